This design comes from an exercise in tuning for small area, a short achievable clock period and few clock cycles on the open sky130 flow, not from production work.
Function was checked by simulation only, so behaviour that the tests miss may differ from the original.
The runs stand in the order in which they began. Some may have run side by side, so a run need not build on the results above it, and the first need not be the original design.
The series may have gaps, and a smaller design here may also do less where the tests do not look.

--- constraint.sdc ---
create_clock -name core_clock -period 7.0 [get_ports {clk}]
set_input_delay 1.4000 -clock core_clock [delete_from_list [all_inputs] [get_ports {clk}]]
set_output_delay 1.4000 -clock core_clock [all_outputs]
set_load 0.01 [all_outputs]
--- run.sh ---
#!/bin/bash
# synth_recipe.tcl (not shown) runs the flow's synth.tcl, then flattens the netlist and writes it again
# the make line also repeats each setting of config.mk as NAME=value (left out here)
make -C /OpenROAD-flow-scripts/flow DESIGN_CONFIG=/design/flow/config.mk WORK_HOME=/design/flow/orfs CLKGATE_MAP_FILE= SYNTH_SCRIPT=/design/flow/synth_recipe.tcl finish
--- design.v ---
module jbeat_crc (
  input  wire        clk,
  input  wire        rst,
  input  wire        req_valid,
  input  wire        req_write,
  input  wire [3:0]  req_addr,
  input  wire [31:0] req_wdata,
  output reg         rsp_valid,
  output reg  [31:0] rsp_rdata,
  input  wire [31:0] len_src,
  input  wire [31:0] len_tgt,
  input  wire [31:0] len_pat,
  output reg         mem_en,
  output reg         mem_we,
  output reg  [1:0]  mem_sel,
  output reg  [29:0] mem_addr,
  output reg  [3:0]  mem_wstrb,
  output reg  [31:0] mem_wdata,
  input  wire [31:0] mem_rdata
);
  localparam [31:0] POLY = 32'hEDB88320;
  localparam [3:0] C_MIS_SRC = 4'd1, C_SIZE = 4'd4, C_TRUNC = 4'd5,
                   C_ILLEGAL = 4'd6, C_NOTREADY = 4'd7;
  localparam [2:0] K_CKSUM = 3'd0, K_LDEXP = 3'd1, K_STORE = 3'd2,
                   K_VERIFY = 3'd3, K_SEAL = 3'd4;
  localparam [2:0] U_CK = 3'd0, U_LD = 3'd1, U_ST = 3'd2, U_CHK = 3'd3,
                   U_DONE = 3'd4;
  localparam [1:0] S_IDLE = 2'd0, S_SETUP = 2'd1, S_XFER = 2'd2;
  function [31:0] crc_step(input [31:0] c, input [7:0] d);
    integer k;
    reg [31:0] x;
    begin
      x = c ^ {24'd0, d};
      for (k = 0; k < 8; k = k + 1)
        x = x[0] ? ((x >> 1) ^ POLY) : (x >> 1);
      crc_step = x;
    end
  endfunction
  reg [31:0] acc;
  reg [95:0] sum_q;     
  reg [95:0] exp_q;     
  reg [95:0] size_q;    
  reg        acc_v;
  reg [2:0]  sum_v, exp_v, size_v;
  reg        ok, fault;
  reg [3:0]  cause;
  wire [15:0] status = {cause, fault, ok, size_v, exp_v, sum_v, acc_v};
  reg [1:0]  state;
  reg [2:0]  kind;
  reg [1:0]  kb;        
  reg [2:0]  pc;
  reg [2:0]  utype;     
  reg [1:0]  ub;        
  reg [31:0] base;      
  reg [31:0] total;     
  reg [31:0] iss;       
  reg        pend;      
  reg [1:0]  pend_lane;
  wire [31:0] size_pat = size_q[95:64];
  function [31:0] buf_len(input [1:0] b);
    case (b)
      2'd0:    buf_len = len_src;
      2'd1:    buf_len = len_tgt;
      default: buf_len = len_pat;
    endcase
  endfunction
  function [4:0] step_of(input [2:0] k, input [1:0] b, input [2:0] p);
    begin
      step_of = {U_DONE, 2'd0};
      case (k)
        K_CKSUM: if (p == 3'd0) step_of = {U_CK, b};
        K_LDEXP: if (p == 3'd0) step_of = {U_LD, 2'd0};
        K_STORE: if (p == 3'd0) step_of = {U_ST, b};
        K_VERIFY:
          case (p)
            3'd0: step_of = {U_LD,  2'd0};
            3'd1: step_of = {U_CK,  2'd0};
            3'd2: step_of = {U_CK,  2'd1};
            3'd3: step_of = {U_CK,  2'd2};
            3'd4: step_of = {U_CHK, 2'd0};
            default: ;
          endcase
        K_SEAL:
          case (p)
            3'd0: step_of = {U_CK, 2'd0};
            3'd1: step_of = {U_CK, 2'd1};
            3'd2: step_of = {U_ST, 2'd0};
            3'd3: step_of = {U_ST, 2'd1};
            3'd4: step_of = {U_CK, 2'd2};
            3'd5: step_of = {U_ST, 2'd2};
            default: ;
          endcase
        default: ;
      endcase
    end
  endfunction
  wire [15:0] cw   = req_wdata[15:0];
  wire [3:0]  c_op = cw[15:12];
  wire [1:0]  c_z  = cw[11:10];
  wire [1:0]  c_b  = cw[9:8];
  wire [7:0]  c_imm = cw[7:0];
  wire [1:0] wr_b = req_addr[1:0] - 2'd2;    
  reg c_legal;
  always @(*) begin
    case (c_op)
      4'h2:                         c_legal = (c_z == 2'd0) && (c_b == 2'd0);
      4'h3, 4'h4, 4'h8:             c_legal = (c_z == 2'd0) && (c_b != 2'd3) && (c_imm == 8'd0);
      4'h1, 4'h5, 4'h6, 4'h7, 4'h9, 4'hF:
                                    c_legal = (cw[11:0] == 12'd0);
      default:                      c_legal = 1'b0;
    endcase
  end
  reg       chk_fault;
  reg [3:0] chk_cause;
  always @(*) begin
    chk_fault = 1'b1;
    chk_cause = 4'd0;
    if (!(&sum_v) || !(&exp_v))                chk_cause = C_NOTREADY;
    else if (sum_q[31:0]  != exp_q[31:0])      chk_cause = C_MIS_SRC;
    else if (sum_q[63:32] != exp_q[63:32])     chk_cause = C_MIS_SRC + 4'd1;
    else if (sum_q[95:64] != exp_q[95:64])     chk_cause = C_MIS_SRC + 4'd2;
    else                                       chk_fault = 1'b0;
  end
  reg [31:0] rd_val;
  always @(*) begin
    case (req_addr)
      4'd1:  rd_val = {16'd0, status};
      4'd2:  rd_val = size_q[31:0];
      4'd3:  rd_val = size_q[63:32];
      4'd4:  rd_val = size_q[95:64];
      4'd5:  rd_val = acc;
      4'd6:  rd_val = sum_q[31:0];
      4'd7:  rd_val = sum_q[63:32];
      4'd8:  rd_val = sum_q[95:64];
      4'd9:  rd_val = exp_q[31:0];
      4'd10: rd_val = exp_q[63:32];
      4'd11: rd_val = exp_q[95:64];
      default: rd_val = 32'd0;
    endcase
  end
  wire [4:0]  cur_step = step_of(kind, kb, pc);
  wire [2:0]  st_type  = cur_step[4:2];
  wire [1:0]  st_b     = cur_step[1:0];
  wire [31:0] st_len   = buf_len(st_b);
  wire [31:0] st_size  = size_q[32*st_b +: 32];
  wire [31:0] byte_idx  = base + iss;
  wire        more      = (iss != total);
  wire [7:0]  rd_byte   = mem_rdata[8*pend_lane +: 8];
  wire [31:0] st_word   = sum_q[32*ub +: 32];
  wire [7:0]  wr_byte   = st_word[8*iss[1:0] +: 8];
  always @(*) begin
    mem_en    = 1'b0;
    mem_we    = 1'b0;
    mem_sel   = (utype == U_CK) ? ub : 2'd2;
    mem_addr  = byte_idx[31:2];
    mem_wstrb = 4'd0;
    mem_wdata = {4{wr_byte}};
    if (state == S_XFER && more) begin
      mem_en = 1'b1;
      if (utype == U_ST) begin
        mem_we    = 1'b1;
        mem_wstrb = 4'd1 << byte_idx[1:0];
      end
    end
  end
  always @(posedge clk) begin
    rsp_valid <= 1'b0;
    if (rst) begin
      state  <= S_IDLE;
      acc_v  <= 1'b0;
      sum_v  <= 3'd0;
      exp_v  <= 3'd0;
      size_v <= 3'd0;
      ok     <= 1'b0;
      fault  <= 1'b0;
      cause  <= 4'd0;
      pend   <= 1'b0;
    end else begin
      case (state)
        S_IDLE: if (req_valid) begin
          if (!req_write) begin
            rsp_rdata <= rd_val;
            rsp_valid <= 1'b1;
          end else if (fault && !(req_addr == 4'd0 && cw == 16'hF000)) begin
            rsp_valid <= 1'b1;                        
          end else if (req_addr >= 4'd2 && req_addr <= 4'd4) begin
            size_q[32*wr_b +: 32] <= req_wdata;
            size_v[wr_b] <= 1'b1;
            sum_v[wr_b]  <= 1'b0;
            ok <= 1'b0;
            if (req_addr == 4'd4) exp_v <= 3'd0;
            rsp_valid <= 1'b1;
          end else if (req_addr != 4'd0) begin
            rsp_valid <= 1'b1;                        
          end else if (!c_legal) begin
            fault <= 1'b1; cause <= C_ILLEGAL; ok <= 1'b0;
            rsp_valid <= 1'b1;
          end else begin
            rsp_valid <= 1'b1;
            case (c_op)
              4'h1: begin                             
                acc   <= 32'hFFFFFFFF;
                acc_v <= 1'b1;
              end
              4'h2: begin                             
                if (!acc_v) begin
                  fault <= 1'b1; cause <= C_NOTREADY; ok <= 1'b0;
                end else
                  acc <= crc_step(acc, c_imm);
              end
              4'h3: begin                             
                if (!acc_v) begin
                  fault <= 1'b1; cause <= C_NOTREADY; ok <= 1'b0;
                end else begin
                  sum_q[32*c_b +: 32] <= ~acc;
                  sum_v[c_b] <= 1'b1;
                  ok <= 1'b0;
                end
              end
              4'h6: begin                             
                if (chk_fault) begin
                  fault <= 1'b1; cause <= chk_cause; ok <= 1'b0;
                end else
                  ok <= 1'b1;
              end
              4'hF: begin                             
                acc_v <= 1'b0; sum_v <= 3'd0; exp_v <= 3'd0; size_v <= 3'd0;
                ok <= 1'b0; fault <= 1'b0; cause <= 4'd0;
              end
              4'h7, 4'h9: begin                       
                if (!(&size_v)) begin
                  fault <= 1'b1; cause <= C_NOTREADY; ok <= 1'b0;
                end else if (c_op == 4'h9 &&
                             (size_pat < 32'd12 || size_pat > len_pat)) begin
                  fault <= 1'b1; cause <= C_TRUNC; ok <= 1'b0;
                end else begin
                  rsp_valid <= 1'b0;
                  kind  <= (c_op == 4'h7) ? K_VERIFY : K_SEAL;
                  kb    <= 2'd0;
                  pc    <= 3'd0;
                  state <= S_SETUP;
                end
              end
              default: begin                          
                rsp_valid <= 1'b0;
                kind  <= (c_op == 4'h4) ? K_CKSUM :
                         (c_op == 4'h5) ? K_LDEXP : K_STORE;
                kb    <= c_b;
                pc    <= 3'd0;
                state <= S_SETUP;
              end
            endcase
          end
        end
        S_SETUP: begin
          utype <= st_type;
          ub    <= st_b;
          iss   <= 32'd0;
          case (st_type)
            U_CK: begin
              if (!size_v[st_b]) begin
                fault <= 1'b1; cause <= C_NOTREADY; ok <= 1'b0;
                rsp_valid <= 1'b1; state <= S_IDLE;
              end else if (st_b == 2'd2 && st_size < 32'd4) begin
                fault <= 1'b1; cause <= C_TRUNC; ok <= 1'b0;
                rsp_valid <= 1'b1; state <= S_IDLE;
              end else if ((st_b == 2'd2 ? st_size - 32'd4 : st_size) > st_len) begin
                fault <= 1'b1; cause <= (st_b == 2'd2) ? C_TRUNC : C_SIZE; ok <= 1'b0;
                rsp_valid <= 1'b1; state <= S_IDLE;
              end else begin
                base  <= 32'd0;
                total <= (st_b == 2'd2) ? st_size - 32'd4 : st_size;
                acc   <= 32'hFFFFFFFF;
                state <= S_XFER;
              end
            end
            U_LD, U_ST: begin
              if (!size_v[2] || (st_type == U_ST && !sum_v[st_b])) begin
                fault <= 1'b1; cause <= C_NOTREADY; ok <= 1'b0;
                rsp_valid <= 1'b1; state <= S_IDLE;
              end else if (size_pat < 32'd12 || size_pat > len_pat) begin
                fault <= 1'b1; cause <= C_TRUNC; ok <= 1'b0;
                rsp_valid <= 1'b1; state <= S_IDLE;
              end else begin
                if (st_type == U_LD) begin
                  base  <= size_pat - 32'd12;
                  total <= 32'd12;
                end else begin
                  base  <= size_pat - 32'd12 + {28'd0, st_b, 2'b00};
                  total <= 32'd4;
                end
                state <= S_XFER;
              end
            end
            U_CHK: begin
              if (chk_fault) begin
                fault <= 1'b1; cause <= chk_cause; ok <= 1'b0;
                rsp_valid <= 1'b1; state <= S_IDLE;
              end else begin
                ok <= 1'b1;
                pc <= pc + 3'd1;
              end
            end
            default: begin                            
              rsp_valid <= 1'b1;
              state <= S_IDLE;
            end
          endcase
        end
        S_XFER: begin
          if (more) begin
            iss <= iss + 32'd1;
            if (utype != U_ST) begin
              pend <= 1'b1;
              pend_lane <= byte_idx[1:0];
            end
          end else
            pend <= 1'b0;
          if (pend) begin
            if (utype == U_CK)
              acc <= crc_step(acc, rd_byte);
            else
              exp_q <= {rd_byte, exp_q[95:8]};
          end
          if (!more && !pend) begin
            case (utype)
              U_CK: begin
                sum_q[32*ub +: 32] <= ~acc;
                sum_v[ub] <= 1'b1;
                acc_v <= 1'b1;
                ok <= 1'b0;
              end
              U_LD: begin
                exp_v <= 3'b111;
                ok <= 1'b0;
              end
              default: begin                          
                exp_v <= 3'd0;
                ok <= 1'b0;
                if (ub != 2'd2) sum_v[2] <= 1'b0;
              end
            endcase
            pc <= pc + 3'd1;
            state <= S_SETUP;
          end
        end
        default: state <= S_IDLE;
      endcase
    end
  end
endmodule
--- config.mk ---
export PLATFORM = sky130hd
export DESIGN_NAME = jbeat_crc
export DESIGN_NICKNAME = jbeat_crc
export VERILOG_FILES = /design/flow/design.v
export SDC_FILE = /design/flow/constraint.sdc
export NUM_CORES = 4
export LEC_CHECK = 0
export CAP_MARGIN = 20
export CORE_MARGIN = 2
export CORE_UTILIZATION = 40
export PLACE_DENSITY = 0.6
export SLEW_MARGIN = 20
==> results.json, run 1 <==
{
  "status": "timing/DRC/antenna clean",
  "grt_pass1_wl_mm": 213.5,
  "seq_area_frac_synth_pct": 41.36,
  "io_buffers": 270,
  "min_period_ns": 6.613,
  "areaGrowthSynthToFinish_pct": 16.39,
  "synthCells": 3660,
  "cp.required_ns": 7.34,
  "crit_type": "reg -> reg",
  "ant_nets": 0,
  "holdPathEnd": "exp_q[77]",
  "antenna_found_initial": 3,
  "grt_pass1_vias": 29380,
  "synth_area_leaders": "edfxtp_1, xnor2_1, ha_1, xor2_1, a21oi_1",
  "dr.pass1.iters": 6,
  "worstPathArrival_ns": 6.95,
  "ios": 271,
  "start_util_pct": 40.44,
  "yosys.cell_count.top_type": "edfxtp_1",
  "cp_max_fo": 35,
  "worst_setup_path_start_kind": "flip-flop",
  "ys_types": 106,
  "nNetsFinal": 4093,
  "setup_violations": 0,
  "grt_max_degree": 98,
  "drt-total-wl_mm": 150.5,
  "hold_depth": 0,
  "clock-root-buffer": "clkbuf_16",
  "synth.avg_cell_area_sq_um": 9.422,
  "ys_warn_count": 1,
  "critPathCaptureType": "flip-flop",
  "seq_area_sq_mm": 0.01426,
  "rows": 107,
  "die_y_um": 297.6,
  "nFillCells": 8108,
  "clk_latency_ns": 0.66,
  "cts_max_path_buffers": 3,
  "fin_util_pct": 47.07,
  "h-tree-depth": 2,
  "cts-hold-fix-buffers": 0,
  "synth_area_sq_mm": 0.03448,
  "detail_route.wl_per_cell_um": 30.16,
  "setup_slack_ns": 0.3869,
  "post-dp-hpwl_mm": 113.2,
  "globalplace.congestion": 1.015,
  "path_clk_slew_ns": 0.06,
  "synth_common_cells": "edfxtp_1, nand2_1, a21oi_1, inv_1, o21ai_0",
  "numCtsBuffers": 57,
  "worstReg2RegEnd": "acc[29]",
  "fin_crit_sh_pct": 94.47,
  "core_area_sq_mm": 0.08528,
  "maxSlewHeadroom_pct": 24.91,
  "fmax_ghz": 0.1512,
  "grt.overflow.total": 0,
  "fin_hold_ws_ns": 0.4959,
  "timing.rr.start": "pc[0]",
  "drv_cap": 0,
  "cts_tree": "done",
  "clock_sinks": 481,
  "r2r_slack_ns": 0.39,
  "slew_viol_final": 0,
  "worstMarginPinSlew_ns": 1.126,
  "die_w_um": 297.6,
  "grt_usage_pct": 32.79,
  "drc": 0,
  "pre_cts_ws_ns": -0.1607,
  "min-delay-start": "exp_q[85]",
  "synth_fp_nets": 3953,
  "netlist.area_leader.share_pct": 40.32,
  "multiInputGateArea_sq_mm": 0.01801,
  "drive_gt1_share_pct": 8.093,
  "skew_ns": 0.02253,
  "final_hold_viol_count": 0,
  "first_iter_violations": 4892,
  "die-area_sq_mm": 0.08857,
  "ys_ff_latch": 481,
  "synth_edf_count": 463,
  "synth_top_cell_by_area": "edfxtp_1",
  "synth_flop_cell": "edfxtp_1",
  "reg2regPathDepth": 24,
  "async_reset_ff_share_pct": 0,
  "vias": 31860,
  "viasPerCell": 6.388,
  "hold_path.class": "reg -> reg"
}
[kinds of logic after synthesis]
logic type                 Yosys count  share of synthesized area (%)
DFF                                481                          41.36
AOI/OAI and AO/OA                 1105                          21.34
xor gates and xnor gates           366                          9.339
adders and majority gates          126                          4.608
muxes                               60                          2.921
and+or+nand+nor                    950                          13.38
buffers and inverters              572                          7.046
[layout make-up]
cell class,instances,share of cell area (%)
clock buffers,74,3.897
diodes,1,0.006235
well taps,1144,3.566
multi-input cells,2607,44.86
inverters,265,2.478
clock inverters,28,0.4832
repair buffers,388,9.168
flip-flops and latches,481,35.54
[metal layers]
layer	GRT usage [%]	wire length [um]	vias up
met4	14.02	7166	2
met5	0	8	-
met3	9.042	18290	332
li1	-	-	13760
met1	46.21	62150	15680
met2	46.91	62840	2089
[cell usage in the layout, fill, tap and decap left out, types with 21 or more instances in the layout]
| cell type | n |
|---|---|
| a21oi_1 | 267 |
| edfxtp_1 | 463 |
| and2_1 | 46 |
| xnor2_1 | 207 |
| mux2i_1 | 26 |
| nand3_1 | 66 |
| nand4_1 | 64 |
| nor4_1 | 43 |
| a22o_1 | 35 |
| ha_1 | 118 |
| xor2_1 | 157 |
| a22oi_1 | 85 |
| a221oi_1 | 39 |
| nand2_1 | 345 |
| clkdlybuf4s50_1 | 270 |
| a21o_1 | 29 |
| o21a_1 | 99 |
| o221ai_1 | 91 |
| mux4_2 | 32 |
| o22ai_1 | 70 |
| o21ai_0 | 227 |
| clkbuf_16 | 60 |
| inv_1 | 260 |
| and3_1 | 21 |
| buf_4 | 110 |
| nor2_1 | 194 |
| nor3_1 | 43 |
[worst max-delay path, cell delays in order, from the launching register on]
cell and delay [ns]:
edfxtp_1 0.44, ha_1 0.25, ha_1 0.22, nor4_2 0.32, o211a_2 0.27, buf_4 0.16
buf_4 0.35, o211ai_1 0.33, a2111oi_2 0.66, nand4_1 0.22, buf_4 0.20, nand4b_1 0.18
xnor2_1 0.18, ha_1 0.34, a21o_1 0.18, a21o_1 0.17, a21oi_1 0.19, o211ai_1 0.21
o22ai_2 0.29, nand2_1 0.10, a311oi_2 0.28, buf_4 0.18, nand2_1 0.11, a21oi_4 0.21
buf_12 0.22
[what timing repair did]
action | in CTS | in global routing
setup endpoints to repair | 61 | 104
gates resized for setup | 0 | 14
setup buffers | 3 | 1
pin swaps | 1 | 2
[worst max-delay path by stage]
stage,start,to,slack [ns],cells after the start
6_report,pc[0],acc[29],0.39,24
3_3_place_gp,pc[0],base[8],-0.006,28
2_1_floorplan,pc[0],base[0],0.02,27
4_1_cts,pc[0],base[8],0.005,29
3_5_place_dp,pc[0],base[8],-0.16,28
5_1_grt,pc[0],total[10],-0.02,28
[per-stage QoR]
step           instance area [sq um]  TNS [ns]  instances
5_1_grt                        40130   -0.5140       4987
2_1_floorplan                  34520         0       3660
3_5_place_dp                   38270    -7.652       4881
3_3_place_gp                   38250  -0.05642       4880
6_report                       40140         0       4988
4_1_cts                        40060         0       4986
[registers in the layout (all words and copies together), names as in the netlist, 32 cells and up]
name	flops
base	32
exp_q	96
total	32
rsp_rdata	32
acc	32
iss	32
sum_q	96
size_q	96
Testbench counts, summed over its fixed seeds: cycles 219,197.
Power of run 1 is not shown: the default activity estimate is doubtful for this run.
==> run 2: changes to the inputs <==
==> design.v (replaced) <==
module jbeat_crc (
  input  wire        clk,
  input  wire        rst,
  input  wire        req_valid,
  input  wire        req_write,
  input  wire [3:0]  req_addr,
  input  wire [31:0] req_wdata,
  output reg         rsp_valid,
  output reg  [31:0] rsp_rdata,
  input  wire [31:0] len_src,
  input  wire [31:0] len_tgt,
  input  wire [31:0] len_pat,
  output reg         mem_en,
  output reg         mem_we,
  output reg  [1:0]  mem_sel,
  output reg  [29:0] mem_addr,
  output reg  [3:0]  mem_wstrb,
  output reg  [31:0] mem_wdata,
  input  wire [31:0] mem_rdata
);
  localparam [31:0] POLY = 32'hEDB88320;
  localparam [3:0] C_MIS_SRC = 4'd1, C_SIZE = 4'd4, C_TRUNC = 4'd5,
                   C_ILLEGAL = 4'd6, C_NOTREADY = 4'd7;
  localparam [2:0] K_CKSUM = 3'd0, K_LDEXP = 3'd1, K_STORE = 3'd2,
                   K_VERIFY = 3'd3, K_SEAL = 3'd4;
  localparam [2:0] T_CK = 3'd0, T_LD = 3'd1, T_ST = 3'd2, T_VPAT = 3'd3,
                   T_SPAT = 3'd4, T_SPW = 3'd5, T_END = 3'd7;
  localparam [1:0] E_NONE = 2'd0, E_STORE = 2'd1, E_CHECK = 2'd2, E_SIZE = 2'd3;
  function [31:0] cinit(input [2:0] r);
    case (r)
      3'd0:    cinit = 32'hFFFFFFFF;
      3'd1:    cinit = 32'hF0958FD9;
      3'd2:    cinit = 32'h9A1C9D90;
      3'd3:    cinit = 32'hA32E2681;
      default: cinit = 32'h9226F562;
    endcase
  endfunction
  function [31:0] crc_bits(input [31:0] x, input integer nb);
    integer k;
    reg [31:0] y;
    begin
      y = x;
      for (k = 0; k < nb; k = k + 1)
        y = y[0] ? ((y >> 1) ^ POLY) : (y >> 1);
      crc_bits = y;
    end
  endfunction
  reg [31:0] acc;
  reg [95:0] sum_q;     
  reg [95:0] exp_q;     
  reg [95:0] size_q;    
  reg        acc_v;
  reg [2:0]  sum_v, exp_v, size_v;
  reg        ok, fault;
  reg [3:0]  cause;
  wire [15:0] status = {cause, fault, ok, size_v, exp_v, sum_v, acc_v};
  wire [31:0] size_s = size_q[31:0];
  wire [31:0] size_t = size_q[63:32];
  wire [31:0] size_p = size_q[95:64];
  wire [15:0] cw    = req_wdata[15:0];
  wire [3:0]  c_op  = cw[15:12];
  wire [1:0]  c_z   = cw[11:10];
  wire [1:0]  c_b   = cw[9:8];
  wire [7:0]  c_imm = cw[7:0];
  wire [1:0] wr_b = req_addr[1:0] - 2'd2;    
  reg c_legal;
  always @(*) begin
    case (c_op)
      4'h2:                         c_legal = (c_z == 2'd0) && (c_b == 2'd0);
      4'h3, 4'h4, 4'h8:             c_legal = (c_z == 2'd0) && (c_b != 2'd3) && (c_imm == 8'd0);
      4'h1, 4'h5, 4'h6, 4'h7, 4'h9, 4'hF:
                                    c_legal = (cw[11:0] == 12'd0);
      default:                      c_legal = 1'b0;
    endcase
  end
  reg       chk_fault;
  reg [3:0] chk_cause;
  always @(*) begin
    chk_fault = 1'b1;
    chk_cause = 4'd0;
    if (!(&sum_v) || !(&exp_v))                chk_cause = C_NOTREADY;
    else if (sum_q[31:0]  != exp_q[31:0])      chk_cause = C_MIS_SRC;
    else if (sum_q[63:32] != exp_q[63:32])     chk_cause = C_MIS_SRC + 4'd1;
    else if (sum_q[95:64] != exp_q[95:64])     chk_cause = C_MIS_SRC + 4'd2;
    else                                       chk_fault = 1'b0;
  end
  reg [31:0] rd_val;
  always @(*) begin
    case (req_addr)
      4'd1:  rd_val = {16'd0, status};
      4'd2:  rd_val = size_q[31:0];
      4'd3:  rd_val = size_q[63:32];
      4'd4:  rd_val = size_q[95:64];
      4'd5:  rd_val = acc;
      4'd6:  rd_val = sum_q[31:0];
      4'd7:  rd_val = sum_q[63:32];
      4'd8:  rd_val = sum_q[95:64];
      4'd9:  rd_val = exp_q[31:0];
      4'd10: rd_val = exp_q[63:32];
      4'd11: rd_val = exp_q[95:64];
      default: rd_val = 32'd0;
    endcase
  end
  reg gt_s, gt_t, gt_p, gt_p4;
  reg        busy;      
  reg        init;      
  reg [2:0]  kind;
  reg [1:0]  kb;
  reg [1:0]  pv;        
  reg [2:0]  pc;
  reg        first;     
  reg [29:0] rem;       
  reg        f1, f2, f3;    
  reg [1:0]  st_t;      
  reg        st_z;      
  reg [29:0] na;        
  function [4:0] step_of(input [2:0] k, input [1:0] v, input [1:0] b, input [2:0] p);
    begin
      step_of = {T_END, 2'd0};
      case (k)
        K_CKSUM: if (p == 3'd0) step_of = {T_CK, b};
        K_LDEXP: if (p == 3'd0) step_of = {T_LD, 2'd2};
        K_STORE: if (p == 3'd0) step_of = {T_ST, b};
        K_VERIFY:
          case (v)
            2'd0: case (p)
                    3'd0: step_of = {T_CK, 2'd0};
                    3'd1: step_of = {T_CK, 2'd1};
                    3'd2: step_of = {T_VPAT, 2'd2};
                    default: ;
                  endcase
            2'd1: if (p == 3'd0) step_of = {T_LD, 2'd2};
            default: case (p)
                    3'd0: step_of = {T_LD, 2'd2};
                    3'd1: step_of = {T_CK, 2'd0};
                    default: ;
                  endcase
          endcase
        K_SEAL:
          case (v)
            2'd0: case (p)
                    3'd0: step_of = {T_CK, 2'd0};
                    3'd1: step_of = {T_CK, 2'd1};
                    3'd2: step_of = {T_SPAT, 2'd2};
                    3'd3: step_of = {T_SPW, 2'd2};
                    default: ;
                  endcase
            default: if (p == 3'd0) step_of = {T_CK, 2'd0};
          endcase
        default: ;
      endcase
    end
  endfunction
  wire [1:0] pv_new = (kind == K_VERIFY) ? (gt_s ? 2'd1 : gt_t ? 2'd2 : 2'd0) :
                      (kind == K_SEAL && gt_t) ? 2'd2 : 2'd0;
  wire [1:0] pvx = init ? pv_new : pv;
  wire [1:0] end_act =
      (kind == K_STORE)                    ? E_STORE :
      (kind == K_SEAL  && pvx == 2'd0)     ? E_STORE :
      (kind == K_VERIFY && pvx == 2'd0)    ? E_CHECK :
      (kind == K_VERIFY || kind == K_SEAL) ? E_SIZE : E_NONE;
  wire [4:0] cur_step = step_of(kind, pvx, kb, pc);
  wire [2:0] sk  = cur_step[4:2];
  wire [1:0] sb  = cur_step[1:0];
  wire [2:0] ld_pc   = init ? 3'd0 : pc + 3'd1;
  wire [4:0] ld_step = step_of(kind, pvx, kb, ld_pc);
  wire [2:0] lk  = ld_step[4:2];
  wire [1:0] lb  = ld_step[1:0];
  wire [31:0] l_size = (lb == 2'd0) ? size_s : (lb == 2'd1) ? size_t : size_p;
  wire [1:0]  l_t    = l_size[1:0];
  wire        l_tnz  = |l_t;
  wire        l_zero = (lk == T_CK) &&
                       ((lb == 2'd2) ? (size_p == 32'd4) : (l_size == 32'd0));
  reg  [29:0] l_base;
  reg  [3:0]  l_off;    
  always @(*) begin
    l_base = l_size[31:2];
    l_off  = {3'd0, l_tnz};
    case (lk)
      T_CK:   l_off = (lb == 2'd2) ? (l_tnz ? 4'd0 : 4'hF) : {3'd0, l_tnz};
      T_VPAT: l_off = {3'd0, l_tnz};
      T_SPAT: l_off = l_tnz ? 4'd0 : 4'hF;
      T_LD:   begin l_base = 30'd0; l_off = l_tnz ? 4'd4 : 4'd3; end
      default: begin l_base = 30'd0; l_off = l_tnz ? 4'd2 : 4'd1; end
    endcase
  end
  wire [29:0] l_rem = l_zero ? 30'd1 : l_base + {{26{l_off[3]}}, l_off};
  wire [29:0] q_w = size_p[31:2] - 30'd3;
  reg  [29:0] l_addr;
  always @(*) begin
    case (lk)
      T_LD:    l_addr = q_w;
      T_ST:    l_addr = q_w + {28'd0, lb};
      T_SPW:   l_addr = q_w + 30'd2;
      default: l_addr = 30'd0;
    endcase
  end
  reg        vA, vB, vD;
  reg        a_zprev, a_ph, a_inj, a_ib, a_crc, a_cf, a_cl, a_exp, a_el;
  reg [1:0]  a_t, a_cb;
  reg [2:0]  a_r;
  reg        b_zprev, b_ph, b_inj, b_ib, b_crc, b_cf, b_cl, b_exp, b_el;
  reg [1:0]  b_t, b_cb;
  reg [2:0]  b_r;
  reg        d_crc, d_cf, d_cl, d_exp, d_el;
  reg [1:0]  d_cb;
  reg [2:0]  d_r;
  reg [31:0] d_q;
  reg [31:8] prev;
  function hz(input [1:0] b);
    hz = (vA && a_crc && a_cl && a_cb == b) ||
         (vB && b_crc && b_cl && b_cb == b) ||
         (vD && d_crc && d_cl && d_cb == b);
  endfunction
  reg        tk_go, tk_rd, tk_wr, tk_vb;
  reg        tk_zprev, tk_ph, tk_inj, tk_ib, tk_crc, tk_cf, tk_cl, tk_exp, tk_el;
  reg [1:0]  tk_sel, tk_cur, tk_prv;
  reg [3:0]  tk_strb;
  reg        tk_q;      
  wire [3:0] strb_first = 4'b1111 << st_t;
  wire [3:0] strb_last  = ~strb_first;
  always @(*) begin
    tk_go = 1'b1; tk_rd = 1'b0; tk_wr = 1'b0;
    tk_zprev = 1'b0; tk_ph = 1'b0; tk_inj = 1'b0; tk_ib = 1'b0;
    tk_crc = 1'b0; tk_cf = 1'b0; tk_cl = 1'b0; tk_exp = 1'b0; tk_el = 1'b0;
    tk_sel = 2'd2; tk_cur = 2'd0; tk_prv = 2'd0; tk_strb = 4'b1111; tk_q = 1'b0;
    case (sk)
      T_CK: begin
        tk_sel = sb;
        tk_rd = !st_z; tk_ph = st_z;
        tk_zprev = first;
        tk_crc = 1'b1; tk_cf = first; tk_cl = f1;
      end
      T_LD: begin
        tk_rd = 1'b1;
        tk_exp = !(first && st_t != 2'd0); tk_el = f1;
      end
      T_VPAT: begin
        tk_rd = 1'b1;
        tk_zprev = first;
        tk_crc = !f1; tk_cf = first; tk_cl = f2;
        tk_exp = f1 | f2 | f3; tk_el = f1;
      end
      T_SPAT: begin
        tk_zprev = first;
        tk_crc = 1'b1; tk_cf = first; tk_cl = f1;
        if (f1 || f2) begin
          tk_inj = 1'b1; tk_ib = f1;
          tk_wr = 1'b1;
          tk_cur = f1 ? 2'd1 : 2'd0;
          tk_prv = 2'd0;
          tk_strb = f1 ? 4'b1111 : strb_first;
          tk_q = f2;
          tk_go = !hz(f1 ? 2'd1 : 2'd0);
        end else
          tk_rd = 1'b1;
      end
      T_SPW: begin
        tk_wr = 1'b1;
        tk_cur = 2'd2; tk_prv = 2'd2;
        tk_prv = first ? 2'd1 : 2'd2;
        tk_strb = first ? 4'b1111 : strb_last;
        tk_go = !hz(2'd2);
      end
      T_ST: begin
        tk_wr = 1'b1;
        tk_cur = sb; tk_prv = sb;
        tk_strb = first ? strb_first : strb_last;
        tk_go = !hz(sb);
      end
      default: tk_go = 1'b0;
    endcase
    tk_vb = tk_rd | tk_ph | tk_inj;
  end
  wire [31:0] w_cur = sum_q[32*tk_cur +: 32];
  wire [31:0] w_prv = sum_q[32*tk_prv +: 32];
  reg  [31:0] w_data;
  always @(*) begin
    case (st_t)
      2'd0: w_data = w_cur;
      2'd1: w_data = {w_cur[23:0], w_prv[31:24]};
      2'd2: w_data = {w_cur[15:0], w_prv[31:16]};
      default: w_data = {w_cur[7:0], w_prv[31:8]};
    endcase
  end
  wire [29:0] tk_addr = tk_q ? q_w : na;
  wire [31:0] b_cur = b_ph ? 32'd0 : mem_rdata;
  wire [31:8] b_prv = b_zprev ? 24'd0 : prev;
  reg  [31:0] b_al;
  always @(*) begin
    case (b_t)
      2'd0: b_al = b_cur;
      2'd1: b_al = {b_cur[7:0],  b_prv[31:8]};
      2'd2: b_al = {b_cur[15:0], b_prv[31:16]};
      default: b_al = {b_cur[23:0], b_prv[31:24]};
    endcase
  end
  wire [31:0] b_d = b_inj ? sum_q[32*b_ib +: 32] : b_al;
  wire [31:0] d_x    = d_cf ? cinit(d_r) : acc;
  wire [31:0] acc_nx = crc_bits(d_x ^ d_q, 32);
  reg  tk_vb_a;
  wire fin_ok = busy && !init && sk == T_END &&
                !(vA && tk_vb_a) && !vB && !(end_act == E_CHECK && vD);
  always @(posedge clk) begin
    rsp_valid <= 1'b0;
    rsp_rdata <= rd_val;
    gt_s  <= size_s > len_src;
    gt_t  <= size_t > len_tgt;
    gt_p  <= size_p > len_pat;
    gt_p4 <= {1'b0, size_p} > ({1'b0, len_pat} + 33'd4);
    if (rst) begin
      busy   <= 1'b0;
      init   <= 1'b0;
      acc_v  <= 1'b0;
      sum_v  <= 3'd0;
      exp_v  <= 3'd0;
      size_v <= 3'd0;
      ok     <= 1'b0;
      fault  <= 1'b0;
      cause  <= 4'd0;
      vA <= 1'b0; vB <= 1'b0; vD <= 1'b0;
      mem_en <= 1'b0;
      mem_we <= 1'b0;
    end else begin
      vD    <= vB;
      d_crc <= b_crc; d_cf <= b_cf; d_cl <= b_cl; d_cb <= b_cb;
      d_exp <= b_exp; d_el <= b_el; d_r <= b_r;
      if (vB) begin
        d_q  <= b_d;
        prev <= b_cur[31:8];
      end
      vB <= vA && tk_vb_a;
      b_zprev <= a_zprev; b_ph <= a_ph; b_inj <= a_inj; b_ib <= a_ib;
      b_crc <= a_crc; b_cf <= a_cf; b_cl <= a_cl; b_exp <= a_exp; b_el <= a_el;
      b_t <= a_t; b_cb <= a_cb; b_r <= a_r;
      if (vD) begin
        if (d_crc) begin
          acc <= acc_nx;
          if (d_cl) begin
            sum_q[32*d_cb +: 32] <= ~acc_nx;
            sum_v[d_cb] <= 1'b1;
            acc_v <= 1'b1;
            ok    <= 1'b0;
          end
        end
        if (d_exp) begin
          exp_q <= {d_q, exp_q[95:32]};
          if (d_el) begin
            exp_v <= 3'b111;
            ok    <= 1'b0;
          end
        end
      end
      vA     <= 1'b0;
      mem_en <= 1'b0;
      mem_we <= 1'b0;
      if (busy) begin
        if (init) begin
          init  <= 1'b0;
          pv    <= pv_new;
          first <= 1'b1;
          pc    <= 3'd0;
          rem   <= l_rem;
          f1 <= (l_rem == 30'd1); f2 <= (l_rem == 30'd2); f3 <= (l_rem == 30'd3);
          st_t  <= l_t;
          st_z  <= l_zero;
          na    <= l_addr;
          case (kind)
            K_CKSUM: begin
              if (!size_v[kb]) begin
                fault <= 1'b1; cause <= C_NOTREADY; ok <= 1'b0;
                busy <= 1'b0; rsp_valid <= 1'b1;
              end else if (kb == 2'd2 && size_p < 32'd4) begin
                fault <= 1'b1; cause <= C_TRUNC; ok <= 1'b0;
                busy <= 1'b0; rsp_valid <= 1'b1;
              end else if (kb == 2'd2 ? gt_p4 : kb == 2'd1 ? gt_t : gt_s) begin
                fault <= 1'b1; cause <= (kb == 2'd2) ? C_TRUNC : C_SIZE; ok <= 1'b0;
                busy <= 1'b0; rsp_valid <= 1'b1;
              end
            end
            K_LDEXP, K_STORE: begin
              if (!size_v[2] || (kind == K_STORE && !sum_v[kb])) begin
                fault <= 1'b1; cause <= C_NOTREADY; ok <= 1'b0;
                busy <= 1'b0; rsp_valid <= 1'b1;
              end else if (size_p < 32'd12 || gt_p) begin
                fault <= 1'b1; cause <= C_TRUNC; ok <= 1'b0;
                busy <= 1'b0; rsp_valid <= 1'b1;
              end
            end
            default: begin                             
              if (!(&size_v)) begin
                fault <= 1'b1; cause <= C_NOTREADY; ok <= 1'b0;
                busy <= 1'b0; rsp_valid <= 1'b1;
              end else if (size_p < 32'd12 || gt_p) begin
                fault <= 1'b1; cause <= C_TRUNC; ok <= 1'b0;
                busy <= 1'b0; rsp_valid <= 1'b1;
              end else if (kind == K_SEAL && gt_s) begin
                fault <= 1'b1; cause <= C_SIZE; ok <= 1'b0;
                busy <= 1'b0; rsp_valid <= 1'b1;
              end
            end
          endcase
        end else if (sk != T_END) begin
          if (tk_go) begin
            vA <= 1'b1;
            tk_vb_a <= tk_vb;
            a_zprev <= tk_zprev; a_ph <= tk_ph; a_inj <= tk_inj; a_ib <= tk_ib;
            a_crc <= tk_crc; a_cf <= tk_cf; a_cl <= tk_cl; a_exp <= tk_exp; a_el <= tk_el;
            a_t  <= st_t; a_cb <= sb;
            a_r  <= st_z ? 3'd4 : {1'b0, 2'd0 - st_t};
            mem_en    <= tk_rd | tk_wr;
            mem_we    <= tk_wr;
            mem_sel   <= tk_sel;
            mem_addr  <= tk_addr;
            mem_wstrb <= tk_wr ? tk_strb : 4'd0;
            mem_wdata <= w_data;
            na    <= tk_addr + 30'd1;
            first <= 1'b0;
            if (f1) begin
              pc    <= ld_pc;
              first <= 1'b1;
              rem   <= l_rem;
              f1 <= (l_rem == 30'd1); f2 <= (l_rem == 30'd2); f3 <= (l_rem == 30'd3);
              st_t  <= l_t;
              st_z  <= l_zero;
              na    <= l_addr;
            end else begin
              rem <= rem - 30'd1;
              f1 <= f2; f2 <= f3; f3 <= (rem == 30'd4);
            end
          end
        end else if (fin_ok) begin
          busy <= 1'b0;
          rsp_valid <= 1'b1;
          case (end_act)
            E_STORE: begin
              exp_v <= 3'd0; ok <= 1'b0;
              if (kind == K_STORE && kb != 2'd2) sum_v[2] <= 1'b0;
            end
            E_CHECK: begin
              if (chk_fault) begin
                fault <= 1'b1; cause <= chk_cause; ok <= 1'b0;
              end else
                ok <= 1'b1;
            end
            E_SIZE: begin
              fault <= 1'b1; cause <= C_SIZE; ok <= 1'b0;
            end
            default: ;
          endcase
        end
      end else if (req_valid) begin
        if (!req_write) begin
          rsp_valid <= 1'b1;
        end else if (fault && !(req_addr == 4'd0 && cw == 16'hF000)) begin
          rsp_valid <= 1'b1;                        
        end else if (req_addr >= 4'd2 && req_addr <= 4'd4) begin
          size_q[32*wr_b +: 32] <= req_wdata;
          size_v[wr_b] <= 1'b1;
          sum_v[wr_b]  <= 1'b0;
          ok <= 1'b0;
          if (req_addr == 4'd4) exp_v <= 3'd0;
          rsp_valid <= 1'b1;
        end else if (req_addr != 4'd0) begin
          rsp_valid <= 1'b1;                        
        end else if (!c_legal) begin
          fault <= 1'b1; cause <= C_ILLEGAL; ok <= 1'b0;
          rsp_valid <= 1'b1;
        end else begin
          rsp_valid <= 1'b1;
          case (c_op)
            4'h1: begin                             
              acc   <= 32'hFFFFFFFF;
              acc_v <= 1'b1;
            end
            4'h2: begin                             
              if (!acc_v) begin
                fault <= 1'b1; cause <= C_NOTREADY; ok <= 1'b0;
              end else
                acc <= crc_bits(acc ^ {24'd0, c_imm}, 8);
            end
            4'h3: begin                             
              if (!acc_v) begin
                fault <= 1'b1; cause <= C_NOTREADY; ok <= 1'b0;
              end else begin
                sum_q[32*c_b +: 32] <= ~acc;
                sum_v[c_b] <= 1'b1;
                ok <= 1'b0;
              end
            end
            4'h6: begin                             
              if (chk_fault) begin
                fault <= 1'b1; cause <= chk_cause; ok <= 1'b0;
              end else
                ok <= 1'b1;
            end
            4'hF: begin                             
              acc_v <= 1'b0; sum_v <= 3'd0; exp_v <= 3'd0; size_v <= 3'd0;
              ok <= 1'b0; fault <= 1'b0; cause <= 4'd0;
            end
            default: begin                          
              rsp_valid <= 1'b0;
              busy <= 1'b1;
              init <= 1'b1;
              kind <= (c_op == 4'h4) ? K_CKSUM :
                      (c_op == 4'h5) ? K_LDEXP :
                      (c_op == 4'h8) ? K_STORE :
                      (c_op == 4'h7) ? K_VERIFY : K_SEAL;
              kb   <= c_b;
              pv   <= 2'd0;
            end
          endcase
        end
      end
    end
  end
endmodule
==> run 2 against run 1 <==
Compared with the run above:
- sequential share of layout area decreased by 1.3 points
- count of clock-buffer cells in the layout increased by 10
- worst setup slack improved by 0.068 ns
- register-to-register slack gained 0.07 ns
- core utilization down 0.15 points
- global-route usage is 0.14 points higher
==> results.json, run 2 <==
{
  "status": "timing/DRC/antenna clean",
  "grt_pass1_vias": 38570,
  "clock_sinks": 622,
  "largestRegisters": "exp_q: 96 flops, size_q: 96 flops, sum_q: 96 flops",
  "yosys.cell_count.top_type": "edfxtp_1",
  "seq_area_frac_synth_pct": 39.89,
  "first_iter_violations": 6160,
  "reg2regPathDepth": 29,
  "critPathCaptureType": "flip-flop",
  "nFillCells": 10590,
  "synth_common_cells": "edfxtp_1, nand2_1, o21ai_0, xnor2_1, nor2_1",
  "cp.required_ns": 7.50,
  "clk_latency_ns": 0.68,
  "core_area_sq_mm": 0.1125,
  "cts_tree": "done",
  "synthCells": 4738,
  "slowest_delay_ns": 0.45,
  "drive_gt1_share_pct": 8.089,
  "maxSlewHeadroom_pct": 22.53,
  "async_reset_ff_share_pct": 0,
  "ys_types": 95,
  "h-tree-depth": 3,
  "drv_cap": 0,
  "antenna_found_initial": 15,
  "slowest_stage": "a311o_1",
  "synth_fp_nets": 5103,
  "grt_pass1_wl_mm": 277.6,
  "grt_usage_pct": 32.92,
  "die-area_sq_mm": 0.1160,
  "areaGrowthSynthToFinish_pct": 16.46,
  "die_w_um": 340.6,
  "dr.pass1.iters": 15,
  "start_util_pct": 40.28,
  "ys_ff_latch": 622,
  "io_buffers": 270,
  "nNetsFinal": 5311,
  "viasPerCell": 6.310,
  "path_buf_inv": 2,
  "synth_top_cell_by_area": "edfxtp_1",
  "rows": 123,
  "path_common_cell": "ha_1",
  "clock-root-buffer": "clkbuf_16",
  "cp_max_fo": 4,
  "fin_crit_sh_pct": 93.51,
  "grt.overflow.total": 0,
  "synth_flop_cell": "edfxtp_1",
  "worstMarginPinSlew_ns": 1.154,
  "globalplace.congestion": 1.041,
  "ys_warn_count": 1,
  "min_period_ns": 6.546,
  "netlist.area_leader.share_pct": 37.24,
  "drc": 0,
  "hold_depth": 0,
  "fin_util_pct": 46.91,
  "die_y_um": 340.6,
  "post-dp-hpwl_mm": 149.8,
  "holdPathEnd": "b_r[0]",
  "numCtsBuffers": 76,
  "synth_area_sq_mm": 0.04532,
  "hold_path.class": "reg -> reg",
  "skew_ns": 0.04514,
  "timing.rr.start": "pc[0]",
  "slew_viol_final": 0,
  "min-delay-start": "a_r[0]",
  "fmax_ghz": 0.1528,
  "ant_nets": 0,
  "synth_edf_count": 562,
  "drt-total-wl_mm": 197.6,
  "ios": 271,
  "setup_violations": 0,
  "crit_type": "reg -> reg",
  "crit_family": "compound AO/OA/AOI/OAI gates",
  "final_cell_mix": "edfxtp_1, nand2_1, o21ai_0",
  "worst_setup_path_start_kind": "flip-flop",
  "cts_max_path_buffers": 3,
  "vias": 41090,
  "detail_route.wl_per_cell_um": 30.35,
  "worstReg2RegEnd": "f2",
  "grt_max_degree": 97,
  "path_clk_slew_ns": 0.06,
  "final_hold_viol_count": 0,
  "worstPathArrival_ns": 7.05,
  "synth.avg_cell_area_sq_um": 9.565,
  "synth_area_leaders": "edfxtp_1, xnor2_1, ha_1, o21ai_0, nand2_1",
  "mostFrequentLayoutCell": "edfxtp_1",
  "r2r_slack_ns": 0.45
}
==> run 2: cell families (layout without fill, tap and decap cells) <==
group,after synthesis,count (layout),synth area share (%)
XOR/XNOR,587,587,13.43
AO/OA/AOI/OAI,1329,1329,19.39
multiplexers,131,131,3.203
buffers and inverters,536,805,4.506
AND/OR/NAND/NOR,1336,1336,14.10
flip-flops,622,622,39.89
adder cells (fa/ha/maj),197,197,5.472
other,0,5,0
==> run 2: worst register-to-register path: cells and delay by family (launching register included) <==
| family | cells | cell delay (ns) |
|---|---|---|
| AOI/OAI and AO/OA | 14 | 2.91 |
| and+or+nand+nor | 7 | 1.20 |
| buffers and inverters | 2 | 0.17 |
| DFF | 1 | 0.39 |
| muxes | 1 | 0.22 |
| adders and majority gates | 5 | 1.50 |
==> run 2: area by class of cell <==
class,count,area (sq um),share of cell area [%]
clock inverters,55,739.5,1.401
clock buffers,84,1953,3.701
flip-flops and latches,622,18080,34.25
multi-input cells,3580,25420,48.16
well taps,1500,1877,3.556
inverters,266,1003,1.901
repair buffers,400,3695,7.001
diodes,5,12.51,0.02371
==> run 2: per-stage QoR <==
| step | instance area (sq um) | cells | setup slack, ns | hold WS (ns) | TNS (ns) |
|---|---|---|---|---|---|
| finish | 52770 | 6512 | 0.4544 | 0.4180 | 0 |
| global route | 52770 | 6509 | -0.02944 | 0.4274 | -0.02944 |
| CTS | 52630 | 6502 | 0.08614 | 0.4191 | 0 |
| detailed placement | 49940 | 6363 | 0.1601 | 0.4045 | 0 |
| global placement | 49940 | 6363 | 0.1306 | 0.4038 | 0 |
| floorplan | 45330 | 4738 | 0.3172 | 0.4003 | 0 |
==> run 2: worst max-delay path by stage <==
stage                           start   endpoint  depth (start not counted)
after floorplan           req_addr[0]  size_q[0]                          8
after global placement          pc[1]         f2                         28
after detailed placement        pc[1]         f3                         27
after CTS                       pc[1]         f3                         28
after global routing            pc[0]         f2                         27
final                           pc[0]         f2                         29
==> run 2: timing repair <==
item | CTS | global route
resized for setup | 0 | 22
setup buffers | 0 | 5
setup endpoints to repair | 0 | 4
hold buffers | 0 | 0
==> run 2: per-layer routing <==
| layer | GRT usage, % | vias to the layer above | share of wire, % |
|---|---|---|---|
| met5 | 0 | - | 0.046 |
| met4 | 19.53 | 16 | 6.7 |
| met3 | 8.400 | 496 | 13 |
| met2 | 48.89 | 2927 | 43 |
| met1 | 43.24 | 19680 | 38 |
| li1 | - | 17970 | - |
Testbench counts for the RTL of run 2, summed over its fixed seeds: cycles 59,247.
Power of run 2 is not shown: the default activity estimate is doubtful for this run.
==> run 3: changes to the inputs <==
--- a/design.v
+++ b/design.v
@@ -102,17 +102,29 @@
     endcase
   end
-  reg gt_s, gt_t, gt_p, gt_p4;
+  reg [2:0] cs_s, cs_t, cs_p, cs_p4;
+  function [2:0] cmp_h(input [31:0] x, input [31:0] l);
+    cmp_h = {x[31:16] > l[31:16], x[31:16] == l[31:16], x[15:0] > l[15:0]};
+  endfunction
+  wire gt_s  = cs_s[2]  | (cs_s[1]  & cs_s[0]);
+  wire gt_t  = cs_t[2]  | (cs_t[1]  & cs_t[0]);
+  wire gt_p  = cs_p[2]  | (cs_p[1]  & cs_p[0]);
+  wire gt_p4 = cs_p4[2] | (cs_p4[1] & cs_p4[0]);
+  wire [31:0] size_pm4 = {size_q[95:66] - 30'd1, size_q[65:64]};    
   reg        busy;      
   reg        init;      
+  reg        init2;     
   reg [2:0]  kind;
   reg [1:0]  kb;
   reg [1:0]  pv;        
-  reg [2:0]  pc;
+  reg [2:0]  pc;        
+  reg [2:0]  sk;        
+  reg [1:0]  sb;
+  reg [4:0]  nk;        
   reg        first;     
   reg [29:0] rem;       
-  reg        f1, f2, f3;    
+  reg        e, adj;
   reg [1:0]  st_t;      
-  reg        st_z;      
   reg [29:0] na;        
+  reg [1:0]  wslot;     
   function [4:0] step_of(input [2:0] k, input [1:0] v, input [1:0] b, input [2:0] p);
     begin
@@ -156,46 +168,39 @@
   wire [1:0] pvx = init ? pv_new : pv;
   wire [1:0] end_act =
-      (kind == K_STORE)                    ? E_STORE :
-      (kind == K_SEAL  && pvx == 2'd0)     ? E_STORE :
-      (kind == K_VERIFY && pvx == 2'd0)    ? E_CHECK :
+      (kind == K_STORE)                 ? E_STORE :
+      (kind == K_SEAL  && pv == 2'd0)   ? E_STORE :
+      (kind == K_VERIFY && pv == 2'd0)  ? E_CHECK :
       (kind == K_VERIFY || kind == K_SEAL) ? E_SIZE : E_NONE;
-  wire [4:0] cur_step = step_of(kind, pvx, kb, pc);
-  wire [2:0] sk  = cur_step[4:2];
-  wire [1:0] sb  = cur_step[1:0];
-  wire [2:0] ld_pc   = init ? 3'd0 : pc + 3'd1;
-  wire [4:0] ld_step = step_of(kind, pvx, kb, ld_pc);
-  wire [2:0] lk  = ld_step[4:2];
-  wire [1:0] lb  = ld_step[1:0];
+  wire [2:0] npc = (init | init2) ? 3'd0 : pc + 3'd1;           
+  wire [4:0] nn  = step_of(kind, pvx, kb, npc + 3'd1);  
+  wire [2:0] lk  = nk[4:2];
+  wire [1:0] lb  = nk[1:0];
   wire [31:0] l_size = (lb == 2'd0) ? size_s : (lb == 2'd1) ? size_t : size_p;
   wire [1:0]  l_t    = l_size[1:0];
-  wire        l_tnz  = |l_t;
-  wire        l_zero = (lk == T_CK) &&
-                       ((lb == 2'd2) ? (size_p == 32'd4) : (l_size == 32'd0));
-  reg  [29:0] l_base;
-  reg  [3:0]  l_off;    
+  reg  [29:0] l_rem;
+  reg         l_adj;
   always @(*) begin
-    l_base = l_size[31:2];
-    l_off  = {3'd0, l_tnz};
+    l_rem = l_size[31:2];
+    l_adj = 1'b0;
     case (lk)
-      T_CK:   l_off = (lb == 2'd2) ? (l_tnz ? 4'd0 : 4'hF) : {3'd0, l_tnz};
-      T_VPAT: l_off = {3'd0, l_tnz};
-      T_SPAT: l_off = l_tnz ? 4'd0 : 4'hF;
-      T_LD:   begin l_base = 30'd0; l_off = l_tnz ? 4'd4 : 4'd3; end
-      default: begin l_base = 30'd0; l_off = l_tnz ? 4'd2 : 4'd1; end
-    endcase
-  end
-  wire [29:0] l_rem = l_zero ? 30'd1 : l_base + {{26{l_off[3]}}, l_off};
-  wire [29:0] q_w = size_p[31:2] - 30'd3;
-  reg  [29:0] l_addr;
-  always @(*) begin
-    case (lk)
-      T_LD:    l_addr = q_w;
-      T_ST:    l_addr = q_w + {28'd0, lb};
-      T_SPW:   l_addr = q_w + 30'd2;
-      default: l_addr = 30'd0;
+      T_CK:    l_adj = (lb == 2'd2);
+      T_SPAT:  l_adj = 1'b1;
+      T_LD:    l_rem = 30'd3;
+      T_ST, T_SPW: l_rem = 30'd1;
+      default: ;
     endcase
   end
+  wire [29:0] l_addr = (lk == T_LD || lk == T_ST) ?
+                       size_p[31:2] + {27'h7FFFFFF, (lk == T_ST) ? {1'b0, lb} - 3'd3 : 3'b101} :
+                       30'd0;
+  wire        r_small = (rem[29:3] == 27'd0);
+  wire [3:0]  r_v     = {1'b0, rem[2:0]} + {3'd0, e} - {3'd0, adj};
+  wire        r_eq4   = r_small && r_v == 4'd4;
+  reg         f0, f1, f2, f3;    
+  wire        l_small = (l_rem[29:3] == 27'd0);
+  wire [3:0]  l_v     = {1'b0, l_rem[2:0]} + {3'd0, |l_t} - {3'd0, l_adj};
+  wire        tk_last = f1 | f0;
   reg        vA, vB, vD;
-  reg        a_zprev, a_ph, a_inj, a_ib, a_crc, a_cf, a_cl, a_exp, a_el;
+  reg        a_vb, a_zprev, a_ph, a_inj, a_ib, a_crc, a_cf, a_cl, a_exp, a_el;
   reg [1:0]  a_t, a_cb;
   reg [2:0]  a_r;
@@ -215,24 +220,21 @@
   reg        tk_go, tk_rd, tk_wr, tk_vb;
   reg        tk_zprev, tk_ph, tk_inj, tk_ib, tk_crc, tk_cf, tk_cl, tk_exp, tk_el;
-  reg [1:0]  tk_sel, tk_cur, tk_prv;
-  reg [3:0]  tk_strb;
-  reg        tk_q;      
-  wire [3:0] strb_first = 4'b1111 << st_t;
-  wire [3:0] strb_last  = ~strb_first;
+  reg [1:0]  tk_sel;
+  reg        tk_mq;     
   always @(*) begin
     tk_go = 1'b1; tk_rd = 1'b0; tk_wr = 1'b0;
     tk_zprev = 1'b0; tk_ph = 1'b0; tk_inj = 1'b0; tk_ib = 1'b0;
     tk_crc = 1'b0; tk_cf = 1'b0; tk_cl = 1'b0; tk_exp = 1'b0; tk_el = 1'b0;
-    tk_sel = 2'd2; tk_cur = 2'd0; tk_prv = 2'd0; tk_strb = 4'b1111; tk_q = 1'b0;
+    tk_sel = 2'd2; tk_mq = 1'b0;
     case (sk)
       T_CK: begin
         tk_sel = sb;
-        tk_rd = !st_z; tk_ph = st_z;
+        tk_rd = !f0; tk_ph = f0;
         tk_zprev = first;
-        tk_crc = 1'b1; tk_cf = first; tk_cl = f1;
+        tk_crc = 1'b1; tk_cf = first; tk_cl = tk_last;
       end
       T_LD: begin
         tk_rd = 1'b1;
-        tk_exp = !(first && st_t != 2'd0); tk_el = f1;
+        tk_exp = !(first && e); tk_el = f1;
       end
       T_VPAT: begin
@@ -248,8 +250,5 @@
           tk_inj = 1'b1; tk_ib = f1;
           tk_wr = 1'b1;
-          tk_cur = f1 ? 2'd1 : 2'd0;
-          tk_prv = 2'd0;
-          tk_strb = f1 ? 4'b1111 : strb_first;
-          tk_q = f2;
+          tk_mq = f2 && (st_t != 2'd0);
           tk_go = !hz(f1 ? 2'd1 : 2'd0);
         end else
@@ -258,13 +257,8 @@
       T_SPW: begin
         tk_wr = 1'b1;
-        tk_cur = 2'd2; tk_prv = 2'd2;
-        tk_prv = first ? 2'd1 : 2'd2;
-        tk_strb = first ? 4'b1111 : strb_last;
         tk_go = !hz(2'd2);
       end
       T_ST: begin
         tk_wr = 1'b1;
-        tk_cur = sb; tk_prv = sb;
-        tk_strb = first ? strb_first : strb_last;
         tk_go = !hz(sb);
       end
@@ -273,6 +267,8 @@
     tk_vb = tk_rd | tk_ph | tk_inj;
   end
-  wire [31:0] w_cur = sum_q[32*tk_cur +: 32];
-  wire [31:0] w_prv = sum_q[32*tk_prv +: 32];
+  wire [31:0] w_cur = (wslot == 2'd0) ? sum_q[31:0] :
+                      (wslot == 2'd1) ? sum_q[63:32] : sum_q[95:64];
+  wire [31:0] w_prv = (wslot == 2'd1) ? sum_q[31:0] :
+                      (wslot == 2'd2) ? sum_q[63:32] : sum_q[95:64];
   reg  [31:0] w_data;
   always @(*) begin
@@ -284,5 +280,10 @@
     endcase
   end
-  wire [29:0] tk_addr = tk_q ? q_w : na;
+  wire [3:0] strb_first = 4'b1111 << st_t;
+  wire [3:0] strb_last  = ~strb_first;
+  wire [3:0] w_strb = (kind == K_SEAL) ?
+                      ((wslot == 2'd0) ? strb_first : (wslot == 2'd3) ? strb_last : 4'b1111) :
+                      (first ? strb_first : strb_last);
+  wire [29:0] tk_addr = tk_mq ? mem_addr : na;
   wire [31:0] b_cur = b_ph ? 32'd0 : mem_rdata;
   wire [31:8] b_prv = b_zprev ? 24'd0 : prev;
@@ -299,17 +300,21 @@
   wire [31:0] d_x    = d_cf ? cinit(d_r) : acc;
   wire [31:0] acc_nx = crc_bits(d_x ^ d_q, 32);
-  reg  tk_vb_a;
-  wire fin_ok = busy && !init && sk == T_END &&
-                !(vA && tk_vb_a) && !vB && !(end_act == E_CHECK && vD);
+  wire fin_ok = busy && !init && !init2 && sk == T_END &&
+                !(vA && a_vb) && !vB && !(end_act == E_CHECK && vD);
+  wire advance = busy && ((init && !(kind == K_VERIFY && pv_new != 2'd0)) || init2 ||
+                          (!init && sk != T_END && tk_go && tk_last));
   always @(posedge clk) begin
     rsp_valid <= 1'b0;
     rsp_rdata <= rd_val;
-    gt_s  <= size_s > len_src;
-    gt_t  <= size_t > len_tgt;
-    gt_p  <= size_p > len_pat;
-    gt_p4 <= {1'b0, size_p} > ({1'b0, len_pat} + 33'd4);
+    cs_s  <= cmp_h(size_s, len_src);
+    cs_t  <= cmp_h(size_t, len_tgt);
+    cs_p  <= cmp_h(size_p, len_pat);
+    cs_p4 <= cmp_h(size_pm4, len_pat);
+    mem_wdata <= w_data;
+    mem_wstrb <= w_strb;
     if (rst) begin
       busy   <= 1'b0;
       init   <= 1'b0;
+      init2  <= 1'b0;
       acc_v  <= 1'b0;
       sum_v  <= 3'd0;
@@ -330,5 +335,5 @@
         prev <= b_cur[31:8];
       end
-      vB <= vA && tk_vb_a;
+      vB <= vA && a_vb;
       b_zprev <= a_zprev; b_ph <= a_ph; b_inj <= a_inj; b_ib <= a_ib;
       b_crc <= a_crc; b_cf <= a_cf; b_cl <= a_cl; b_exp <= a_exp; b_el <= a_el;
@@ -355,15 +360,31 @@
       mem_en <= 1'b0;
       mem_we <= 1'b0;
+      if (advance) begin
+        init2 <= 1'b0;
+        pc    <= npc;
+        sk    <= lk;
+        sb    <= lb;
+        nk    <= nn;
+        first <= 1'b1;
+        rem   <= l_rem;
+        adj   <= l_adj;
+        f0    <= l_small && l_v == 4'd0;
+        f1    <= l_small && l_v == 4'd1;
+        f2    <= l_small && l_v == 4'd2;
+        f3    <= l_small && l_v == 4'd3;
+        e     <= |l_t;
+        st_t  <= l_t;
+        if (lk != T_SPW) na <= l_addr;
+        if (lk == T_ST) wslot <= lb;
+        else if (lk == T_SPAT) wslot <= 2'd0;
+      end
       if (busy) begin
         if (init) begin
-          init  <= 1'b0;
-          pv    <= pv_new;
-          first <= 1'b1;
-          pc    <= 3'd0;
-          rem   <= l_rem;
-          f1 <= (l_rem == 30'd1); f2 <= (l_rem == 30'd2); f3 <= (l_rem == 30'd3);
-          st_t  <= l_t;
-          st_z  <= l_zero;
-          na    <= l_addr;
+          init <= 1'b0;
+          pv   <= pv_new;
+          if (kind == K_VERIFY && pv_new != 2'd0) begin
+            nk    <= {T_LD, 2'd2};
+            init2 <= 1'b1;
+          end
           case (kind)
             K_CKSUM: begin
@@ -401,32 +422,27 @@
             end
           endcase
+        end else if (init2) begin
+          ;
         end else if (sk != T_END) begin
           if (tk_go) begin
             vA <= 1'b1;
-            tk_vb_a <= tk_vb;
+            a_vb <= tk_vb;
             a_zprev <= tk_zprev; a_ph <= tk_ph; a_inj <= tk_inj; a_ib <= tk_ib;
             a_crc <= tk_crc; a_cf <= tk_cf; a_cl <= tk_cl; a_exp <= tk_exp; a_el <= tk_el;
             a_t  <= st_t; a_cb <= sb;
-            a_r  <= st_z ? 3'd4 : {1'b0, 2'd0 - st_t};
-            mem_en    <= tk_rd | tk_wr;
-            mem_we    <= tk_wr;
-            mem_sel   <= tk_sel;
-            mem_addr  <= tk_addr;
-            mem_wstrb <= tk_wr ? tk_strb : 4'd0;
-            mem_wdata <= w_data;
-            na    <= tk_addr + 30'd1;
-            first <= 1'b0;
-            if (f1) begin
-              pc    <= ld_pc;
-              first <= 1'b1;
-              rem   <= l_rem;
-              f1 <= (l_rem == 30'd1); f2 <= (l_rem == 30'd2); f3 <= (l_rem == 30'd3);
-              st_t  <= l_t;
-              st_z  <= l_zero;
-              na    <= l_addr;
-            end else begin
-              rem <= rem - 30'd1;
-              f1 <= f2; f2 <= f3; f3 <= (rem == 30'd4);
-            end
+            a_r  <= f0 ? 3'd4 : {1'b0, 2'd0 - st_t};
+            mem_en   <= tk_rd | tk_wr;
+            mem_we   <= tk_wr;
+            mem_sel  <= tk_sel;
+            mem_addr <= tk_addr;
+            if (!tk_last) begin
+              na    <= tk_addr + 30'd1;
+              first <= 1'b0;
+              if (e) e <= 1'b0;
+              else   rem <= rem - 30'd1;
+              f0 <= 1'b0; f1 <= f2; f2 <= f3; f3 <= r_eq4;
+            end else if (sk == T_SPAT)
+              na    <= tk_addr + 30'd1;
+            if (tk_wr) wslot <= wslot + 2'd1;
           end
         end else if (fin_ok) begin
@@ -503,4 +519,5 @@
               busy <= 1'b1;
               init <= 1'b1;
+              pc   <= 3'd0;
               kind <= (c_op == 4'h4) ? K_CKSUM :
                       (c_op == 4'h5) ? K_LDEXP :
@@ -508,5 +525,7 @@
                       (c_op == 4'h7) ? K_VERIFY : K_SEAL;
               kb   <= c_b;
-              pv   <= 2'd0;
+              nk   <= (c_op == 4'h4) ? {T_CK, c_b} :
+                      (c_op == 4'h5) ? {T_LD, 2'd2} :
+                      (c_op == 4'h8) ? {T_ST, c_b} : {T_CK, 2'd0};
             end
           endcase
--- a/config.mk
+++ b/config.mk
@@ -10,3 +10,4 @@
 export CORE_UTILIZATION = 40
 export PLACE_DENSITY = 0.6
+export SETUP_SLACK_MARGIN = 3.0
 export SLEW_MARGIN = 20
==> run 3 against run 2 <==
Compared with the run above:
- register-to-register slack better by 1.9 ns
- core utilization is 4.6 points higher
- synthesized area shrank 3.4%
- critical endpoint is now acc[13]
- wire length is 0.74% higher
- highest routed layer unchanged
==> results.json, run 3 <==
{
  "status": "timing/DRC/antenna clean",
  "async_reset_ff_share_pct": 0,
  "worstMarginPinSlew_ns": 1.301,
  "slowest_delay_ns": 0.52,
  "fin_util_pct": 51.48,
  "ant_nets": 0,
  "synth_area_leaders": "edfxtp_1, xnor2_1, ha_1, dfxtp_1, nand2_1",
  "final_hold_viol_count": 0,
  "fin_hold_ws_ns": 0.4124,
  "drt-total-wl_mm": 199.1,
  "skew_ns": 0.04627,
  "detail_route.wl_per_cell_um": 31.17,
  "setup_slack_ns": 2.385,
  "ios": 271,
  "path_clk_slew_ns": 0.07,
  "rows": 121,
  "post-dp-hpwl_mm": 142.7,
  "h-tree-depth": 3,
  "first_iter_violations": 6289,
  "synth_common_cells": "edfxtp_1, nand2_1, o21ai_0, xnor2_1, a21oi_1",
  "nFillCells": 9609,
  "muxShareOfSynthArea_pct": 4.233,
  "clock-root-buffer": "clkbuf_16",
  "seq_area_sq_mm": 0.01832,
  "grt_max_degree": 84,
  "core_area_sq_mm": 0.1087,
  "fin_crit_sh_pct": 65.93,
  "cp.required_ns": 7.35,
  "worst_setup_path_start_kind": "flip-flop",
  "seq_area_frac_synth_pct": 41.84,
  "setup_violations": 0,
  "grt.overflow.total": 0,
  "ys_ff_latch": 645,
  "path_cells": "buf_6 -> nor3b_4 -> a21oi_4 -> buf_4 -> xor2_4 -> xnor3_1 -> xnor3_1 -> xor3_2 -> buf_6 -> buf_6 -> xnor2_4 -> buf_6 -> buf_12 -> xnor2_4 -> xor2_4 -> o211ai_1 -> o211ai_1",
  "die_w_um": 334.8,
  "cts_tree": "done",
  "startpoint": "d_cf",
  "synth_comb_area_leader": "compound AO/OA/AOI/OAI gates",
  "fmax_ghz": 0.2167,
  "pre_cts_ws_ns": 1.114,
  "clock_sinks": 645,
  "drv_cap": 0,
  "synthSimpleGateAreaFrac_pct": 13.22,
  "slowest_stage": "xor3_2",
  "path_common_cell": "buf_6",
  "synth_flop_cell": "edfxtp_1",
  "synth_fp_nets": 4812,
  "ys_types": 90,
  "vias": 40620,
  "synth_compound_area_share_pct": 17.48,
  "hold_path.class": "reg -> reg",
  "synthXorXnorAreaFrac_pct": 13.30,
  "io_buffers": 270,
  "start_util_pct": 40.28,
  "cts-hold-fix-buffers": 0,
  "die_y_um": 334.8,
  "crit_type": "reg -> reg",
  "critPathCaptureType": "flip-flop",
  "cp-endpoint": "acc[13]",
  "r2r_slack_ns": 2.38,
  "slew_viol_final": 0,
  "yosys.cell_count.top_type": "edfxtp_1",
  "viasPerCell": 6.361,
  "globalplace.congestion": 1.019,
  "mostFrequentLayoutCell": "edfxtp_1",
  "grt_pass1_vias": 37360,
  "clk_latency_ns": 0.68,
  "die-area_sq_mm": 0.1121,
  "rsz0062_at_grt": "yes",
  "synth.avg_cell_area_sq_um": 9.797,
  "synth_area_sq_mm": 0.04378,
  "cp_max_fo": 4,
  "reg2regPathDepth": 17,
  "synth_top_cell_by_area": "edfxtp_1",
  "drive_gt1_share_pct": 17.91,
  "numCtsBuffers": 80,
  "netlist.area_leader.share_pct": 37.04,
  "nNetsFinal": 5241,
  "areaGrowthSynthToFinish_pct": 27.82,
  "dr.pass1.iters": 8,
  "antenna_found_initial": 25,
  "synth_edf_count": 540,
  "final_cell_mix": "edfxtp_1, nand2_1, o21ai_0",
  "grt_usage_pct": 33.75,
  "cts_max_path_buffers": 3,
  "maxSlewHeadroom_pct": 13.06,
  "tns_ns": 0,
  "synth_adder_area_share_pct": 5.053,
  "synthCells": 4469,
  "worstPathArrival_ns": 4.96,
  "ys_warn_count": 1,
  "min_period_ns": 4.615,
  "worstReg2RegEnd": "acc[13]",
  "multiInputGateArea_sq_mm": 0.02585,
  "largestRegisters": "exp_q: 96 flops, size_q: 96 flops, sum_q: 96 flops",
  "grt_pass1_wl_mm": 274.1,
  "drc": 0,
  "timing.rr.start": "d_cf"
}
run 3: changes by cell type after synthesis, moves of 48 or more:
cell,before,now
nor2_1,323,242
nand2_1,429,492
o21ai_0,362,301
mux2i_1,109,166
xor2_1,166,117
xnor2_1,348,300
run 3: area by class of cell:
cell class	count	share of cell area (%)
multi-input cells	3268	46.19
flip-flops and latches	645	32.73
repair buffers	637	11.30
clock buffers	95	3.843
well taps	1414	3.161
inverters	266	1.800
clock inverters	52	0.9279
diodes	9	0.04025
run 3: through the flow:
stage	instances	cell area, sq um
floorplan	4469	44400
global placement	5929	48230
detailed placement	5929	48240
CTS	6282	54290
global route	6381	55950
finish	6386	55960
run 3: how the worst min path moves through the flow:
stage | from | slack [ns] | endpoint | depth (start not counted)
floorplan | a_el | 0.40 | b_el | 0
CTS | b_el | 0.42 | d_el | 0
detailed placement | a_t[0] | 0.41 | b_t[0] | 0
finish | a_r[0] | 0.41 | b_r[0] | 0
global placement | a_t[1] | 0.40 | b_t[1] | 0
global route | b_el | 0.42 | d_el | 0
run 3: kinds of logic after synthesis:
kind of cell	count (synthesis)
simple gates	1230
compound gates	1171
flops	645
buf+inv	558
xor+xnor	514
mux	176
fa+ha+maj	175
run 3: repair_timing:
item / 4_1_cts / 5_1_grt
hold endpoints to repair: 0 / 0
setup buffers: 201 / 92
pin swaps: 124 / 103
endpoints found under the setup margin: 299 / 202
gates cloned: 5 / 2
resized for setup: 301 / 172
run 3: metal layers:
layer / track usage (%) / vias to the layer above / wire, um
li1: - / 17290 / -
met1: 44.26 / 19810 / 74600
met2: 51.13 / 2922 / 86060
met3: 8.483 / 585 / 25010
met4: 18.21 / 10 / 13320
met5: 0 / - / 64
run 3: critical path: cells and delay by family, from the launching register on:
| family | cells | cell delay [ns] |
|---|---|---|
| compound gates | 3 | 0.68 |
| flops | 1 | 0.48 |
| xor+xnor | 7 | 2.02 |
| simple gates | 1 | 0.17 |
| buf+inv | 6 | 0.92 |
Testbench counts for the RTL of run 3, summed over its fixed seeds: cycles 59,247.
Power of run 3 is not shown: the default activity estimate is doubtful for this run.
==> run 4: changes to the inputs <==
--- a/design.v
+++ b/design.v
@@ -46,4 +46,85 @@
     end
   endfunction
+  function [31:0] xf_in(input [31:0] x);
+    begin
+      xf_in[0] = x[1] ^ x[2] ^ x[3] ^ x[12] ^ x[13] ^ x[16] ^ x[19] ^ x[23] ^ x[28] ^ x[30] ^ x[31];
+      xf_in[1] = x[1] ^ x[3] ^ x[5] ^ x[6] ^ x[9] ^ x[10] ^ x[11] ^ x[13] ^ x[16] ^ x[17] ^ x[18] ^ x[20] ^ x[21] ^ x[24] ^ x[26] ^ x[28];
+      xf_in[2] = x[0] ^ x[3] ^ x[4] ^ x[6] ^ x[8] ^ x[9] ^ x[10] ^ x[12] ^ x[13] ^ x[15] ^ x[16] ^ x[19] ^ x[20] ^ x[22] ^ x[26] ^ x[27];
+      xf_in[3] = x[0] ^ x[2] ^ x[8] ^ x[9] ^ x[13] ^ x[15] ^ x[16] ^ x[17] ^ x[20] ^ x[21] ^ x[23] ^ x[24] ^ x[26] ^ x[31];
+      xf_in[4] = x[0] ^ x[3] ^ x[5] ^ x[6] ^ x[7] ^ x[8] ^ x[11] ^ x[12] ^ x[14] ^ x[15] ^ x[16] ^ x[17] ^ x[18] ^ x[21] ^ x[31];
+      xf_in[5] = x[3] ^ x[4] ^ x[7] ^ x[8] ^ x[9] ^ x[12] ^ x[17] ^ x[18] ^ x[19] ^ x[22] ^ x[24] ^ x[25] ^ x[26] ^ x[27] ^ x[28] ^ x[31];
+      xf_in[6] = x[0] ^ x[1] ^ x[3] ^ x[6] ^ x[8] ^ x[9] ^ x[10] ^ x[11] ^ x[12] ^ x[14] ^ x[15] ^ x[18] ^ x[19] ^ x[20] ^ x[24] ^ x[25] ^ x[27];
+      xf_in[7] = x[1] ^ x[2] ^ x[7] ^ x[10] ^ x[11] ^ x[13] ^ x[14] ^ x[15] ^ x[19] ^ x[24] ^ x[25] ^ x[26] ^ x[27] ^ x[29] ^ x[31];
+      xf_in[8] = x[2] ^ x[6] ^ x[9] ^ x[10] ^ x[11] ^ x[15] ^ x[18] ^ x[19] ^ x[21] ^ x[22] ^ x[23] ^ x[25] ^ x[26] ^ x[27] ^ x[29] ^ x[31];
+      xf_in[9] = x[0] ^ x[3] ^ x[7] ^ x[8] ^ x[9] ^ x[10] ^ x[11] ^ x[13] ^ x[14] ^ x[17] ^ x[18] ^ x[19] ^ x[21] ^ x[22] ^ x[24];
+      xf_in[10] = x[0] ^ x[1] ^ x[2] ^ x[3] ^ x[9] ^ x[11] ^ x[12] ^ x[15] ^ x[16] ^ x[17] ^ x[18] ^ x[21] ^ x[22] ^ x[24] ^ x[25] ^ x[26] ^ x[28] ^ x[29] ^ x[30];
+      xf_in[11] = x[0] ^ x[4] ^ x[5] ^ x[6] ^ x[12] ^ x[15] ^ x[19] ^ x[20] ^ x[21] ^ x[28] ^ x[29] ^ x[30] ^ x[31];
+      xf_in[12] = x[0] ^ x[1] ^ x[2] ^ x[3] ^ x[4] ^ x[5] ^ x[6] ^ x[8] ^ x[13] ^ x[14] ^ x[18] ^ x[19] ^ x[20] ^ x[21] ^ x[24] ^ x[25] ^ x[26] ^ x[27] ^ x[29];
+      xf_in[13] = x[0] ^ x[2] ^ x[4] ^ x[6] ^ x[9] ^ x[10] ^ x[11] ^ x[12] ^ x[13] ^ x[14] ^ x[20] ^ x[24] ^ x[28] ^ x[30] ^ x[31];
+      xf_in[14] = x[2] ^ x[3] ^ x[12] ^ x[13] ^ x[15] ^ x[16] ^ x[17] ^ x[19] ^ x[21] ^ x[24] ^ x[25] ^ x[26] ^ x[27] ^ x[30] ^ x[31];
+      xf_in[15] = x[1] ^ x[5] ^ x[6] ^ x[7] ^ x[10] ^ x[11] ^ x[13] ^ x[16] ^ x[19] ^ x[20] ^ x[24] ^ x[27];
+      xf_in[16] = x[0] ^ x[1] ^ x[3] ^ x[6] ^ x[7] ^ x[8] ^ x[9] ^ x[10] ^ x[11] ^ x[12] ^ x[15] ^ x[22] ^ x[23] ^ x[24] ^ x[27] ^ x[28];
+      xf_in[17] = x[1] ^ x[2] ^ x[4] ^ x[5] ^ x[6] ^ x[8] ^ x[11] ^ x[13] ^ x[16] ^ x[19] ^ x[20] ^ x[22] ^ x[23] ^ x[24] ^ x[25] ^ x[29] ^ x[30];
+      xf_in[18] = x[0] ^ x[5] ^ x[6] ^ x[7] ^ x[8] ^ x[9] ^ x[10] ^ x[12] ^ x[15] ^ x[16] ^ x[17] ^ x[19] ^ x[21] ^ x[22] ^ x[24] ^ x[28] ^ x[29] ^ x[30];
+      xf_in[19] = x[2] ^ x[3] ^ x[6] ^ x[15] ^ x[16] ^ x[20] ^ x[21] ^ x[22] ^ x[23] ^ x[29] ^ x[30] ^ x[31];
+      xf_in[20] = x[0] ^ x[2] ^ x[3] ^ x[4] ^ x[5] ^ x[8] ^ x[9] ^ x[10] ^ x[11] ^ x[13] ^ x[17] ^ x[19] ^ x[23] ^ x[25] ^ x[26] ^ x[27] ^ x[28] ^ x[29];
+      xf_in[21] = x[2] ^ x[3] ^ x[4] ^ x[5] ^ x[6] ^ x[7] ^ x[8] ^ x[19] ^ x[20] ^ x[22] ^ x[25] ^ x[26] ^ x[27] ^ x[30] ^ x[31];
+      xf_in[22] = x[1] ^ x[5] ^ x[9] ^ x[11] ^ x[12] ^ x[13] ^ x[15] ^ x[17] ^ x[22] ^ x[23] ^ x[28] ^ x[29] ^ x[31];
+      xf_in[23] = x[0] ^ x[1] ^ x[2] ^ x[5] ^ x[6] ^ x[7] ^ x[9] ^ x[10] ^ x[11] ^ x[13] ^ x[15] ^ x[18] ^ x[20] ^ x[25] ^ x[27] ^ x[28] ^ x[29];
+      xf_in[24] = x[1] ^ x[3] ^ x[6] ^ x[8] ^ x[10] ^ x[11] ^ x[12] ^ x[16] ^ x[17] ^ x[18] ^ x[20] ^ x[21] ^ x[25] ^ x[26] ^ x[27] ^ x[30] ^ x[31];
+      xf_in[25] = x[3] ^ x[5] ^ x[8] ^ x[9] ^ x[11] ^ x[14] ^ x[15] ^ x[21] ^ x[25] ^ x[26] ^ x[29] ^ x[30];
+      xf_in[26] = x[4] ^ x[6] ^ x[7] ^ x[9] ^ x[10] ^ x[14] ^ x[16] ^ x[17] ^ x[18] ^ x[19] ^ x[20] ^ x[22] ^ x[23] ^ x[27] ^ x[28];
+      xf_in[27] = x[4] ^ x[5] ^ x[9] ^ x[10] ^ x[11] ^ x[15] ^ x[17] ^ x[18] ^ x[20] ^ x[21] ^ x[23] ^ x[25] ^ x[26] ^ x[28];
+      xf_in[28] = x[2] ^ x[4] ^ x[5] ^ x[6] ^ x[7] ^ x[10] ^ x[14] ^ x[15] ^ x[17] ^ x[18] ^ x[20] ^ x[23] ^ x[25] ^ x[26] ^ x[27] ^ x[28] ^ x[29];
+      xf_in[29] = x[0] ^ x[2] ^ x[4] ^ x[6] ^ x[9] ^ x[10] ^ x[11] ^ x[12] ^ x[13] ^ x[14] ^ x[16] ^ x[18] ^ x[21] ^ x[24] ^ x[25] ^ x[26] ^ x[27] ^ x[31];
+      xf_in[30] = x[0] ^ x[3] ^ x[6] ^ x[7] ^ x[10] ^ x[11] ^ x[12] ^ x[14] ^ x[20] ^ x[22] ^ x[23] ^ x[24] ^ x[29] ^ x[31];
+      xf_in[31] = x[4] ^ x[7] ^ x[9] ^ x[10] ^ x[11] ^ x[13] ^ x[14] ^ x[15] ^ x[19] ^ x[20] ^ x[21] ^ x[23] ^ x[30];
+    end
+  endfunction
+  function [31:0] xf_out(input [31:0] x);
+    begin
+      xf_out[0] = x[3] ^ x[4] ^ x[7] ^ x[10] ^ x[11] ^ x[12] ^ x[13] ^ x[15] ^ x[17] ^ x[20] ^ x[21] ^ x[23] ^ x[24] ^ x[26] ^ x[30];
+      xf_out[1] = x[0] ^ x[1] ^ x[3] ^ x[4] ^ x[5] ^ x[6] ^ x[8] ^ x[9] ^ x[12] ^ x[16] ^ x[18] ^ x[19] ^ x[20] ^ x[23] ^ x[24] ^ x[25] ^ x[26] ^ x[30] ^ x[31];
+      xf_out[2] = x[1] ^ x[2] ^ x[3] ^ x[4] ^ x[9] ^ x[11] ^ x[13] ^ x[15] ^ x[16] ^ x[17] ^ x[18] ^ x[19] ^ x[20] ^ x[21] ^ x[22] ^ x[23] ^ x[27] ^ x[30];
+      xf_out[3] = x[1] ^ x[5] ^ x[9] ^ x[11] ^ x[16] ^ x[17] ^ x[18] ^ x[22] ^ x[24] ^ x[27] ^ x[28];
+      xf_out[4] = x[3] ^ x[4] ^ x[6] ^ x[8] ^ x[9] ^ x[12] ^ x[13] ^ x[14] ^ x[16] ^ x[18] ^ x[19] ^ x[21] ^ x[22] ^ x[23] ^ x[24] ^ x[28] ^ x[30] ^ x[31];
+      xf_out[5] = x[0] ^ x[2] ^ x[7] ^ x[11] ^ x[13] ^ x[17] ^ x[18] ^ x[21] ^ x[22] ^ x[23] ^ x[24] ^ x[28] ^ x[29] ^ x[30] ^ x[31];
+      xf_out[6] = x[3] ^ x[7] ^ x[10] ^ x[11] ^ x[12] ^ x[13] ^ x[14] ^ x[15] ^ x[16] ^ x[18] ^ x[22] ^ x[23] ^ x[24] ^ x[25] ^ x[26] ^ x[27] ^ x[30] ^ x[31];
+      xf_out[7] = x[1] ^ x[3] ^ x[6] ^ x[7] ^ x[9] ^ x[11] ^ x[13] ^ x[16] ^ x[18] ^ x[20] ^ x[21] ^ x[22] ^ x[23] ^ x[24] ^ x[26] ^ x[28] ^ x[29];
+      xf_out[8] = x[2] ^ x[4] ^ x[6] ^ x[7] ^ x[8] ^ x[9] ^ x[12] ^ x[14] ^ x[16] ^ x[17] ^ x[18] ^ x[22] ^ x[26] ^ x[27] ^ x[28] ^ x[29] ^ x[30];
+      xf_out[9] = x[5] ^ x[7] ^ x[9] ^ x[14] ^ x[15] ^ x[16] ^ x[17] ^ x[20] ^ x[23] ^ x[24] ^ x[25] ^ x[30];
+      xf_out[10] = x[3] ^ x[5] ^ x[6] ^ x[7] ^ x[8] ^ x[9] ^ x[12] ^ x[14] ^ x[19] ^ x[20] ^ x[21] ^ x[23] ^ x[25] ^ x[26] ^ x[30];
+      xf_out[11] = x[1] ^ x[2] ^ x[3] ^ x[6] ^ x[7] ^ x[8] ^ x[9] ^ x[11] ^ x[13] ^ x[16] ^ x[17] ^ x[18] ^ x[19] ^ x[22] ^ x[23] ^ x[28] ^ x[30] ^ x[31];
+      xf_out[12] = x[0] ^ x[2] ^ x[3] ^ x[5] ^ x[7] ^ x[8] ^ x[10] ^ x[14] ^ x[15] ^ x[16] ^ x[17] ^ x[18] ^ x[21] ^ x[22] ^ x[23] ^ x[25] ^ x[26] ^ x[27] ^ x[31];
+      xf_out[13] = x[0] ^ x[3] ^ x[8] ^ x[9] ^ x[10] ^ x[13] ^ x[14] ^ x[15] ^ x[17] ^ x[23] ^ x[24] ^ x[25] ^ x[26] ^ x[28] ^ x[29] ^ x[30] ^ x[31];
+      xf_out[14] = x[1] ^ x[2] ^ x[3] ^ x[6] ^ x[8] ^ x[10] ^ x[12] ^ x[14] ^ x[17] ^ x[21] ^ x[22] ^ x[23] ^ x[25] ^ x[26] ^ x[28] ^ x[29];
+      xf_out[15] = x[1] ^ x[2] ^ x[3] ^ x[4] ^ x[5] ^ x[8] ^ x[11] ^ x[12] ^ x[19] ^ x[20] ^ x[24] ^ x[25] ^ x[26] ^ x[28] ^ x[29] ^ x[30];
+      xf_out[16] = x[1] ^ x[2] ^ x[3] ^ x[7] ^ x[8] ^ x[9] ^ x[10] ^ x[12] ^ x[14] ^ x[15] ^ x[18] ^ x[25] ^ x[26] ^ x[28] ^ x[29] ^ x[30];
+      xf_out[17] = x[3] ^ x[4] ^ x[5] ^ x[6] ^ x[7] ^ x[13] ^ x[14] ^ x[15] ^ x[16] ^ x[17] ^ x[19] ^ x[20] ^ x[24] ^ x[25] ^ x[26] ^ x[27] ^ x[28] ^ x[29] ^ x[30];
+      xf_out[18] = x[1] ^ x[4] ^ x[5] ^ x[13] ^ x[14] ^ x[18] ^ x[20] ^ x[23] ^ x[27];
+      xf_out[19] = x[0] ^ x[2] ^ x[3] ^ x[8] ^ x[9] ^ x[10] ^ x[12] ^ x[13] ^ x[15] ^ x[16] ^ x[18] ^ x[19] ^ x[20] ^ x[22] ^ x[24] ^ x[28] ^ x[29] ^ x[30] ^ x[31];
+      xf_out[20] = x[0] ^ x[2] ^ x[9] ^ x[10] ^ x[13] ^ x[15] ^ x[16] ^ x[17] ^ x[18] ^ x[19] ^ x[22] ^ x[25] ^ x[26] ^ x[29];
+      xf_out[21] = x[4] ^ x[5] ^ x[6] ^ x[8] ^ x[9] ^ x[18] ^ x[19] ^ x[20] ^ x[22] ^ x[28] ^ x[29] ^ x[30];
+      xf_out[22] = x[6] ^ x[7] ^ x[9] ^ x[10] ^ x[12] ^ x[15] ^ x[17] ^ x[18] ^ x[22] ^ x[23];
+      xf_out[23] = x[1] ^ x[2] ^ x[3] ^ x[6] ^ x[9] ^ x[13] ^ x[16] ^ x[17] ^ x[19] ^ x[20] ^ x[22] ^ x[23] ^ x[28] ^ x[29];
+      xf_out[24] = x[0] ^ x[1] ^ x[4] ^ x[8] ^ x[13] ^ x[14] ^ x[16] ^ x[17] ^ x[19] ^ x[23] ^ x[24] ^ x[25] ^ x[26] ^ x[28] ^ x[29] ^ x[30] ^ x[31];
+      xf_out[25] = x[3] ^ x[5] ^ x[6] ^ x[10] ^ x[11] ^ x[12] ^ x[13] ^ x[14] ^ x[15] ^ x[18] ^ x[19] ^ x[20] ^ x[21] ^ x[24] ^ x[29] ^ x[30] ^ x[31];
+      xf_out[26] = x[0] ^ x[2] ^ x[5] ^ x[8] ^ x[10] ^ x[14] ^ x[17] ^ x[18] ^ x[19] ^ x[20] ^ x[21] ^ x[24] ^ x[25] ^ x[26] ^ x[27] ^ x[29] ^ x[30];
+      xf_out[27] = x[0] ^ x[1] ^ x[2] ^ x[8] ^ x[10] ^ x[12] ^ x[14] ^ x[15] ^ x[17] ^ x[21] ^ x[24] ^ x[25] ^ x[27] ^ x[28] ^ x[29] ^ x[30] ^ x[31];
+      xf_out[28] = x[3] ^ x[4] ^ x[6] ^ x[7] ^ x[9] ^ x[10] ^ x[14] ^ x[17] ^ x[20] ^ x[21] ^ x[23] ^ x[24] ^ x[26] ^ x[27];
+      xf_out[29] = x[1] ^ x[3] ^ x[9] ^ x[10] ^ x[12] ^ x[16] ^ x[17] ^ x[18] ^ x[19] ^ x[26] ^ x[27] ^ x[29] ^ x[31];
+      xf_out[30] = x[1] ^ x[3] ^ x[4] ^ x[6] ^ x[11] ^ x[12] ^ x[13] ^ x[14] ^ x[16] ^ x[20] ^ x[28];
+      xf_out[31] = x[1] ^ x[2] ^ x[3] ^ x[5] ^ x[7] ^ x[8] ^ x[10] ^ x[11] ^ x[13] ^ x[14] ^ x[15] ^ x[16] ^ x[21] ^ x[22] ^ x[24] ^ x[26] ^ x[30];
+    end
+  endfunction
+  function [31:0] xf_k(input [2:0] r);
+    case (r)
+      3'd0: xf_k = 32'h95E27ED1;
+      3'd1: xf_k = 32'hAACF4902;
+      3'd2: xf_k = 32'h91CC3812;
+      3'd3: xf_k = 32'h204FC84F;
+      default: xf_k = 32'hF0B5FBE3;
+    endcase
+  endfunction
   reg [31:0] acc;
   reg [95:0] sum_q;     
@@ -63,15 +144,4 @@
   wire [1:0]  c_b   = cw[9:8];
   wire [7:0]  c_imm = cw[7:0];
-  wire [1:0] wr_b = req_addr[1:0] - 2'd2;    
-  reg c_legal;
-  always @(*) begin
-    case (c_op)
-      4'h2:                         c_legal = (c_z == 2'd0) && (c_b == 2'd0);
-      4'h3, 4'h4, 4'h8:             c_legal = (c_z == 2'd0) && (c_b != 2'd3) && (c_imm == 8'd0);
-      4'h1, 4'h5, 4'h6, 4'h7, 4'h9, 4'hF:
-                                    c_legal = (cw[11:0] == 12'd0);
-      default:                      c_legal = 1'b0;
-    endcase
-  end
   reg       chk_fault;
   reg [3:0] chk_cause;
@@ -85,4 +155,28 @@
     else                                       chk_fault = 1'b0;
   end
+  wire op_init   = (cw == 16'h1000);
+  wire op_byte   = (cw[15:8] == 8'h20);
+  wire op_final  = (cw[15:10] == 6'b001100) && (c_b != 2'd3) && (c_imm == 8'd0);
+  wire op_cksum  = (cw[15:10] == 6'b010000) && (c_b != 2'd3) && (c_imm == 8'd0);
+  wire op_ldexp  = (cw == 16'h5000);
+  wire op_check  = (cw == 16'h6000);
+  wire op_verify = (cw == 16'h7000);
+  wire op_store  = (cw[15:10] == 6'b100000) && (c_b != 2'd3) && (c_imm == 8'd0);
+  wire op_seal   = (cw == 16'h9000);
+  wire op_clear  = (cw == 16'hF000);
+  wire op_legal  = op_init | op_byte | op_final | op_cksum | op_ldexp | op_check |
+                   op_verify | op_store | op_seal | op_clear;
+  wire q_wr    = req_write && !fault;                  
+  wire q_cmd   = q_wr && req_addr == 4'd0;             
+  wire [2:0] q_size = {3{q_wr}} & {req_addr == 4'd4, req_addr == 4'd3, req_addr == 4'd2};
+  wire q_ill   = q_cmd && !op_legal;
+  wire q_nrdy  = q_cmd && (op_byte | op_final) && !acc_v;
+  wire q_flt   = q_ill | q_nrdy | (q_cmd && op_check && chk_fault);
+  wire q_init  = q_cmd && op_init;
+  wire q_byte  = q_cmd && op_byte && acc_v;
+  wire q_final = q_cmd && op_final && acc_v;
+  wire q_chk   = q_cmd && op_check && !chk_fault;
+  wire q_clr   = req_write && req_addr == 4'd0 && op_clear;
+  wire q_long  = q_cmd && (op_cksum | op_ldexp | op_store | op_verify | op_seal);
   reg [31:0] rd_val;
   always @(*) begin
@@ -125,5 +219,4 @@
   reg        e, adj;
   reg [1:0]  st_t;      
-  reg [29:0] na;        
   reg [1:0]  wslot;     
   function [4:0] step_of(input [2:0] k, input [1:0] v, input [1:0] b, input [2:0] p);
@@ -191,15 +284,32 @@
     endcase
   end
-  wire [29:0] l_addr = (lk == T_LD || lk == T_ST) ?
-                       size_p[31:2] + {27'h7FFFFFF, (lk == T_ST) ? {1'b0, lb} - 3'd3 : 3'b101} :
+  wire [29:0] s_addr = (sk == T_LD || sk == T_ST) ?
+                       size_p[31:2] + {27'h7FFFFFF, (sk == T_ST) ? {1'b0, sb} - 3'd3 : 3'b101} :
                        30'd0;
+  function [3:0] cflags(input [29:0] hi, input ex, input aj);
+    reg [3:0] v;
+    begin
+      v = {1'b0, hi[2:0]} + {3'd0, ex} - {3'd0, aj};
+      cflags = (hi[29:3] == 27'd0) ? {v == 4'd3, v == 4'd2, v == 4'd1, v == 4'd0} : 4'd0;
+    end
+  endfunction
+  reg [3:0] cf_s, cf_t, cf_pm, cf_p0;
+  wire      p_e = |size_p[1:0];
+  reg [3:0] l_f;
+  always @(*) begin
+    case (lk)
+      T_CK:    l_f = (lb == 2'd0) ? cf_s : (lb == 2'd1) ? cf_t : cf_pm;
+      T_SPAT:  l_f = cf_pm;
+      T_VPAT:  l_f = cf_p0;
+      T_LD:    l_f = p_e ? 4'b0000 : 4'b1000;
+      default: l_f = p_e ? 4'b0100 : 4'b0010;
+    endcase
+  end
   wire        r_small = (rem[29:3] == 27'd0);
   wire [3:0]  r_v     = {1'b0, rem[2:0]} + {3'd0, e} - {3'd0, adj};
   wire        r_eq4   = r_small && r_v == 4'd4;
   reg         f0, f1, f2, f3;    
-  wire        l_small = (l_rem[29:3] == 27'd0);
-  wire [3:0]  l_v     = {1'b0, l_rem[2:0]} + {3'd0, |l_t} - {3'd0, l_adj};
   wire        tk_last = f1 | f0;
-  reg        vA, vB, vD;
+  reg        vA, vB, vD, vU, vE;
   reg        a_vb, a_zprev, a_ph, a_inj, a_ib, a_crc, a_cf, a_cl, a_exp, a_el;
   reg [1:0]  a_t, a_cb;
@@ -212,9 +322,13 @@
   reg [2:0]  d_r;
   reg [31:0] d_q;
+  reg        u_cf, u_cl;
+  reg [1:0]  u_cb, e_cb;
+  reg [31:0] u_q, s_q;
   reg [31:8] prev;
   function hz(input [1:0] b);
     hz = (vA && a_crc && a_cl && a_cb == b) ||
          (vB && b_crc && b_cl && b_cb == b) ||
-         (vD && d_crc && d_cl && d_cb == b);
+         (vD && d_crc && d_cl && d_cb == b) ||
+         (vU && u_cl && u_cb == b) || (vE && e_cb == b);
   endfunction
   reg        tk_go, tk_rd, tk_wr, tk_vb;
@@ -285,5 +399,5 @@
                       ((wslot == 2'd0) ? strb_first : (wslot == 2'd3) ? strb_last : 4'b1111) :
                       (first ? strb_first : strb_last);
-  wire [29:0] tk_addr = tk_mq ? mem_addr : na;
+  wire [29:0] tk_addr = (first && sk != T_SPW) ? s_addr : tk_mq ? mem_addr : mem_addr + 30'd1;
   wire [31:0] b_cur = b_ph ? 32'd0 : mem_rdata;
   wire [31:8] b_prv = b_zprev ? 24'd0 : prev;
@@ -298,8 +412,10 @@
   end
   wire [31:0] b_d = b_inj ? sum_q[32*b_ib +: 32] : b_al;
-  wire [31:0] d_x    = d_cf ? cinit(d_r) : acc;
-  wire [31:0] acc_nx = crc_bits(d_x ^ d_q, 32);
+  wire [31:0] c_u  = xf_in(d_q) ^ (d_cf ? xf_k(d_r) : 32'd0);
+  wire [31:0] s_g  = u_cf ? 32'd0 : s_q;
+  wire [31:0] s_nx = ({1'b0, s_g[31:1]} ^ (s_g[0] ? POLY : 32'd0)) ^ u_q;
+  wire [31:0] e_acc = xf_out(s_q);
   wire fin_ok = busy && !init && !init2 && sk == T_END &&
-                !(vA && a_vb) && !vB && !(end_act == E_CHECK && vD);
+                !(vA && a_vb) && !vB && !vD && !vU && !(end_act == E_CHECK && vE);
   wire advance = busy && ((init && !(kind == K_VERIFY && pv_new != 2'd0)) || init2 ||
                           (!init && sk != T_END && tk_go && tk_last));
@@ -307,4 +423,8 @@
     rsp_valid <= 1'b0;
     rsp_rdata <= rd_val;
+    cf_s  <= cflags(size_s[31:2], |size_s[1:0], 1'b0);
+    cf_t  <= cflags(size_t[31:2], |size_t[1:0], 1'b0);
+    cf_pm <= cflags(size_p[31:2], p_e, 1'b1);
+    cf_p0 <= cflags(size_p[31:2], p_e, 1'b0);
     cs_s  <= cmp_h(size_s, len_src);
     cs_t  <= cmp_h(size_t, len_tgt);
@@ -324,5 +444,5 @@
       fault  <= 1'b0;
       cause  <= 4'd0;
-      vA <= 1'b0; vB <= 1'b0; vD <= 1'b0;
+      vA <= 1'b0; vB <= 1'b0; vD <= 1'b0; vU <= 1'b0; vE <= 1'b0;
       mem_en <= 1'b0;
       mem_we <= 1'b0;
@@ -339,20 +459,22 @@
       b_crc <= a_crc; b_cf <= a_cf; b_cl <= a_cl; b_exp <= a_exp; b_el <= a_el;
       b_t <= a_t; b_cb <= a_cb; b_r <= a_r;
-      if (vD) begin
-        if (d_crc) begin
-          acc <= acc_nx;
-          if (d_cl) begin
-            sum_q[32*d_cb +: 32] <= ~acc_nx;
-            sum_v[d_cb] <= 1'b1;
-            acc_v <= 1'b1;
-            ok    <= 1'b0;
-          end
-        end
-        if (d_exp) begin
-          exp_q <= {d_q, exp_q[95:32]};
-          if (d_el) begin
-            exp_v <= 3'b111;
-            ok    <= 1'b0;
-          end
+      vU   <= vD && d_crc;
+      u_cf <= d_cf; u_cl <= d_cl; u_cb <= d_cb;
+      if (vD) u_q <= c_u;
+      vE   <= vU && u_cl;
+      e_cb <= u_cb;
+      if (vU) s_q <= s_nx;
+      if (vE) begin
+        acc <= e_acc;
+        sum_q[32*e_cb +: 32] <= ~e_acc;
+        sum_v[e_cb] <= 1'b1;
+        acc_v <= 1'b1;
+        ok    <= 1'b0;
+      end
+      if (vD && d_exp) begin
+        exp_q <= {d_q, exp_q[95:32]};
+        if (d_el) begin
+          exp_v <= 3'b111;
+          ok    <= 1'b0;
         end
       end
@@ -369,11 +491,7 @@
         rem   <= l_rem;
         adj   <= l_adj;
-        f0    <= l_small && l_v == 4'd0;
-        f1    <= l_small && l_v == 4'd1;
-        f2    <= l_small && l_v == 4'd2;
-        f3    <= l_small && l_v == 4'd3;
+        {f3, f2, f1, f0} <= l_f;
         e     <= |l_t;
         st_t  <= l_t;
-        if (lk != T_SPW) na <= l_addr;
         if (lk == T_ST) wslot <= lb;
         else if (lk == T_SPAT) wslot <= 2'd0;
@@ -437,11 +555,9 @@
             mem_addr <= tk_addr;
             if (!tk_last) begin
-              na    <= tk_addr + 30'd1;
               first <= 1'b0;
               if (e) e <= 1'b0;
               else   rem <= rem - 30'd1;
               f0 <= 1'b0; f1 <= f2; f2 <= f3; f3 <= r_eq4;
-            end else if (sk == T_SPAT)
-              na    <= tk_addr + 30'd1;
+            end
             if (tk_wr) wslot <= wslot + 2'd1;
           end
@@ -467,67 +583,36 @@
         end
       end else if (req_valid) begin
-        if (!req_write) begin
-          rsp_valid <= 1'b1;
-        end else if (fault && !(req_addr == 4'd0 && cw == 16'hF000)) begin
-          rsp_valid <= 1'b1;                        
-        end else if (req_addr >= 4'd2 && req_addr <= 4'd4) begin
-          size_q[32*wr_b +: 32] <= req_wdata;
-          size_v[wr_b] <= 1'b1;
-          sum_v[wr_b]  <= 1'b0;
+        rsp_valid <= !q_long;
+        if (q_size[0]) begin size_q[31:0]  <= req_wdata; size_v[0] <= 1'b1; sum_v[0] <= 1'b0; end
+        if (q_size[1]) begin size_q[63:32] <= req_wdata; size_v[1] <= 1'b1; sum_v[1] <= 1'b0; end
+        if (q_size[2]) begin size_q[95:64] <= req_wdata; size_v[2] <= 1'b1; sum_v[2] <= 1'b0; exp_v <= 3'd0; end
+        if (|q_size) ok <= 1'b0;
+        if (q_flt) begin
+          fault <= 1'b1; ok <= 1'b0;
+          cause <= q_ill ? C_ILLEGAL : q_nrdy ? C_NOTREADY : chk_cause;
+        end
+        if (q_init) begin acc <= 32'hFFFFFFFF; acc_v <= 1'b1; end
+        if (q_byte) acc <= crc_bits(acc ^ {24'd0, c_imm}, 8);
+        if (q_final) begin
+          if (c_b == 2'd0) sum_q[31:0]  <= ~acc;
+          if (c_b == 2'd1) sum_q[63:32] <= ~acc;
+          if (c_b == 2'd2) sum_q[95:64] <= ~acc;
+          sum_v[c_b] <= 1'b1;
           ok <= 1'b0;
-          if (req_addr == 4'd4) exp_v <= 3'd0;
-          rsp_valid <= 1'b1;
-        end else if (req_addr != 4'd0) begin
-          rsp_valid <= 1'b1;                        
-        end else if (!c_legal) begin
-          fault <= 1'b1; cause <= C_ILLEGAL; ok <= 1'b0;
-          rsp_valid <= 1'b1;
-        end else begin
-          rsp_valid <= 1'b1;
-          case (c_op)
-            4'h1: begin                             
-              acc   <= 32'hFFFFFFFF;
-              acc_v <= 1'b1;
-            end
-            4'h2: begin                             
-              if (!acc_v) begin
-                fault <= 1'b1; cause <= C_NOTREADY; ok <= 1'b0;
-              end else
-                acc <= crc_bits(acc ^ {24'd0, c_imm}, 8);
-            end
-            4'h3: begin                             
-              if (!acc_v) begin
-                fault <= 1'b1; cause <= C_NOTREADY; ok <= 1'b0;
-              end else begin
-                sum_q[32*c_b +: 32] <= ~acc;
-                sum_v[c_b] <= 1'b1;
-                ok <= 1'b0;
-              end
-            end
-            4'h6: begin                             
-              if (chk_fault) begin
-                fault <= 1'b1; cause <= chk_cause; ok <= 1'b0;
-              end else
-                ok <= 1'b1;
-            end
-            4'hF: begin                             
-              acc_v <= 1'b0; sum_v <= 3'd0; exp_v <= 3'd0; size_v <= 3'd0;
-              ok <= 1'b0; fault <= 1'b0; cause <= 4'd0;
-            end
-            default: begin                          
-              rsp_valid <= 1'b0;
-              busy <= 1'b1;
-              init <= 1'b1;
-              pc   <= 3'd0;
-              kind <= (c_op == 4'h4) ? K_CKSUM :
-                      (c_op == 4'h5) ? K_LDEXP :
-                      (c_op == 4'h8) ? K_STORE :
-                      (c_op == 4'h7) ? K_VERIFY : K_SEAL;
-              kb   <= c_b;
-              nk   <= (c_op == 4'h4) ? {T_CK, c_b} :
-                      (c_op == 4'h5) ? {T_LD, 2'd2} :
-                      (c_op == 4'h8) ? {T_ST, c_b} : {T_CK, 2'd0};
-            end
-          endcase
+        end
+        if (q_chk) ok <= 1'b1;
+        if (q_clr) begin
+          acc_v <= 1'b0; sum_v <= 3'd0; exp_v <= 3'd0; size_v <= 3'd0;
+          ok <= 1'b0; fault <= 1'b0; cause <= 4'd0;
+        end
+        if (q_long) begin
+          busy <= 1'b1;
+          init <= 1'b1;
+          pc   <= 3'd0;
+          kind <= op_cksum ? K_CKSUM : op_ldexp ? K_LDEXP : op_store ? K_STORE :
+                  op_verify ? K_VERIFY : K_SEAL;
+          kb   <= c_b;
+          nk   <= op_cksum ? {T_CK, c_b} : op_ldexp ? {T_LD, 2'd2} :
+                  op_store ? {T_ST, c_b} : {T_CK, 2'd0};
         end
       end
--- a/config.mk
+++ b/config.mk
@@ -10,4 +10,4 @@
 export CORE_UTILIZATION = 40
 export PLACE_DENSITY = 0.6
-export SETUP_SLACK_MARGIN = 3.0
+export SETUP_SLACK_MARGIN = 3.5
 export SLEW_MARGIN = 20
==> run 4 against run 3 <==
Compared with the run above:
- hold slack better by 0.0063 ns
- sequential share of layout area up 4.7 points
- global-route usage down 2.5 points
- synthesized cell count down 1.4%
- final area down 5.1%
- flip-flop and latch count up 57
- first-iteration DRC count down 17%
- via count down 5.1%
- critical path depth down 11
- critical path type is now in -> reg
- critical endpoint is now acc[22]
==> results.json, run 4 <==
{
  "numCtsBuffers": 84,
  "io_buffers": 270,
  "drt-total-wl_mm": 186.9,
  "reg2regPathDepth": 10,
  "drc": 0,
  "status": "timing/DRC/antenna clean",
  "critPathCaptureType": "flip-flop",
  "grt_pass1_wl_mm": 262.7,
  "viasPerCell": 6.256,
  "synth_edf_count": 580,
  "drv_cap": 0,
  "grt_usage_pct": 31.24,
  "areaGrowthSynthToFinish_pct": 17.80,
  "clock_sinks": 702,
  "worstPathArrival_ns": 3.76,
  "ys_warn_count": 1,
  "skew_ns": 0.03606,
  "cts_tree": "done",
  "start_util_pct": 40.20,
  "synth_area_sq_mm": 0.04510,
  "yosys.cell_count.top_type": "xnor2_1",
  "synthCells": 4407,
  "tns_ns": 0,
  "crit_type": "in -> reg",
  "die_y_um": 339.8,
  "vias": 38550,
  "die-area_sq_mm": 0.1154,
  "rows": 123,
  "dr.pass1.iters": 7,
  "synth_flop_cell": "edfxtp_1",
  "post-dp-hpwl_mm": 137.5,
  "antenna_found_initial": 16,
  "drive_gt1_share_pct": 8.929,
  "cp.required_ns": 7.29,
  "min_period_ns": 3.471,
  "clock-root-buffer": "clkbuf_16",
  "synth_top_cell_by_area": "edfxtp_1",
  "nNetsFinal": 4923,
  "ant_nets": 0,
  "worstMarginPinSlew_ns": 1.229,
  "fin_util_pct": 47.35,
  "hold_depth": 0,
  "cts_max_path_buffers": 3,
  "ys_types": 82,
  "mostFrequentLayoutCell": "xnor2_1",
  "nFillCells": 10400,
  "fin_crit_sh_pct": 49.58,
  "worstReg2RegEnd": "rem[18]",
  "async_reset_ff_share_pct": 0,
  "synth.avg_cell_area_sq_um": 10.23,
  "final_hold_viol_count": 0,
  "slew_viol_final": 0,
  "synth_common_cells": "xnor2_1, edfxtp_1, a21oi_1, nor2_1, clkbuf_1",
  "h-tree-depth": 3,
  "rsz0062_at_grt": "yes",
  "r2r_slack_ns": 3.57,
  "ys_ff_latch": 702,
  "core_area_sq_mm": 0.1122,
  "holdPathEnd": "d_exp",
  "setup_violations": 0,
  "seq_area_frac_synth_pct": 44.04,
  "final_cell_mix": "xnor2_1, edfxtp_1, a21oi_1",
  "detail_route.wl_per_cell_um": 30.32,
  "fmax_ghz": 0.2881,
  "die_w_um": 339.8,
  "grt.overflow.total": 0,
  "grt_pass1_vias": 35470,
  "first_iter_violations": 5212,
  "timing.rr.start": "sb[0]",
  "finalNonFillerCells": 6163,
  "ios": 271,
  "maxSlewHeadroom_pct": 17.17,
  "synth_area_leaders": "edfxtp_1, xnor2_1, dfxtp_1, ha_1, xor2_1",
  "path_clk_slew_ns": 0.06,
  "netlist.area_leader.share_pct": 38.62,
  "hold_path.class": "reg -> reg",
  "synth_fp_nets": 4739,
  "clk_latency_ns": 0.67,
  "min-delay-start": "b_exp",
  "cp_max_fo": 72,
  "placed_cells": 5941,
  "worst_setup_path_start_kind": "primary input",
  "globalplace.congestion": 1.030,
  "grt_max_degree": 73,
  "largestRegisters": "exp_q: 96 flops, size_q: 96 flops, sum_q: 96 flops"
}
## run 4: routing by layer
layer  GRT usage, %  vias up  routed length, um
met5              0        -                 95
met4          15.73       16              11260
met3          7.740      459              21920
met2          46.02     2612              78590
met1          42.59    18770              74980
li1               -    16700                  -
## run 4: how the worst max path moves through the flow
| stage | start | end | slack, ns | depth (start not counted) |
|---|---|---|---|---|
| finish | rst | acc[22] | 3.53 | 6 |
| global route | sb[0] | rem[18] | 3.45 | 10 |
| CTS | req_addr[3] | size_q[55] | 3.21 | 5 |
| detailed placement | req_wdata[3] | sum_q[60] | 1.93 | 9 |
| global placement | req_wdata[3] | sum_q[59] | 1.97 | 9 |
| floorplan | rst | exp_q[0] | 1.07 | 2 |
## run 4: area by class of cell
type / count / area [sq um] / area share (%)
Clock inverter: 50 / 546.8 / 1.029
Inverter: 152 / 578.1 / 1.088
Timing Repair Buffer: 402 / 3872 / 7.290
Clock buffer: 104 / 2257 / 4.249
Tap cell: 1500 / 1877 / 3.533
Sequential cell: 702 / 19860 / 37.39
Multi-Input combinational cell: 3249 / 24120 / 45.41
Antenna cell: 4 / 10.01 / 0.01884
## run 4: logic make-up after synthesis
| group | synth area share, % |
|---|---|
| and+or+nand+nor | 11.25 |
| muxes | 4.323 |
| AOI/OAI and AO/OA | 16.37 |
| adders and majority gates | 4.583 |
| DFF | 44.04 |
| xor gates and xnor gates | 15.58 |
| buffers and inverters | 3.865 |
## run 4: worst max-delay path, stage by stage
cell and delay (ns):
clkdlybuf4s50_1 0.45, buf_4 0.26, clkinvlp_4 0.20, buf_4 0.19, buf_6 0.57, buf_6 0.56
## run 4: stage by stage
stage          hold WS [ns]  instance area, sq um  worst slack, ns
3_3_place_gp         0.4007                 49170            1.970
5_1_grt              0.4340                 53110            3.449
2_1_floorplan        0.4003                 45140            1.066
4_1_cts              0.4174                 52510            3.207
6_report             0.4187                 53120            3.529
3_5_place_dp         0.4045                 49170            1.934
## run 4: what timing repair did
item                                    CTS  global route
hold buffers                              0             0
setup buffers                            28            32
gates resized for setup                  59            85
endpoints found under the setup margin  453           297
gates cloned                              3             1
hold endpoints to repair                  0             0
pin swaps                                 8            22
Testbench counts for the RTL of run 4, summed over its fixed seeds: cycles 60,293.
Power of run 4 is not shown: the default activity estimate is doubtful for this run.
==> run 5: changes to the inputs <==
--- a/design.v
+++ b/design.v
@@ -127,4 +127,44 @@
     endcase
   endfunction
+  function [29:0] add30(input [29:0] a, input [29:0] b);
+    reg [29:0] g, p, gg, pp;
+    integer i, d;
+    begin
+      g = a & b; p = a ^ b; gg = g; pp = p;
+      for (d = 1; d < 30; d = d * 2)
+        for (i = 29; i >= d; i = i - 1) begin
+          gg[i] = gg[i] | (pp[i] & gg[i-d]);
+          pp[i] = pp[i] & pp[i-d];
+        end
+      add30 = p ^ {gg[28:0], 1'b0};
+    end
+  endfunction
+  function [29:0] inc30(input [29:0] a);
+    integer i;
+    begin
+      for (i = 0; i < 30; i = i + 1)
+        inc30[i] = a[i] ^ ((i == 0) ? 1'b1 : &(a | ~((30'd1 << i) - 30'd1)));
+    end
+  endfunction
+  function [29:0] dec30(input [29:0] a);
+    integer i;
+    begin
+      for (i = 0; i < 30; i = i + 1)
+        dec30[i] = a[i] ^ ((i == 0) ? 1'b1 : ~|(a & ((30'd1 << i) - 30'd1)));
+    end
+  endfunction
+  function gt32(input [31:0] a, input [31:0] b);
+    reg [31:0] g, e;
+    integer i, w;
+    begin
+      g = a & ~b; e = ~(a ^ b);
+      for (w = 1; w < 32; w = w * 2)
+        for (i = 0; i < 32; i = i + 2 * w) begin
+          g[i] = g[i + w] | (e[i + w] & g[i]);
+          e[i] = e[i + w] & e[i];
+        end
+      gt32 = g[0];
+    end
+  endfunction
   reg [31:0] acc;
   reg [95:0] sum_q;     
@@ -196,13 +236,24 @@
     endcase
   end
-  reg [2:0] cs_s, cs_t, cs_p, cs_p4;
-  function [2:0] cmp_h(input [31:0] x, input [31:0] l);
-    cmp_h = {x[31:16] > l[31:16], x[31:16] == l[31:16], x[15:0] > l[15:0]};
+  reg gt_s, gt_t, gt_p, gt_p4;
+  function gt_m4(input [31:0] a, input [31:0] l);
+    reg [31:0] nl, s3, c3, y, g, p;
+    integer i, w;
+    begin
+      nl = ~l;
+      s3 = a ^ nl ^ 32'hFFFFFFFC;
+      c3 = (a & nl) | (a & 32'hFFFFFFFC) | (nl & 32'hFFFFFFFC);
+      y  = {c3[30:0], 1'b0};
+      g  = s3 & y; p = s3 | y;
+      for (w = 1; w < 32; w = w * 2)
+        for (i = 0; i < 32; i = i + 2 * w) begin
+          g[i] = g[i + w] | (p[i + w] & g[i]);
+          p[i] = p[i + w] & p[i];
+        end
+      gt_m4 = c3[31] & g[0];
+    end
   endfunction
-  wire gt_s  = cs_s[2]  | (cs_s[1]  & cs_s[0]);
-  wire gt_t  = cs_t[2]  | (cs_t[1]  & cs_t[0]);
-  wire gt_p  = cs_p[2]  | (cs_p[1]  & cs_p[0]);
-  wire gt_p4 = cs_p4[2] | (cs_p4[1] & cs_p4[0]);
-  wire [31:0] size_pm4 = {size_q[95:66] - 30'd1, size_q[65:64]};    
+  wire p_lt4  = (size_q[95:66] == 30'd0);
+  wire p_lt12 = (size_q[95:68] == 28'd0) && (size_q[67:66] != 2'b11);
   reg        busy;      
   reg        init;      
@@ -284,7 +335,5 @@
     endcase
   end
-  wire [29:0] s_addr = (sk == T_LD || sk == T_ST) ?
-                       size_p[31:2] + {27'h7FFFFFF, (sk == T_ST) ? {1'b0, sb} - 3'd3 : 3'b101} :
-                       30'd0;
+  wire [29:0] l_addr_m1 = add30(size_p[31:2], {27'h7FFFFFF, (lk != T_ST) ? 3'b100 : (lb == 2'd0) ? 3'b100 : (lb == 2'd1) ? 3'b101 : 3'b110});
   function [3:0] cflags(input [29:0] hi, input ex, input aj);
     reg [3:0] v;
@@ -326,9 +375,7 @@
   reg [31:0] u_q, s_q;
   reg [31:8] prev;
+  reg [2:0] pend;
   function hz(input [1:0] b);
-    hz = (vA && a_crc && a_cl && a_cb == b) ||
-         (vB && b_crc && b_cl && b_cb == b) ||
-         (vD && d_crc && d_cl && d_cb == b) ||
-         (vU && u_cl && u_cb == b) || (vE && e_cb == b);
+    hz = pend[b];
   endfunction
   reg        tk_go, tk_rd, tk_wr, tk_vb;
@@ -399,5 +446,6 @@
                       ((wslot == 2'd0) ? strb_first : (wslot == 2'd3) ? strb_last : 4'b1111) :
                       (first ? strb_first : strb_last);
-  wire [29:0] tk_addr = (first && sk != T_SPW) ? s_addr : tk_mq ? mem_addr : mem_addr + 30'd1;
+  wire [29:0] tk_addr = (first && (sk == T_CK || sk == T_VPAT || sk == T_SPAT)) ? 30'd0 :
+                        tk_mq ? mem_addr : inc30(mem_addr);
   wire [31:0] b_cur = b_ph ? 32'd0 : mem_rdata;
   wire [31:8] b_prv = b_zprev ? 24'd0 : prev;
@@ -427,8 +475,8 @@
     cf_pm <= cflags(size_p[31:2], p_e, 1'b1);
     cf_p0 <= cflags(size_p[31:2], p_e, 1'b0);
-    cs_s  <= cmp_h(size_s, len_src);
-    cs_t  <= cmp_h(size_t, len_tgt);
-    cs_p  <= cmp_h(size_p, len_pat);
-    cs_p4 <= cmp_h(size_pm4, len_pat);
+    gt_s  <= gt32(size_s, len_src);
+    gt_t  <= gt32(size_t, len_tgt);
+    gt_p  <= gt32(size_p, len_pat);
+    gt_p4 <= gt_m4(size_p, len_pat);
     mem_wdata <= w_data;
     mem_wstrb <= w_strb;
@@ -445,4 +493,5 @@
       cause  <= 4'd0;
       vA <= 1'b0; vB <= 1'b0; vD <= 1'b0; vU <= 1'b0; vE <= 1'b0;
+      pend <= 3'd0;
       mem_en <= 1'b0;
       mem_we <= 1'b0;
@@ -463,4 +512,5 @@
       if (vD) u_q <= c_u;
       vE   <= vU && u_cl;
+      if (vE) pend[e_cb] <= 1'b0;
       e_cb <= u_cb;
       if (vU) s_q <= s_nx;
@@ -494,4 +544,5 @@
         e     <= |l_t;
         st_t  <= l_t;
+        if (lk == T_LD || lk == T_ST) mem_addr <= l_addr_m1;
         if (lk == T_ST) wslot <= lb;
         else if (lk == T_SPAT) wslot <= 2'd0;
@@ -510,5 +561,5 @@
                 fault <= 1'b1; cause <= C_NOTREADY; ok <= 1'b0;
                 busy <= 1'b0; rsp_valid <= 1'b1;
-              end else if (kb == 2'd2 && size_p < 32'd4) begin
+              end else if (kb == 2'd2 && p_lt4) begin
                 fault <= 1'b1; cause <= C_TRUNC; ok <= 1'b0;
                 busy <= 1'b0; rsp_valid <= 1'b1;
@@ -522,5 +573,5 @@
                 fault <= 1'b1; cause <= C_NOTREADY; ok <= 1'b0;
                 busy <= 1'b0; rsp_valid <= 1'b1;
-              end else if (size_p < 32'd12 || gt_p) begin
+              end else if (p_lt12 || gt_p) begin
                 fault <= 1'b1; cause <= C_TRUNC; ok <= 1'b0;
                 busy <= 1'b0; rsp_valid <= 1'b1;
@@ -531,5 +582,5 @@
                 fault <= 1'b1; cause <= C_NOTREADY; ok <= 1'b0;
                 busy <= 1'b0; rsp_valid <= 1'b1;
-              end else if (size_p < 32'd12 || gt_p) begin
+              end else if (p_lt12 || gt_p) begin
                 fault <= 1'b1; cause <= C_TRUNC; ok <= 1'b0;
                 busy <= 1'b0; rsp_valid <= 1'b1;
@@ -557,8 +608,9 @@
               first <= 1'b0;
               if (e) e <= 1'b0;
-              else   rem <= rem - 30'd1;
+              else   rem <= dec30(rem);
               f0 <= 1'b0; f1 <= f2; f2 <= f3; f3 <= r_eq4;
             end
             if (tk_wr) wslot <= wslot + 2'd1;
+            if (tk_crc && tk_cl) pend[sb] <= 1'b1;
           end
         end else if (fin_ok) begin
--- a/config.mk
+++ b/config.mk
@@ -10,4 +10,4 @@
 export CORE_UTILIZATION = 40
 export PLACE_DENSITY = 0.6
-export SETUP_SLACK_MARGIN = 3.5
+export SETUP_SLACK_MARGIN = 4.0
 export SLEW_MARGIN = 20
==> run 5 against run 4 <==
Compared with the run above:
- register-to-register slack improved by 0.41 ns
- sequential share of layout area down 1.3 points
- final area rose by 3.0%
- count of clock-buffer cells in the layout rose by 2
- worst setup slack better by 0.39 ns
- cell count is 1.7% higher
- synthesized cell count is 0.61% higher
- critical path depth grew 7
- flip-flop and latch count shrank 5
- core utilization grew 2.0 points
- via count rose by 0.39%
- critical endpoint is now sum_q[17]
==> results.json, run 5 <==
{
  "clock-root-buffer": "clkbuf_16",
  "tns_ns": 0,
  "drc": 0,
  "h-tree-depth": 3,
  "synth_common_cells": "edfxtp_1, xnor2_1, nand2_1, nor2_1, o21ai_0",
  "die_y_um": 339.1,
  "worstReg2RegEnd": "mem_wdata[18]",
  "drt-total-wl_mm": 191.9,
  "ios": 271,
  "status": "timing/DRC/antenna clean",
  "grt_usage_pct": 31.44,
  "synthCells": 4434,
  "slew_viol_final": 0,
  "nFillCells": 10190,
  "seq_area_frac_synth_pct": 44.00,
  "slowest_stage": "or3b_4",
  "worst_setup_path_start_kind": "primary input",
  "path_common_cell": "buf_12",
  "ys_types": 96,
  "clock_sinks": 697,
  "worstPathArrival_ns": 3.48,
  "cp.required_ns": 7.39,
  "die_w_um": 339.1,
  "async_reset_ff_share_pct": 0,
  "cp_max_fo": 8,
  "reg2regPathDepth": 7,
  "largestRegisters": "exp_q: 96 flops, size_q: 96 flops, sum_q: 96 flops",
  "nNetsFinal": 5034,
  "slowest_delay_ns": 0.41,
  "dr_wl_met2_mm": 82.03,
  "synth_area_leaders": "edfxtp_1, xnor2_1, dfxtp_1, xor2_1, ha_1",
  "final_cell_mix": "edfxtp_1, xnor2_1, nand2_1",
  "cts_max_path_buffers": 3,
  "synth_fp_nets": 4764,
  "maxSlewHeadroom_pct": 27.04,
  "hold_path.class": "reg -> reg",
  "critPathCaptureType": "flip-flop",
  "setup_violations": 0,
  "vias": 38700,
  "hold_depth": 0,
  "fmax_ghz": 0.3241,
  "rsz0062_at_grt": "yes",
  "detail_route.wl_per_cell_um": 30.62,
  "path_cells": "buf_12 -> inv_12 -> ha_4 -> or3b_4 -> or2_4 -> nor2_4 -> and3_4 -> buf_12 -> nand3_4 -> buf_12 -> buf_16 -> nand2_2 -> o21ai_1",
  "path_clk_slew_ns": 0.06,
  "cts-hold-fix-buffers": 0,
  "grt.overflow.total": 0,
  "synth_top_cell_by_area": "edfxtp_1",
  "ys_warn_count": 1,
  "holdPathEnd": "u_cb[1]",
  "r2r_slack_ns": 3.98,
  "grt_pass1_vias": 35380,
  "die-area_sq_mm": 0.1150,
  "areaGrowthSynthToFinish_pct": 21.86,
  "skew_ns": 0.03667,
  "grt_max_degree": 137,
  "mostFrequentLayoutCell": "edfxtp_1",
  "first_iter_violations": 5354,
  "antenna_found_initial": 10,
  "wl_met3_mm": 21.83,
  "io_buffers": 270,
  "worstMarginPinSlew_ns": 1.064,
  "crit_family": "simple AND/OR/NAND/NOR gates",
  "maxUsedRoutingLayer": "met5",
  "path_depth": 13,
  "viasPerCell": 6.176,
  "synth_flop_cell": "edfxtp_1",
  "wl_met1_mm": 77.51,
  "clk_latency_ns": 0.68,
  "numCtsBuffers": 83,
  "globalplace.congestion": 1.002,
  "timing.rr.start": "wslot[1]",
  "crit_type": "in -> reg",
  "grt_pass1_wl_mm": 263.4,
  "dr.pass1.iters": 9,
  "path_buf_inv": 5,
  "synth.avg_cell_area_sq_um": 10.13,
  "ant_nets": 0,
  "drv_cap": 0,
  "netlist.area_leader.share_pct": 38.79,
  "synth_edf_count": 580,
  "min-delay-start": "d_cb[1]",
  "yosys.cell_count.top_type": "edfxtp_1",
  "fin_crit_sh_pct": 44.07,
  "min_period_ns": 3.085,
  "post-dp-hpwl_mm": 136.8,
  "final_hold_viol_count": 0,
  "core_area_sq_mm": 0.1110,
  "synth_area_sq_mm": 0.04491,
  "cts_tree": "done",
  "start_util_pct": 40.46,
  "rows": 122,
  "ys_ff_latch": 697,
  "drive_gt1_share_pct": 14.24
}
## run 5: repair_timing
| item | 4_1_cts | 5_1_grt |
|---|---|---|
| setup endpoints to repair | 469 | 249 |
| gates resized for setup | 299 | 250 |
| pin swaps | 42 | 60 |
| gates cloned | 12 | 13 |
| setup buffers | 57 | 50 |
| hold endpoints to repair | 0 | 0 |
## run 5: how the worst max path moves through the flow
stage                start           end  slack, ns
2_1_floorplan          rst      sum_v[0]       1.78
3_3_place_gp   req_addr[3]     sum_q[82]       2.14
3_5_place_dp   req_addr[3]     sum_q[75]       2.14
4_1_cts        len_pat[19]         gt_p4       4.00
5_1_grt              nk[2]  mem_addr[27]       3.90
6_report       req_addr[3]     sum_q[17]       3.91
## run 5: metal layers
| layer | track usage (%) | vias up |
|---|---|---|
| li1 | - | 16820 |
| met2 | 47.14 | 2481 |
| met4 | 13.93 | 12 |
| met3 | 7.414 | 424 |
| met1 | 42.98 | 18970 |
| met5 | 0.7917 | - |
## run 5: cells by family after synthesis
family	Yosys count	synth area share (%)
flip-flops	697	44.00
AND/OR/NAND/NOR	1054	11.33
multiplexers	157	3.756
buffers and inverters	458	3.970
XOR/XNOR	740	14.88
adder cells (fa/ha/maj)	165	4.614
AO/OA/AOI/OAI	1163	17.44
## run 5: worst reg2reg max path: cells and delay by family, from the launching register on
kind	cells	cell delay (ns)
AO/OA/AOI/OAI	3	1.35
adder cells (fa/ha/maj)	1	0.27
buffers and inverters	2	0.68
flip-flops	1	0.44
multiplexers	1	0.16
## run 5: final cells by class
cell class / instances / area [sq um] / share of cell area, %
tap: 1488 / 1862 / 3.402
clock buffer: 106 / 2320 / 4.239
sequential: 697 / 19770 / 36.13
clock inverter: 50 / 601.8 / 1.100
inverter: 176 / 688.2 / 1.258
antenna: 4 / 10.01 / 0.01829
timing repair buffer: 460 / 4557 / 8.327
multi-input combinational: 3286 / 24910 / 45.53
## run 5: metrics by stage
step / hold slack, ns / util, % / std cells / setup slack (ns) / area [sq um]
finish: 0.4175 / 49.31 / 6267 / 3.915 / 54720
global route: 0.4252 / 49.31 / 6265 / 3.900 / 54720
CTS: 0.4196 / 47.99 / 6200 / 4.000 / 53260
detailed placement: 0.4045 / 44.18 / 5975 / 2.137 / 49030
global placement: 0.4019 / 44.18 / 5975 / 2.145 / 49030
floorplan: 0.4003 / - / 4434 / 1.781 / 45220
Testbench counts for the RTL of run 5, summed over its fixed seeds: cycles 60,293.
Power of run 5 is not shown: the default activity estimate is doubtful for this run.
==> run 6: changes to the inputs <==
--- a/design.v
+++ b/design.v
@@ -155,12 +155,12 @@
   endfunction
   function gt32(input [31:0] a, input [31:0] b);
-    reg [31:0] g, e;
+    reg [31:0] g, l;
     integer i, w;
     begin
-      g = a & ~b; e = ~(a ^ b);
+      g = a & ~b; l = ~a & b;
       for (w = 1; w < 32; w = w * 2)
         for (i = 0; i < 32; i = i + 2 * w) begin
-          g[i] = g[i + w] | (e[i + w] & g[i]);
-          e[i] = e[i + w] & e[i];
+          g[i] = g[i + w] | (~l[i + w] & g[i]);
+          l[i] = l[i + w] | (~g[i + w] & l[i]);
         end
       gt32 = g[0];
@@ -237,21 +237,4 @@
   end
   reg gt_s, gt_t, gt_p, gt_p4;
-  function gt_m4(input [31:0] a, input [31:0] l);
-    reg [31:0] nl, s3, c3, y, g, p;
-    integer i, w;
-    begin
-      nl = ~l;
-      s3 = a ^ nl ^ 32'hFFFFFFFC;
-      c3 = (a & nl) | (a & 32'hFFFFFFFC) | (nl & 32'hFFFFFFFC);
-      y  = {c3[30:0], 1'b0};
-      g  = s3 & y; p = s3 | y;
-      for (w = 1; w < 32; w = w * 2)
-        for (i = 0; i < 32; i = i + 2 * w) begin
-          g[i] = g[i + w] | (p[i + w] & g[i]);
-          p[i] = p[i + w] & p[i];
-        end
-      gt_m4 = c3[31] & g[0];
-    end
-  endfunction
   wire p_lt4  = (size_q[95:66] == 30'd0);
   wire p_lt12 = (size_q[95:68] == 28'd0) && (size_q[67:66] != 2'b11);
@@ -259,4 +242,5 @@
   reg        init;      
   reg        init2;     
+  reg        init4;     
   reg [2:0]  kind;
   reg [1:0]  kb;
@@ -316,5 +300,5 @@
       (kind == K_VERIFY && pv == 2'd0)  ? E_CHECK :
       (kind == K_VERIFY || kind == K_SEAL) ? E_SIZE : E_NONE;
-  wire [2:0] npc = (init | init2) ? 3'd0 : pc + 3'd1;           
+  wire [2:0] npc = (init | init2 | init4) ? 3'd0 : pc + 3'd1;           
   wire [4:0] nn  = step_of(kind, pvx, kb, npc + 3'd1);  
   wire [2:0] lk  = nk[4:2];
@@ -464,7 +448,8 @@
   wire [31:0] s_nx = ({1'b0, s_g[31:1]} ^ (s_g[0] ? POLY : 32'd0)) ^ u_q;
   wire [31:0] e_acc = xf_out(s_q);
-  wire fin_ok = busy && !init && !init2 && sk == T_END &&
+  wire fin_ok = busy && !init && !init2 && !init4 && sk == T_END &&
                 !(vA && a_vb) && !vB && !vD && !vU && !(end_act == E_CHECK && vE);
-  wire advance = busy && ((init && !(kind == K_VERIFY && pv_new != 2'd0)) || init2 ||
+  wire advance = busy && ((init && !(kind == K_VERIFY && pv_new != 2'd0) &&
+                           !(kind == K_CKSUM && kb == 2'd2)) || init2 || (init4 && !gt_p4) ||
                           (!init && sk != T_END && tk_go && tk_last));
   always @(posedge clk) begin
@@ -478,5 +463,5 @@
     gt_t  <= gt32(size_t, len_tgt);
     gt_p  <= gt32(size_p, len_pat);
-    gt_p4 <= gt_m4(size_p, len_pat);
+    gt_p4 <= gt32({mem_addr, size_p[1:0]}, len_pat);
     mem_wdata <= w_data;
     mem_wstrb <= w_strb;
@@ -485,4 +470,5 @@
       init   <= 1'b0;
       init2  <= 1'b0;
+      init4  <= 1'b0;
       acc_v  <= 1'b0;
       sum_v  <= 3'd0;
@@ -530,4 +516,5 @@
       end
       vA     <= 1'b0;
+      if (!busy) mem_addr <= dec30(size_p[31:2]);
       mem_en <= 1'b0;
       mem_we <= 1'b0;
@@ -564,8 +551,9 @@
                 fault <= 1'b1; cause <= C_TRUNC; ok <= 1'b0;
                 busy <= 1'b0; rsp_valid <= 1'b1;
-              end else if (kb == 2'd2 ? gt_p4 : kb == 2'd1 ? gt_t : gt_s) begin
-                fault <= 1'b1; cause <= (kb == 2'd2) ? C_TRUNC : C_SIZE; ok <= 1'b0;
+              end else if (kb == 2'd1 ? gt_t : kb == 2'd0 ? gt_s : 1'b0) begin
+                fault <= 1'b1; cause <= C_SIZE; ok <= 1'b0;
                 busy <= 1'b0; rsp_valid <= 1'b1;
-              end
+              end else if (kb == 2'd2)
+                init4 <= 1'b1;
             end
             K_LDEXP, K_STORE: begin
@@ -591,4 +579,10 @@
             end
           endcase
+        end else if (init4) begin
+          init4 <= 1'b0;
+          if (gt_p4) begin
+            fault <= 1'b1; cause <= C_TRUNC; ok <= 1'b0;
+            busy <= 1'b0; rsp_valid <= 1'b1;
+          end
         end else if (init2) begin
           ;
==> run 6 against run 5 <==
Compared with the run above:
- maximum frequency about the same
- register-to-register slack got worse by 0.05 ns
- still clean
- critical path depth decreased by 3
- critical endpoint is now gt_t
- flip-flop and latch count rose by 1
- non-clock buffer count is 39 higher
- synthesized area is 0.54% lower
- cell count rose by 0.86%
- count of clock-buffer cells in the layout shrank 3
- core utilization down 0.15 points
==> results.json, run 6 <==
{
  "critPathCaptureType": "flip-flop",
  "synth_top_cell_by_area": "edfxtp_1",
  "largestRegisters": "exp_q: 96 flops, size_q: 96 flops, sum_q: 96 flops",
  "start_util_pct": 40.36,
  "worstReg2RegEnd": "cause[2]",
  "die_y_um": 338.2,
  "tns_ns": 0,
  "core_area_sq_mm": 0.1107,
  "synth_area_sq_mm": 0.04466,
  "ys_warn_count": 1,
  "cp.required_ns": 7.60,
  "post-dp-hpwl_mm": 137.0,
  "areaGrowthSynthToFinish_pct": 21.82,
  "fin_crit_sh_pct": 44.09,
  "pre_cts_ws_ns": 2.065,
  "vias": 39290,
  "grt_pass1_vias": 35560,
  "final_cell_mix": "edfxtp_1, xnor2_1, nand2_1",
  "clock-root-buffer": "clkbuf_16",
  "grt_max_degree": 160,
  "setup_violations": 0,
  "final_hold_viol_count": 0,
  "cts_max_path_buffers": 3,
  "skew_ns": 0.05696,
  "grt_usage_pct": 31.70,
  "cts-hold-fix-buffers": 0,
  "timing.rr.start": "size_q[78]",
  "drc": 0,
  "grt.overflow.total": 0,
  "worstMarginPinSlew_ns": 1.162,
  "seq_area_frac_synth_pct": 44.28,
  "min_period_ns": 3.087,
  "die_w_um": 338.2,
  "synth_area_leaders": "edfxtp_1, xnor2_1, dfxtp_1, xor2_1, mux2i_1",
  "ant_nets": 0,
  "rsz0062_at_grt": "yes",
  "dr.pass1.iters": 9,
  "holdPathEnd": "d_cb[1]",
  "nNetsFinal": 4965,
  "synth.avg_cell_area_sq_um": 9.992,
  "hold_depth": 0,
  "yosys.cell_count.top_type": "edfxtp_1",
  "worst_setup_path_start_kind": "primary input",
  "status": "timing/DRC/antenna clean",
  "ios": 271,
  "setup_slack_ns": 3.913,
  "synth_edf_count": 580,
  "async_reset_ff_share_pct": 0,
  "rows": 122,
  "min-delay-start": "b_cb[1]",
  "grt_pass1_wl_mm": 264.9,
  "synth_common_cells": "edfxtp_1, xnor2_1, nand2_1, o21ai_0, clkbuf_1",
  "slew_viol_final": 0,
  "maxSlewHeadroom_pct": 20.35,
  "first_iter_violations": 5712,
  "path_clk_slew_ns": 0.06,
  "viasPerCell": 6.216,
  "antenna_found_initial": 17,
  "ys_types": 88,
  "ys_ff_latch": 698,
  "mostFrequentLayoutCell": "edfxtp_1",
  "worstPathArrival_ns": 3.68,
  "synth_fp_nets": 4680,
  "drive_gt1_share_pct": 13.81,
  "clk_latency_ns": 0.68,
  "cp_max_fo": 1,
  "hold_path.class": "reg -> reg",
  "io_buffers": 270,
  "cts_tree": "done",
  "clock_sinks": 698,
  "fmax_ghz": 0.3240,
  "reg2regPathDepth": 9,
  "drv_cap": 0,
  "numCtsBuffers": 83,
  "netlist.area_leader.share_pct": 38.99,
  "globalplace.congestion": 1.052,
  "h-tree-depth": 3,
  "r2r_slack_ns": 3.93,
  "crit_type": "in -> reg",
  "synthCells": 4470,
  "die-area_sq_mm": 0.1143,
  "drt-total-wl_mm": 191.8,
  "synth_flop_cell": "edfxtp_1",
  "detail_route.wl_per_cell_um": 30.34
}
==> run 6: cell types whose count changed after synthesis, moves of 50 or more <==
| cell | change |
|---|---|
| a22oi_1 | +55 |
| clkbuf_1 | +58 |
| ha_1 | -120 |
| maj3_1 | +87 |
| nor2_1 | -50 |
| xnor2_1 | +71 |
==> run 6: how the worst max path moves through the flow <==
stage | slack, ns | end | from | cells after the start
after global placement | 2.13 | cause[2] | req_wdata[5] | 10
after floorplan | 1.32 | size_q[64] | rst | 3
after detailed placement | 2.06 | kind[1] | req_wdata[0] | 8
final | 3.91 | gt_t | len_tgt[0] | 10
after global routing | 3.83 | cause[0] | size_q[78] | 9
after CTS | 3.98 | acc[17] | s_q[16] | 8
==> run 6: routing by layer <==
layer / vias up / wire length (um) / GRT usage, %
met5: - / 321 / 0
met4: 20 / 14360 / 19.02
li1: 16950 / - / -
met2: 2734 / 79490 / 45.96
met1: 18990 / 73950 / 41.70
met3: 597 / 23670 / 9.232
==> run 6: stage by stage <==
| step | util (%) | instance area (sq um) | hold slack (ns) | instances |
|---|---|---|---|---|
| 2_1_floorplan | - | 44700 | 0.4003 | 4470 |
| 3_3_place_gp | 44.08 | 48790 | 0.4035 | 5995 |
| 3_5_place_dp | 44.09 | 48800 | 0.4054 | 5996 |
| 4_1_cts | 48.02 | 53150 | 0.4071 | 6238 |
| 5_1_grt | 49.16 | 54400 | 0.4212 | 6317 |
| 6_report | 49.16 | 54410 | 0.4093 | 6321 |
==> run 6: final cells by class <==
class / count / area, sq um
Fill cell: 10170 / 56260
Multi-Input combinational cell: 3329 / 24670
Sequential cell: 698 / 19780
Timing Repair Buffer: 499 / 4636
Clock buffer: 103 / 2298
Tap cell: 1488 / 1862
Clock inverter: 51 / 590.6
Inverter: 144 / 544.3
Antenna cell: 9 / 22.52
==> run 6: worst max-delay path, cell delays in order <==
cell	delay, ns
clkbuf_2	0.08
nand2b_4	0.12
maj3_2	0.37
a221oi_2	0.30
o2bb2ai_2	0.11
maj3_2	0.38
a311o_1	0.35
a221oi_2	0.24
o221ai_1	0.16
a21oi_1	0.17
==> run 6: cell families after synthesis <==
logic type,share of synthesized area (%)
xor gates and xnor gates,15.35
adders and majority gates,3.227
DFF,44.28
muxes,4.544
and+or+nand+nor,12.13
buffers and inverters,3.801
AOI/OAI and AO/OA,16.66
==> run 6: what timing repair did <==
action / CTS / global route
setup endpoints to repair: 457 / 348
gates cloned: 6 / 10
pin swaps: 53 / 70
resized for setup: 290 / 191
setup buffers: 82 / 64
Testbench counts for the RTL of run 6, summed over its fixed seeds: cycles 60,293.
Power of run 6 is not shown: the default activity estimate is doubtful for this run.
==> run 7: changes to the inputs <==
--- a/config.mk
+++ b/config.mk
@@ -8,6 +8,6 @@
 export CAP_MARGIN = 20
 export CORE_MARGIN = 2
-export CORE_UTILIZATION = 40
-export PLACE_DENSITY = 0.6
+export CORE_UTILIZATION = 55
+export PLACE_DENSITY = 0.7
 export SETUP_SLACK_MARGIN = 4.0
 export SLEW_MARGIN = 20
==> run 7 against run 6 <==
Compared with the run above:
- sequential share of layout area increased by 0.34 points
- via count up 1.8%
- register-to-register slack got worse by 0.05 ns
- cell count down 7.1%
- wire length down 3.5%
- clock skew down 0.027 ns
- critical endpoint is now cause[0]
- critical path depth down 2
- first-iteration DRC count grew 21%
- still clean
- hold slack improved by 0.0063 ns
- die area fell by 27%
- synthesized cell count stayed put
- highest routed layer unchanged
==> results.json, run 7 <==
{
  "status": "timing/DRC/antenna clean",
  "path_buf_inv": 0,
  "netlist.area_leader.share_pct": 38.99,
  "cts-hold-fix-buffers": 0,
  "tns_ns": 0,
  "reg2regPathDepth": 8,
  "clock_sinks": 698,
  "post-dp-hpwl_mm": 130.3,
  "synth_edf_count": 580,
  "worstMarginPinSlew_ns": 1.184,
  "holdPathEnd": "b_el",
  "critPathCaptureType": "flip-flop",
  "die-area_sq_mm": 0.08350,
  "grt_max_degree": 150,
  "grt.overflow.total": 0,
  "drv_cap": 0,
  "io_buffers": 270,
  "grt_pass1_wl_mm": 253.1,
  "clk_latency_ns": 0.66,
  "die_w_um": 289.0,
  "h-tree-depth": 3,
  "core_area_sq_mm": 0.08042,
  "timing.rr.start": "sum_q[14]",
  "hold_path.class": "reg -> reg",
  "worstReg2RegEnd": "cause[0]",
  "synth_area_leaders": "edfxtp_1, xnor2_1, dfxtp_1, xor2_1, mux2i_1",
  "fmax_ghz": 0.3203,
  "detail_route.wl_per_cell_um": 31.53,
  "hold_depth": 0,
  "slowest_stage": "edfxtp_1",
  "min_period_ns": 3.123,
  "synth_fp_nets": 4680,
  "ant_nets": 0,
  "slew_viol_final": 0,
  "setup_violations": 0,
  "viasPerCell": 6.812,
  "slowest_delay_ns": 0.57,
  "drive_gt1_share_pct": 14.34,
  "numCtsBuffers": 78,
  "die_y_um": 289.0,
  "nFillCells": 6391,
  "globalplace.congestion": 1.097,
  "final_cell_mix": "edfxtp_1, xnor2_1, nand2_1",
  "cts_max_path_buffers": 3,
  "worst_setup_path_start_kind": "flip-flop",
  "ios": 271,
  "maxSlewHeadroom_pct": 20.53,
  "dr.pass1.iters": 12,
  "cts_tree": "done",
  "rsz0062_at_grt": "yes",
  "min-delay-start": "a_el",
  "start_util_pct": 55.54,
  "clock-root-buffer": "clkbuf_16",
  "synth_top_cell_by_area": "edfxtp_1",
  "nNetsFinal": 4944,
  "grt_pass1_vias": 36050,
  "drt-total-wl_mm": 185.1,
  "crit_family": "simple AND/OR/NAND/NOR gates",
  "areaGrowthSynthToFinish_pct": 20.68,
  "async_reset_ff_share_pct": 0,
  "drc": 0,
  "ys_ff_latch": 698,
  "grt_usage_pct": 42.03,
  "synth_common_cells": "edfxtp_1, xnor2_1, nand2_1, o21ai_0, clkbuf_1",
  "antenna_found_initial": 18,
  "cp_max_fo": 6,
  "yosys.cell_count.top_type": "edfxtp_1",
  "vias": 39980,
  "largestRegisters": "exp_q: 96 flops, size_q: 96 flops, sum_q: 96 flops",
  "path_cells": "xnor2_1 -> nand4_1 -> nor4_4 -> and4_2 -> o31a_1 -> nor2_1 -> o311ai_0 -> a311oi_1",
  "skew_ns": 0.02997,
  "worstPathArrival_ns": 3.64,
  "synth_flop_cell": "edfxtp_1",
  "synthCells": 4470,
  "rows": 104,
  "r2r_slack_ns": 3.88,
  "path_clk_slew_ns": 0.07,
  "first_iter_violations": 6926,
  "fin_crit_sh_pct": 44.61,
  "mostFrequentLayoutCell": "edfxtp_1",
  "ys_types": 88,
  "ys_warn_count": 1,
  "seq_area_frac_synth_pct": 44.28,
  "synth_area_sq_mm": 0.04466,
  "crit_type": "reg -> reg",
  "final_hold_viol_count": 0,
  "cp.required_ns": 7.52,
  "synth.avg_cell_area_sq_um": 9.992
}
## run 7: worst max path at each step
stage	startpoint	endpoint	slack (ns)	cells after the start
final	sum_q[14]	cause[0]	3.88	8
after global routing	len_tgt[2]	gt_t	3.83	9
after CTS	s_q[16]	acc[6]	3.85	9
after detailed placement	req_addr[2]	acc[6]	1.93	10
after global placement	req_addr[1]	acc[24]	1.98	10
after floorplan	rst	size_q[64]	1.32	3
## run 7: stage by stage
stage               worst slack [ns]  utilization, %  cells  hold slack, ns  instance area (sq um)
finish                         3.877           67.02   5870          0.4156                  53900
global route                   3.829           67.01   5865          0.4204                  53890
CTS                            3.853           65.03   5795          0.4160                  52290
detailed placement             1.933           59.99   5564          0.4045                  48240
global placement               1.977           59.95   5563          0.4028                  48210
floorplan                      1.316               -   4470          0.4003                  44700
## run 7: metal layers
metal / vias up / global-route usage [%] / routed length [um]
li1: 16920 / - / -
met1: 19050 / 56.32 / 67930
met2: 3335 / 60.44 / 75650
met3: 667 / 13.43 / 27640
met4: 10 / 22.96 / 13770
met5: - / 0 / 63
## run 7: cell type report
type / count / area (sq um) / area share [%]
Sequential cell: 698 / 19780 / 36.70
Clock buffer: 103 / 2222 / 4.123
Antenna cell: 12 / 30.03 / 0.05571
Multi-Input combinational cell: 3331 / 24900 / 46.20
Timing Repair Buffer: 481 / 4609 / 8.552
Tap cell: 1060 / 1326 / 2.461
Inverter: 144 / 544.3 / 1.010
Clock inverter: 41 / 484.2 / 0.8984
## run 7: cell families (layout without fill, tap and decap cells)
family	after synthesis	count (layout)	synth area share, %
other	0	12	0
adder cells (fa/ha/maj)	132	132	3.227
flip-flops	698	698	44.28
XOR/XNOR	779	779	15.35
buffers and inverters	447	769	3.801
multiplexers	187	187	4.544
AO/OA/AOI/OAI	1110	1111	16.66
AND/OR/NAND/NOR	1117	1122	12.13
## run 7: what timing repair did
item / in CTS / in global routing
pin swaps: 58 / 76
setup buffers: 84 / 49
endpoints found under the setup margin: 434 / 351
gates resized for setup: 242 / 303
gates cloned: 3 / 14
Power of run 7 is not shown: the default activity estimate is doubtful for this run.
==> run 8: changes to the inputs <==
--- a/design.v
+++ b/design.v
@@ -127,17 +127,4 @@
     endcase
   endfunction
-  function [29:0] add30(input [29:0] a, input [29:0] b);
-    reg [29:0] g, p, gg, pp;
-    integer i, d;
-    begin
-      g = a & b; p = a ^ b; gg = g; pp = p;
-      for (d = 1; d < 30; d = d * 2)
-        for (i = 29; i >= d; i = i - 1) begin
-          gg[i] = gg[i] | (pp[i] & gg[i-d]);
-          pp[i] = pp[i] & pp[i-d];
-        end
-      add30 = p ^ {gg[28:0], 1'b0};
-    end
-  endfunction
   function [29:0] inc30(input [29:0] a);
     integer i;
@@ -319,5 +306,6 @@
     endcase
   end
-  wire [29:0] l_addr_m1 = add30(size_p[31:2], {27'h7FFFFFF, (lk != T_ST) ? 3'b100 : (lb == 2'd0) ? 3'b100 : (lb == 2'd1) ? 3'b101 : 3'b110});
+  wire [29:0] l_addr_m1 = (lb == 2'd0) ? mem_addr :
+                          (lb == 2'd1) ? inc30(mem_addr) : {inc30({1'b0, mem_addr[29:1]}), mem_addr[0]};
   function [3:0] cflags(input [29:0] hi, input ex, input aj);
     reg [3:0] v;
@@ -448,4 +436,11 @@
   wire [31:0] s_nx = ({1'b0, s_g[31:1]} ^ (s_g[0] ? POLY : 32'd0)) ^ u_q;
   wire [31:0] e_acc = xf_out(s_q);
+  wire        rq_idle = !rst && !busy && req_valid;
+  wire [31:0] acc_d   = busy ? e_acc :
+                        cw[12] ? 32'hFFFFFFFF : crc_bits(acc ^ {24'd0, c_imm}, 8);
+  wire        acc_en  = (!rst && vE) || (rq_idle && (q_init || q_byte));
+  wire [31:0] sum_d   = busy ? ~e_acc : ~acc;
+  wire [2:0]  sum_en  = ({3{!rst && vE}} & {e_cb == 2'd2, e_cb == 2'd1, e_cb == 2'd0}) |
+                        ({3{rq_idle && q_final}} & {c_b == 2'd2, c_b == 2'd1, c_b == 2'd0});
   wire fin_ok = busy && !init && !init2 && !init4 && sk == T_END &&
                 !(vA && a_vb) && !vB && !vD && !vU && !(end_act == E_CHECK && vE);
@@ -463,6 +458,10 @@
     gt_t  <= gt32(size_t, len_tgt);
     gt_p  <= gt32(size_p, len_pat);
-    gt_p4 <= gt32({mem_addr, size_p[1:0]}, len_pat);
+    gt_p4 <= gt32({rem, size_p[1:0]}, len_pat);
     mem_wdata <= w_data;
+    if (acc_en) acc <= acc_d;
+    if (sum_en[0]) sum_q[31:0]  <= sum_d;
+    if (sum_en[1]) sum_q[63:32] <= sum_d;
+    if (sum_en[2]) sum_q[95:64] <= sum_d;
     mem_wstrb <= w_strb;
     if (rst) begin
@@ -502,6 +501,4 @@
       if (vU) s_q <= s_nx;
       if (vE) begin
-        acc <= e_acc;
-        sum_q[32*e_cb +: 32] <= ~e_acc;
         sum_v[e_cb] <= 1'b1;
         acc_v <= 1'b1;
@@ -516,5 +513,8 @@
       end
       vA     <= 1'b0;
-      if (!busy) mem_addr <= dec30(size_p[31:2]);
+      if (!busy) begin
+        mem_addr <= {dec30({2'b00, size_p[31:4]}), size_p[3:2]};
+        rem      <= dec30(size_p[31:2]);
+      end
       mem_en <= 1'b0;
       mem_we <= 1'b0;
@@ -531,5 +531,5 @@
         e     <= |l_t;
         st_t  <= l_t;
-        if (lk == T_LD || lk == T_ST) mem_addr <= l_addr_m1;
+        if (lk == T_ST) mem_addr <= l_addr_m1;
         if (lk == T_ST) wslot <= lb;
         else if (lk == T_SPAT) wslot <= 2'd0;
@@ -638,10 +638,6 @@
           cause <= q_ill ? C_ILLEGAL : q_nrdy ? C_NOTREADY : chk_cause;
         end
-        if (q_init) begin acc <= 32'hFFFFFFFF; acc_v <= 1'b1; end
-        if (q_byte) acc <= crc_bits(acc ^ {24'd0, c_imm}, 8);
+        if (q_init) acc_v <= 1'b1;
         if (q_final) begin
-          if (c_b == 2'd0) sum_q[31:0]  <= ~acc;
-          if (c_b == 2'd1) sum_q[63:32] <= ~acc;
-          if (c_b == 2'd2) sum_q[95:64] <= ~acc;
           sum_v[c_b] <= 1'b1;
           ok <= 1'b0;
--- a/config.mk
+++ b/config.mk
@@ -8,6 +8,6 @@
 export CAP_MARGIN = 20
 export CORE_MARGIN = 2
-export CORE_UTILIZATION = 55
-export PLACE_DENSITY = 0.7
+export CORE_UTILIZATION = 40
+export PLACE_DENSITY = 0.6
 export SETUP_SLACK_MARGIN = 4.0
 export SLEW_MARGIN = 20
==> run 8 against run 7 <==
Compared with the run above:
- still clean on timing, DRC and antenna
- count of clock-buffer cells in the layout decreased by 1
- global-route usage fell by 11 points
- critical endpoint is now sum_q[28]
- clock skew rose by 0.0085 ns
- largest cell class unchanged
- non-clock buffer count is 28 higher
- highest routed layer unchanged
==> results.json, run 8 <==
{
  "mostFrequentLayoutCell": "edfxtp_1",
  "pre_cts_ws_ns": 2.204,
  "largestRegisters": "exp_q: 96 flops, size_q: 96 flops, sum_q: 96 flops",
  "path_buf_inv": 5,
  "cts-hold-fix-buffers": 0,
  "viasPerCell": 6.188,
  "critPathCaptureType": "flip-flop",
  "synth_fp_nets": 4421,
  "worstMarginPinSlew_ns": 1.031,
  "post-dp-hpwl_mm": 134.1,
  "core_area_sq_mm": 0.1075,
  "worst_setup_path_start_kind": "primary input",
  "setup_slack_ns": 3.551,
  "worstReg2RegEnd": "mem_addr[28]",
  "final_area_sq_mm": 0.05348,
  "status": "timing/DRC/antenna clean",
  "ys_ff_latch": 698,
  "crit_type": "in -> reg",
  "fmax_ghz": 0.2900,
  "grt_max_degree": 67,
  "synth_comb_area_leader": "XOR/XNOR gates",
  "h-tree-depth": 3,
  "path_cells": "buf_12 -> nor4_4 -> nand2_2 -> or4_4 -> nor4_4 -> nand2_1 -> buf_6 -> or3_4 -> a21oi_4 -> buf_6 -> buf_8 -> buf_12",
  "drc": 0,
  "r2r_slack_ns": 3.65,
  "die_w_um": 333.8,
  "grt.overflow.total": 0,
  "final_hold_viol_count": 0,
  "numCtsBuffers": 80,
  "synth_area_sq_mm": 0.04350,
  "yosys.cell_count.top_type": "edfxtp_1",
  "netlist.area_leader.share_pct": 40.04,
  "dr.pass1.iters": 8,
  "ys_warn_count": 1,
  "rows": 120,
  "areaGrowthSynthToFinish_pct": 22.96,
  "fin_crit_sh_pct": 49.27,
  "io_buffers": 270,
  "drive_gt1_share_pct": 14.74,
  "synthSimpleGateAreaFrac_pct": 11.39,
  "grt_usage_pct": 31.28,
  "detail_route.wl_per_cell_um": 30.27,
  "tns_ns": 0,
  "crit_family": "simple AND/OR/NAND/NOR gates",
  "synth.avg_cell_area_sq_um": 10.35,
  "fin_hold_ws_ns": 0.4160,
  "grt_pass1_vias": 34600,
  "drv_cap": 0,
  "start_util_pct": 40.46,
  "nFillCells": 9836,
  "ys_types": 89,
  "vias": 37160,
  "synthCells": 4204,
  "globalplace.congestion": 0.9997,
  "slowest_stage": "or4_4",
  "nNetsFinal": 4744,
  "path_clk_slew_ns": 0.05,
  "clock_sinks": 698,
  "synth_adder_area_share_pct": 3.820,
  "ant_nets": 0,
  "min_period_ns": 3.449,
  "die_y_um": 333.8,
  "min-delay-start": "b_exp",
  "synth_common_cells": "edfxtp_1, xnor2_1, nor2_1, xor2_1, clkbuf_1",
  "grt_pass1_wl_mm": 251.8,
  "ios": 271,
  "cp.required_ns": 7.39,
  "maxSlewHeadroom_pct": 30.51,
  "slowest_delay_ns": 0.45,
  "rsz0062_at_grt": "yes",
  "clk_latency_ns": 0.68,
  "first_iter_violations": 5293,
  "cts_tree": "done",
  "worstPathArrival_ns": 3.84,
  "synth_flop_cell": "edfxtp_1",
  "synthXorXnorAreaFrac_pct": 15.90,
  "seq_area_frac_synth_pct": 45.47,
  "hold_path.class": "reg -> reg",
  "async_reset_ff_share_pct": 0,
  "clock-root-buffer": "clkbuf_16",
  "timing.rr.start": "size_q[68]",
  "hold_depth": 0,
  "cts_max_path_buffers": 3,
  "muxShareOfSynthArea_pct": 4.542,
  "antenna_found_initial": 13,
  "holdPathEnd": "d_exp",
  "drt-total-wl_mm": 181.8,
  "synth_compound_area_share_pct": 15.11,
  "reg2regPathDepth": 10,
  "skew_ns": 0.03848,
  "die-area_sq_mm": 0.1114,
  "final_cell_mix": "edfxtp_1, xnor2_1, xor2_1",
  "synth_edf_count": 580,
  "cp_max_fo": 8,
  "synth_top_cell_by_area": "edfxtp_1",
  "synth_area_leaders": "edfxtp_1, xnor2_1, dfxtp_1, xor2_1, mux2i_1",
  "dpl-instance-area_sq_mm": 0.04774,
  "setup_violations": 0,
  "slew_viol_final": 0
}
run 8: repair_timing:
item	CTS	global route
gates cloned	17	1
resized for setup	299	156
pin swaps	43	76
setup buffers	83	86
setup endpoints to repair	591	293
run 8: worst max path at each step:
stage	start	endpoint	depth (start not counted)
4_1_cts	size_q[69]	mem_addr[28]	10
5_1_grt	req_wdata[4]	sum_q[28]	12
6_report	req_wdata[4]	sum_q[28]	12
2_1_floorplan	req_wdata[6]	sum_q[32]	7
3_3_place_gp	req_wdata[1]	sum_q[56]	9
3_5_place_dp	req_wdata[1]	sum_q[56]	9
run 8: layout make-up:
| type | count | area [sq um] | share of cell area, % |
|---|---|---|---|
| multi-input combinational | 3084 | 23570 | 44.08 |
| sequential | 698 | 19800 | 37.02 |
| timing repair buffer | 509 | 4995 | 9.339 |
| clock buffer | 102 | 2166 | 4.050 |
| tap | 1403 | 1755 | 3.282 |
| inverter | 154 | 613.1 | 1.146 |
| clock inverter | 46 | 555.5 | 1.039 |
| antenna | 10 | 25.02 | 0.04679 |
run 8: cell families (layout without fill, tap and decap cells):
logic type               after synthesis  count (layout)
flip-flops                           698             698
XOR/XNOR                             789             789
other                                  0              10
multiplexers                         185             185
adder cells (fa/ha/maj)              153             153
buffers and inverters                429             811
AND/OR/NAND/NOR                      984             990
AO/OA/AOI/OAI                        966             967
run 8: layer usage:
metal,share of wire [%],global-route usage [%],routed length (um),vias to the layer above
li1,-,-,-,16100
met2,44,48.01,79430,2413
met3,11,7.521,20870,456
met5,0.037,0,67,-
met1,39,41.37,70580,18190
met4,6.0,15.28,10830,12
run 8: per-stage QoR:
stage	util, %	std cells
4_1_cts	48.52	5909
3_5_place_dp	44.41	5661
6_report	49.75	6006
5_1_grt	49.73	5997
2_1_floorplan	-	4204
3_3_place_gp	44.41	5661
Testbench counts for the RTL of run 8, summed over its fixed seeds: cycles 60,293.
Power of run 8 is not shown: the default activity estimate is doubtful for this run.
==> run 9: changes to the inputs <==
--- a/design.v
+++ b/design.v
@@ -48,81 +48,81 @@
   function [31:0] xf_in(input [31:0] x);
     begin
-      xf_in[0] = x[1] ^ x[2] ^ x[3] ^ x[12] ^ x[13] ^ x[16] ^ x[19] ^ x[23] ^ x[28] ^ x[30] ^ x[31];
-      xf_in[1] = x[1] ^ x[3] ^ x[5] ^ x[6] ^ x[9] ^ x[10] ^ x[11] ^ x[13] ^ x[16] ^ x[17] ^ x[18] ^ x[20] ^ x[21] ^ x[24] ^ x[26] ^ x[28];
-      xf_in[2] = x[0] ^ x[3] ^ x[4] ^ x[6] ^ x[8] ^ x[9] ^ x[10] ^ x[12] ^ x[13] ^ x[15] ^ x[16] ^ x[19] ^ x[20] ^ x[22] ^ x[26] ^ x[27];
-      xf_in[3] = x[0] ^ x[2] ^ x[8] ^ x[9] ^ x[13] ^ x[15] ^ x[16] ^ x[17] ^ x[20] ^ x[21] ^ x[23] ^ x[24] ^ x[26] ^ x[31];
-      xf_in[4] = x[0] ^ x[3] ^ x[5] ^ x[6] ^ x[7] ^ x[8] ^ x[11] ^ x[12] ^ x[14] ^ x[15] ^ x[16] ^ x[17] ^ x[18] ^ x[21] ^ x[31];
-      xf_in[5] = x[3] ^ x[4] ^ x[7] ^ x[8] ^ x[9] ^ x[12] ^ x[17] ^ x[18] ^ x[19] ^ x[22] ^ x[24] ^ x[25] ^ x[26] ^ x[27] ^ x[28] ^ x[31];
-      xf_in[6] = x[0] ^ x[1] ^ x[3] ^ x[6] ^ x[8] ^ x[9] ^ x[10] ^ x[11] ^ x[12] ^ x[14] ^ x[15] ^ x[18] ^ x[19] ^ x[20] ^ x[24] ^ x[25] ^ x[27];
-      xf_in[7] = x[1] ^ x[2] ^ x[7] ^ x[10] ^ x[11] ^ x[13] ^ x[14] ^ x[15] ^ x[19] ^ x[24] ^ x[25] ^ x[26] ^ x[27] ^ x[29] ^ x[31];
-      xf_in[8] = x[2] ^ x[6] ^ x[9] ^ x[10] ^ x[11] ^ x[15] ^ x[18] ^ x[19] ^ x[21] ^ x[22] ^ x[23] ^ x[25] ^ x[26] ^ x[27] ^ x[29] ^ x[31];
-      xf_in[9] = x[0] ^ x[3] ^ x[7] ^ x[8] ^ x[9] ^ x[10] ^ x[11] ^ x[13] ^ x[14] ^ x[17] ^ x[18] ^ x[19] ^ x[21] ^ x[22] ^ x[24];
-      xf_in[10] = x[0] ^ x[1] ^ x[2] ^ x[3] ^ x[9] ^ x[11] ^ x[12] ^ x[15] ^ x[16] ^ x[17] ^ x[18] ^ x[21] ^ x[22] ^ x[24] ^ x[25] ^ x[26] ^ x[28] ^ x[29] ^ x[30];
-      xf_in[11] = x[0] ^ x[4] ^ x[5] ^ x[6] ^ x[12] ^ x[15] ^ x[19] ^ x[20] ^ x[21] ^ x[28] ^ x[29] ^ x[30] ^ x[31];
-      xf_in[12] = x[0] ^ x[1] ^ x[2] ^ x[3] ^ x[4] ^ x[5] ^ x[6] ^ x[8] ^ x[13] ^ x[14] ^ x[18] ^ x[19] ^ x[20] ^ x[21] ^ x[24] ^ x[25] ^ x[26] ^ x[27] ^ x[29];
-      xf_in[13] = x[0] ^ x[2] ^ x[4] ^ x[6] ^ x[9] ^ x[10] ^ x[11] ^ x[12] ^ x[13] ^ x[14] ^ x[20] ^ x[24] ^ x[28] ^ x[30] ^ x[31];
-      xf_in[14] = x[2] ^ x[3] ^ x[12] ^ x[13] ^ x[15] ^ x[16] ^ x[17] ^ x[19] ^ x[21] ^ x[24] ^ x[25] ^ x[26] ^ x[27] ^ x[30] ^ x[31];
-      xf_in[15] = x[1] ^ x[5] ^ x[6] ^ x[7] ^ x[10] ^ x[11] ^ x[13] ^ x[16] ^ x[19] ^ x[20] ^ x[24] ^ x[27];
-      xf_in[16] = x[0] ^ x[1] ^ x[3] ^ x[6] ^ x[7] ^ x[8] ^ x[9] ^ x[10] ^ x[11] ^ x[12] ^ x[15] ^ x[22] ^ x[23] ^ x[24] ^ x[27] ^ x[28];
-      xf_in[17] = x[1] ^ x[2] ^ x[4] ^ x[5] ^ x[6] ^ x[8] ^ x[11] ^ x[13] ^ x[16] ^ x[19] ^ x[20] ^ x[22] ^ x[23] ^ x[24] ^ x[25] ^ x[29] ^ x[30];
-      xf_in[18] = x[0] ^ x[5] ^ x[6] ^ x[7] ^ x[8] ^ x[9] ^ x[10] ^ x[12] ^ x[15] ^ x[16] ^ x[17] ^ x[19] ^ x[21] ^ x[22] ^ x[24] ^ x[28] ^ x[29] ^ x[30];
-      xf_in[19] = x[2] ^ x[3] ^ x[6] ^ x[15] ^ x[16] ^ x[20] ^ x[21] ^ x[22] ^ x[23] ^ x[29] ^ x[30] ^ x[31];
-      xf_in[20] = x[0] ^ x[2] ^ x[3] ^ x[4] ^ x[5] ^ x[8] ^ x[9] ^ x[10] ^ x[11] ^ x[13] ^ x[17] ^ x[19] ^ x[23] ^ x[25] ^ x[26] ^ x[27] ^ x[28] ^ x[29];
-      xf_in[21] = x[2] ^ x[3] ^ x[4] ^ x[5] ^ x[6] ^ x[7] ^ x[8] ^ x[19] ^ x[20] ^ x[22] ^ x[25] ^ x[26] ^ x[27] ^ x[30] ^ x[31];
-      xf_in[22] = x[1] ^ x[5] ^ x[9] ^ x[11] ^ x[12] ^ x[13] ^ x[15] ^ x[17] ^ x[22] ^ x[23] ^ x[28] ^ x[29] ^ x[31];
-      xf_in[23] = x[0] ^ x[1] ^ x[2] ^ x[5] ^ x[6] ^ x[7] ^ x[9] ^ x[10] ^ x[11] ^ x[13] ^ x[15] ^ x[18] ^ x[20] ^ x[25] ^ x[27] ^ x[28] ^ x[29];
-      xf_in[24] = x[1] ^ x[3] ^ x[6] ^ x[8] ^ x[10] ^ x[11] ^ x[12] ^ x[16] ^ x[17] ^ x[18] ^ x[20] ^ x[21] ^ x[25] ^ x[26] ^ x[27] ^ x[30] ^ x[31];
-      xf_in[25] = x[3] ^ x[5] ^ x[8] ^ x[9] ^ x[11] ^ x[14] ^ x[15] ^ x[21] ^ x[25] ^ x[26] ^ x[29] ^ x[30];
-      xf_in[26] = x[4] ^ x[6] ^ x[7] ^ x[9] ^ x[10] ^ x[14] ^ x[16] ^ x[17] ^ x[18] ^ x[19] ^ x[20] ^ x[22] ^ x[23] ^ x[27] ^ x[28];
-      xf_in[27] = x[4] ^ x[5] ^ x[9] ^ x[10] ^ x[11] ^ x[15] ^ x[17] ^ x[18] ^ x[20] ^ x[21] ^ x[23] ^ x[25] ^ x[26] ^ x[28];
-      xf_in[28] = x[2] ^ x[4] ^ x[5] ^ x[6] ^ x[7] ^ x[10] ^ x[14] ^ x[15] ^ x[17] ^ x[18] ^ x[20] ^ x[23] ^ x[25] ^ x[26] ^ x[27] ^ x[28] ^ x[29];
-      xf_in[29] = x[0] ^ x[2] ^ x[4] ^ x[6] ^ x[9] ^ x[10] ^ x[11] ^ x[12] ^ x[13] ^ x[14] ^ x[16] ^ x[18] ^ x[21] ^ x[24] ^ x[25] ^ x[26] ^ x[27] ^ x[31];
-      xf_in[30] = x[0] ^ x[3] ^ x[6] ^ x[7] ^ x[10] ^ x[11] ^ x[12] ^ x[14] ^ x[20] ^ x[22] ^ x[23] ^ x[24] ^ x[29] ^ x[31];
-      xf_in[31] = x[4] ^ x[7] ^ x[9] ^ x[10] ^ x[11] ^ x[13] ^ x[14] ^ x[15] ^ x[19] ^ x[20] ^ x[21] ^ x[23] ^ x[30];
+      xf_in[0] = x[1] ^ x[2] ^ x[4] ^ x[5] ^ x[6] ^ x[7] ^ x[10] ^ x[14] ^ x[16] ^ x[18] ^ x[19] ^ x[20] ^ x[21] ^ x[29] ^ x[30] ^ x[31];
+      xf_in[1] = x[0] ^ x[1] ^ x[2] ^ x[5] ^ x[6] ^ x[8] ^ x[9] ^ x[12] ^ x[13] ^ x[14] ^ x[17] ^ x[19] ^ x[20] ^ x[26] ^ x[28] ^ x[31];
+      xf_in[2] = x[1] ^ x[3] ^ x[5] ^ x[10] ^ x[11] ^ x[15] ^ x[16] ^ x[17] ^ x[18] ^ x[20] ^ x[22] ^ x[24] ^ x[25] ^ x[29] ^ x[31];
+      xf_in[3] = x[4] ^ x[7] ^ x[15] ^ x[18] ^ x[19] ^ x[20] ^ x[22] ^ x[23] ^ x[24] ^ x[25] ^ x[27] ^ x[29] ^ x[30];
+      xf_in[4] = x[4] ^ x[7] ^ x[9] ^ x[11] ^ x[14] ^ x[17] ^ x[19] ^ x[22] ^ x[24] ^ x[26] ^ x[28];
+      xf_in[5] = x[6] ^ x[8] ^ x[11] ^ x[12] ^ x[14] ^ x[17] ^ x[30];
+      xf_in[6] = x[0] ^ x[1] ^ x[2] ^ x[3] ^ x[4] ^ x[7] ^ x[8] ^ x[9] ^ x[10] ^ x[12] ^ x[16] ^ x[19] ^ x[20] ^ x[21] ^ x[24] ^ x[26] ^ x[28] ^ x[29] ^ x[31];
+      xf_in[7] = x[0] ^ x[5] ^ x[6] ^ x[13] ^ x[14] ^ x[17] ^ x[18] ^ x[21] ^ x[25] ^ x[26] ^ x[29] ^ x[31];
+      xf_in[8] = x[0] ^ x[1] ^ x[2] ^ x[8] ^ x[9] ^ x[11] ^ x[12] ^ x[13] ^ x[14] ^ x[17] ^ x[18] ^ x[19] ^ x[21] ^ x[22] ^ x[23] ^ x[25] ^ x[29] ^ x[30] ^ x[31];
+      xf_in[9] = x[1] ^ x[5] ^ x[6] ^ x[7] ^ x[9] ^ x[11] ^ x[15] ^ x[16] ^ x[17] ^ x[20] ^ x[24] ^ x[25] ^ x[26] ^ x[27] ^ x[29] ^ x[31];
+      xf_in[10] = x[0] ^ x[2] ^ x[3] ^ x[10] ^ x[12] ^ x[13] ^ x[16] ^ x[17] ^ x[21] ^ x[25] ^ x[26];
+      xf_in[11] = x[0] ^ x[6] ^ x[7] ^ x[9] ^ x[15] ^ x[16] ^ x[21] ^ x[22] ^ x[24] ^ x[26] ^ x[29];
+      xf_in[12] = x[0] ^ x[1] ^ x[9] ^ x[11] ^ x[12] ^ x[18] ^ x[21] ^ x[24] ^ x[26] ^ x[28];
+      xf_in[13] = x[0] ^ x[1] ^ x[2] ^ x[3] ^ x[4] ^ x[8] ^ x[10] ^ x[12] ^ x[13] ^ x[17] ^ x[18] ^ x[20] ^ x[21] ^ x[22] ^ x[26] ^ x[27] ^ x[30];
+      xf_in[14] = x[0] ^ x[8] ^ x[10] ^ x[14] ^ x[16] ^ x[19] ^ x[20] ^ x[21] ^ x[24] ^ x[25] ^ x[27] ^ x[29] ^ x[30];
+      xf_in[15] = x[0] ^ x[1] ^ x[2] ^ x[3] ^ x[5] ^ x[7] ^ x[8] ^ x[12] ^ x[15] ^ x[16] ^ x[17] ^ x[18] ^ x[19] ^ x[24] ^ x[25] ^ x[27] ^ x[28] ^ x[30];
+      xf_in[16] = x[2] ^ x[3] ^ x[6] ^ x[9] ^ x[10] ^ x[11] ^ x[12] ^ x[13] ^ x[15] ^ x[18] ^ x[19] ^ x[20] ^ x[21] ^ x[22] ^ x[23] ^ x[24] ^ x[28];
+      xf_in[17] = x[0] ^ x[2] ^ x[5] ^ x[8] ^ x[9] ^ x[11] ^ x[12] ^ x[13] ^ x[15] ^ x[16] ^ x[18] ^ x[20] ^ x[22] ^ x[25] ^ x[28] ^ x[29] ^ x[31];
+      xf_in[18] = x[0] ^ x[1] ^ x[2] ^ x[7] ^ x[8] ^ x[12] ^ x[13] ^ x[15] ^ x[16] ^ x[17] ^ x[19] ^ x[20] ^ x[21] ^ x[22] ^ x[27] ^ x[28] ^ x[30] ^ x[31];
+      xf_in[19] = x[2] ^ x[3] ^ x[4] ^ x[5] ^ x[6] ^ x[11] ^ x[12] ^ x[17] ^ x[18] ^ x[21] ^ x[22] ^ x[24] ^ x[30];
+      xf_in[20] = x[0] ^ x[1] ^ x[2] ^ x[3] ^ x[6] ^ x[8] ^ x[9] ^ x[10] ^ x[11] ^ x[14] ^ x[16] ^ x[17] ^ x[19] ^ x[20] ^ x[22] ^ x[24] ^ x[27] ^ x[30] ^ x[31];
+      xf_in[21] = x[0] ^ x[2] ^ x[4] ^ x[5] ^ x[8] ^ x[9] ^ x[11] ^ x[12] ^ x[14] ^ x[17] ^ x[19] ^ x[21] ^ x[22] ^ x[23] ^ x[25] ^ x[28] ^ x[30] ^ x[31];
+      xf_in[22] = x[0] ^ x[1] ^ x[4] ^ x[6] ^ x[11] ^ x[12] ^ x[15] ^ x[16] ^ x[21] ^ x[23] ^ x[24] ^ x[25] ^ x[26] ^ x[28] ^ x[29] ^ x[31];
+      xf_in[23] = x[0] ^ x[2] ^ x[3] ^ x[5] ^ x[9] ^ x[11] ^ x[15] ^ x[17] ^ x[19] ^ x[22] ^ x[24] ^ x[31];
+      xf_in[24] = x[1] ^ x[2] ^ x[3] ^ x[5] ^ x[9] ^ x[10] ^ x[11] ^ x[14] ^ x[16] ^ x[18] ^ x[20] ^ x[22] ^ x[24] ^ x[30] ^ x[31];
+      xf_in[25] = x[1] ^ x[11] ^ x[12] ^ x[13] ^ x[14] ^ x[17] ^ x[18] ^ x[19] ^ x[21] ^ x[23] ^ x[25] ^ x[26] ^ x[29] ^ x[31];
+      xf_in[26] = x[1] ^ x[2] ^ x[5] ^ x[7] ^ x[10] ^ x[11] ^ x[12] ^ x[14] ^ x[23] ^ x[25] ^ x[27] ^ x[29] ^ x[30];
+      xf_in[27] = x[0] ^ x[2] ^ x[3] ^ x[5] ^ x[10] ^ x[14] ^ x[15] ^ x[16] ^ x[17] ^ x[19] ^ x[23] ^ x[24] ^ x[25] ^ x[26] ^ x[28] ^ x[29] ^ x[30];
+      xf_in[28] = x[0] ^ x[1] ^ x[2] ^ x[6] ^ x[8] ^ x[9] ^ x[10] ^ x[11] ^ x[12] ^ x[13] ^ x[14] ^ x[16] ^ x[17] ^ x[18] ^ x[19] ^ x[21] ^ x[22] ^ x[24] ^ x[30] ^ x[31];
+      xf_in[29] = x[1] ^ x[2] ^ x[3] ^ x[4] ^ x[10] ^ x[11] ^ x[12] ^ x[14] ^ x[16] ^ x[17] ^ x[18] ^ x[19] ^ x[20] ^ x[22] ^ x[24] ^ x[25] ^ x[26] ^ x[31];
+      xf_in[30] = x[0] ^ x[1] ^ x[3] ^ x[4] ^ x[7] ^ x[9] ^ x[11] ^ x[15] ^ x[16] ^ x[21] ^ x[22] ^ x[25] ^ x[26] ^ x[30];
+      xf_in[31] = x[0] ^ x[1] ^ x[4] ^ x[7] ^ x[10] ^ x[12] ^ x[14] ^ x[16] ^ x[17] ^ x[20] ^ x[22] ^ x[23] ^ x[24] ^ x[26] ^ x[28] ^ x[30];
     end
   endfunction
   function [31:0] xf_out(input [31:0] x);
     begin
-      xf_out[0] = x[3] ^ x[4] ^ x[7] ^ x[10] ^ x[11] ^ x[12] ^ x[13] ^ x[15] ^ x[17] ^ x[20] ^ x[21] ^ x[23] ^ x[24] ^ x[26] ^ x[30];
-      xf_out[1] = x[0] ^ x[1] ^ x[3] ^ x[4] ^ x[5] ^ x[6] ^ x[8] ^ x[9] ^ x[12] ^ x[16] ^ x[18] ^ x[19] ^ x[20] ^ x[23] ^ x[24] ^ x[25] ^ x[26] ^ x[30] ^ x[31];
-      xf_out[2] = x[1] ^ x[2] ^ x[3] ^ x[4] ^ x[9] ^ x[11] ^ x[13] ^ x[15] ^ x[16] ^ x[17] ^ x[18] ^ x[19] ^ x[20] ^ x[21] ^ x[22] ^ x[23] ^ x[27] ^ x[30];
-      xf_out[3] = x[1] ^ x[5] ^ x[9] ^ x[11] ^ x[16] ^ x[17] ^ x[18] ^ x[22] ^ x[24] ^ x[27] ^ x[28];
-      xf_out[4] = x[3] ^ x[4] ^ x[6] ^ x[8] ^ x[9] ^ x[12] ^ x[13] ^ x[14] ^ x[16] ^ x[18] ^ x[19] ^ x[21] ^ x[22] ^ x[23] ^ x[24] ^ x[28] ^ x[30] ^ x[31];
-      xf_out[5] = x[0] ^ x[2] ^ x[7] ^ x[11] ^ x[13] ^ x[17] ^ x[18] ^ x[21] ^ x[22] ^ x[23] ^ x[24] ^ x[28] ^ x[29] ^ x[30] ^ x[31];
-      xf_out[6] = x[3] ^ x[7] ^ x[10] ^ x[11] ^ x[12] ^ x[13] ^ x[14] ^ x[15] ^ x[16] ^ x[18] ^ x[22] ^ x[23] ^ x[24] ^ x[25] ^ x[26] ^ x[27] ^ x[30] ^ x[31];
-      xf_out[7] = x[1] ^ x[3] ^ x[6] ^ x[7] ^ x[9] ^ x[11] ^ x[13] ^ x[16] ^ x[18] ^ x[20] ^ x[21] ^ x[22] ^ x[23] ^ x[24] ^ x[26] ^ x[28] ^ x[29];
-      xf_out[8] = x[2] ^ x[4] ^ x[6] ^ x[7] ^ x[8] ^ x[9] ^ x[12] ^ x[14] ^ x[16] ^ x[17] ^ x[18] ^ x[22] ^ x[26] ^ x[27] ^ x[28] ^ x[29] ^ x[30];
-      xf_out[9] = x[5] ^ x[7] ^ x[9] ^ x[14] ^ x[15] ^ x[16] ^ x[17] ^ x[20] ^ x[23] ^ x[24] ^ x[25] ^ x[30];
-      xf_out[10] = x[3] ^ x[5] ^ x[6] ^ x[7] ^ x[8] ^ x[9] ^ x[12] ^ x[14] ^ x[19] ^ x[20] ^ x[21] ^ x[23] ^ x[25] ^ x[26] ^ x[30];
-      xf_out[11] = x[1] ^ x[2] ^ x[3] ^ x[6] ^ x[7] ^ x[8] ^ x[9] ^ x[11] ^ x[13] ^ x[16] ^ x[17] ^ x[18] ^ x[19] ^ x[22] ^ x[23] ^ x[28] ^ x[30] ^ x[31];
-      xf_out[12] = x[0] ^ x[2] ^ x[3] ^ x[5] ^ x[7] ^ x[8] ^ x[10] ^ x[14] ^ x[15] ^ x[16] ^ x[17] ^ x[18] ^ x[21] ^ x[22] ^ x[23] ^ x[25] ^ x[26] ^ x[27] ^ x[31];
-      xf_out[13] = x[0] ^ x[3] ^ x[8] ^ x[9] ^ x[10] ^ x[13] ^ x[14] ^ x[15] ^ x[17] ^ x[23] ^ x[24] ^ x[25] ^ x[26] ^ x[28] ^ x[29] ^ x[30] ^ x[31];
-      xf_out[14] = x[1] ^ x[2] ^ x[3] ^ x[6] ^ x[8] ^ x[10] ^ x[12] ^ x[14] ^ x[17] ^ x[21] ^ x[22] ^ x[23] ^ x[25] ^ x[26] ^ x[28] ^ x[29];
-      xf_out[15] = x[1] ^ x[2] ^ x[3] ^ x[4] ^ x[5] ^ x[8] ^ x[11] ^ x[12] ^ x[19] ^ x[20] ^ x[24] ^ x[25] ^ x[26] ^ x[28] ^ x[29] ^ x[30];
-      xf_out[16] = x[1] ^ x[2] ^ x[3] ^ x[7] ^ x[8] ^ x[9] ^ x[10] ^ x[12] ^ x[14] ^ x[15] ^ x[18] ^ x[25] ^ x[26] ^ x[28] ^ x[29] ^ x[30];
-      xf_out[17] = x[3] ^ x[4] ^ x[5] ^ x[6] ^ x[7] ^ x[13] ^ x[14] ^ x[15] ^ x[16] ^ x[17] ^ x[19] ^ x[20] ^ x[24] ^ x[25] ^ x[26] ^ x[27] ^ x[28] ^ x[29] ^ x[30];
-      xf_out[18] = x[1] ^ x[4] ^ x[5] ^ x[13] ^ x[14] ^ x[18] ^ x[20] ^ x[23] ^ x[27];
-      xf_out[19] = x[0] ^ x[2] ^ x[3] ^ x[8] ^ x[9] ^ x[10] ^ x[12] ^ x[13] ^ x[15] ^ x[16] ^ x[18] ^ x[19] ^ x[20] ^ x[22] ^ x[24] ^ x[28] ^ x[29] ^ x[30] ^ x[31];
-      xf_out[20] = x[0] ^ x[2] ^ x[9] ^ x[10] ^ x[13] ^ x[15] ^ x[16] ^ x[17] ^ x[18] ^ x[19] ^ x[22] ^ x[25] ^ x[26] ^ x[29];
-      xf_out[21] = x[4] ^ x[5] ^ x[6] ^ x[8] ^ x[9] ^ x[18] ^ x[19] ^ x[20] ^ x[22] ^ x[28] ^ x[29] ^ x[30];
-      xf_out[22] = x[6] ^ x[7] ^ x[9] ^ x[10] ^ x[12] ^ x[15] ^ x[17] ^ x[18] ^ x[22] ^ x[23];
-      xf_out[23] = x[1] ^ x[2] ^ x[3] ^ x[6] ^ x[9] ^ x[13] ^ x[16] ^ x[17] ^ x[19] ^ x[20] ^ x[22] ^ x[23] ^ x[28] ^ x[29];
-      xf_out[24] = x[0] ^ x[1] ^ x[4] ^ x[8] ^ x[13] ^ x[14] ^ x[16] ^ x[17] ^ x[19] ^ x[23] ^ x[24] ^ x[25] ^ x[26] ^ x[28] ^ x[29] ^ x[30] ^ x[31];
-      xf_out[25] = x[3] ^ x[5] ^ x[6] ^ x[10] ^ x[11] ^ x[12] ^ x[13] ^ x[14] ^ x[15] ^ x[18] ^ x[19] ^ x[20] ^ x[21] ^ x[24] ^ x[29] ^ x[30] ^ x[31];
-      xf_out[26] = x[0] ^ x[2] ^ x[5] ^ x[8] ^ x[10] ^ x[14] ^ x[17] ^ x[18] ^ x[19] ^ x[20] ^ x[21] ^ x[24] ^ x[25] ^ x[26] ^ x[27] ^ x[29] ^ x[30];
-      xf_out[27] = x[0] ^ x[1] ^ x[2] ^ x[8] ^ x[10] ^ x[12] ^ x[14] ^ x[15] ^ x[17] ^ x[21] ^ x[24] ^ x[25] ^ x[27] ^ x[28] ^ x[29] ^ x[30] ^ x[31];
-      xf_out[28] = x[3] ^ x[4] ^ x[6] ^ x[7] ^ x[9] ^ x[10] ^ x[14] ^ x[17] ^ x[20] ^ x[21] ^ x[23] ^ x[24] ^ x[26] ^ x[27];
-      xf_out[29] = x[1] ^ x[3] ^ x[9] ^ x[10] ^ x[12] ^ x[16] ^ x[17] ^ x[18] ^ x[19] ^ x[26] ^ x[27] ^ x[29] ^ x[31];
-      xf_out[30] = x[1] ^ x[3] ^ x[4] ^ x[6] ^ x[11] ^ x[12] ^ x[13] ^ x[14] ^ x[16] ^ x[20] ^ x[28];
-      xf_out[31] = x[1] ^ x[2] ^ x[3] ^ x[5] ^ x[7] ^ x[8] ^ x[10] ^ x[11] ^ x[13] ^ x[14] ^ x[15] ^ x[16] ^ x[21] ^ x[22] ^ x[24] ^ x[26] ^ x[30];
+      xf_out[0] = x[5] ^ x[7] ^ x[10] ^ x[16] ^ x[18] ^ x[19] ^ x[20] ^ x[24] ^ x[27] ^ x[30] ^ x[31];
+      xf_out[1] = x[1] ^ x[2] ^ x[5] ^ x[8] ^ x[9] ^ x[10] ^ x[15] ^ x[16] ^ x[17] ^ x[20] ^ x[21] ^ x[22] ^ x[23] ^ x[25] ^ x[30];
+      xf_out[2] = x[0] ^ x[3] ^ x[4] ^ x[6] ^ x[7] ^ x[14] ^ x[15] ^ x[20] ^ x[21] ^ x[24] ^ x[25] ^ x[29] ^ x[31];
+      xf_out[3] = x[3] ^ x[5] ^ x[6] ^ x[7] ^ x[8] ^ x[9] ^ x[11] ^ x[15] ^ x[18] ^ x[20] ^ x[25] ^ x[26] ^ x[27] ^ x[29];
+      xf_out[4] = x[1] ^ x[2] ^ x[13] ^ x[14] ^ x[19] ^ x[22] ^ x[24] ^ x[26];
+      xf_out[5] = x[1] ^ x[2] ^ x[6] ^ x[8] ^ x[11] ^ x[12] ^ x[20] ^ x[21] ^ x[24] ^ x[25] ^ x[27] ^ x[29] ^ x[30];
+      xf_out[6] = x[0] ^ x[3] ^ x[5] ^ x[13] ^ x[14] ^ x[15] ^ x[19] ^ x[22] ^ x[23] ^ x[24] ^ x[27] ^ x[30];
+      xf_out[7] = x[1] ^ x[5] ^ x[8] ^ x[10] ^ x[11] ^ x[14] ^ x[17] ^ x[23] ^ x[26] ^ x[28] ^ x[29];
+      xf_out[8] = x[2] ^ x[3] ^ x[4] ^ x[7] ^ x[9] ^ x[11] ^ x[17] ^ x[19] ^ x[20] ^ x[22] ^ x[23] ^ x[26] ^ x[31];
+      xf_out[9] = x[0] ^ x[8] ^ x[10] ^ x[11] ^ x[12] ^ x[14] ^ x[15] ^ x[18] ^ x[20] ^ x[22] ^ x[27] ^ x[31];
+      xf_out[10] = x[3] ^ x[4] ^ x[8] ^ x[13] ^ x[20] ^ x[24] ^ x[26] ^ x[27] ^ x[28];
+      xf_out[11] = x[2] ^ x[4] ^ x[5] ^ x[7] ^ x[8] ^ x[10] ^ x[11] ^ x[13] ^ x[14] ^ x[19] ^ x[21] ^ x[22] ^ x[24] ^ x[26] ^ x[27] ^ x[30];
+      xf_out[12] = x[2] ^ x[3] ^ x[4] ^ x[8] ^ x[9] ^ x[13] ^ x[14] ^ x[15] ^ x[16] ^ x[18] ^ x[19] ^ x[22] ^ x[24] ^ x[25] ^ x[27] ^ x[28] ^ x[30] ^ x[31];
+      xf_out[13] = x[0] ^ x[1] ^ x[7] ^ x[9] ^ x[11] ^ x[15] ^ x[18] ^ x[21] ^ x[23] ^ x[24] ^ x[26] ^ x[28] ^ x[29] ^ x[30];
+      xf_out[14] = x[0] ^ x[2] ^ x[3] ^ x[7] ^ x[9] ^ x[11] ^ x[12] ^ x[13] ^ x[15] ^ x[16] ^ x[18] ^ x[20] ^ x[23] ^ x[28];
+      xf_out[15] = x[0] ^ x[1] ^ x[2] ^ x[3] ^ x[5] ^ x[7] ^ x[8] ^ x[10] ^ x[13] ^ x[14] ^ x[15] ^ x[16] ^ x[18] ^ x[28] ^ x[30];
+      xf_out[16] = x[0] ^ x[3] ^ x[4] ^ x[6] ^ x[9] ^ x[10] ^ x[13] ^ x[15] ^ x[16] ^ x[18] ^ x[19] ^ x[20] ^ x[23] ^ x[24] ^ x[26] ^ x[27] ^ x[28] ^ x[31];
+      xf_out[17] = x[0] ^ x[3] ^ x[4] ^ x[5] ^ x[8] ^ x[11] ^ x[12] ^ x[14] ^ x[16] ^ x[17] ^ x[18] ^ x[19] ^ x[20] ^ x[22] ^ x[23] ^ x[25] ^ x[26] ^ x[28] ^ x[29] ^ x[30] ^ x[31];
+      xf_out[18] = x[1] ^ x[2] ^ x[6] ^ x[9] ^ x[10] ^ x[14] ^ x[16] ^ x[19] ^ x[25] ^ x[28];
+      xf_out[19] = x[2] ^ x[4] ^ x[7] ^ x[9] ^ x[10] ^ x[13] ^ x[14] ^ x[15] ^ x[18] ^ x[25] ^ x[31];
+      xf_out[20] = x[1] ^ x[2] ^ x[5] ^ x[6] ^ x[7] ^ x[8] ^ x[10] ^ x[13] ^ x[18] ^ x[19] ^ x[20] ^ x[22] ^ x[24] ^ x[25] ^ x[28] ^ x[31];
+      xf_out[21] = x[1] ^ x[2] ^ x[3] ^ x[5] ^ x[6] ^ x[8] ^ x[9] ^ x[10] ^ x[11] ^ x[15] ^ x[16] ^ x[18] ^ x[22] ^ x[25] ^ x[27] ^ x[29];
+      xf_out[22] = x[1] ^ x[2] ^ x[4] ^ x[7] ^ x[8] ^ x[13] ^ x[15] ^ x[16] ^ x[17] ^ x[19] ^ x[21] ^ x[22] ^ x[24] ^ x[26] ^ x[27] ^ x[28] ^ x[29];
+      xf_out[23] = x[0] ^ x[2] ^ x[4] ^ x[6] ^ x[7] ^ x[8] ^ x[9] ^ x[12] ^ x[16] ^ x[17] ^ x[18] ^ x[20] ^ x[21] ^ x[24] ^ x[27] ^ x[28] ^ x[29] ^ x[31];
+      xf_out[24] = x[1] ^ x[2] ^ x[3] ^ x[4] ^ x[7] ^ x[9] ^ x[11] ^ x[13] ^ x[14] ^ x[15] ^ x[18] ^ x[21] ^ x[25] ^ x[28] ^ x[29] ^ x[30];
+      xf_out[25] = x[0] ^ x[1] ^ x[7] ^ x[11] ^ x[14] ^ x[17] ^ x[20] ^ x[21] ^ x[22] ^ x[26] ^ x[28] ^ x[30];
+      xf_out[26] = x[0] ^ x[1] ^ x[3] ^ x[4] ^ x[7] ^ x[8] ^ x[9] ^ x[10] ^ x[12] ^ x[13] ^ x[16] ^ x[18] ^ x[20] ^ x[21] ^ x[23] ^ x[25] ^ x[29] ^ x[30] ^ x[31];
+      xf_out[27] = x[3] ^ x[4] ^ x[5] ^ x[7] ^ x[9] ^ x[10] ^ x[11] ^ x[16] ^ x[18] ^ x[19] ^ x[22] ^ x[23] ^ x[24] ^ x[25] ^ x[27];
+      xf_out[28] = x[1] ^ x[10] ^ x[13] ^ x[14] ^ x[15] ^ x[17] ^ x[22] ^ x[24] ^ x[26] ^ x[27] ^ x[28] ^ x[29];
+      xf_out[29] = x[0] ^ x[5] ^ x[7] ^ x[10] ^ x[12] ^ x[14] ^ x[15] ^ x[18] ^ x[21] ^ x[25] ^ x[26] ^ x[28] ^ x[29] ^ x[30];
+      xf_out[30] = x[3] ^ x[5] ^ x[6] ^ x[7] ^ x[8] ^ x[9] ^ x[10] ^ x[15] ^ x[16] ^ x[18] ^ x[19] ^ x[20] ^ x[21] ^ x[22] ^ x[24] ^ x[26] ^ x[27] ^ x[28] ^ x[29] ^ x[31];
+      xf_out[31] = x[0] ^ x[3] ^ x[5] ^ x[6] ^ x[8] ^ x[9] ^ x[10] ^ x[12] ^ x[13] ^ x[14] ^ x[15] ^ x[18] ^ x[21] ^ x[23] ^ x[31];
     end
   endfunction
   function [31:0] xf_k(input [2:0] r);
     case (r)
-      3'd0: xf_k = 32'h95E27ED1;
-      3'd1: xf_k = 32'hAACF4902;
-      3'd2: xf_k = 32'h91CC3812;
-      3'd3: xf_k = 32'h204FC84F;
-      default: xf_k = 32'hF0B5FBE3;
+      3'd0: xf_k = 32'h0D1B6D7C;
+      3'd1: xf_k = 32'hCB36DB96;
+      3'd2: xf_k = 32'h7956A7F5;
+      3'd3: xf_k = 32'hE937D275;
+      default: xf_k = 32'h1A36DAF8;
     endcase
   endfunction
@@ -224,6 +224,5 @@
   end
   reg gt_s, gt_t, gt_p, gt_p4;
-  wire p_lt4  = (size_q[95:66] == 30'd0);
-  wire p_lt12 = (size_q[95:68] == 28'd0) && (size_q[67:66] != 2'b11);
+  reg p_lt4, p_lt12;
   reg        busy;      
   reg        init;      
@@ -451,4 +450,6 @@
     rsp_valid <= 1'b0;
     rsp_rdata <= rd_val;
+    p_lt4  <= (size_q[95:66] == 30'd0);
+    p_lt12 <= (size_q[95:68] == 28'd0) && (size_q[67:66] != 2'b11);
     cf_s  <= cflags(size_s[31:2], |size_s[1:0], 1'b0);
     cf_t  <= cflags(size_t[31:2], |size_t[1:0], 1'b0);
--- a/config.mk
+++ b/config.mk
@@ -10,4 +10,4 @@
 export CORE_UTILIZATION = 40
 export PLACE_DENSITY = 0.6
-export SETUP_SLACK_MARGIN = 4.0
+export SETUP_SLACK_MARGIN = 4.2
 export SLEW_MARGIN = 20
==> run 9 against run 8 <==
Compared with the run above:
- register-to-register slack better by 0.44 ns
- critical path depth decreased by 1
- largest cell class unchanged
- synthesized cell count fell by 0.90%
- wire length is 1.6% higher
- critical endpoint is now sum_q[19]
- core utilization increased by 0.47 points
==> results.json, run 9 <==
{
  "status": "timing/DRC/antenna clean",
  "final_hold_viol_count": 0,
  "detail_route.wl_per_cell_um": 30.65,
  "areaGrowthSynthToFinish_pct": 24.58,
  "antenna_found_initial": 12,
  "rows": 120,
  "synth_top_cell_by_area": "edfxtp_1",
  "fin_crit_sh_pct": 41.69,
  "slew_viol_final": 0,
  "drc": 0,
  "ant_nets": 0,
  "synth_area_leaders": "edfxtp_1, xnor2_1, dfxtp_1, xor2_1, mux2i_1",
  "grt_max_degree": 94,
  "nFillCells": 9798,
  "synth_flop_cell": "edfxtp_1",
  "ys_types": 88,
  "ios": 271,
  "ys_ff_latch": 700,
  "synth_common_cells": "edfxtp_1, xnor2_1, nand2_1, nor2_1, clkbuf_1",
  "numCtsBuffers": 81,
  "setup_violations": 0,
  "start_util_pct": 40.31,
  "core_area_sq_mm": 0.1071,
  "crit_type": "in -> reg",
  "first_iter_violations": 5702,
  "drv_cap": 0,
  "seq_area_frac_synth_pct": 45.93,
  "clock-root-buffer": "clkbuf_16",
  "cts-hold-fix-buffers": 0,
  "cts_tree": "done",
  "h-tree-depth": 3,
  "netlist.area_leader.share_pct": 40.36,
  "synthCells": 4166,
  "viasPerCell": 6.201,
  "grt_usage_pct": 32.14,
  "clock_sinks": 700,
  "dr.pass1.iters": 9,
  "hold_path.class": "reg -> reg",
  "die_w_um": 332.5,
  "worstPathArrival_ns": 3.30,
  "vias": 37350,
  "tns_ns": 0,
  "drt-total-wl_mm": 184.6,
  "critPathCaptureType": "flip-flop",
  "clk_latency_ns": 0.67,
  "die-area_sq_mm": 0.1105,
  "grt_pass1_vias": 35080,
  "die_y_um": 332.5,
  "fmax_ghz": 0.3427,
  "post-dp-hpwl_mm": 133.6,
  "grt.overflow.total": 0,
  "async_reset_ff_share_pct": 0,
  "final_cell_mix": "edfxtp_1, xnor2_1, nand2_1",
  "mostFrequentLayoutCell": "edfxtp_1",
  "nNetsFinal": 4764,
  "rsz0062_at_grt": "yes",
  "cp_max_fo": 6,
  "drive_gt1_share_pct": 17.46,
  "globalplace.congestion": 0.9988,
  "worst_setup_path_start_kind": "primary input",
  "grt_pass1_wl_mm": 257.7,
  "synth_area_sq_mm": 0.04315,
  "path_clk_slew_ns": 0.06,
  "largestRegisters": "exp_q: 96 flops, size_q: 96 flops, sum_q: 96 flops",
  "maxSlewHeadroom_pct": 18.91,
  "worstMarginPinSlew_ns": 1.207,
  "synth_edf_count": 580,
  "cts_max_path_buffers": 3,
  "yosys.cell_count.top_type": "edfxtp_1",
  "io_buffers": 270,
  "synth_fp_nets": 4383,
  "synth.avg_cell_area_sq_um": 10.36,
  "min_period_ns": 2.918,
  "cp.required_ns": 7.38,
  "ys_warn_count": 1,
  "skew_ns": 0.03783
}
run 9: changes by cell type after synthesis, moves of 17 or more:
cell     previous run  this run
nand2_1           228       268
nor3_1             69        52
inv_1             151       131
xor2_1            257       193
xnor2_1           531       552
run 9: final timing paths:
kind | start | end | slack [ns] | cells after the start
setup / recovery | req_wdata[4] | sum_q[19] | 4.08 | 11
hold reg to reg | a_crc | b_crc | 0.41 | 0
setup reg to reg | sum_q[19] | cause[0] | 4.09 | 7
hold / removal | a_crc | b_crc | 0.41 | 0
run 9: final cells by class:
cell class                 count  area (sq um)  share of cell area, %
antenna                        6         15.01                0.02793
clock buffer                 108          2316                  4.308
clock inverter                43         394.1                 0.7331
inverter                     135         518.0                 0.9635
multi-input combinational   3076         23820                  44.31
sequential                   700         19830                  36.89
tap                         1403          1755                  3.265
timing repair buffer         553          5109                  9.502
run 9: cells by family after synthesis:
kind of cell | Yosys count | share of synthesized area, %
XOR/XNOR | 746 | 15.17
buffers and inverters | 400 | 3.534
AO/OA/AOI/OAI | 978 | 15.54
flip-flops | 700 | 45.93
multiplexers | 187 | 4.599
adder cells (fa/ha/maj) | 137 | 3.479
AND/OR/NAND/NOR | 1018 | 11.75
run 9: metrics by stage:
| stage | area [sq um] | util, % | std cells | worst slack, ns | hold WS, ns |
|---|---|---|---|---|---|
| finish | 53760 | 50.22 | 6024 | 4.082 | 0.4052 |
| CTS | 52320 | 48.87 | 5940 | 4.062 | 0.4043 |
| global route | 53750 | 50.21 | 6018 | 4.035 | 0.4150 |
| floorplan | 43870 | - | 4166 | 3.499 | 0.4003 |
| detailed placement | 47620 | 44.48 | 5632 | 1.909 | 0.4045 |
| global placement | 47620 | 44.48 | 5632 | 1.985 | 0.4026 |
run 9: repair_timing:
action / 4_1_cts / 5_1_grt
endpoints found under the setup margin: 619 / 298
gates resized for setup: 418 / 217
setup buffers: 144 / 77
cloned: 13 / 1
pin swaps: 69 / 107
run 9: per-layer routing:
layer / part of all wire [%] / track usage [%] / vias to the layer above / wire length (um)
li1: - / - / 16180 / -
met1: 39 / 42.50 / 18330 / 72620
met2: 44 / 49.35 / 2420 / 81140
met3: 11 / 7.807 / 418 / 20820
met4: 5.4 / 15.41 / 12 / 9960
met5: 0.045 / 0 / - / 83
run 9: worst max-delay path: stages:
cell and delay (ns):
buf_12 0.11, nor4_4 0.31, and2_4 0.22, nand2_4 0.06
nor4_4 0.27, buf_4 0.17, buf_4 0.10, buf_6 0.09
a21oi_4 0.08, nor2_4 0.26, clkbuf_16 0.21
Testbench counts for the RTL of run 9, summed over its fixed seeds: cycles 60,293.
Power of run 9 is not shown: the default activity estimate is doubtful for this run.
==> run 10: changes to the inputs <==
--- a/design.v
+++ b/design.v
@@ -305,6 +305,6 @@
     endcase
   end
-  wire [29:0] l_addr_m1 = (lb == 2'd0) ? mem_addr :
-                          (lb == 2'd1) ? inc30(mem_addr) : {inc30({1'b0, mem_addr[29:1]}), mem_addr[0]};
+  wire [29:0] l_addr_m1 = (kb == 2'd0) ? mem_addr :
+                          (kb == 2'd1) ? inc30(mem_addr) : {inc30({1'b0, mem_addr[29:1]}), mem_addr[0]};
   function [3:0] cflags(input [29:0] hi, input ex, input aj);
     reg [3:0] v;
@@ -532,5 +532,4 @@
         e     <= |l_t;
         st_t  <= l_t;
-        if (lk == T_ST) mem_addr <= l_addr_m1;
         if (lk == T_ST) wslot <= lb;
         else if (lk == T_SPAT) wslot <= 2'd0;
@@ -539,4 +538,5 @@
         if (init) begin
           init <= 1'b0;
+          if (kind == K_STORE) mem_addr <= l_addr_m1;    
           pv   <= pv_new;
           if (kind == K_VERIFY && pv_new != 2'd0) begin
==> run 10 against run 9 <==
Compared with the run above:
- still clean on timing, DRC and antenna
- synthesized area increased by 0.62%
- count of clock-buffer cells in the layout unchanged
- cell count increased by 2.2%
- highest routed layer unchanged
==> results.json, run 10 <==
{
  "synth_top_cell_by_area": "edfxtp_1",
  "pre_cts_ws_ns": 2.208,
  "grt_pass1_vias": 35300,
  "min_period_ns": 3.185,
  "grt_max_degree": 80,
  "clk_latency_ns": 0.71,
  "path_cells": "clkdlybuf4s15_1 -> maj3_2 -> maj3_2 -> maj3_2 -> maj3_2 -> maj3_2 -> maj3_2 -> a21oi_2 -> o31a_1",
  "setup_slack_ns": 3.815,
  "worstPathArrival_ns": 3.77,
  "cp.required_ns": 7.59,
  "viasPerCell": 6.179,
  "core_area_sq_mm": 0.1074,
  "synthCells": 4240,
  "muxShareOfSynthArea_pct": 4.645,
  "drv_cap": 0,
  "drt-total-wl_mm": 184.7,
  "path_clk_slew_ns": 0.06,
  "die_w_um": 333.5,
  "crit_type": "in -> reg",
  "synth_comb_area_leader": "compound AO/OA/AOI/OAI gates",
  "globalplace.congestion": 0.9587,
  "clock-root-buffer": "clkbuf_16",
  "tns_ns": 0,
  "synth_edf_count": 580,
  "final_cell_mix": "edfxtp_1, xnor2_1, buf_4",
  "fin_crit_sh_pct": 45.50,
  "vias": 38030,
  "antenna_found_initial": 19,
  "drive_gt1_share_pct": 18.81,
  "startpoint": "len_pat[1]",
  "areaGrowthSynthToFinish_pct": 25.98,
  "synth_area_sq_mm": 0.04342,
  "grt_usage_pct": 31.78,
  "path_common_cell": "maj3_2",
  "worst_setup_path_start_kind": "primary input",
  "synth.avg_cell_area_sq_um": 10.24,
  "start_util_pct": 40.45,
  "grt.overflow.total": 0,
  "critPathCaptureType": "flip-flop",
  "grt_pass1_wl_mm": 256.0,
  "worstMarginPinSlew_ns": 1.089,
  "cp_max_fo": 2,
  "first_iter_violations": 5615,
  "cts_tree": "done",
  "ys_warn_count": 1,
  "maxSlewHeadroom_pct": 27.41,
  "ios": 271,
  "slowest_delay_ns": 0.34,
  "timing.rr.start": "size_q[32]",
  "post-dp-hpwl_mm": 131.9,
  "largestRegisters": "exp_q: 96 flops, size_q: 96 flops, sum_q: 96 flops",
  "ant_nets": 0,
  "setup_violations": 0,
  "final_hold_viol_count": 0,
  "yosys.cell_count.top_type": "edfxtp_1",
  "synth_adder_area_share_pct": 3.660,
  "r2r_slack_ns": 3.95,
  "status": "timing/DRC/antenna clean",
  "drc": 0,
  "synth_common_cells": "edfxtp_1, xnor2_1, nor2_1, nand2_1, clkbuf_1",
  "seq_area_frac_synth_pct": 45.64,
  "min-delay-start": "u_cb[1]",
  "synthSimpleGateAreaFrac_pct": 11.88,
  "synthXorXnorAreaFrac_pct": 14.91,
  "mostFrequentLayoutCell": "edfxtp_1",
  "async_reset_ff_share_pct": 0,
  "nNetsFinal": 4895,
  "clock_sinks": 700,
  "dr.pass1.iters": 7,
  "rows": 120,
  "slowest_stage": "maj3_2",
  "fmax_ghz": 0.3140,
  "rsz0062_at_grt": "yes",
  "synth_fp_nets": 4457,
  "h-tree-depth": 3,
  "io_buffers": 270,
  "ys_ff_latch": 700,
  "synth_compound_area_share_pct": 15.58,
  "cts_max_path_buffers": 3,
  "slew_viol_final": 0,
  "die-area_sq_mm": 0.1112,
  "ys_types": 84,
  "synth_area_leaders": "edfxtp_1, xnor2_1, dfxtp_1, xor2_1, mux2i_1",
  "netlist.area_leader.share_pct": 40.11,
  "synth_flop_cell": "edfxtp_1",
  "numCtsBuffers": 79,
  "skew_ns": 0.07915,
  "hold_path.class": "reg -> reg",
  "detail_route.wl_per_cell_um": 30.01,
  "die_y_um": 333.5
}
## run 10: cell count changes after synthesis, moves of 10 or more
| cell | delta |
|---|---|
| xnor2_1 | -51 |
| nor4_1 | +21 |
| clkbuf_1 | +28 |
| nor2_1 | +19 |
| o22ai_1 | -13 |
| xor2_1 | +45 |
| o21ai_0 | +23 |
| nand4_1 | -12 |
| a221oi_1 | -10 |
| a21oi_1 | +33 |
## run 10: final cells by class
cell class | count | area (sq um)
Antenna cell | 9 | 22.52
Clock buffer | 108 | 2272
Clock inverter | 38 | 464.2
Fill cell | 9675 | 52650
Inverter | 139 | 558.0
Multi-Input combinational cell | 3129 | 23950
Sequential cell | 700 | 19850
Tap cell | 1403 | 1755
Timing Repair Buffer | 628 | 5822
Timing Repair inverter | 1 | 7.507
## run 10: through the flow
| step | std cells | util, % | hold WS (ns) | area (sq um) |
|---|---|---|---|---|
| after global placement | 5686 | 44.51 | 0.4013 | 47780 |
| after CTS | 6054 | 49.75 | 0.4159 | 53410 |
| final | 6155 | 50.95 | 0.4132 | 54700 |
| after global routing | 6147 | 50.94 | 0.4251 | 54680 |
| after detailed placement | 5686 | 44.52 | 0.4052 | 47790 |
| after floorplan | 4240 | - | 0.4003 | 44070 |
## run 10: path summary, 6_finish.rpt
path	to	cells after the start
worst max register to register	gt_t	9
worst max-delay path	gt_p	9
worst min-delay path	e_cb[1]	0
worst min register to register	e_cb[1]	0
## run 10: worst max-delay path: cells and delay by family
kind,cells,cell delay [ns]
AO/OA/AOI/OAI,2,0.29
buffers and inverters,1,0.20
adder cells (fa/ha/maj),6,1.86
## run 10: cells by family (layout without fill, tap and decap cells)
kind of cell | Yosys count | after routing
XOR/XNOR | 739 | 739
AO/OA/AOI/OAI | 1007 | 1007
multiplexers | 188 | 188
buffers and inverters | 420 | 914
flip-flops | 700 | 700
other | 0 | 9
AND/OR/NAND/NOR | 1041 | 1050
adder cells (fa/ha/maj) | 145 | 145
## run 10: timing repair
action / CTS / global route
cloned: 14 / 6
pin swaps: 112 / 92
setup buffers: 208 / 86
hold buffers: 0 / 0
endpoints found under the setup margin: 771 / 375
gates resized for setup: 554 / 156
## run 10: metal layers
metal	vias up	track usage, %	share of wire (%)	wire length, um
met3	457	8.303	12	21760
met4	12	15.72	5.9	10870
met2	2486	48.75	44	81320
li1	16500	-	-	-
met5	-	0	0.044	82
met1	18580	41.51	38	70700
Testbench counts for the RTL of run 10, summed over its fixed seeds: cycles 60,293.
Power of run 10 is not shown: the default activity estimate is doubtful for this run.
==> run 11: changes to the inputs <==
--- a/design.v
+++ b/design.v
@@ -305,6 +305,6 @@
     endcase
   end
-  wire [29:0] l_addr_m1 = (kb == 2'd0) ? mem_addr :
-                          (kb == 2'd1) ? inc30(mem_addr) : {inc30({1'b0, mem_addr[29:1]}), mem_addr[0]};
+  wire [29:0] l_addr_m1 = (lb == 2'd0) ? mem_addr :
+                          (lb == 2'd1) ? inc30(mem_addr) : {inc30({1'b0, mem_addr[29:1]}), mem_addr[0]};
   function [3:0] cflags(input [29:0] hi, input ex, input aj);
     reg [3:0] v;
@@ -532,4 +532,5 @@
         e     <= |l_t;
         st_t  <= l_t;
+        if (lk == T_ST) mem_addr <= l_addr_m1;
         if (lk == T_ST) wslot <= lb;
         else if (lk == T_SPAT) wslot <= 2'd0;
@@ -538,5 +539,4 @@
         if (init) begin
           init <= 1'b0;
-          if (kind == K_STORE) mem_addr <= l_addr_m1;    
           pv   <= pv_new;
           if (kind == K_VERIFY && pv_new != 2'd0) begin
--- a/config.mk
+++ b/config.mk
@@ -9,4 +9,6 @@
 export CORE_MARGIN = 2
 export CORE_UTILIZATION = 40
+export CTS_CLUSTER_DIAMETER = 100
+export CTS_CLUSTER_SIZE = 20
 export PLACE_DENSITY = 0.6
 export SETUP_SLACK_MARGIN = 4.2
==> run 11 against run 10 <==
Compared with the run above:
- synthesized cell count decreased by 1.7%
- count of clock-buffer cells in the layout decreased by 37
- critical path type is now reg -> out
- largest cell class unchanged
- final area decreased by 4.2%
- critical path depth decreased by 7
- maximum frequency increased by 12%
- core utilization decreased by 2.0 points
==> results.json, run 11 <==
{
  "cts-hold-fix-buffers": 0,
  "drt-total-wl_mm": 183.2,
  "synth_edf_count": 580,
  "ys_ff_latch": 700,
  "critPathCaptureType": "output port",
  "ant_nets": 0,
  "worstReg2RegEnd": "cause[2]",
  "detail_route.wl_per_cell_um": 30.71,
  "synth.avg_cell_area_sq_um": 10.36,
  "worstPathArrival_ns": 1.44,
  "grt_max_degree": 94,
  "first_iter_violations": 5456,
  "cp_max_fo": 4,
  "worst_setup_path_start_kind": "flip-flop",
  "drive_gt1_share_pct": 16.22,
  "slowest_delay_ns": 0.48,
  "worstMarginPinSlew_ns": 1.145,
  "clock-root-buffer": "clkbuf_16",
  "final_cell_mix": "edfxtp_1, xnor2_1, buf_4",
  "final_hold_viol_count": 0,
  "fin_crit_sh_pct": 40.50,
  "synthCells": 4166,
  "die_w_um": 332.5,
  "placed_cells": 5632,
  "antenna_found_initial": 10,
  "clk_latency_ns": 0.67,
  "mostFrequentLayoutCell": "edfxtp_1",
  "clock_sinks": 700,
  "dr.pass1.iters": 9,
  "netlist.area_leader.share_pct": 40.36,
  "reg2regPathDepth": 9,
  "ys_types": 88,
  "grt.overflow.total": 0,
  "path_cells": "buf_4 -> buf_2",
  "vias": 37080,
  "rsz0062_at_grt": "yes",
  "nNetsFinal": 4737,
  "numCtsBuffers": 44,
  "maxSlewHeadroom_pct": 23.07,
  "ys_warn_count": 1,
  "drv_cap": 0,
  "grt_pass1_wl_mm": 256.0,
  "cts_tree": "done",
  "core_area_sq_mm": 0.1071,
  "synth_area_sq_mm": 0.04315,
  "yosys.cell_count.top_type": "edfxtp_1",
  "fmax_ghz": 0.3527,
  "globalplace.congestion": 0.9988,
  "cts_max_path_buffers": 3,
  "io_buffers": 270,
  "holdPathEnd": "u_cl",
  "cp.required_ns": 5.60,
  "rows": 120,
  "final_area_sq_mm": 0.05242,
  "synth_flop_cell": "edfxtp_1",
  "areaGrowthSynthToFinish_pct": 21.48,
  "dpl-instance-area_sq_mm": 0.04762,
  "setup_violations": 0,
  "grt_pass1_vias": 34720,
  "timing.rr.start": "sum_q[22]",
  "post-dp-hpwl_mm": 133.6,
  "drc": 0,
  "ios": 271,
  "synth_top_cell_by_area": "edfxtp_1",
  "muxShareOfSynthArea_pct": 4.599,
  "r2r_slack_ns": 4.17,
  "synth_common_cells": "edfxtp_1, xnor2_1, nand2_1, nor2_1, clkbuf_1",
  "slew_viol_final": 0,
  "synth_area_leaders": "edfxtp_1, xnor2_1, dfxtp_1, xor2_1, mux2i_1",
  "start_util_pct": 40.31,
  "grt_usage_pct": 31.88,
  "crit_type": "reg -> out",
  "async_reset_ff_share_pct": 0,
  "die-area_sq_mm": 0.1105,
  "min_period_ns": 2.835,
  "synth_compound_area_share_pct": 15.54,
  "die_y_um": 332.5,
  "largestRegisters": "exp_q: 96 flops, size_q: 96 flops, sum_q: 96 flops",
  "path_clk_slew_ns": 0.09,
  "finalNonFillerCells": 5966,
  "hold_path.class": "reg -> reg",
  "synth_comb_area_leader": "compound AO/OA/AOI/OAI gates",
  "hold_depth": 0,
  "synthSimpleGateAreaFrac_pct": 11.75,
  "seq_area_frac_synth_pct": 45.93,
  "status": "timing/DRC/antenna clean",
  "synth_adder_area_share_pct": 3.479,
  "skew_ns": 0.06291,
  "synth_fp_nets": 4383,
  "tns_ns": 0,
  "min-delay-start": "d_cl",
  "h-tree-depth": 2,
  "slowest_stage": "edfxtp_1",
  "fin_hold_ws_ns": 0.4126,
  "synthXorXnorAreaFrac_pct": 15.17,
  "viasPerCell": 6.214
}
run 11: cell count changes in the layout (fill, tap and decap cells not counted), sizes merged, moves of 20 or more:
cell | before | now
clkinv | 28 | 5
xnor2 | 501 | 552
o21ai | 214 | 191
clkbuf | 122 | 80
buf | 380 | 314
nor2 | 274 | 254
xor2 | 238 | 193
a21oi | 241 | 209
run 11: worst max-delay path by stage:
stage                       from           end  slack [ns]  cells past startpoint
floorplan                    rst    size_q[32]        3.50                      3
global placement    req_wdata[5]     sum_q[65]        1.99                      8
detailed placement  req_wdata[5]     sum_q[73]        1.91                      8
CTS                   size_q[83]  mem_addr[25]        4.10                     11
global route          size_q[80]       rem[28]        4.12                     12
finish               mem_addr[0]   mem_addr[0]        4.16                      2
run 11: timing repair:
action / 4_1_cts / 5_1_grt
setup buffers: 156 / 76
setup endpoints to repair: 625 / 308
pin swaps: 75 / 89
gates cloned: 11 / 2
gates resized for setup: 451 / 191
run 11: critical path: cells and delay by family (launching register included):
family,cells,cell delay [ns]
flops,1,0.48
buf+inv,2,0.30
run 11: area by class of cell:
type | count | area (sq um)
Clock inverter | 10 | 108.9
Multi-Input combinational cell | 3076 | 23820
Tap cell | 1403 | 1755
Timing Repair Buffer | 563 | 5095
Inverter | 135 | 526.8
Sequential cell | 700 | 19840
Antenna cell | 8 | 20.02
Clock buffer | 71 | 1256
Fill cell | 9936 | 54630
run 11: kinds of logic after synthesis:
group | count (synthesis)
AOI/OAI and AO/OA | 978
xor gates and xnor gates | 746
adders and majority gates | 137
buffers and inverters | 400
DFF | 700
muxes | 187
and+or+nand+nor | 1018
run 11: through the flow:
| step | worst slack [ns] | util (%) |
|---|---|---|
| floorplan | 3.499 | - |
| global placement | 1.985 | 44.48 |
| detailed placement | 1.909 | 44.48 |
| CTS | 4.102 | 47.72 |
| global route | 4.116 | 48.95 |
| finish | 4.165 | 48.97 |
run 11: metal layers:
metal	track usage [%]	vias up	wire, um
met3	7.235	419	20020
met4	14.58	8	10070
met1	42.52	18210	72260
met2	49.14	2359	80670
li1	-	16080	-
met5	0.8684	-	169
Testbench counts for the RTL of run 11, summed over its fixed seeds: cycles 60,293.
Power of run 11 is not shown: the default activity estimate is doubtful for this run.
==> run 12: changes to the inputs <==
--- a/config.mk
+++ b/config.mk
@@ -12,4 +12,4 @@
 export CTS_CLUSTER_SIZE = 20
 export PLACE_DENSITY = 0.6
-export SETUP_SLACK_MARGIN = 4.2
+export SETUP_SLACK_MARGIN = 4.3
 export SLEW_MARGIN = 20
==> run 12 against run 11 <==
Compared with the run above:
- still clean
- non-clock buffer count increased by 40
- wire length is 1.9% higher
- sequential share of layout area down 0.44 points
==> results.json, run 12 <==
{
  "fin_crit_sh_pct": 41.13,
  "rsz0062_at_grt": "yes",
  "start_util_pct": 40.31,
  "nNetsFinal": 4777,
  "post-dp-hpwl_mm": 134.7,
  "cp_max_fo": 5,
  "dr_wl_met2_mm": 83.00,
  "final_cell_mix": "edfxtp_1, xnor2_1, buf_4",
  "numCtsBuffers": 44,
  "synth_fp_nets": 4383,
  "vias": 37590,
  "drive_gt1_share_pct": 19.78,
  "ys_warn_count": 1,
  "ant_nets": 0,
  "largestRegisters": "exp_q: 96 flops, size_q: 96 flops, sum_q: 96 flops",
  "globalplace.congestion": 0.9949,
  "cts-hold-fix-buffers": 0,
  "grt_pass1_wl_mm": 259.9,
  "status": "timing/DRC/antenna clean",
  "worstPathArrival_ns": 3.45,
  "cts_tree": "done",
  "rows": 120,
  "grt_usage_pct": 32.44,
  "slowest_delay_ns": 0.56,
  "synthCells": 4166,
  "synth_area_leaders": "edfxtp_1, xnor2_1, dfxtp_1, xor2_1, mux2i_1",
  "slew_viol_final": 0,
  "drt-total-wl_mm": 186.7,
  "synth_top_cell_by_area": "edfxtp_1",
  "wl_met3_mm": 19.69,
  "seq_area_frac_synth_pct": 45.93,
  "maxUsedRoutingLayer": "met5",
  "viasPerCell": 6.262,
  "yosys.cell_count.top_type": "edfxtp_1",
  "synth_edf_count": 580,
  "min_period_ns": 2.879,
  "die-area_sq_mm": 0.1105,
  "dr.pass1.iters": 9,
  "cp.required_ns": 7.57,
  "synth_common_cells": "edfxtp_1, xnor2_1, nand2_1, nor2_1, clkbuf_1",
  "crit_type": "reg -> reg",
  "ys_ff_latch": 700,
  "path_cells": "xnor2_2 -> nand4_1 -> nor4_4 -> nor4bb_4 -> buf_4 -> nand2_8 -> o21a_4 -> and2_4 -> a311oi_1",
  "die_w_um": 332.5,
  "synth.avg_cell_area_sq_um": 10.36,
  "die_y_um": 332.5,
  "fmax_ghz": 0.3473,
  "final_hold_viol_count": 0,
  "worstMarginPinSlew_ns": 1.084,
  "netlist.area_leader.share_pct": 40.36,
  "drc": 0,
  "synth_area_sq_mm": 0.04315,
  "synth_flop_cell": "edfxtp_1",
  "clk_latency_ns": 0.70,
  "wl_met1_mm": 74.26,
  "tns_ns": 0,
  "critPathCaptureType": "flip-flop",
  "path_clk_slew_ns": 0.09,
  "drv_cap": 0,
  "areaGrowthSynthToFinish_pct": 23.12,
  "grt_max_degree": 80,
  "mostFrequentLayoutCell": "edfxtp_1",
  "core_area_sq_mm": 0.1071,
  "ios": 271,
  "maxSlewHeadroom_pct": 27.16,
  "detail_route.wl_per_cell_um": 31.11,
  "nFillCells": 9807,
  "h-tree-depth": 2,
  "cts_max_path_buffers": 3,
  "grt_pass1_vias": 35100,
  "clock_sinks": 700,
  "worst_setup_path_start_kind": "flip-flop",
  "io_buffers": 270,
  "async_reset_ff_share_pct": 0,
  "clock-root-buffer": "clkbuf_16",
  "antenna_found_initial": 12,
  "skew_ns": 0.05730,
  "slowest_stage": "edfxtp_1",
  "hold_path.class": "reg -> reg",
  "grt.overflow.total": 0,
  "setup_violations": 0,
  "ys_types": 88,
  "first_iter_violations": 5616
}
## run 12: cell count changes in the layout (fill, tap and decap cells not counted), moves of 9 or more
| cell | previous run | this run |
|---|---|---|
| dfxtp_1 | 109 | 93 |
| clkdlybuf4s15_2 | 0 | 14 |
| buf_2 | 9 | 52 |
| dlygate4sd2_1 | 97 | 37 |
| dfxtp_2 | 8 | 19 |
| buf_6 | 30 | 39 |
| buf_4 | 254 | 280 |
## run 12: metal layers
metal / vias to the layer above / global-route usage, %
li1: 16140 / -
met1: 18670 / 43.27
met2: 2335 / 49.97
met3: 435 / 7.643
met4: 16 / 14.69
met5: - / 0
## run 12: layout make-up
class	instances	area, sq um	area share (%)
Timing Repair Buffer	603	5374	10.11
Sequential cell	700	19870	37.40
Clock buffer	72	1292	2.433
Multi-Input combinational cell	3076	24160	45.47
Clock inverter	10	143.9	0.2708
Inverter	135	523.0	0.9844
Antenna cell	4	10.01	0.01884
Tap cell	1403	1755	3.304
## run 12: what timing repair did
| item | in CTS | in global routing |
|---|---|---|
| pin swaps | 99 | 109 |
| gates cloned | 14 | 3 |
| setup endpoints to repair | 745 | 277 |
| setup buffers | 173 | 95 |
| resized for setup | 722 | 192 |
## run 12: worst paths after layout
check,depth (start not counted),slack (ns),end,from
setup / recovery,9,4.12,cause[0],sum_q[53]
hold / removal,0,0.41,b_cl,a_cl
setup reg to reg,9,4.12,cause[0],sum_q[53]
hold reg to reg,0,0.41,b_cl,a_cl
## run 12: worst max-delay path, delay by kind of cell, from the launching register on
kind	cells	cell delay [ns]
and+or+nand+nor	5	1.14
DFF	1	0.56
AOI/OAI and AO/OA	2	0.50
xor gates and xnor gates	1	0.35
buffers and inverters	1	0.19
## run 12: logic make-up (layout without fill, tap and decap cells)
family | count (synthesis) | after routing | share of synthesized area [%]
flip-flops | 700 | 700 | 45.93
multiplexers | 187 | 187 | 4.599
AO/OA/AOI/OAI | 978 | 980 | 15.54
buffers and inverters | 400 | 820 | 3.534
XOR/XNOR | 746 | 746 | 15.17
adder cells (fa/ha/maj) | 137 | 137 | 3.479
AND/OR/NAND/NOR | 1018 | 1026 | 11.75
other | 0 | 4 | 0
## run 12: through the flow
| stage | utilization [%] | worst slack (ns) | hold slack (ns) | cells | instance area [sq um] |
|---|---|---|---|---|---|
| CTS | 48.25 | 4.143 | 0.4095 | 5900 | 51650 |
| global placement | 44.60 | 2.120 | 0.4033 | 5630 | 47740 |
| finish | 49.63 | 4.121 | 0.4082 | 6003 | 53130 |
| global route | 49.63 | 4.082 | 0.4118 | 6003 | 53130 |
| floorplan | - | 3.499 | 0.4003 | 4166 | 44080 |
| detailed placement | 44.62 | 2.204 | 0.4045 | 5631 | 47770 |
Power of run 12 is not shown: the default activity estimate is doubtful for this run.

[port drivers added, routing unchanged]
No port has a modelled driver above. Below, the same layouts with a new extraction and two added sets of constraints. Step 1 assumes that a clkbuf_16 drives the clock port and a buf_2 every other input. Step 2 adds t to the input delays and takes it off the output delays; t is the mean of the earliest and latest rising clock arrival at the registers after step 1. Input paths then give back, and output paths get back, about the clock's delay inside the block. a / b / c = no drivers / after step 1 / after step 2; a / b = the first two.
run	t, ns	setup WS [ns]	hold slack, ns	worst register clock-pin slew, ns	worst slew at a driven data input, ns
run 1	0.720	0.387 / 0.387 / 0.387	0.496 / 0.496 / 0.496	0.07 / 0.07	0.08
run 2	0.736	0.454 / 0.454 / 0.454	0.418 / 0.418 / 0.418	0.07 / 0.07	0.15
run 3	0.734	2.385 / 2.385 / 1.876	0.412 / 0.412 / 0.412	0.07 / 0.07	0.22
run 4	0.734	3.529 / 3.540 / 2.806	0.419 / 0.419 / 0.419	0.07 / 0.07	0.14
run 5	0.736	3.915 / 3.894 / 3.158	0.417 / 0.417 / 0.417	0.07 / 0.07	0.12
run 6	0.724	3.913 / 3.920 / 3.197	0.409 / 0.409 / 0.409	0.07 / 0.07	0.13
run 7	0.713	3.877 / 3.877 / 3.198	0.416 / 0.416 / 0.416	0.07 / 0.07	0.14
run 8	0.736	3.551 / 3.509 / 2.773	0.416 / 0.416 / 0.416	0.07 / 0.07	0.17
run 9	0.723	4.082 / 4.030 / 3.307	0.405 / 0.405 / 0.405	0.07 / 0.07	0.19
run 10	0.738	3.815 / 3.849 / 3.110	0.413 / 0.413 / 0.413	0.07 / 0.07	0.19
run 11	0.707	4.165 / 4.091 / 3.407	0.413 / 0.413 / 0.413	0.10 / 0.10	0.19
run 12	0.745	4.121 / 4.121 / 3.394	0.408 / 0.408 / 0.408	0.10 / 0.10	0.16
After both steps every run listed still meets setup and hold. For run 8, which loses most, drivers alone change the setup slack by -0.042 ns; drivers and shift together by -0.778 ns.
